This design comes from an exercise in tuning for small area, a short achievable clock period and few clock cycles per item on the open sky130 flow, not from production work. Function was checked by simulation only, so behaviour that the tests miss may differ from the original. Order is by start time. A run may have started before the one above it ended, and the first run may already hold edits. The series may have gaps, and a smaller design here may also do less where the tests do not look.

==> flow/design.v <==
module lz_compress (
    input  wire        clk,
    input  wire        rst,
    input  wire        start,
    input  wire [12:0] src_len,
    input  wire [12:0] dst_cap,
    output wire        busy,
    output reg         done,
    output reg  [7:0]  err_code,
    output reg  [12:0] result_len,
    output reg  [11:0] src_addr,
    input  wire [7:0]  src_rdata,
    output reg         dst_we,
    output reg  [12:0] dst_addr,
    output reg  [7:0]  dst_wdata,
    output reg  [11:0] head_addr,
    output reg         head_we,
    output reg  [12:0] head_wdata,
    input  wire [12:0] head_rdata,
    output reg  [10:0] chain_addr,
    output reg         chain_we,
    output reg  [10:0] chain_wdata,
    input  wire [10:0] chain_rdata
);
    localparam [12:0] SRC_SIZE = 13'd4096;
    localparam [12:0] DST_SIZE = 13'd4609;
    localparam [7:0] E_BAD_LENGTH    = 8'h02;
    localparam [7:0] E_DST_TOO_SMALL = 8'h03;
    localparam [5:0]
        S_IDLE  = 6'd0,
        S_CLEAR = 6'd1,
        S_LOOP  = 6'd2,
        S_F0    = 6'd3,    
        S_F1    = 6'd4,
        S_F2    = 6'd5,
        S_F3    = 6'd6,
        S_F4    = 6'd7,    
        S_F5    = 6'd8,    
        S_W     = 6'd9,    
        S_C0    = 6'd10,   
        S_C1    = 6'd11,
        S_C2    = 6'd12,
        S_C3    = 6'd13,   
        S_C4    = 6'd14,
        S_D     = 6'd15,   
        S_PE    = 6'd16,   
        S_BE0   = 6'd17,   
        S_BE1   = 6'd18,
        S_BI    = 6'd19,   
        S_LE    = 6'd20,   
        S_FL0   = 6'd21,   
        S_FL1   = 6'd22,
        S_I0    = 6'd23,   
        S_I1    = 6'd24,
        S_I2    = 6'd25,
        S_I3    = 6'd26,
        S_I4    = 6'd27,
        S_I5    = 6'd28,
        S_T0    = 6'd29,   
        S_T1    = 6'd30,
        S_T2    = 6'd31,
        S_T3    = 6'd32,
        S_T4    = 6'd33,
        S_FIN   = 6'd34;
    reg [5:0]  state;
    reg [5:0]  fl_ret;       
    reg [5:0]  ins_ret;      
    reg [12:0] n;
    reg [12:0] ci;
    reg [12:0] co;
    reg [11:0] clr_idx;
    reg [7:0]  b0, b1;       
    reg [7:0]  t0, t1;       
    reg [7:0]  a_byte;       
    reg [11:0] hash;
    reg [11:0] p;
    reg        p_valid;
    reg [3:0]  l;
    reg [3:0]  lim;
    reg [3:0]  best_l;
    reg [10:0] best_d;
    reg [12:0] ins_p;
    reg [12:0] ins_end;
    reg [7:0]  run [0:7];
    reg [3:0]  run_len;
    reg [2:0]  fl_k;
    assign busy = (state != S_IDLE);
    function [11:0] hash3;
        input [7:0] x0, x1, x2;
        begin
            hash3 = {x0, 4'b0} ^ {2'b0, x1, 2'b0} ^ {4'b0, x2};
        end
    endfunction
    function eligible;
        input [7:0] b;
        begin
            eligible = (b == 8'h00) || (b >= 8'h09 && b <= 8'h7F);
        end
    endfunction
    wire [12:0] remain     = n - ci;
    wire [13:0] bound_full = {1'b0, src_len} + {4'b0, src_len[12:3]} + 14'd1;
    wire [12:0] dist_p     = ci - {1'b0, p};
    wire        is_pair    = (b0 == 8'h20) && (b1[7:6] == 2'b01);
    wire [3:0]  match_l    = (best_l >= 4'd3) ? best_l : 4'd0;
    wire [12:0] dist_q     = ins_p - {1'b0, head_rdata[11:0]};
    wire [12:0] dist_ci    = ci - {1'b0, head_rdata[11:0]};
    always @(*) begin
        src_addr    = ci[11:0];
        dst_we      = 1'b0;
        dst_addr    = co;
        dst_wdata   = 8'h00;
        head_addr   = hash;
        head_we     = 1'b0;
        head_wdata  = 13'd0;
        chain_addr  = p[10:0];
        chain_we    = 1'b0;
        chain_wdata = 11'd0;
        case (state)
            S_CLEAR: begin
                head_addr  = clr_idx;
                head_we    = 1'b1;
                chain_addr = clr_idx[10:0];
                chain_we   = ~clr_idx[11];
            end
            S_F0:    src_addr = ci[11:0];
            S_F1:    src_addr = ci[11:0] + 12'd1;
            S_F2:    src_addr = ci[11:0] + 12'd2;
            S_F5: begin
                head_we     = 1'b1;
                head_wdata  = {1'b1, ci[11:0]};
                chain_addr  = ci[10:0];
                chain_we    = 1'b1;
                chain_wdata = (head_rdata[12] && dist_ci <= 13'd2047) ? dist_ci[10:0] : 11'd0;
            end
            S_C0:    src_addr = p + {8'd0, l};
            S_C1:    src_addr = ci[11:0] + {8'd0, l};
            S_PE: begin
                dst_we    = 1'b1;
                dst_wdata = b1 ^ 8'h80;
            end
            S_BE0: begin
                dst_we    = 1'b1;
                dst_wdata = {2'b10, best_d[10:5]};
            end
            S_BE1: begin
                dst_we    = 1'b1;
                dst_wdata = {best_d[4:0], best_l[2:0] - 3'd3};
            end
            S_LE: begin
                dst_we    = eligible(b0) && (run_len == 4'd0);
                dst_wdata = b0;
            end
            S_FL0: begin
                dst_we    = (run_len != 4'd0);
                dst_wdata = {4'd0, run_len};
            end
            S_FL1: begin
                dst_we    = 1'b1;
                dst_wdata = run[fl_k];
            end
            S_I0:    src_addr = ins_p[11:0];
            S_I1:    src_addr = ins_p[11:0] + 12'd1;
            S_I2:    src_addr = ins_p[11:0] + 12'd2;
            S_I5: begin
                head_we     = 1'b1;
                head_wdata  = {1'b1, ins_p[11:0]};
                chain_addr  = ins_p[10:0];
                chain_we    = 1'b1;
                chain_wdata = (head_rdata[12] && dist_q <= 13'd2047) ? dist_q[10:0] : 11'd0;
            end
            S_T1:    src_addr = ci[11:0];
            S_T2:    src_addr = ci[11:0] + 12'd1;
            default: ;
        endcase
    end
    always @(posedge clk) begin
        if (rst) begin
            state      <= S_IDLE;
            done       <= 1'b0;
            err_code   <= 8'h00;
            result_len <= 13'd0;
            run_len    <= 4'd0;
            ci         <= 13'd0;
            hash       <= 12'd0;
            p          <= 12'd0;
        end else begin
            done <= 1'b0;
            case (state)
                S_IDLE: begin
                    if (start) begin
                        if (src_len > SRC_SIZE || dst_cap > DST_SIZE) begin
                            done       <= 1'b1;
                            err_code   <= E_BAD_LENGTH;
                            result_len <= 13'd0;
                        end else if ({1'b0, dst_cap} < bound_full) begin
                            done       <= 1'b1;
                            err_code   <= E_DST_TOO_SMALL;
                            result_len <= 13'd0;
                        end else begin
                            n       <= src_len;
                            ci      <= 13'd0;
                            co      <= 13'd0;
                            run_len <= 4'd0;
                            clr_idx <= 12'd0;
                            state   <= S_CLEAR;
                        end
                    end
                end
                S_CLEAR: begin
                    clr_idx <= clr_idx + 12'd1;
                    if (clr_idx == 12'd4095)
                        state <= S_LOOP;
                end
                S_LOOP: begin
                    if (remain >= 13'd3)
                        state <= S_F0;
                    else
                        state <= S_T0;
                end
                S_F0: state <= S_F1;
                S_F1: begin
                    b0    <= src_rdata;
                    state <= S_F2;
                end
                S_F2: begin
                    b1    <= src_rdata;
                    state <= S_F3;
                end
                S_F3: begin
                    hash  <= hash3(b0, b1, src_rdata);
                    state <= S_F4;
                end
                S_F4: state <= S_F5;
                S_F5: begin
                    p       <= head_rdata[11:0];
                    p_valid <= head_rdata[12];
                    best_l  <= 4'd0;
                    best_d  <= 11'd0;
                    lim     <= (remain >= 13'd10) ? 4'd10 : remain[3:0];
                    state   <= S_W;
                end
                S_W: begin
                    if (p_valid && dist_p <= 13'd2047) begin
                        l     <= 4'd0;
                        state <= S_C0;
                    end else begin
                        state <= S_D;
                    end
                end
                S_C0: state <= S_C1;
                S_C1: begin
                    a_byte <= src_rdata;
                    state  <= S_C2;
                end
                S_C2: begin
                    if (a_byte == src_rdata) begin
                        l <= l + 4'd1;
                        if (l + 4'd1 < lim)
                            state <= S_C0;
                        else
                            state <= S_C3;
                    end else begin
                        state <= S_C3;
                    end
                end
                S_C3: begin
                    if (l > best_l) begin
                        best_l <= l;
                        best_d <= dist_p[10:0];
                    end
                    state <= S_C4;
                end
                S_C4: begin
                    if (chain_rdata == 11'd0) begin
                        state <= S_D;
                    end else begin
                        p     <= p - {1'b0, chain_rdata};
                        state <= S_W;
                    end
                end
                S_D: begin
                    if (is_pair && match_l <= 4'd3) begin
                        fl_ret <= S_PE;
                        state  <= S_FL0;
                    end else if (match_l >= 4'd3) begin
                        fl_ret <= S_BE0;
                        state  <= S_FL0;
                    end else begin
                        state  <= S_LE;
                    end
                end
                S_PE: begin
                    co      <= co + 13'd1;
                    ins_p   <= ci + 13'd1;
                    ci      <= ci + 13'd2;
                    ins_ret <= S_LOOP;
                    state   <= S_I0;
                end
                S_BE0: begin
                    co    <= co + 13'd1;
                    state <= S_BE1;
                end
                S_BE1: begin
                    co      <= co + 13'd1;
                    ins_p   <= ci + 13'd1;
                    ins_end <= ci + {9'd0, best_l};
                    state   <= S_BI;
                end
                S_BI: begin
                    if (ins_p < ins_end) begin
                        ins_ret <= S_BI;
                        state   <= S_I0;
                    end else begin
                        ci    <= ins_end;
                        state <= S_LOOP;
                    end
                end
                S_LE: begin
                    ci <= ci + 13'd1;
                    if (eligible(b0) && run_len == 4'd0) begin
                        co    <= co + 13'd1;
                        state <= S_LOOP;
                    end else begin
                        run[run_len[2:0]] <= b0;
                        run_len           <= run_len + 4'd1;
                        if (run_len == 4'd7) begin
                            fl_ret <= S_LOOP;
                            state  <= S_FL0;
                        end else begin
                            state <= S_LOOP;
                        end
                    end
                end
                S_FL0: begin
                    if (run_len == 4'd0) begin
                        state <= fl_ret;
                    end else begin
                        co    <= co + 13'd1;
                        fl_k  <= 3'd0;
                        state <= S_FL1;
                    end
                end
                S_FL1: begin
                    co   <= co + 13'd1;
                    fl_k <= fl_k + 3'd1;
                    if ({1'b0, fl_k} == run_len - 4'd1) begin
                        run_len <= 4'd0;
                        state   <= fl_ret;
                    end
                end
                S_I0: begin
                    if (ins_p + 13'd3 > n) begin
                        ins_p <= ins_p + 13'd1;
                        state <= ins_ret;
                    end else begin
                        state <= S_I1;
                    end
                end
                S_I1: begin
                    t0    <= src_rdata;
                    state <= S_I2;
                end
                S_I2: begin
                    t1    <= src_rdata;
                    state <= S_I3;
                end
                S_I3: begin
                    hash  <= hash3(t0, t1, src_rdata);
                    state <= S_I4;
                end
                S_I4: state <= S_I5;
                S_I5: begin
                    ins_p <= ins_p + 13'd1;
                    state <= ins_ret;
                end
                S_T0: begin
                    if (remain == 13'd2)
                        state <= S_T1;
                    else
                        state <= S_T4;
                end
                S_T1: state <= S_T2;         
                S_T2: begin                  
                    b0    <= src_rdata;
                    state <= S_T3;
                end
                S_T3: begin
                    b1 <= src_rdata;
                    if (remain == 13'd2 && b0 == 8'h20 && src_rdata[7:6] == 2'b01) begin
                        fl_ret <= S_PE;
                        state  <= S_FL0;
                    end else begin
                        state <= S_LE;       
                    end
                end
                S_T4: begin
                    if (ci == n) begin
                        fl_ret <= S_FIN;
                        state  <= S_FL0;
                    end else begin
                        state <= S_T1;       
                    end
                end
                S_FIN: begin
                    done       <= 1'b1;
                    err_code   <= 8'h00;
                    result_len <= co;
                    state      <= S_IDLE;
                end
                default: state <= S_IDLE;
            endcase
        end
    end
endmodule
==> flow/run.sh <==
#!/bin/bash
# synth_recipe.tcl (not shown) runs the flow's synth.tcl, then flattens the netlist and writes it again
# the make line also repeats each setting of config.mk as NAME=value (left out here)
make -C /OpenROAD-flow-scripts/flow DESIGN_CONFIG=/design/flow/config.mk WORK_HOME=/design/flow/orfs CLKGATE_MAP_FILE= SYNTH_SCRIPT=/design/flow/synth_recipe.tcl finish
==> flow/config.mk <==
export PLATFORM = sky130hd
export DESIGN_NAME = lz_compress
export DESIGN_NICKNAME = lz_compress
export VERILOG_FILES = /design/flow/design.v
export SDC_FILE = /design/flow/constraint.sdc
export NUM_CORES = 4
export LEC_CHECK = 0
export CAP_MARGIN = 20
export CORE_MARGIN = 2
export CORE_UTILIZATION = 40
export SLEW_MARGIN = 20
==> flow/constraint.sdc <==
create_clock -name core_clock -period 10.0 [get_ports {clk}]
set_input_delay 2.0000 -clock core_clock [delete_from_list [all_inputs] [get_ports {clk}]]
set_output_delay 2.0000 -clock core_clock [all_outputs]
set_load 0.01 [all_outputs]
==> results of run 1 <==
==> registers in the layout, summed over array words and instances (netlist names), 6 cells and up, named ones only <==
| name | cells |
|---|---|
| a_byte | 8 |
| p | 12 |
| n | 13 |
| state | 6 |
| best_d | 11 |
| run | 64 |
| t0 | 8 |
| clr_idx | 12 |
| result_len | 13 |
| co | 13 |
| b1 | 8 |
| t1 | 8 |
| hash | 12 |
| b0 | 8 |
| ins_p | 13 |
| ci | 13 |
| ins_end | 13 |
==> placed cells by master (no fill, tap or decap), types with 45 or more instances in the layout <==
cell	n
nand2_1	235
edfxtp_1	200
nor2_1	187
clkdlybuf4s50_1	159
a21oi_1	147
o21ai_0	146
ha_1	134
inv_1	132
xnor2_1	103
nand3_1	74
xor2_1	69
dfxtp_1	66
buf_4	45
==> Yosys cell counts (all sizes together), types with 15 or more instances <==
library cell  number
nand2            235
edfxtp           200
nor2             188
a21oi            148
o21ai            148
ha               134
inv              132
xnor2            103
clkbuf            79
nand3             74
xor2              69
dfxtp             66
nor3              36
and3              32
mux2i             32
a211oi            29
a21o              25
nand4             25
buf               24
nor2b             23
o22ai             23
nand2b            21
nor4              19
o21a              19
or3               18
mux4              16
a221oi            15
==> worst max-delay path, cell delays in order <==
cell and delay (ps):
clkdlybuf4s50_1 500, inv_1 80, ha_1 360, o21ai_0 160, a21oi_1 80, o211ai_1 230, a21oi_1 100, a2111oi_0 860
a21oi_1 200, xnor2_1 170, nand4_1 390, o22ai_1 340, clkdlybuf4s50_1 580
==> final cells by class <==
type / count / area, um^2 / share of cell area, %
Sequential cell: 266 / 7330 / 32.6
Multi-Input combinational cell: 1622 / 10900 / 48.3
Clock inverter: 15 / 149 / 0.662
Inverter: 137 / 514 / 2.29
Timing Repair Buffer: 206 / 1940 / 8.63
Clock buffer: 47 / 941 / 4.18
Tap cell: 607 / 759 / 3.38
==> through the flow <==
step / hold slack, ps / cells
3_3_place_gp: 449 / 2837
3_5_place_dp: 448 / 2837
2_1_floorplan: 444 / 2128
4_1_cts: 461 / 2899
6_report: 459 / 2900
5_1_grt: 487 / 2900
==> routing by layer <==
layer	up-vias	GRT usage (%)	share of wire, %
met5	-	0	0
met4	0	9.29	3.2
met3	144	5.54	9.5
met2	888	40.7	44
met1	8439	36.8	43
li1	8003	-	-
==> kinds of logic (layout without fill, tap and decap cells) <==
kind of cell               count (synthesis)  count (layout)  share of synthesized area (%)
xor gates and xnor gates                 172             172                           7.91
adders and majority gates                142             142                           9.64
AOI/OAI and AO/OA                        528             528                           17.4
DFF                                      266             266                           38.5
other                                      1               6                         0.0197
and+or+nand+nor                          719             719                           17.7
buffers and inverters                    240             405                           4.91
muxes                                     55              55                           3.99
==> worst paths after layout <==
kind                            cells after the start             end          start
worst max register to register                     11       fl_ret[1]          ci[7]
worst min register to register                      2   result_len[3]  result_len[3]
worst min-delay path                                2   result_len[3]  result_len[3]
worst max-delay path                               13  chain_wdata[1]  head_rdata[2]
==> results.txt, run 1 <==
- RSZ-0062 raised after global routing: no
- Worst Setup End Kind: output port
- ANT cells: 0
- # resized after CTS: 0
- Final wirelength: approximately 67000 um
- Die span in x: between 200 and 250 um
- Minimum clock period: 8050 ps
- Crit share post-route: between 80% and 90%
- First-pass GRT wire length: between 100000 and 150000 um
- Global route overflow: 0
- Largest net degree at the start of global routing: 54
- Core Box Area: roughly 47000 um^2
- CP Class: in2out
- Main area contributors after synthesis: edfxtp_1, ha_1, dfxtp_1, xnor2_1, nand2_1
- WP data required: ~8000 ps
- Setup Skew: approximately 12 ps
- Final Hold Fails: 0
- Cell area after layout: 22500 um^2
- Max-cap violations: 0
- Worst Max-Slew Pin Slew: 1100 ps
- Share of post-route cells with drive strength above 1: 6.32%
- Max_slew headroom: roughly a quarter
- Nets: approximately 2500
- Slew Limit Fails: 0
- Unique masters post-synth: slightly below 80
- Chip Height: 222 um
- CTS sink cnt: ~270
- Hold_buf cts: 0
- TritonCTS buffer count: 34
- Post-Syn Area: roughly 19000 um^2
- Root Buffer: clkbuf_16
- Seq/Total Area, Yosys: 38.5%
- Status: finished clean
- Syn_area_per_cell: ~9 um^2
- I/O Pins: 167
- Final core utilization: slightly below 50%
- Die ar.: around 50000 um^2
- Post-synth ARST share: 0%
- Critical Path AT: approximately 6000 ps
- Longest Clk Path Bufs: 3
- DR vias: roughly 17000
- Clk slew on worst S/H paths: 60 ps
- H-tree Lvls: 2
- DR WL/cell: 23.0 um
- Max FO, Critical Path: 11
- Class of the tightest hold or removal check: reg2reg
- Synthesis warning total: 1
- Mapped Cells: around 2100
- Vias in the first global route: 16694
- Starting Density: between 40% and 50%
- Row count: just under 80
- Yosys reg bits: between 200 and 300
- Worst-Skew Late Latency: about 550 ps
- Post-route DRC: 0
- CP Launch Type: input port
- CTS tree: built
- Setup bufs post-CTS: 0
- Reg2Reg Setup Slack: around 5000 ps
- Antenna-violating nets left: 0
- Final worst-path setup slack: between 1500 and 2000 ps
- Post-synth top area share: around a third
- Total Negative Setup Slacks: 0 ps
- DRT iter0 DRCs: about 1900
- HPWL after DPL: between 40000 and 50000 um
- Max Fclk: around 120 MHz
- Area growth, synth to finish: 18.0%
- # setup viols final: 0
- Placed inst area: between 20000 and 25000 um^2
- Placer Congestion: about 0.94
- EDFF count, synth: 200
- Pre-CTS WS: 2090 ps
- Leading area contributor after synthesis: edfxtp_1
- Gr usage total: between 20% and 30%
- Port bufs: 160
- Vias/cell: around 6
- Fill count: 4481
- 1st-pass router iterations: 6
- Initial antenna violation count: 0
- Most used DFF post-synth: edfxtp_1
Testbench counts, summed over its fixed seeds: cycles 1,880,204, bytes 47,585.
Power of run 1 is not shown: the default activity estimate is doubtful for this run.
==> inputs of run 2 (changes only) <==
==> flow/design.v (replaced) <==
module lz_compress (
    input  wire        clk,
    input  wire        rst,
    input  wire        start,
    input  wire [12:0] src_len,
    input  wire [12:0] dst_cap,
    output wire        busy,
    output reg         done,
    output wire [7:0]  err_code,
    output wire [12:0] result_len,
    output wire [11:0] src_addr,
    input  wire [7:0]  src_rdata,
    output reg         dst_we,
    output reg  [12:0] dst_addr,
    output reg  [7:0]  dst_wdata,
    output reg  [11:0] head_addr,
    output reg         head_we,
    output reg  [12:0] head_wdata,
    input  wire [12:0] head_rdata,
    output reg  [10:0] chain_addr,
    output reg         chain_we,
    output wire [10:0] chain_wdata,
    input  wire [10:0] chain_rdata
);
    localparam [3:0]
        S_IDLE = 4'd0,
        S_CHK  = 4'd1,
        S_CLR  = 4'd2,
        S_HA   = 4'd3,    
        S_HB   = 4'd4,    
        S_SRCH = 4'd5,    
        S_DEC  = 4'd6,    
        S_T0   = 4'd7,    
        S_T1   = 4'd8,
        S_FIN  = 4'd9;
    localparam [1:0] PH_V0 = 2'd0,   
                     PH_V1 = 2'd1,   
                     PH_V2 = 2'd2,   
                     PH_E  = 2'd3;   
    reg [3:0]  state;
    reg [1:0]  err;
    reg [12:0] rem;          
    reg [12:0] q;            
    reg [12:0] co;           
    reg [3:0]  cnt;          
    reg [7:0]  w [0:9];      
    reg [11:0] sa;           
    reg [10:0] lk;
    reg [10:0] lka;
    reg        lkp;
    reg [3:0]  run_len;
    reg [12:0] hdr;
    reg        hpend;
    reg [3:0]  hval;
    reg        b1pend;
    reg [11:0] p, pf, cdist;
    reg [11:0] np, npf, ndist;
    reg        nvalid;
    reg        cyc0, cyc1;
    reg [3:0]  bl, lim;
    reg [10:0] bd;
    reg        iv;
    reg [1:0]  iph;
    reg [3:0]  ik;
    reg        fv;
    reg [1:0]  fph;
    reg [3:0]  fk;
    reg [7:0]  ex;
    assign busy        = (state != S_IDLE);
    assign err_code    = {6'd0, err};
    assign result_len  = co;
    assign src_addr    = sa;
    assign chain_wdata = lk;
    function eligible;
        input [7:0] b;
        begin
            eligible = (b == 8'h00) || (b >= 8'h09 && b <= 8'h7F);
        end
    endfunction
    wire [8:0] ha = {1'b0, w[1]};
    wire [8:0] hb = {1'b0, w[2]};
    wire [8:0] hash = {ha[5:0], ha[8:6]} ^ {hb[2:0], hb[8:3]} ^ {1'b0, w[3]};
    wire [11:0] hd     = q[11:0] - head_rdata[11:0];
    wire        hvalid = head_rdata[12] & ~hd[11];
    wire        ins_ok = (rem >= 13'd3);
    wire [11:0] c_np    = p - {1'b0, chain_rdata};
    wire [11:0] c_npf   = pf - {1'b0, chain_rdata};
    wire [11:0] c_ndist = cdist + {1'b0, chain_rdata};
    wire        c_nval  = (chain_rdata != 11'd0) & ~c_ndist[11];
    wire [3:0]  ek = (bl >= 4'd3) ? bl + 4'd1 : 4'd3;    
    reg        nv;
    reg [1:0]  nph;
    reg [3:0]  nk;
    always @(*) begin
        nv  = 1'b0;
        nph = PH_E;
        nk  = ek;
        case (iph)
            PH_V0: begin nv = 1'b1; nph = PH_V1; nk = 4'd0; end
            PH_V1: begin
                if (ik == 4'd0) begin
                    nv = 1'b1; nph = PH_V1; nk = 4'd1;
                end else if (bl > 4'd3) begin
                    nv = 1'b1; nph = PH_V2; nk = 4'd3;
                end else begin
                    nv = (ek < lim);
                end
            end
            PH_V2: begin
                if (ik + 4'd1 < bl) begin
                    nv = 1'b1; nph = PH_V2; nk = ik + 4'd1;
                end else begin
                    nv = (ek < lim);
                end
            end
            default: begin
                nv = (ik + 4'd1 < lim); nk = ik + 4'd1;
            end
        endcase
        if (!iv) nv = 1'b0;
    end
    wire m        = (src_rdata == ex);
    wire last_ver = ((fph == PH_V1) && (fk == 4'd1) && (bl <= 4'd3)) ||
                    ((fph == PH_V2) && (fk + 4'd1 == bl));
    wire ev_rej   = fv && (fph != PH_E) && !m;
    wire ev_end   = fv && (((fph != PH_E) && m && last_ver && !(ek < lim)) ||
                           ((fph == PH_E) && m && (fk + 4'd1 == lim)));
    wire ev_acc   = fv && (fph == PH_E) && !m;
    wire sw       = ev_rej || ev_acc;
    wire sw_valid = cyc1 ? c_nval : nvalid;
    wire [3:0]  bl_new = ev_acc ? fk : bl;
    wire [11:0] sw_p   = cyc1 ? c_np : np;
    wire [11:0] sw_d   = cyc1 ? c_ndist : ndist;
    wire [11:0] sw_a   = ev_acc ? (np + {8'd0, fk}) : (cyc1 ? c_npf : npf);
    wire       is_pair  = (w[0] == 8'h20) && (w[1][7:6] == 2'b01);
    wire       tok_pair = is_pair && (bl <= 4'd3);
    wire       tok_bref = !tok_pair && (bl >= 4'd3);
    wire [3:0] tok_len  = tok_pair ? 4'd2 : (tok_bref ? bl : 4'd1);
    wire [7:0]  lb       = (state == S_T1) ? w[2] : ((state == S_T0) ? w[1] : w[0]);
    wire        lb_lit   = eligible(lb) && (run_len == 4'd0);
    wire [12:0] co1      = co + 13'd1;
    wire        t_pair   = (rem == 13'd2) && (w[1] == 8'h20) && (w[2][7:6] == 2'b01);
    reg new_we;
    always @(*) begin
        head_addr  = {3'd0, hash};
        head_we    = 1'b0;
        head_wdata = {1'b1, q[11:0]};
        chain_addr = lka;
        chain_we   = 1'b0;
        new_we     = 1'b0;
        dst_addr   = co;
        dst_wdata  = lb;
        case (state)
            S_CLR: begin
                head_addr  = {3'd0, q[8:0]};
                head_we    = 1'b1;
                head_wdata = 13'd0;
            end
            S_HB:   head_we = ins_ok;
            S_SRCH: chain_addr = p[10:0];
            S_DEC: begin
                new_we = 1'b1;
                if (tok_pair) begin
                    dst_wdata = w[1] ^ 8'h80;
                end else if (tok_bref) begin
                    dst_wdata = {2'b10, bd[10:5]};
                end else if (!lb_lit && run_len == 4'd0) begin
                    dst_addr = co1;
                end
            end
            S_T0: begin
                if (t_pair) begin
                    new_we    = 1'b1;
                    dst_wdata = w[2] ^ 8'h80;
                end else if (rem != 13'd0) begin
                    new_we = 1'b1;
                    if (!lb_lit && run_len == 4'd0) dst_addr = co1;
                end
            end
            S_T1: begin
                new_we = !hpend;
                if (!lb_lit && run_len == 4'd0) dst_addr = co1;
            end
            S_FIN: begin
                if (!b1pend && !hpend && run_len != 4'd0) begin
                    new_we    = 1'b1;
                    dst_addr  = hdr;
                    dst_wdata = {4'd0, run_len};
                end
            end
            default: ;
        endcase
        if (state != S_SRCH && state != S_IDLE && state != S_CHK && state != S_CLR)
            chain_we = lkp;
        dst_we = new_we;
        if (!new_we) begin
            if (b1pend) begin
                dst_we    = 1'b1;
                dst_addr  = co;
                dst_wdata = {bd[4:0], bl[2:0] - 3'd3};
            end else if (hpend) begin
                dst_we    = 1'b1;
                dst_addr  = hdr;
                dst_wdata = {4'd0, hval};
            end
        end
    end
    integer i;
    always @(posedge clk) begin
        if (rst) begin
            state   <= S_IDLE;
            done    <= 1'b0;
            err     <= 2'd0;
            co      <= 13'd0;
            lkp     <= 1'b0;
            hpend   <= 1'b0;
            b1pend  <= 1'b0;
            run_len <= 4'd0;
            fv      <= 1'b0;
            iv      <= 1'b0;
        end else begin
            done <= 1'b0;
            if (!new_we) begin
                if (b1pend) begin
                    b1pend <= 1'b0;
                    co     <= co1;
                end else if (hpend) begin
                    hpend <= 1'b0;
                end
            end
            if (chain_we) lkp <= 1'b0;
            case (state)
                S_IDLE: begin
                    if (start) begin
                        rem   <= src_len;
                        co    <= dst_cap;
                        state <= S_CHK;
                    end
                end
                S_CHK: begin
                    if (rem > 13'd4096 || co > 13'd4609) begin
                        err   <= 2'd2;
                        co    <= 13'd0;
                        done  <= 1'b1;
                        state <= S_IDLE;
                    end else if (co < rem + {3'd0, rem[12:3]} + 13'd1) begin
                        err   <= 2'd3;
                        co    <= 13'd0;
                        done  <= 1'b1;
                        state <= S_IDLE;
                    end else begin
                        co      <= 13'd0;
                        q       <= 13'd0;
                        sa      <= 12'd3594;     
                        run_len <= 4'd0;
                        hpend   <= 1'b0;
                        b1pend  <= 1'b0;
                        lkp     <= 1'b0;
                        cnt     <= 4'd0;
                        state   <= S_CLR;
                    end
                end
                S_CLR: begin
                    for (i = 0; i < 9; i = i + 1) w[i] <= w[i+1];
                    w[9] <= src_rdata;
                    if (q[8:0] == 9'd511) begin
                        q     <= 13'd0;
                        state <= S_HA;
                    end else begin
                        q  <= q + 13'd1;
                        sa <= sa + 12'd1;
                    end
                end
                S_HA: begin
                    if (cnt == 4'd0 && rem < 13'd3)
                        state <= S_T0;
                    else
                        state <= S_HB;
                end
                S_HB: begin
                    lk  <= hvalid ? hd[10:0] : 11'd0;
                    lka <= q[10:0];
                    lkp <= ins_ok;
                    for (i = 0; i < 9; i = i + 1) w[i] <= w[i+1];
                    w[9] <= src_rdata;
                    if (cnt != 4'd0) begin
                        cnt   <= cnt - 4'd1;
                        q     <= q + 13'd1;
                        rem   <= rem - 13'd1;
                        sa    <= sa + 12'd1;
                        state <= S_HA;
                    end else begin
                        bl    <= 4'd2;
                        lim   <= (rem >= 13'd10) ? 4'd10 : rem[3:0];
                        p     <= head_rdata[11:0];
                        pf    <= head_rdata[11:0];
                        sa    <= head_rdata[11:0];
                        cdist  <= hd;
                        iv    <= 1'b1;
                        iph   <= PH_V1;
                        ik    <= 4'd0;
                        fv    <= 1'b0;
                        cyc0  <= 1'b1;
                        cyc1  <= 1'b0;
                        state <= hvalid ? S_SRCH : S_DEC;
                    end
                end
                S_SRCH: begin
                    cyc0 <= 1'b0;
                    cyc1 <= cyc0;
                    if (cyc1) begin
                        np     <= c_np;
                        npf    <= c_npf;
                        ndist  <= c_ndist;
                        nvalid <= c_nval;
                    end
                    if (ev_end) begin
                        bl    <= lim;
                        bd    <= cdist[10:0];
                        fv    <= 1'b0;
                        state <= S_DEC;
                    end else if (sw) begin
                        if (ev_acc) begin
                            bl <= fk;
                            bd <= cdist[10:0];
                        end
                        fv <= 1'b0;
                        if (!sw_valid) begin
                            state <= S_DEC;
                        end else begin
                            p    <= sw_p;
                            cdist <= sw_d;
                            sa   <= sw_a;
                            pf   <= sw_a;
                            cyc0 <= 1'b1;
                            cyc1 <= 1'b0;
                            iv   <= 1'b1;
                            if (bl_new >= 4'd3) begin
                                iph <= PH_V0;
                                ik  <= bl_new;
                            end else begin
                                iph <= PH_V1;
                                ik  <= 4'd0;
                            end
                        end
                    end else begin
                        fv  <= iv;
                        fph <= iph;
                        fk  <= ik;
                        ex  <= w[ik];
                        iv  <= nv;
                        iph <= nph;
                        ik  <= nk;
                        sa  <= p + {8'd0, nk};
                    end
                end
                S_DEC: begin
                    q   <= q + 13'd1;
                    rem <= rem - 13'd1;
                    sa  <= q[11:0] + 12'd10;
                    cnt <= tok_len - 4'd1;
                    state <= S_HA;
                    if (tok_pair || tok_bref) begin
                        co <= co1;
                        if (run_len != 4'd0) begin
                            hpend   <= 1'b1;
                            hval    <= run_len;
                            run_len <= 4'd0;
                        end
                        b1pend <= tok_bref;
                    end else if (lb_lit) begin
                        co <= co1;
                    end else begin
                        if (run_len == 4'd0) begin
                            hdr <= co;
                            co  <= co + 13'd2;
                        end else begin
                            co  <= co1;
                        end
                        if (run_len == 4'd7) begin
                            hpend   <= 1'b1;
                            hval    <= 4'd8;
                            run_len <= 4'd0;
                        end else begin
                            run_len <= run_len + 4'd1;
                        end
                    end
                end
                S_T0, S_T1: begin
                    if (state == S_T1 && hpend) begin
                        state <= S_T1;
                    end else if (state == S_T0 && t_pair) begin
                        co <= co1;
                        if (run_len != 4'd0) begin
                            hpend   <= 1'b1;
                            hval    <= run_len;
                            run_len <= 4'd0;
                        end
                        state <= S_FIN;
                    end else if (state == S_T0 && rem == 13'd0) begin
                        state <= S_FIN;
                    end else begin
                        if (lb_lit) begin
                            co <= co1;
                        end else begin
                            if (run_len == 4'd0) begin
                                hdr <= co;
                                co  <= co + 13'd2;
                            end else begin
                                co  <= co1;
                            end
                            if (run_len == 4'd7) begin
                                hpend   <= 1'b1;
                                hval    <= 4'd8;
                                run_len <= 4'd0;
                            end else begin
                                run_len <= run_len + 4'd1;
                            end
                        end
                        state <= (state == S_T0 && rem == 13'd2) ? S_T1 : S_FIN;
                    end
                end
                S_FIN: begin
                    if (!b1pend && !hpend) begin
                        if (run_len != 4'd0) begin
                            run_len <= 4'd0;
                        end else begin
                            err   <= 2'd0;
                            done  <= 1'b1;
                            state <= S_IDLE;
                        end
                    end
                end
                default: state <= S_IDLE;
            endcase
        end
    end
endmodule
==> results.txt, run 2 <==
- Seq/Total Area, Yosys: 42.6% (was 38.5%)
- Final Hold Fails: 0 (unchanged)
- Post-synthesis simple-gate area fraction: 17.0% (was 17.7%)
- Largest family of logic cells by synthesized area: compound AO/OA/AOI/OAI gates (was simple AND/OR/NAND/NOR gates)
- Vias in the first global route: 17712 (was 16694)
- Unique masters post-synth: 82 (was 79)
- Hold path depth: 0 (was 2)
- DR vias: 18403 (was 17474)
- Max-cap violations: 0 (unchanged)
- Final wirelength: 71600 um (was 66700 um)
- EDFF count, synth: 274 (was 200)
- Placer Congestion: 0.945 (was 0.940)
- Worst Setup End Kind: output port (unchanged)
- Worst-Skew Late Latency: 560 ps (was 550 ps)
- Hold_buf cts: 0 (unchanged)
- Share of post-route cells with drive strength above 1: 6.33% (was 6.32%)
- Post-Syn Area: 20700 um^2 (was 19100 um^2)
- Gr usage total: 26.5% (was 26.4%)
- Area growth, synth to finish: 16.2% (was 18.0%)
- Post-synthesis adder-cell area fraction: 6.97% (was 9.64%)
- Slowest CP cell: dfxtp_1 (was a2111oi_0)
- Commonest non-fill, non-tap cell in the layout: edfxtp_1 (was nand2_1)
- 1st-pass router iterations: 6 (unchanged)
- Clk slew on worst S/H paths: 60 ps (about the same)
- Most frequent cells in the layout: edfxtp_1, nand2_1, nor2_1 (was nand2_1, edfxtp_1, nor2_1)
- CP dominant cell by count: a31oi_1 (was a21oi_1)
- DRT iter0 DRCs: 2076 (was 1903)
- Antenna-violating nets left: 0 (unchanged)
- First-pass GRT wire length: 109000 um (was 100000 um)
- Most used DFF post-synth: edfxtp_1 (unchanged)
- Worst path depth: 11 (was 13)
- # resized after CTS: 0 (unchanged)
- Chip Height: 231 um (was 222 um)
- RSZ-0062 raised after global routing: no (unchanged)
- Total Negative Setup Slacks: 0 ps (unchanged)
- Compound-Gate Fraction of Synth Area: 19.7% (was 17.4%)
- Starting Density: 40.4% (was 40.8%)
- Main area contributors after synthesis: edfxtp_1, ha_1, nand2_1, xnor2_1, o21ai_0 (was edfxtp_1, ha_1, dfxtp_1, xnor2_1, nand2_1)
- Synthesis warning total: 2 (was 1)
- Setup bufs post-CTS: 0 (unchanged)
- CP Launch Type: register (was input port)
- Minimum clock period: 7270 ps (was 8050 ps)
- DR WL/cell: 23.4 um (was 23.0 um)
- Global route overflow: 0 (unchanged)
- Setup Skew: 17.6 ps (was 12.4 ps)
- Post-synth top area share: 39.8% (was 31.5%)
- Core Box Area: 51200 um^2 (was 46800 um^2)
- CP peak stage delay: 800 ps (was 860 ps)
- WP data required: 8000 ps (about the same)
- CP Class: reg2out (was in2out)
- Slew Limit Fails: 0 (unchanged)
- Mapped Cells: 2241 (was 2123)
- Post-route DRC: 0 (unchanged)
- Syn_area_per_cell: 9.23 um^2 (was 8.98 um^2)
- Row count: 83 (was 79)
- CTS tree: built (unchanged)
- Longest Clk Path Bufs: 3 (unchanged)
- Worst Max-Slew Pin Slew: 1180 ps (was 1100 ps)
- Initial antenna violation count: 1 (was 0)
- Synth cell count leaders: edfxtp_1, nand2_1, nor2_1, o21ai_0, a21oi_1 (was nand2_1, edfxtp_1, nor2_1, a21oi_1, o21ai_0)
- Post-synth ARST share: 0% (unchanged)
- Vias/cell: 6.03 (about the same)
- H-tree Lvls: 2 (unchanged)
- Post-synthesis xor/xnor area fraction: 6.74% (was 7.91%)
- # setup viols final: 0 (unchanged)
- Top delay family on crit path: simple AND/OR/NAND/NOR gates (was compound AO/OA/AOI/OAI gates)
- Max FO, Critical Path: 31 (was 11)
- Critical Path AT: 5270 ps (was 6050 ps)
- CTS sink cnt: 303 (was 266)
- Nets: 2519 (was 2470)
- Largest net degree at the start of global routing: 81 (was 54)
- Mux cell area share after synthesis: 2.45% (was 3.99%)
- Crit share post-route: 72.7% (was 80.5%)
- Root Buffer: clkbuf_16 (unchanged)
- Max_slew headroom: 20.8% (was 26.2%)
- Die span in x: 231 um (was 222 um)
- Status: finished clean (unchanged)
- HPWL after DPL: 52200 um (was 49500 um)
- I/O Pins: 167 (unchanged)
- Count leader, synth: edfxtp_1 (was nand2_1)
- Port bufs: 157 (was 160)
- Die ar.: 53500 um^2 (was 49400 um^2)
- Yosys reg bits: 303 (was 266)
- TritonCTS buffer count: 38 (was 34)
- Largest register FFs: 80 (was 64)
- Max Fclk: 138 MHz (was 124 MHz)
- Class of the tightest hold or removal check: reg2reg (unchanged)
- Leading area contributor after synthesis: edfxtp_1 (unchanged)
- Worst Reg2Reg Path Length in Cells: 22 (was 11)
- Crit-path cells: and4b_1 -> nand2_1 -> a31oi_1 -> or4_4 -> and3_4 -> nor2b_1 -> a31oi_1 -> a21oi_1 -> a221oi_1 -> nor2_1 -> clkdlybuf4s50_1 (was clkdlybuf4s50_1 -> inv_1 -> ha_1 -> o21ai_0 -> a21oi_1 -> o211ai_1 -> a21oi_1 -> a2111oi_0 -> a21oi_1 -> xnor2_1 -> nand4_1 -> o22ai_1 -> clkdlybuf4s50_1)
- Worst Path Buf+Inv: 1 (was 3)
-- run 2: cell count changes in the layout (fill, tap and decap cells not counted), moves of 16 or more --
| cell | previous run | this run |
|---|---|---|
| ha_1 | 134 | 104 |
| edfxtp_1 | 200 | 274 |
| inv_1 | 132 | 101 |
| o21ai_0 | 146 | 171 |
| a31oi_1 | 14 | 42 |
| a221oi_1 | 15 | 31 |
| mux4_2 | 16 | 0 |
| mux2_2 | 7 | 25 |
| dfxtp_1 | 66 | 29 |
| nand2_1 | 235 | 260 |
| nor2_1 | 187 | 211 |
| a22oi_1 | 9 | 35 |
-- run 2: layout make-up --
class	count	area (um^2)
diodes	1	2.50
clock buffers	48	988
clock inverters	16	118
fillers	4869	27200
inverters	101	379
multi-input cells	1713	11000
flip-flops and latches	303	8810
well taps	680	851
repair buffers	190	1820
-- run 2: worst paths after layout --
kind	end	from	slack (ps)
setup reg to reg	q[0]	rem[3]	4470
hold / removal	w[4][2]	w[5][2]	450
hold reg to reg	w[4][2]	w[5][2]	450
setup / recovery	dst_addr[5]	state[0]	2730
-- run 2: cells by family after synthesis --
logic type / count (synthesis)
other: 1
and+or+nand+nor: 757
xor gates and xnor gates: 159
adders and majority gates: 111
AOI/OAI and AO/OA: 630
muxes: 47
buffers and inverters: 233
DFF: 303
-- run 2: through the flow --
step,cell area (um^2),utilization (%),instances,hold WS [ps],setup WS (ps)
detailed placement,22900,44.7,2987,435,3440
global route,24000,46.9,3051,452,2390
finish,24000,46.9,3052,447,2730
floorplan,20700,-,2249,424,3170
global placement,22900,44.7,2986,430,3050
CTS,24000,46.9,3051,446,2830
-- run 2: metal layers --
layer  share of wire [%]  global-route usage, %  up-vias
met5               0.018                      0        -
met4                 3.0                   8.55        2
met3                 8.2                   4.75      136
met2                  45                   41.2      845
met1                  44                   37.3     8949
li1                    -                      -     8471
Testbench counts for the RTL of run 2, summed over its fixed seeds: cycles 354,276, bytes 47,585.
Power of run 2 is not shown: the default activity estimate is doubtful for this run.
==> inputs of run 3 (changes only) <==
--- a/flow/design.v
+++ b/flow/design.v
@@ -47,5 +47,4 @@
     reg [11:0] sa;           
     reg [10:0] lk;
-    reg [10:0] lka;
     reg        lkp;
     reg [3:0]  run_len;
@@ -55,8 +54,7 @@
     reg        b1pend;
     reg [11:0] p, pf, cdist;
-    reg [11:0] np, npf, ndist;
-    reg        nvalid;
+    reg [10:0] delta;
     reg        cyc0, cyc1;
-    reg [3:0]  bl, lim;
+    reg [3:0]  bl;
     reg [10:0] bd;
     reg        iv;
@@ -66,5 +64,4 @@
     reg [1:0]  fph;
     reg [3:0]  fk;
-    reg [7:0]  ex;
     assign busy        = (state != S_IDLE);
     assign err_code    = {6'd0, err};
@@ -84,8 +81,10 @@
     wire        hvalid = head_rdata[12] & ~hd[11];
     wire        ins_ok = (rem >= 13'd3);
-    wire [11:0] c_np    = p - {1'b0, chain_rdata};
-    wire [11:0] c_npf   = pf - {1'b0, chain_rdata};
-    wire [11:0] c_ndist = cdist + {1'b0, chain_rdata};
-    wire        c_nval  = (chain_rdata != 11'd0) & ~c_ndist[11];
+    wire [3:0]  lim    = (rem >= 13'd10) ? 4'd10 : rem[3:0];
+    wire [10:0] dsrc    = cyc1 ? chain_rdata : delta;
+    wire [11:0] c_np    = p - {1'b0, dsrc};
+    wire [11:0] c_npf   = pf - {1'b0, dsrc};
+    wire [11:0] c_ndist = cdist + {1'b0, dsrc};
+    wire        c_nval  = (dsrc != 11'd0) & ~c_ndist[11];
     wire [3:0]  ek = (bl >= 4'd3) ? bl + 4'd1 : 4'd3;    
     reg        nv;
@@ -120,5 +119,5 @@
         if (!iv) nv = 1'b0;
     end
-    wire m        = (src_rdata == ex);
+    wire m        = (src_rdata == w[fk]);
     wire last_ver = ((fph == PH_V1) && (fk == 4'd1) && (bl <= 4'd3)) ||
                     ((fph == PH_V2) && (fk + 4'd1 == bl));
@@ -128,9 +127,9 @@
     wire ev_acc   = fv && (fph == PH_E) && !m;
     wire sw       = ev_rej || ev_acc;
-    wire sw_valid = cyc1 ? c_nval : nvalid;
+    wire sw_valid = c_nval;
     wire [3:0]  bl_new = ev_acc ? fk : bl;
-    wire [11:0] sw_p   = cyc1 ? c_np : np;
-    wire [11:0] sw_d   = cyc1 ? c_ndist : ndist;
-    wire [11:0] sw_a   = ev_acc ? (np + {8'd0, fk}) : (cyc1 ? c_npf : npf);
+    wire [11:0] sw_p   = c_np;
+    wire [11:0] sw_d   = c_ndist;
+    wire [11:0] sw_a   = ev_acc ? (c_np + {8'd0, fk}) : c_npf;
     wire       is_pair  = (w[0] == 8'h20) && (w[1][7:6] == 2'b01);
     wire       tok_pair = is_pair && (bl <= 4'd3);
@@ -146,5 +145,5 @@
         head_we    = 1'b0;
         head_wdata = {1'b1, q[11:0]};
-        chain_addr = lka;
+        chain_addr = q[10:0] - 11'd1;
         chain_we   = 1'b0;
         new_we     = 1'b0;
@@ -160,4 +159,5 @@
             S_SRCH: chain_addr = p[10:0];
             S_DEC: begin
+                chain_addr = q[10:0];
                 new_we = 1'b1;
                 if (tok_pair) begin
@@ -170,5 +170,7 @@
             end
             S_T0: begin
-                if (t_pair) begin
+                if (hpend) begin
+                    new_we = 1'b0;
+                end else if (t_pair) begin
                     new_we    = 1'b1;
                     dst_wdata = w[2] ^ 8'h80;
@@ -280,5 +282,4 @@
                 S_HB: begin
                     lk  <= hvalid ? hd[10:0] : 11'd0;
-                    lka <= q[10:0];
                     lkp <= ins_ok;
                     for (i = 0; i < 9; i = i + 1) w[i] <= w[i+1];
@@ -292,8 +293,7 @@
                     end else begin
                         bl    <= 4'd2;
-                        lim   <= (rem >= 13'd10) ? 4'd10 : rem[3:0];
                         p     <= head_rdata[11:0];
                         pf    <= head_rdata[11:0];
-                        sa    <= head_rdata[11:0];
+                        sa    <= hvalid ? head_rdata[11:0] : q[11:0] + 12'd10;
                         cdist  <= hd;
                         iv    <= 1'b1;
@@ -309,14 +309,10 @@
                     cyc0 <= 1'b0;
                     cyc1 <= cyc0;
-                    if (cyc1) begin
-                        np     <= c_np;
-                        npf    <= c_npf;
-                        ndist  <= c_ndist;
-                        nvalid <= c_nval;
-                    end
+                    if (cyc1) delta <= chain_rdata;
                     if (ev_end) begin
                         bl    <= lim;
                         bd    <= cdist[10:0];
                         fv    <= 1'b0;
+                        sa    <= q[11:0] + 12'd10;
                         state <= S_DEC;
                     end else if (sw) begin
@@ -327,4 +323,5 @@
                         fv <= 1'b0;
                         if (!sw_valid) begin
+                            sa    <= q[11:0] + 12'd10;
                             state <= S_DEC;
                         end else begin
@@ -348,5 +345,4 @@
                         fph <= iph;
                         fk  <= ik;
-                        ex  <= w[ik];
                         iv  <= nv;
                         iph <= nph;
@@ -358,7 +354,6 @@
                     q   <= q + 13'd1;
                     rem <= rem - 13'd1;
-                    sa  <= q[11:0] + 12'd10;
                     cnt <= tok_len - 4'd1;
-                    state <= S_HA;
+                    state <= (tok_len == 4'd1 && rem < 13'd4) ? S_T0 : S_HB;
                     if (tok_pair || tok_bref) begin
                         co <= co1;
@@ -388,6 +383,6 @@
                 end
                 S_T0, S_T1: begin
-                    if (state == S_T1 && hpend) begin
-                        state <= S_T1;
+                    if (hpend) begin
+                        state <= state;
                     end else if (state == S_T0 && t_pair) begin
                         co <= co1;
==> results.txt, run 3 <==
- Status: finished clean (unchanged)
- Worst Max-Slew Pin Slew: 1180 ps (about the same)
- Share of post-route cells with drive strength above 1: 5.78% (was 6.33%)
- First-pass GRT wire length: 110000 um (was 109000 um)
- Final Hold Fails: 0 (unchanged)
- Class of the tightest hold or removal check: reg2reg (unchanged)
- Max-cap violations: 0 (unchanged)
- GR peak layer: met2 (unchanged)
- Total Negative Setup Slacks: 0 ps (unchanged)
- Min-delay src: w[7][0] (was w[5][2])
- Area growth, synth to finish: 16.2% (about the same)
- Reg2reg start: rem[0] (was rem[3])
- TritonCTS buffer count: 34 (was 38)
- Setup bufs post-CTS: 0 (unchanged)
- Final worst-path setup slack: 2570 ps (was 2730 ps)
- CP Class: reg2out (unchanged)
- Max_slew headroom: 21.0% (was 20.8%)
- Longest Clk Path Bufs: 3 (unchanged)
- Minimum clock period: 7430 ps (was 7270 ps)
- Pre-CTS WS: 3210 ps (was 3440 ps)
- Most frequent cells in the layout: nand2_1, edfxtp_1, nor2_1 (was edfxtp_1, nand2_1, nor2_1)
- H-tree Lvls: 2 (unchanged)
- RSZ-0062 raised after global routing: no (unchanged)
- Met1 usage: 39.3% (was 37.3%)
- Largest register FFs: 80 (unchanged)
- Crit share post-route: 74.3% (was 72.7%)
- DR vias: 18537 (was 18403)
- Max Fclk: 135 MHz (was 138 MHz)
- Row count: 81 (was 83)
- DRT iter0 DRCs: 2242 (was 2076)
- Post-synth top area share: 34.2% (was 39.8%)
- Placed cells: 2957 (was 2987)
- Port bufs: 157 (unchanged)
- Largest net degree at the start of global routing: 81 (unchanged)
- ANT cells: 0 (was 1)
- CTS tree: built (unchanged)
- Seq/Total Area, Yosys: 37.2% (was 42.6%)
- WP data required: 8000 ps (about the same)
- Starting Density: 40.4% (about the same)
- Max FO, Critical Path: 13 (was 31)
- Hold_buf cts: 0 (unchanged)
- Yosys reg bits: 254 (was 303)
- Gr usage total: 28.2% (was 26.5%)
- # setup viols final: 0 (unchanged)
- Syn_area_per_cell: 8.84 um^2 (was 9.23 um^2)
- EDFF count, synth: 225 (was 274)
- Hold path depth: 0 (unchanged)
- Final core utilization: 47.0% (was 46.9%)
- Synthesis warning total: 2 (unchanged)
- Antenna-violating nets left: 0 (unchanged)
- Critical Path AT: 5430 ps (was 5270 ps)
- Initial antenna violation count: 2 (was 1)
- Post-Syn Area: 19700 um^2 (was 20700 um^2)
- Commonest non-fill, non-tap cell in the layout: nand2_1 (was edfxtp_1)
- R2R Path End: run_len[3] (was q[0])
- Leading area contributor after synthesis: edfxtp_1 (unchanged)
- Chip Height: 226 um (was 231 um)
- CP Launch Type: register (unchanged)
- HPWL after DPL: 54600 um (was 52200 um)
- Worst Reg2Reg Path Length in Cells: 22 (unchanged)
- Clk slew on worst S/H paths: 60 ps (about the same)
- Placer Congestion: 0.946 (was 0.945)
- Root Buffer: clkbuf_16 (unchanged)
- Slew Limit Fails: 0 (unchanged)
- CTS sink cnt: 254 (was 303)
- Finished Layout Cells: 3018 (was 3052)
- Count leader, synth: nand2_1 (was edfxtp_1)
- I/O Pins: 167 (unchanged)
- Reg2Reg Setup Slack: 4400 ps (was 4470 ps)
- DR WL/cell: 24.2 um (was 23.4 um)
- Vias in the first global route: 17724 (was 17712)
- Global route overflow: 0 (unchanged)
- Die span in x: 226 um (was 231 um)
- Fill count: 4734 (was 4869)
- Worst Setup End Kind: output port (unchanged)
- Nets: 2507 (was 2519)
- Die ar.: 51200 um^2 (was 53500 um^2)
- Worst-Skew Late Latency: 560 ps (about the same)
- Vias/cell: 6.14 (was 6.03)
- Met3 GRT Util: 4.41% (was 4.75%)
- GR Util met2: 44.3% (was 41.2%)
- Final wirelength: 73000 um (was 71600 um)
- Unique masters post-synth: 104 (was 82)
- Hold Crit Endpoint: w[6][0] (was w[4][2])
- Mapped Cells: 2234 (was 2241)
- Synth cell count leaders: nand2_1, edfxtp_1, nor2_1, o21ai_0, a21oi_1 (was edfxtp_1, nand2_1, nor2_1, o21ai_0, a21oi_1)
- Most used DFF post-synth: edfxtp_1 (unchanged)
- Main area contributors after synthesis: edfxtp_1, ha_1, nand2_1, xnor2_1, o21ai_0 (unchanged)
- Post-route DRC: 0 (unchanged)
- 1st-pass router iterations: 6 (unchanged)
- Setup Skew: 20.0 ps (was 17.6 ps)
- Post-synth ARST share: 0% (unchanged)
- Core Box Area: 48800 um^2 (was 51200 um^2)
- # resized after CTS: 0 (unchanged)
[run 3: cell types whose count changed after synthesis, moves of 14 or more]
cell,before,now
nor3_1,41,61
mux2_2,25,4
o21ai_0,171,156
edfxtp_1,274,225
nor2_1,215,176
a211o_1,3,17
mux2i_1,21,37
[run 3: critical path, cell delays in order (launching register included)]
cell and delay (ps):
edfxtp_1 560, inv_1 230, ha_1 250, or3b_2 510
nor4_1 570, o2111ai_1 280, nand2_1 140, nand2_1 300
o22ai_1 770, nor2_1 300, nand2_1 130, o21ai_0 80
a211o_1 270, clkdlybuf4s50_1 470
[run 3: cells by family after synthesis]
logic type               Yosys count  synth area share (%)
multiplexers                      43                  2.22
XOR/XNOR                         159                  7.05
AO/OA/AOI/OAI                    655                  21.9
buffers and inverters            239                  5.05
other                              1                0.0190
AND/OR/NAND/NOR                  766                  18.9
adder cells (fa/ha/maj)          117                  7.68
flip-flops                       254                  37.2
[run 3: per-stage QoR]
stage	hold slack [ps]	area, um^2
global placement	429	21800
global route	453	22900
CTS	451	22900
detailed placement	438	21800
floorplan	424	19800
finish	450	22900
[run 3: area by class of cell]
cell class	instances	area (um^2)	share of cell area (%)
Clock buffer	42	912	3.98
Clock inverter	19	195	0.851
Inverter	103	387	1.68
Multi-Input combinational cell	1749	11500	50.1
Sequential cell	254	7340	32.0
Tap cell	664	831	3.62
Timing Repair Buffer	187	1790	7.81
[run 3: per-layer routing]
metal / part of all wire (%) / vias to the layer above
li1: - / 8460
met1: 43 / 9058
met2: 45 / 878
met3: 8.2 / 141
met4: 3.4 / 0
met5: 0 / -
[run 3: worst max path at each step]
| stage | endpoint | startpoint | cells after the start | slack, ps |
|---|---|---|---|---|
| 2_1_floorplan | cdist[0] | chain_rdata[1] | 13 | 2370 |
| 3_3_place_gp | cdist[5] | chain_rdata[1] | 14 | 3210 |
| 3_5_place_dp | cdist[6] | chain_rdata[1] | 14 | 3210 |
| 4_1_cts | dst_addr[2] | rem[0] | 13 | 2680 |
| 5_1_grt | dst_addr[2] | state[0] | 11 | 2220 |
| 6_report | dst_addr[2] | rem[0] | 13 | 2570 |
Testbench counts for the RTL of run 3, summed over its fixed seeds: cycles 340,128, bytes 47,585.
Power of run 3 is not shown: the default activity estimate is doubtful for this run.
==> inputs of run 4 (changes only) <==
--- a/flow/config.mk
+++ b/flow/config.mk
@@ -9,3 +9,4 @@
 export CORE_MARGIN = 2
 export CORE_UTILIZATION = 40
+export SETUP_SLACK_MARGIN = 4.5
 export SLEW_MARGIN = 20
==> results.txt, run 4 <==
- Status: finished clean (unchanged)
- Synthesis warning total: 2 (unchanged)
- Die ar.: 51200 um^2 (unchanged)
- Gr usage total: 29.2% (was 28.2%)
- Commonest non-fill, non-tap cell in the layout: nand2_1 (unchanged)
- Initial antenna violation count: 3 (was 2)
- DRT iter0 DRCs: 2420 (was 2242)
- Max_slew headroom: 27.6% (was 21.0%)
- Global route overflow: 0 (unchanged)
- Seq/Total Area, Yosys: 37.2% (unchanged)
- Unique masters post-synth: 104 (unchanged)
- R2R Path End: sa[2] (was run_len[3])
- Slowest CP cell: or4_4 (was o22ai_1)
- Met3 GRT Util: 5.44% (was 4.41%)
- CP dominant cell by count: buf_6 (was nand2_1)
- Worst setup startpoint: rem[7] (was rem[0])
- Largest net degree at the start of global routing: 81 (unchanged)
- Placer Congestion: 1.00 (was 0.946)
- Max FO, Critical Path: 4 (was 13)
- Row count: 81 (unchanged)
- WP data required: 8000 ps (about the same)
- Leading area contributor after synthesis: edfxtp_1 (unchanged)
- Area growth, synth to finish: 24.0% (was 16.2%)
- Worst Path Buf+Inv: 5 (was 2)
- CP Class: reg2out (unchanged)
- Synth cell count leaders: nand2_1, edfxtp_1, nor2_1, o21ai_0, a21oi_1 (unchanged)
- Yosys reg bits: 254 (unchanged)
- Port bufs: 157 (unchanged)
- Die span in x: 226 um (unchanged)
- Worst Setup End Kind: output port (unchanged)
- Setup Skew: 21.1 ps (was 20.0 ps)
- HPWL after DPL: 54800 um (was 54600 um)
- GR peak layer: met2 (unchanged)
- Worst-Skew Late Latency: 550 ps (was 560 ps)
- Root Buffer: clkbuf_16 (unchanged)
- Crit-path cells: or4_4 -> buf_6 -> nor4_4 -> o2111ai_4 -> nand2_2 -> nand2_4 -> buf_6 -> o22ai_4 -> buf_6 -> buf_6 -> a21oi_2 -> o21ai_1 -> o21ai_1 -> a211o_1 -> buf_2 (was inv_1 -> ha_1 -> or3b_2 -> nor4_1 -> o2111ai_1 -> nand2_1 -> nand2_1 -> o22ai_1 -> nor2_1 -> nand2_1 -> o21ai_0 -> a211o_1 -> clkdlybuf4s50_1)
- CTS sink cnt: 254 (unchanged)
- TritonCTS buffer count: 34 (unchanged)
- Syn_area_per_cell: 8.84 um^2 (unchanged)
- 1st-pass router iterations: 6 (unchanged)
- Final wirelength: 76600 um (was 73000 um)
- Core Box Area: 48800 um^2 (unchanged)
- CP peak stage delay: 620 ps (was 770 ps)
- RSZ-0062 raised after global routing: yes (was no)
- Main area contributors after synthesis: edfxtp_1, ha_1, nand2_1, xnor2_1, o21ai_0 (unchanged)
- Post-route DRC: 0 (unchanged)
- GR Util met2: 46.8% (was 44.3%)
- Worst Max-Slew Pin Slew: 1080 ps (was 1180 ps)
- DR vias: 19261 (was 18537)
- CP Capture Point: dst_addr[7] (was dst_addr[2])
- Class of the tightest hold or removal check: reg2reg (unchanged)
- EDFF count, synth: 225 (unchanged)
- Reg2Reg Setup Slack: 4840 ps (was 4400 ps)
- Final Hold Fails: 0 (unchanged)
- Largest register FFs: 80 (unchanged)
- Post-synth ARST share: 0% (unchanged)
- Post-Syn Area: 19700 um^2 (unchanged)
- Max-cap violations: 0 (unchanged)
- Reg2reg start: fk[1] (was rem[0])
- Nets: 2617 (was 2507)
- Minimum clock period: 5710 ps (was 7430 ps)
- Clk slew on worst S/H paths: 60 ps (about the same)
- # setup viols final: 0 (unchanged)
- Critical Path AT: 3710 ps (was 5430 ps)
- Vias/cell: 6.16 (was 6.14)
- Most used DFF post-synth: edfxtp_1 (unchanged)
- ANT cells: 0 (unchanged)
- Vias in the first global route: 18477 (was 17724)
- Slew Limit Fails: 0 (unchanged)
- Mapped Cells: 2234 (unchanged)
- Max Fclk: 175 MHz (was 135 MHz)
- H-tree Lvls: 2 (unchanged)
- First-pass GRT wire length: 114000 um (was 110000 um)
- Starting Density: 40.4% (unchanged)
- Count leader, synth: nand2_1 (unchanged)
- Most frequent cells in the layout: nand2_1, edfxtp_1, nor2_1 (unchanged)
- Post-synth top area share: 34.2% (unchanged)
- CTS tree: built (unchanged)
- I/O Pins: 167 (unchanged)
- DR WL/cell: 24.5 um (was 24.2 um)
- Worst path depth: 15 (was 13)
- Worst Reg2Reg Path Length in Cells: 12 (was 22)
- Longest Clk Path Bufs: 3 (unchanged)
- Top delay family on crit path: simple AND/OR/NAND/NOR gates (unchanged)
- Crit share post-route: 57.1% (was 74.3%)
- Total Negative Setup Slacks: 0 ps (unchanged)
- Chip Height: 226 um (unchanged)
- Antenna-violating nets left: 0 (unchanged)
- Share of post-route cells with drive strength above 1: 14.8% (was 5.78%)
- Met1 usage: 39.5% (was 39.3%)
- CP Launch Type: register (unchanged)
-- run 4: changes by cell type in the layout (fill, tap and decap cells not counted), moves of 10 or more --
cell,before,now
buf_2,1,17
buf_4,30,118
buf_6,0,12
clkdlybuf4s50_1,156,134
nand2_1,250,237
nor2_1,175,165
nor3_1,57,47
o21ai_0,156,135
o21ai_1,7,23
-- run 4: cell families after synthesis --
logic type,share of synthesized area [%]
compound gates,21.9
mux,2.22
flops,37.2
xor+xnor,7.05
fa+ha+maj,7.68
buf+inv,5.05
simple gates,18.9
other cells,0.0190
-- run 4: timing repair --
action,CTS,global route
hold buffers,0,0
cloned,4,1
setup buffers,79,26
pin swaps,33,48
resized for setup,172,96
endpoints found under the setup margin,91,132
-- run 4: routing by layer --
| metal | vias up | routed length [um] |
|---|---|---|
| met1 | 9391 | 31600 |
| met2 | 1019 | 35000 |
| met4 | 2 | 2620 |
| met5 | - | 13 |
| li1 | 8689 | - |
| met3 | 160 | 7460 |
-- run 4: cell type report --
cell class,count,area [um^2]
Clock buffer,42,912
Clock inverter,16,154
Fill cell,4652,24400
Inverter,103,394
Multi-Input combinational cell,1753,12200
Sequential cell,254,7360
Tap cell,664,831
Timing Repair Buffer,293,2630
-- run 4: worst min-delay path by stage --
stage | start | to | slack (ps) | cells past startpoint
after floorplan | w[1][4] | w[0][4] | 420 | 0
after global placement | w[5][5] | w[4][5] | 430 | 0
after detailed placement | w[6][1] | w[5][1] | 440 | 0
after CTS | w[9][2] | w[8][2] | 450 | 0
after global routing | w[9][2] | w[8][2] | 450 | 0
final | w[9][2] | w[8][2] | 450 | 0
-- run 4: metrics by stage --
stage	utilization, %	hold slack (ps)	worst slack [ps]	cells	cell area (um^2)
3_5_place_dp	44.8	436	3480	2957	21900
5_1_grt	50.1	451	4210	3125	24500
2_1_floorplan	-	424	4500	2242	19800
4_1_cts	49.2	448	4370	3098	24000
3_3_place_gp	44.8	429	3620	2957	21900
6_report	50.1	448	4290	3125	24500
Power of run 4 is not shown: the default activity estimate is doubtful for this run.
==> inputs of run 5 (changes only) <==
--- a/flow/design.v
+++ b/flow/design.v
@@ -140,5 +140,8 @@
     wire [12:0] co1      = co + 13'd1;
     wire        t_pair   = (rem == 13'd2) && (w[1] == 8'h20) && (w[2][7:6] == 2'b01);
-    reg new_we;
+    reg        new_we;
+    reg        wr_we;
+    reg [12:0] wr_addr;
+    reg [7:0]  wr_data;
     always @(*) begin
         head_addr  = {3'd0, hash};
@@ -148,6 +151,6 @@
         chain_we   = 1'b0;
         new_we     = 1'b0;
-        dst_addr   = co;
-        dst_wdata  = lb;
+        wr_addr   = co;
+        wr_data  = lb;
         case (state)
             S_CLR: begin
@@ -162,9 +165,9 @@
                 new_we = 1'b1;
                 if (tok_pair) begin
-                    dst_wdata = w[1] ^ 8'h80;
+                    wr_data = w[1] ^ 8'h80;
                 end else if (tok_bref) begin
-                    dst_wdata = {2'b10, bd[10:5]};
+                    wr_data = {2'b10, bd[10:5]};
                 end else if (!lb_lit && run_len == 4'd0) begin
-                    dst_addr = co1;
+                    wr_addr = co1;
                 end
             end
@@ -174,19 +177,19 @@
                 end else if (t_pair) begin
                     new_we    = 1'b1;
-                    dst_wdata = w[2] ^ 8'h80;
+                    wr_data = w[2] ^ 8'h80;
                 end else if (rem != 13'd0) begin
                     new_we = 1'b1;
-                    if (!lb_lit && run_len == 4'd0) dst_addr = co1;
+                    if (!lb_lit && run_len == 4'd0) wr_addr = co1;
                 end
             end
             S_T1: begin
                 new_we = !hpend;
-                if (!lb_lit && run_len == 4'd0) dst_addr = co1;
+                if (!lb_lit && run_len == 4'd0) wr_addr = co1;
             end
             S_FIN: begin
                 if (!b1pend && !hpend && run_len != 4'd0) begin
                     new_we    = 1'b1;
-                    dst_addr  = hdr;
-                    dst_wdata = {4'd0, run_len};
+                    wr_addr  = hdr;
+                    wr_data = {4'd0, run_len};
                 end
             end
@@ -195,14 +198,14 @@
         if (state != S_SRCH && state != S_IDLE && state != S_CHK && state != S_CLR)
             chain_we = lkp;
-        dst_we = new_we;
+        wr_we = new_we;
         if (!new_we) begin
             if (b1pend) begin
-                dst_we    = 1'b1;
-                dst_addr  = co;
-                dst_wdata = {bd[4:0], bl[2:0] - 3'd3};
+                wr_we    = 1'b1;
+                wr_addr  = co;
+                wr_data = {bd[4:0], bl[2:0] - 3'd3};
             end else if (hpend) begin
-                dst_we    = 1'b1;
-                dst_addr  = hdr;
-                dst_wdata = {4'd0, hval};
+                wr_we    = 1'b1;
+                wr_addr  = hdr;
+                wr_data = {4'd0, hval};
             end
         end
@@ -211,4 +214,13 @@
     always @(posedge clk) begin
         if (rst) begin
+            dst_we <= 1'b0;
+        end else begin
+            dst_we <= wr_we;
+        end
+        dst_addr  <= wr_addr;
+        dst_wdata <= wr_data;
+    end
+    always @(posedge clk) begin
+        if (rst) begin
             state   <= S_IDLE;
             done    <= 1'b0;
--- a/flow/config.mk
+++ b/flow/config.mk
@@ -9,4 +9,4 @@
 export CORE_MARGIN = 2
 export CORE_UTILIZATION = 40
-export SETUP_SLACK_MARGIN = 4.5
+export SETUP_SLACK_MARGIN = 5.0
 export SLEW_MARGIN = 20
==> results.txt, run 5 <==
- Post-synth top area share: 33.2% (was 34.2%)
- Hold_buf cts: 0 (unchanged)
- Main area contributors after synthesis: edfxtp_1, ha_1, dfxtp_1, a21oi_1, o21ai_0 (was edfxtp_1, ha_1, nand2_1, xnor2_1, o21ai_0)
- Final Hold Fails: 0 (unchanged)
- Most used DFF post-synth: edfxtp_1 (unchanged)
- Minimum clock period: 4970 ps (was 5710 ps)
- Core Box Area: 50300 um^2 (was 48800 um^2)
- Share of post-route cells with drive strength above 1: 10.7% (was 14.8%)
- CP Launch Type: input port (was register)
- Total Negative Setup Slacks: 0 ps (unchanged)
- Placed cells: 3051 (was 2957)
- Fill count: 4773 (was 4652)
- Gr usage total: 28.0% (was 29.2%)
- Longest Clk Path Bufs: 3 (unchanged)
- Largest register FFs: 80 (unchanged)
- Worst Path Buf+Inv: 2 (was 5)
- Most frequent cells in the layout: edfxtp_1, nand2_1, nor2_1 (was nand2_1, edfxtp_1, nor2_1)
- Status: finished clean (unchanged)
- Initial antenna violation count: 0 (was 3)
- Synth cell count leaders: nor2_1, edfxtp_1, nand2_1, a21oi_1, o21ai_0 (was nand2_1, edfxtp_1, nor2_1, o21ai_0, a21oi_1)
- Post-route DRC: 0 (unchanged)
- Max FO, Critical Path: 7 (was 4)
- Yosys reg bits: 276 (was 254)
- Die span in x: 230 um (was 226 um)
- I/O Pins: 167 (unchanged)
- Vias in the first global route: 18582 (was 18477)
- Unique masters post-synth: 92 (was 104)
- CTS tree: built (unchanged)
- CP peak stage delay: 470 ps (was 620 ps)
- Max Fclk: 201 MHz (was 175 MHz)
- ANT cells: 0 (unchanged)
- DRT iter0 DRCs: 2456 (was 2420)
- Max_slew headroom: 23.5% (was 27.6%)
- Critical Path AT: 5250 ps (was 3710 ps)
- Synthesis warning total: 2 (unchanged)
- Post-synth ARST share: 0% (unchanged)
- # setup viols final: 0 (unchanged)
- First-pass GRT wire length: 114000 um (about the same)
- Setup Skew: 19.0 ps (was 21.1 ps)
- Antenna-violating nets left: 0 (unchanged)
- Seq/Total Area, Yosys: 38.2% (was 37.2%)
- Port bufs: 157 (unchanged)
- Vias/cell: 6.20 (was 6.16)
- Root Buffer: clkbuf_16 (unchanged)
- Clk slew on worst S/H paths: 60 ps (about the same)
- Top delay family on crit path: simple AND/OR/NAND/NOR gates (unchanged)
- TritonCTS buffer count: 36 (was 34)
- Max-cap violations: 0 (unchanged)
- Worst Setup End Kind: register (was output port)
- Placer Congestion: 0.970 (was 1.00)
- 1st-pass router iterations: 6 (unchanged)
- CTS sink cnt: 276 (was 254)
- Worst-Skew Late Latency: 550 ps (about the same)
- Crit-path cells: clkdlybuf4s50_1 -> mux2i_2 -> ha_2 -> or3b_2 -> nand3_1 -> a211oi_1 -> or2_1 -> buf_6 -> nor4_4 -> nor3b_2 -> xor2_1 -> a31oi_1 -> a21oi_1 -> o21ai_0 (was or4_4 -> buf_6 -> nor4_4 -> o2111ai_4 -> nand2_2 -> nand2_4 -> buf_6 -> o22ai_4 -> buf_6 -> buf_6 -> a21oi_2 -> o21ai_1 -> o21ai_1 -> a211o_1 -> buf_2)
- Mapped Cells: 2318 (was 2234)
- RSZ-0062 raised after global routing: yes (unchanged)
- Slowest CP cell: or3b_2 (was or4_4)
- HPWL after DPL: 55800 um (was 54800 um)
- Finished Layout Cells: 3172 (was 3125)
- Die ar.: 52800 um^2 (was 51200 um^2)
- Reg2Reg Setup Slack: 5180 ps (was 4840 ps)
- Global route overflow: 0 (unchanged)
- Count leader, synth: nor2_1 (was nand2_1)
- Post-Syn Area: 20400 um^2 (was 19700 um^2)
- Row count: 82 (was 81)
- Class of the tightest hold or removal check: reg2reg (unchanged)
- Nets: 2651 (was 2617)
- Largest net degree at the start of global routing: 81 (unchanged)
- DR WL/cell: 24.1 um (was 24.5 um)
- Starting Density: 40.5% (was 40.4%)
- CP Class: in2reg (was reg2out)
- Commonest non-fill, non-tap cell in the layout: edfxtp_1 (was nand2_1)
- Worst Max-Slew Pin Slew: 1150 ps (was 1080 ps)
- Crit share post-route: 49.7% (was 57.1%)
- EDFF count, synth: 225 (unchanged)
- Leading area contributor after synthesis: edfxtp_1 (unchanged)
- Area growth, synth to finish: 21.7% (was 24.0%)
- Final wirelength: 76500 um (was 76600 um)
- WP data required: 10280 ps (was 8000 ps)
- H-tree Lvls: 2 (unchanged)
- Chip Height: 230 um (was 226 um)
- Syn_area_per_cell: 8.79 um^2 (was 8.84 um^2)
- Slew Limit Fails: 0 (unchanged)
- DR vias: 19667 (was 19261)
-- run 5: cell type report --
cell class	count	area, um^2	area share [%]
clock buffer	43	958	3.86
clock inverter	23	305	1.23
inverter	97	379	1.53
multi-input combinational	1819	12200	49.3
sequential	276	7790	31.4
tap	672	841	3.39
timing repair buffer	242	2300	9.27
-- run 5: path summary, 6_finish.rpt --
path | start | to | depth (start not counted)
worst max-delay path | chain_rdata[4] | sa[11] | 14
worst min-delay path | w[5][0] | w[4][0] | 0
worst max register to register | ik[0] | sa[10] | 23
worst min register to register | w[5][0] | w[4][0] | 0
-- run 5: logic make-up after synthesis --
group | share of synthesized area, %
simple gates | 18.7
compound gates | 21.4
flops | 38.2
buf+inv | 4.71
xor+xnor | 7.13
fa+ha+maj | 7.50
mux | 2.44
other cells | 0.0184
-- run 5: metal layers --
metal,GRT usage [%],part of all wire [%],wire length [um]
met1,38.5,42,31800
met2,43.4,45,34200
met3,5.28,9.6,7330
met4,11.3,4.1,3130
met5,0,0,0
-- run 5: through the flow --
stage / area, um^2 / utilization (%) / worst slack (ps) / hold slack (ps)
floorplan: 20500 / - / 5010 / 418
CTS: 24300 / 48.3 / 4940 / 447
detailed placement: 22500 / 44.8 / 3160 / 434
finish: 24800 / 49.3 / 5030 / 447
global route: 24800 / 49.3 / 4900 / 459
global placement: 22500 / 44.8 / 3240 / 430
-- run 5: what timing repair did --
action,4_1_cts,5_1_grt
setup buffers,26,27
resized for setup,65,69
pin swaps,16,24
cloned,1,1
setup endpoints to repair,120,107
Testbench counts for the RTL of run 5, summed over its fixed seeds: cycles 340,128, bytes 47,585.
Power of run 5 is not shown: the default activity estimate is doubtful for this run.
==> inputs of run 6 (changes only) <==
--- a/flow/design.v
+++ b/flow/design.v
@@ -34,8 +34,4 @@
         S_T1   = 4'd8,
         S_FIN  = 4'd9;
-    localparam [1:0] PH_V0 = 2'd0,   
-                     PH_V1 = 2'd1,   
-                     PH_V2 = 2'd2,   
-                     PH_E  = 2'd3;   
     reg [3:0]  state;
     reg [1:0]  err;
@@ -50,6 +46,5 @@
     reg [3:0]  run_len;
     reg [12:0] hdr;
-    reg        hpend;
-    reg [3:0]  hval;
+    reg        hpend;        
     reg        b1pend;
     reg [11:0] p, pf, cdist;
@@ -59,8 +54,6 @@
     reg [10:0] bd;
     reg        iv;
-    reg [1:0]  iph;
     reg [3:0]  ik;
     reg        fv;
-    reg [1:0]  fph;
     reg [3:0]  fk;
     assign busy        = (state != S_IDLE);
@@ -87,43 +80,21 @@
     wire [11:0] c_ndist = cdist + {1'b0, dsrc};
     wire        c_nval  = (dsrc != 11'd0) & ~c_ndist[11];
-    wire [3:0]  ek = (bl >= 4'd3) ? bl + 4'd1 : 4'd3;    
-    reg        nv;
-    reg [1:0]  nph;
-    reg [3:0]  nk;
-    always @(*) begin
-        nv  = 1'b0;
-        nph = PH_E;
-        nk  = ek;
-        case (iph)
-            PH_V0: begin nv = 1'b1; nph = PH_V1; nk = 4'd0; end
-            PH_V1: begin
-                if (ik == 4'd0) begin
-                    nv = 1'b1; nph = PH_V1; nk = 4'd1;
-                end else if (bl > 4'd3) begin
-                    nv = 1'b1; nph = PH_V2; nk = 4'd3;
-                end else begin
-                    nv = (ek < lim);
-                end
-            end
-            PH_V2: begin
-                if (ik + 4'd1 < bl) begin
-                    nv = 1'b1; nph = PH_V2; nk = ik + 4'd1;
-                end else begin
-                    nv = (ek < lim);
-                end
-            end
-            default: begin
-                nv = (ik + 4'd1 < lim); nk = ik + 4'd1;
-            end
-        endcase
-        if (!iv) nv = 1'b0;
-    end
+    function [3:0] nxt;
+        input [3:0] k;
+        reg   [3:0] s1;
+        begin
+            s1  = (k == 4'd1) ? 4'd3 : k + 4'd1;
+            nxt = (s1 == bl) ? s1 + 4'd1 : s1;
+        end
+    endfunction
+    wire        i_first = (ik == bl) && (bl >= 4'd3);
+    wire [3:0]  nk      = i_first ? 4'd0 : nxt(ik);
+    wire        nv      = iv && (nk < lim);
     wire m        = (src_rdata == w[fk]);
-    wire last_ver = ((fph == PH_V1) && (fk == 4'd1) && (bl <= 4'd3)) ||
-                    ((fph == PH_V2) && (fk + 4'd1 == bl));
-    wire ev_rej   = fv && (fph != PH_E) && !m;
-    wire ev_end   = fv && (((fph != PH_E) && m && last_ver && !(ek < lim)) ||
-                           ((fph == PH_E) && m && (fk + 4'd1 == lim)));
-    wire ev_acc   = fv && (fph == PH_E) && !m;
+    wire f_ext    = (fk > bl);
+    wire f_last   = (fk != bl) && !(nxt(fk) < lim);
+    wire ev_rej   = fv && !f_ext && !m;
+    wire ev_end   = fv && m && f_last;
+    wire ev_acc   = fv && f_ext && !m;
     wire sw       = ev_rej || ev_acc;
     wire sw_valid = c_nval;
@@ -207,5 +178,5 @@
                 wr_we    = 1'b1;
                 wr_addr  = hdr;
-                wr_data = {4'd0, hval};
+                wr_data = {4'd0, run_len};
             end
         end
@@ -240,5 +211,6 @@
                     co     <= co1;
                 end else if (hpend) begin
-                    hpend <= 1'b0;
+                    hpend   <= 1'b0;
+                    run_len <= 4'd0;
                 end
             end
@@ -310,5 +282,4 @@
                         cdist  <= hd;
                         iv    <= 1'b1;
-                        iph   <= PH_V1;
                         ik    <= 4'd0;
                         fv    <= 1'b0;
@@ -345,18 +316,10 @@
                             cyc1 <= 1'b0;
                             iv   <= 1'b1;
-                            if (bl_new >= 4'd3) begin
-                                iph <= PH_V0;
-                                ik  <= bl_new;
-                            end else begin
-                                iph <= PH_V1;
-                                ik  <= 4'd0;
-                            end
+                            ik   <= (bl_new >= 4'd3) ? bl_new : 4'd0;
                         end
                     end else begin
                         fv  <= iv;
-                        fph <= iph;
                         fk  <= ik;
                         iv  <= nv;
-                        iph <= nph;
                         ik  <= nk;
                         sa  <= p + {8'd0, nk};
@@ -370,9 +333,5 @@
                     if (tok_pair || tok_bref) begin
                         co <= co1;
-                        if (run_len != 4'd0) begin
-                            hpend   <= 1'b1;
-                            hval    <= run_len;
-                            run_len <= 4'd0;
-                        end
+                        if (run_len != 4'd0) hpend <= 1'b1;
                         b1pend <= tok_bref;
                     end else if (lb_lit) begin
@@ -385,11 +344,6 @@
                             co  <= co1;
                         end
-                        if (run_len == 4'd7) begin
-                            hpend   <= 1'b1;
-                            hval    <= 4'd8;
-                            run_len <= 4'd0;
-                        end else begin
-                            run_len <= run_len + 4'd1;
-                        end
+                        run_len <= run_len + 4'd1;
+                        if (run_len == 4'd7) hpend <= 1'b1;
                     end
                 end
@@ -399,9 +353,5 @@
                     end else if (state == S_T0 && t_pair) begin
                         co <= co1;
-                        if (run_len != 4'd0) begin
-                            hpend   <= 1'b1;
-                            hval    <= run_len;
-                            run_len <= 4'd0;
-                        end
+                        if (run_len != 4'd0) hpend <= 1'b1;
                         state <= S_FIN;
                     end else if (state == S_T0 && rem == 13'd0) begin
@@ -417,11 +367,6 @@
                                 co  <= co1;
                             end
-                            if (run_len == 4'd7) begin
-                                hpend   <= 1'b1;
-                                hval    <= 4'd8;
-                                run_len <= 4'd0;
-                            end else begin
-                                run_len <= run_len + 4'd1;
-                            end
+                            run_len <= run_len + 4'd1;
+                            if (run_len == 4'd7) hpend <= 1'b1;
                         end
                         state <= (state == S_T0 && rem == 13'd2) ? S_T1 : S_FIN;
--- a/flow/config.mk
+++ b/flow/config.mk
@@ -8,5 +8,6 @@
 export CAP_MARGIN = 20
 export CORE_MARGIN = 2
-export CORE_UTILIZATION = 40
+export CORE_UTILIZATION = 65
+export CTS_BUF_LIST = sky130_fd_sc_hd__clkbuf_8
 export SETUP_SLACK_MARGIN = 5.0
 export SLEW_MARGIN = 20
==> results.txt, run 6 <==
- Hold Crit Endpoint: w[5][3] (was w[4][0])
- HPWL after DPL: 49200 um (was 55800 um)
- Most used DFF post-synth: edfxtp_1 (unchanged)
- Post-synth top area share: 33.6% (was 33.2%)
- R2R Path End: q[0] (was sa[10])
- TritonCTS buffer count: 47 (was 36)
- Antenna-violating nets left: 0 (unchanged)
- Reg2Reg Setup Slack: 5030 ps (was 5180 ps)
- Max_slew headroom: 30.8% (was 23.5%)
- Crit-path cells: dlygate4sd2_1 -> mux2_4 -> ha_4 -> inv_2 -> fa_2 -> xor2_1 -> ha_1 -> nor2b_1 -> o21ai_1 -> nand2b_1 -> nand2_2 -> a211oi_2 -> nand4b_1 -> xor2_1 -> mux2i_1 -> nand2_1 -> a311o_1 (was clkdlybuf4s50_1 -> mux2i_2 -> ha_2 -> or3b_2 -> nand3_1 -> a211oi_1 -> or2_1 -> buf_6 -> nor4_4 -> nor3b_2 -> xor2_1 -> a31oi_1 -> a21oi_1 -> o21ai_0)
- Reg2reg start: rem[4] (was ik[0])
- Nets: 2496 (was 2651)
- Area growth, synth to finish: 18.8% (was 21.7%)
- Final core utilization: 78.0% (was 49.3%)
- Count leader, synth: edfxtp_1 (was nor2_1)
- CTS sink cnt: 268 (was 276)
- Minimum clock period: 5020 ps (was 4970 ps)
- Clk slew on worst S/H paths: 70 ps (was 60 ps)
- Post-route DRC: 0 (unchanged)
- Class of the tightest hold or removal check: reg2reg (unchanged)
- Status: finished clean (unchanged)
- Synth cell count leaders: edfxtp_1, nand2_1, nor2_1, o21ai_0, a21oi_1 (was nor2_1, edfxtp_1, nand2_1, a21oi_1, o21ai_0)
- Main area contributors after synthesis: edfxtp_1, ha_1, dfxtp_1, xnor2_1, o21ai_0 (was edfxtp_1, ha_1, dfxtp_1, a21oi_1, o21ai_0)
- Critical Path AT: 5370 ps (was 5250 ps)
- I/O Pins: 167 (unchanged)
- First-pass GRT wire length: 104000 um (was 114000 um)
- Global route overflow: 0 (unchanged)
- EDFF count, synth: 217 (was 225)
- Total Negative Setup Slacks: 0 ps (unchanged)
- Largest net degree at the start of global routing: 81 (unchanged)
- Row count: 63 (was 82)
- Core Box Area: 29600 um^2 (was 50300 um^2)
- CP peak stage delay: 370 ps (was 470 ps)
- Root Buffer: clkbuf_8 (was clkbuf_16)
- CTS tree: built (unchanged)
- Starting Density: 65.7% (was 40.5%)
- Max-cap violations: 0 (unchanged)
- Placer Congestion: 1.10 (was 0.970)
- WP data required: 10340 ps (was 10280 ps)
- Worst Setup End Kind: register (unchanged)
- Syn_area_per_cell: 9.01 um^2 (was 8.79 um^2)
- Final wirelength: 70300 um (was 76500 um)
- Worst Max-Slew Pin Slew: 1040 ps (was 1150 ps)
- Largest register FFs: 80 (unchanged)
- Vias in the first global route: 18082 (was 18582)
- Die ar.: 31300 um^2 (was 52800 um^2)
- Most frequent cells in the layout: edfxtp_1, nand2_1, nor2_1 (unchanged)
- CP Class: in2reg (unchanged)
- Seq/Total Area, Yosys: 38.8% (was 38.2%)
- Unique masters post-synth: 90 (was 92)
- Chip Height: 177 um (was 230 um)
- Die span in x: 177 um (was 230 um)
- Initial antenna violation count: 1 (was 0)
- DR WL/cell: 25.6 um (was 24.1 um)
- Hold_buf cts: 0 (unchanged)
- ANT cells: 0 (unchanged)
- Yosys reg bits: 268 (was 276)
- Post-Syn Area: 19400 um^2 (was 20400 um^2)
- CP dominant cell by count: xor2_1
- Longest Clk Path Bufs: 3 (unchanged)
- 1st-pass router iterations: 8 (was 6)
- Slowest CP cell: ha_1 (was or3b_2)
- DRT iter0 DRCs: 3051 (was 2456)
- Final Hold Fails: 0 (unchanged)
- DR vias: 19562 (was 19667)
- Port bufs: 157 (unchanged)
- H-tree Lvls: 2 (unchanged)
- Worst Reg2Reg Path Length in Cells: 21 (was 23)
- Hold path depth: 0 (unchanged)
- Commonest non-fill, non-tap cell in the layout: edfxtp_1 (unchanged)
- Max FO, Critical Path: 3 (was 7)
- Share of post-route cells with drive strength above 1: 11.0% (was 10.7%)
- Leading area contributor after synthesis: edfxtp_1 (unchanged)
- Max Fclk: 199 MHz (was 201 MHz)
- Fill count: 1996 (was 4773)
- Gr usage total: 43.4% (was 28.0%)
- Crit share post-route: 50.2% (was 49.7%)
- Mapped Cells: 2156 (was 2318)
- Setup Skew: 45.7 ps (was 19.0 ps)
- Post-synth ARST share: 0% (unchanged)
- RSZ-0062 raised after global routing: no (was yes)
- Min-delay src: w[6][3] (was w[5][0])
- Synthesis warning total: 2 (unchanged)
- # setup viols final: 0 (unchanged)
- Worst-Skew Late Latency: 620 ps (was 550 ps)
- Slew Limit Fails: 0 (unchanged)
- Vias/cell: 7.13 (was 6.20)
- CP Launch Type: input port (unchanged)
run 6: changes by cell type in the layout (fill, tap and decap cells not counted), sizes merged, moves of 15 or more:
cell,before,now
xor2,77,44
a21oi,183,134
xnor2,89,104
nand3,82,51
nand2,227,209
nor2,230,195
o21ai,192,173
inv,95,118
run 6: repair_timing:
action	in CTS	in global routing
resized for setup	80	64
gates cloned	2	1
pin swaps	20	14
endpoints found under the setup margin	127	125
setup buffers	23	28
hold endpoints to repair	0	0
run 6: critical path: cells and delay by family:
kind	cells	cell delay (ps)
compound gates	3	700
xor+xnor	2	400
fa+ha+maj	3	880
buf+inv	2	240
mux	2	470
simple gates	5	670
run 6: final cells by class:
type	count	area (um^2)	share of cell area, %
well taps	390	488	2.12
multi-input cells	1670	11600	50.3
inverters	100	380	1.65
clock inverters	38	236	1.03
repair buffers	228	2150	9.32
flip-flops and latches	268	7550	32.7
repair inverters	1	7.51	0.0326
clock buffers	48	661	2.86
run 6: per-stage QoR:
step / instance area [um^2] / cells / hold slack (ps) / setup WS [ps]
after floorplan: 19500 / 2164 / 418 / 5020
after CTS: 22600 / 2714 / 451 / 4880
after detailed placement: 21200 / 2603 / 433 / 3930
after global placement: 21200 / 2603 / 430 / 3830
after global routing: 23100 / 2743 / 457 / 4790
final: 23100 / 2743 / 449 / 4980
run 6: cell families (layout without fill, tap and decap cells):
kind of cell	count (synthesis)	count (layout)	share of synthesized area, %
and+or+nand+nor	699	700	17.4
AOI/OAI and AO/OA	645	645	21.9
DFF	268	268	38.8
buffers and inverters	227	415	4.74
xor gates and xnor gates	148	148	6.67
adders and majority gates	119	119	7.94
muxes	49	49	2.57
other	1	9	0.0193
run 6: worst max path at each step:
| stage | slack [ps] | start | cells after the start | endpoint |
|---|---|---|---|---|
| floorplan | 5020 | chain_rdata[0] | 15 | sa[11] |
| global placement | 3830 | chain_rdata[1] | 13 | sa[9] |
| detailed placement | 3930 | chain_rdata[1] | 13 | sa[11] |
| CTS | 4880 | rem[4] | 6 | head_we |
| global route | 4790 | rem[4] | 21 | q[0] |
| finish | 4980 | chain_rdata[0] | 17 | sa[10] |
run 6: layer usage:
metal | track usage, % | up-vias | wire length [um]
met5 | 0 | - | 0
met4 | 24.1 | 0 | 5180
met3 | 8.78 | 380 | 8860
met2 | 69.0 | 1693 | 31200
met1 | 55.6 | 9133 | 25000
li1 | - | 8356 | -
Testbench counts for the RTL of run 6, summed over its fixed seeds: cycles 340,128, bytes 47,585.
Power of run 6 is not shown: the default activity estimate is doubtful for this run.
==> inputs of run 7 (changes only) <==
--- a/flow/design.v
+++ b/flow/design.v
@@ -73,5 +73,5 @@
     wire [11:0] hd     = q[11:0] - head_rdata[11:0];
     wire        hvalid = head_rdata[12] & ~hd[11];
-    wire        ins_ok = (rem >= 13'd3);
+    reg         ins_ok;      
     wire [3:0]  lim    = (rem >= 13'd10) ? 4'd10 : rem[3:0];
     wire [10:0] dsrc    = cyc1 ? chain_rdata : delta;
@@ -119,5 +119,5 @@
         head_we    = 1'b0;
         head_wdata = {1'b1, q[11:0]};
-        chain_addr = q[10:0] - 11'd1;
+        chain_addr = q[10:0];
         chain_we   = 1'b0;
         new_we     = 1'b0;
@@ -133,5 +133,4 @@
             S_SRCH: chain_addr = p[10:0];
             S_DEC: begin
-                chain_addr = q[10:0];
                 new_we = 1'b1;
                 if (tok_pair) begin
@@ -220,4 +219,5 @@
                     if (start) begin
                         rem   <= src_len;
+                        ins_ok <= (src_len >= 13'd3);
                         co    <= dst_cap;
                         state <= S_CHK;
@@ -251,5 +251,5 @@
                     w[9] <= src_rdata;
                     if (q[8:0] == 9'd511) begin
-                        q     <= 13'd0;
+                        q     <= 13'h1fff;      
                         state <= S_HA;
                     end else begin
@@ -259,5 +259,6 @@
                 end
                 S_HA: begin
-                    if (cnt == 4'd0 && rem < 13'd3)
+                    q <= q + 13'd1;
+                    if (cnt == 4'd0 && !ins_ok)
                         state <= S_T0;
                     else
@@ -271,6 +272,6 @@
                     if (cnt != 4'd0) begin
                         cnt   <= cnt - 4'd1;
-                        q     <= q + 13'd1;
                         rem   <= rem - 13'd1;
+                        ins_ok <= (rem >= 13'd4);
                         sa    <= sa + 12'd1;
                         state <= S_HA;
@@ -329,4 +330,5 @@
                     q   <= q + 13'd1;
                     rem <= rem - 13'd1;
+                    ins_ok <= (rem >= 13'd4);
                     cnt <= tok_len - 4'd1;
                     state <= (tok_len == 4'd1 && rem < 13'd4) ? S_T0 : S_HB;
==> flow/flow/run.sh (new file) <==
#!/bin/bash
# Standard layout, with plain buffers (buf_2) on the ports instead of the
# delay buffers buffer_ports picks by default.
set -euo pipefail
export BUFFER_PORTS_ARGS="-buffer_cell sky130_fd_sc_hd__buf_2"
bash standard.sh > standard.log 2>&1
==> flow/standard.sh (new file) <==
#!/bin/bash
# synth_recipe.tcl (not shown) runs the flow's synth.tcl, then flattens the netlist and writes it again
# the make line also repeats each setting of config.mk as NAME=value (left out here)
make -C /OpenROAD-flow-scripts/flow DESIGN_CONFIG=/design/flow/config.mk WORK_HOME=/design/flow/orfs CLKGATE_MAP_FILE= SYNTH_SCRIPT=/design/flow/synth_recipe.tcl "${@:-finish}"
removed: flow/run.sh
==> results.txt, run 7 <==
- Status: finished clean (unchanged)
- Initial antenna violation count: 1 (unchanged)
- HPWL after DPL: 49000 um (was 49200 um)
- CP Class: in2reg (unchanged)
- Reg2reg start: fk[1] (was rem[4])
- Post-Syn Area: 19600 um^2 (was 19400 um^2)
- Post-route DRC: 0 (unchanged)
- Syn_area_per_cell: 8.95 um^2 (was 9.01 um^2)
- DRT iter0 DRCs: 2973 (was 3051)
- Count leader, synth: nand2_1 (was edfxtp_1)
- Cell area after layout: 21700 um^2 (was 23100 um^2)
- Antenna-violating nets left: 0 (unchanged)
- Seq/Total Area, Yosys: 38.6% (was 38.8%)
- Gr usage total: 41.9% (was 43.4%)
- Largest register FFs: 80 (unchanged)
- Root Buffer: clkbuf_8 (unchanged)
- CP Launch Type: input port (unchanged)
- CTS tree: built (unchanged)
- Total Negative Setup Slacks: 0 ps (unchanged)
- Post-synth ARST share: 0% (unchanged)
- Critical Path AT: 5350 ps (was 5370 ps)
- Worst-Skew Late Latency: 650 ps (was 620 ps)
- Class of the tightest hold or removal check: reg2reg (unchanged)
- Reg area: 7570 um^2 (was 7550 um^2)
- Starting Density: 66.0% (was 65.7%)
- Area growth, synth to finish: 10.7% (was 18.8%)
- EDFF count, synth: 218 (was 217)
- R2R Path End: sa[1] (was q[0])
- DR vias: 18992 (was 19562)
- WP data required: 10340 ps (about the same)
- Yosys reg bits: 269 (was 268)
- Worst Max-Slew Pin Slew: 1080 ps (was 1040 ps)
- I/O Pins: 167 (unchanged)
- Post-synth top area share: 33.4% (was 33.6%)
- Synth cell count leaders: nand2_1, edfxtp_1, a21oi_1, nor2_1, o21ai_0 (was edfxtp_1, nand2_1, nor2_1, o21ai_0, a21oi_1)
- Core Box Area: 29700 um^2 (was 29600 um^2)
- Chip Height: 178 um (was 177 um)
- Crit share post-route: 50.1% (was 50.2%)
- Final worst-path setup slack: 4990 ps (was 4980 ps)
- Unique masters post-synth: 96 (was 90)
- Global route overflow: 0 (unchanged)
- Hold_buf cts: 0 (unchanged)
- Hold path depth: 0 (unchanged)
- Synthesis warning total: 2 (unchanged)
- Leading area contributor after synthesis: edfxtp_1 (unchanged)
- Max FO, Critical Path: 16 (was 3)
- CTS sink cnt: 269 (was 268)
- 1st-pass router iterations: 8 (unchanged)
- Die span in x: 178 um (was 177 um)
- H-tree Lvls: 2 (unchanged)
- Commonest non-fill, non-tap cell in the layout: nand2_1 (was edfxtp_1)
- Final Hold Fails: 0 (unchanged)
- Minimum clock period: 5010 ps (was 5020 ps)
- Slew Limit Fails: 0 (unchanged)
- Vias/cell: 6.93 (was 7.13)
- Reg2Reg Setup Slack: 5070 ps (was 5030 ps)
- Largest net degree at the start of global routing: 81 (unchanged)
- Final wirelength: 67200 um (was 70300 um)
- Pre-CTS WS: 4350 ps (was 3930 ps)
- # setup viols final: 0 (unchanged)
- Longest Clk Path Bufs: 3 (unchanged)
- Max_slew headroom: 27.6% (was 30.8%)
- Clk slew on worst S/H paths: 60 ps (was 70 ps)
- Hold Crit Endpoint: w[8][5] (was w[5][3])
- Setup Skew: 51.8 ps (was 45.7 ps)
- Placer Congestion: 1.04 (was 1.10)
- TritonCTS buffer count: 49 (was 47)
- Most frequent cells in the layout: nand2_1, edfxtp_1, a21oi_1 (was edfxtp_1, nand2_1, nor2_1)
- Share of post-route cells with drive strength above 1: 13.7% (was 11.0%)
- Max Fclk: 200 MHz (was 199 MHz)
- Area occupied by multi-input gates: 11400 um^2 (was 11600 um^2)
- Nets: 2488 (was 2496)
- Final core utilization: 73.1% (was 78.0%)
- Die ar.: 31600 um^2 (was 31300 um^2)
- RSZ-0062 raised after global routing: yes (was no)
- Worst Reg2Reg Path Length in Cells: 11 (was 21)
- Placed inst area: 20600 um^2 (was 21200 um^2)
- Vias in the first global route: 17466 (was 18082)
- Min-delay src: w[9][5] (was w[6][3])
- Mapped Cells: 2193 (was 2156)
- Fill count: 2199 (was 1996)
- Most used DFF post-synth: edfxtp_1 (unchanged)
- Main area contributors after synthesis: edfxtp_1, ha_1, dfxtp_1, nand2_1, a21oi_1 (was edfxtp_1, ha_1, dfxtp_1, xnor2_1, o21ai_0)
- DR WL/cell: 24.5 um (was 25.6 um)
- First-pass GRT wire length: 101000 um (was 104000 um)
- Row count: 63 (unchanged)
- Port bufs: 157 (unchanged)
- Worst Setup End Kind: register (unchanged)
- Max-cap violations: 0 (unchanged)
-- run 7: cell types whose count changed in the layout (fill, tap and decap cells not counted), moves of 13 or more --
cell	before	now
a21oi_1	128	177
a22oi_1	37	19
a31oi_1	37	18
buf_2	1	157
buf_4	63	23
clkdlybuf4s50_1	148	0
nand2_1	203	243
nor2b_1	23	36
o31ai_1	5	20
xor2_1	42	66
-- run 7: cell families after synthesis --
| logic type | Yosys count | share of synthesized area, % |
|---|---|---|
| fa+ha+maj | 117 | 7.73 |
| flops | 269 | 38.6 |
| mux | 35 | 1.89 |
| buf+inv | 218 | 4.56 |
| other cells | 1 | 0.0191 |
| simple gates | 738 | 18.1 |
| compound gates | 656 | 22.0 |
| xor+xnor | 159 | 7.10 |
-- run 7: timing repair --
action | in CTS | in global routing
gates resized for setup | 7 | 17
setup endpoints to repair | 51 | 94
hold endpoints to repair | 0 | 0
setup buffers | 2 | 5
pin swaps | 1 | 0
-- run 7: cell type report --
| cell class | count | share of cell area [%] |
|---|---|---|
| clock inverter | 37 | 0.922 |
| multi-input combinational | 1714 | 52.3 |
| antenna | 1 | 0.0115 |
| sequential | 269 | 34.9 |
| timing repair buffer | 184 | 4.66 |
| clock buffer | 53 | 3.36 |
| inverter | 92 | 1.61 |
| tap | 390 | 2.25 |
-- run 7: metrics by stage --
| stage | instances | hold WS [ps] |
|---|---|---|
| after detailed placement | 2642 | 438 |
| after floorplan | 2201 | 418 |
| final | 2740 | 452 |
| after global routing | 2740 | 451 |
| after global placement | 2641 | 432 |
| after CTS | 2734 | 454 |
-- run 7: worst max path at each step --
stage / startpoint / to / slack [ps]
final: chain_rdata[1] / sa[1] / 4990
after global placement: chain_rdata[0] / sa[9] / 4440
after detailed placement: fk[1] / sa[1] / 4350
after CTS: fk[1] / sa[1] / 4900
after floorplan: chain_rdata[10] / cdist[0] / 5010
after global routing: fk[1] / sa[1] / 4830
-- run 7: metal layers --
metal  up-vias  global-route usage, %  routed length, um
met5         -                      0                  0
met4         0                   19.8               3660
met3       251                   8.29               8250
met2      1500                   65.6              30200
met1      8872                   55.8              25100
li1       8369                      -                  -
-- run 7: worst max-delay path, stage by stage --
cell and delay [ps]:
buf_2 130, mux2i_4 310, inv_1 150, ha_1 300
a21oi_1 280, o2111a_1 270, o21ai_1 110, and3_1 220
o22ai_4 290, nand2_1 140, mux2i_4 470, a221oi_2 130
or4_1 540
Testbench counts for the RTL of run 7, summed over its fixed seeds: cycles 340,128, bytes 47,585.
Power of run 7 is not shown: the default activity estimate is doubtful for this run.
==> inputs of run 8 (changes only) <==
--- a/flow/design.v
+++ b/flow/design.v
@@ -48,5 +48,5 @@
     reg        hpend;        
     reg        b1pend;
-    reg [11:0] p, pf, cdist;
+    reg [11:0] p;
     reg [10:0] delta;
     reg        cyc0, cyc1;
@@ -77,4 +77,6 @@
     wire [10:0] dsrc    = cyc1 ? chain_rdata : delta;
     wire [11:0] c_np    = p - {1'b0, dsrc};
+    wire [11:0] cdist   = q[11:0] - p;                           
+    wire [11:0] pf      = p + ((bl >= 4'd3) ? {8'd0, bl} : 12'd0);  
     wire [11:0] c_npf   = pf - {1'b0, dsrc};
     wire [11:0] c_ndist = cdist + {1'b0, dsrc};
@@ -279,7 +281,5 @@
                         bl    <= 4'd2;
                         p     <= head_rdata[11:0];
-                        pf    <= head_rdata[11:0];
                         sa    <= hvalid ? head_rdata[11:0] : q[11:0] + 12'd10;
-                        cdist  <= hd;
                         iv    <= 1'b1;
                         ik    <= 4'd0;
@@ -311,7 +311,5 @@
                         end else begin
                             p    <= sw_p;
-                            cdist <= sw_d;
                             sa   <= sw_a;
-                            pf   <= sw_a;
                             cyc0 <= 1'b1;
                             cyc1 <= 1'b0;
==> flow/run.sh (new file) <==
#!/bin/bash
# synth_recipe.tcl (not shown) runs the flow's synth.tcl, then flattens the netlist and writes it again
# the make line also repeats each setting of config.mk as NAME=value (left out here)
make -C /OpenROAD-flow-scripts/flow DESIGN_CONFIG=/design/flow/config.mk WORK_HOME=/design/flow/orfs CLKGATE_MAP_FILE= SYNTH_SCRIPT=/design/flow/synth_recipe.tcl finish
--- a/flow/config.mk
+++ b/flow/config.mk
@@ -8,5 +8,5 @@
 export CAP_MARGIN = 20
 export CORE_MARGIN = 2
-export CORE_UTILIZATION = 65
+export CORE_UTILIZATION = 50
 export CTS_BUF_LIST = sky130_fd_sc_hd__clkbuf_8
 export SETUP_SLACK_MARGIN = 5.0
removed: flow/flow/run.sh
removed: flow/standard.sh
==> results.txt, run 8 <==
- Max Fclk: 200 MHz (about the same)
- Mapped Cells: 2187 (was 2193)
- Worst Max-Slew Pin Slew: 1130 ps (was 1080 ps)
- Chip Height: 200 um (was 178 um)
- Gr usage total: 34.0% (was 41.9%)
- Commonest non-fill, non-tap cell in the layout: nand2_1 (unchanged)
- RSZ-0062 raised after global routing: yes (unchanged)
- Max-cap violations: 0 (unchanged)
- Syn_area_per_cell: 8.81 um^2 (was 8.95 um^2)
- Minimum clock period: 5010 ps (about the same)
- Initial antenna violation count: 3 (was 1)
- Yosys reg bits: 245 (was 269)
- Nets: 2553 (was 2488)
- Synthesis warning total: 2 (unchanged)
- DRT iter0 DRCs: 1951 (was 2973)
- Min-delay src: w[8][5] (was w[9][5])
- R2R Path End: sa[9] (was sa[1])
- Crit-path cells: buf_4 -> nand2b_2 -> or3b_2 -> buf_8 -> o21ai_2 -> clkdlybuf4s50_1 (was buf_2 -> mux2i_4 -> inv_1 -> ha_1 -> a21oi_1 -> o2111a_1 -> o21ai_1 -> and3_1 -> o22ai_4 -> nand2_1 -> mux2i_4 -> a221oi_2 -> or4_1)
- HPWL after DPL: 50800 um (was 49000 um)
- Leading area contributor after synthesis: edfxtp_1 (unchanged)
- Final Hold Fails: 0 (unchanged)
- Max_slew headroom: 24.0% (was 27.6%)
- CTS sink cnt: 245 (was 269)
- Antenna-violating nets left: 0 (unchanged)
- Worst-Skew Late Latency: 670 ps (was 650 ps)
- Area growth, synth to finish: 20.4% (was 10.7%)
- Crit share post-route: 50.1% (about the same)
- Root Buffer: clkbuf_8 (unchanged)
- CP Capture Point: chain_addr[2] (was sa[1])
- DR WL/cell: 24.0 um (was 24.5 um)
- Most used DFF post-synth: edfxtp_1 (unchanged)
- Die ar.: 40100 um^2 (was 31600 um^2)
- Most frequent cells in the layout: nand2_1, edfxtp_1, nor2_1 (was nand2_1, edfxtp_1, a21oi_1)
- Worst setup startpoint: state[3] (was chain_rdata[1])
- CP peak stage delay: 580 ps (was 540 ps)
- Post-synth ARST share: 0% (unchanged)
- Worst Path Buf+Inv: 3 (was 2)
- EDFF count, synth: 194 (was 218)
- Class of the tightest hold or removal check: reg2reg (unchanged)
- First-pass GRT wire length: 107000 um (was 101000 um)
- Row count: 71 (was 63)
- Slowest CP cell: clkdlybuf4s50_1 (was or4_1)
- GR peak layer: met2 (unchanged)
- Longest Clk Path Bufs: 3 (unchanged)
- Main area contributors after synthesis: edfxtp_1, ha_1, dfxtp_1, xnor2_1, a21oi_1 (was edfxtp_1, ha_1, dfxtp_1, nand2_1, a21oi_1)
- Vias in the first global route: 17958 (was 17466)
- Largest register FFs: 80 (unchanged)
- GR Util met2: 54.6% (was 65.6%)
- WP data required: 8000 ps (was 10340 ps)
- Status: finished clean (unchanged)
- H-tree Lvls: 2 (unchanged)
- Share of post-route cells with drive strength above 1: 12.2% (was 13.7%)
- Post-synth top area share: 30.2% (was 33.4%)
- Placed cells: 2757 (was 2642)
- Synth cell count leaders: nand2_1, edfxtp_1, nor2_1, a21oi_1, o21ai_0 (was nand2_1, edfxtp_1, a21oi_1, nor2_1, o21ai_0)
- TritonCTS buffer count: 46 (was 49)
- Port bufs: 157 (unchanged)
- CP Launch Type: register (was input port)
- Post-route DRC: 0 (unchanged)
- DR vias: 18686 (was 18992)
- Global route overflow: 0 (unchanged)
- Total Negative Setup Slacks: 0 ps (unchanged)
- Die span in x: 200 um (was 178 um)
- Met3 GRT Util: 6.48% (was 8.29%)
- Finished Layout Cells: 2901 (was 2740)
- Hold_buf cts: 0 (unchanged)
- Met1 usage: 45.8% (was 55.8%)
- Placer Congestion: 0.978 (was 1.04)
- Clk slew on worst S/H paths: 60 ps (about the same)
- Critical Path AT: 3010 ps (was 5350 ps)
- Seq/Total Area, Yosys: 35.5% (was 38.6%)
- Post-Syn Area: 19300 um^2 (was 19600 um^2)
- Count leader, synth: nand2_1 (unchanged)
- Vias/cell: 6.44 (was 6.93)
- CTS tree: built (unchanged)
- Slew Limit Fails: 0 (unchanged)
- Worst Setup End Kind: output port (was register)
- Reg2Reg Setup Slack: 5110 ps (was 5070 ps)
- Reg2reg start: p[2] (was fk[1])
- Worst Reg2Reg Path Length in Cells: 22 (was 11)
- CP Class: reg2out (was in2reg)
- Core Box Area: 37800 um^2 (was 29700 um^2)
- # setup viols final: 0 (unchanged)
- Worst path depth: 6 (was 13)
- Setup Skew: 53.6 ps (was 51.8 ps)
- Final wirelength: 69700 um (was 67200 um)
- Starting Density: 50.9% (was 66.0%)
- I/O Pins: 167 (unchanged)
- 1st-pass router iterations: 8 (unchanged)
- Top delay family on crit path: buffers and inverters (was compound AO/OA/AOI/OAI gates)
- Max FO, Critical Path: 47 (was 16)
- Unique masters post-synth: 93 (was 96)
- Largest net degree at the start of global routing: 81 (unchanged)
run 8: cell count changes in the layout (fill, tap and decap cells not counted), moves of 34 or more:
| cell | change |
|---|---|
| buf_2 | -156 |
| clkdlybuf4s50_1 | +146 |
| buf_4 | +59 |
| a31oi_1 | +34 |
| a21oi_1 | -37 |
| nand2_1 | -47 |
run 8: kinds of logic (layout without fill, tap and decap cells):
logic type | count (synthesis) | count (layout) | share of synthesized area (%)
AOI/OAI and AO/OA | 669 | 669 | 22.9
xor gates and xnor gates | 147 | 147 | 6.68
adders and majority gates | 136 | 136 | 9.46
buffers and inverters | 257 | 450 | 5.51
DFF | 245 | 245 | 35.5
muxes | 40 | 40 | 2.16
other | 1 | 11 | 0.0195
and+or+nand+nor | 692 | 692 | 17.7
run 8: area by class of cell:
type,instances,area (um^2)
fill,3342,14600
multi-input combinational,1693,12000
sequential,245,6860
timing repair buffer,250,2370
clock buffer,50,688
tap,511,639
inverter,120,450
clock inverter,30,211
antenna,2,5.00
run 8: worst min path at each step:
stage | endpoint | slack (ps) | depth (start not counted)
4_1_cts | w[7][5] | 450 | 0
5_1_grt | w[7][5] | 460 | 0
2_1_floorplan | dst_wdata[4] | 420 | 2
3_3_place_gp | w[6][0] | 430 | 0
6_report | w[7][5] | 450 | 0
3_5_place_dp | w[7][5] | 440 | 0
run 8: metrics by stage:
| step | cell area (um^2) | hold WS [ps] | utilization [%] | setup slack [ps] |
|---|---|---|---|---|
| floorplan | 19400 | 418 | - | 4640 |
| global placement | 21200 | 430 | 56.1 | 3410 |
| detailed placement | 21200 | 435 | 56.1 | 3320 |
| CTS | 22800 | 448 | 60.3 | 4960 |
| global route | 23200 | 458 | 61.3 | 4930 |
| finish | 23200 | 448 | 61.3 | 4990 |
run 8: worst register-to-register path, delay by kind of cell (launching register included):
kind | cells | cell delay [ps]
AO/OA/AOI/OAI | 12 | 1800
AND/OR/NAND/NOR | 2 | 820
flip-flops | 1 | 520
adder cells (fa/ha/maj) | 2 | 520
buffers and inverters | 3 | 490
XOR/XNOR | 2 | 280
multiplexers | 1 | 210
run 8: metal layers:
metal	part of all wire, %	wire length, um
met1	41	28700
met4	3.7	2580
met3	9.1	6320
met2	46	32200
met5	0.020	14
run 8: repair_timing:
item                                    4_1_cts  5_1_grt
gates resized for setup                      89       48
endpoints found under the setup margin      110       85
setup buffers                                40       21
pin swaps                                    32       16
Testbench counts for the RTL of run 8, summed over its fixed seeds: cycles 340,128, bytes 47,585.
Power of run 8 is not shown: the default activity estimate is doubtful for this run.
==> inputs of run 9 (changes only) <==
--- a/flow/design.v
+++ b/flow/design.v
@@ -70,5 +70,5 @@
     wire [8:0] ha = {1'b0, w[1]};
     wire [8:0] hb = {1'b0, w[2]};
-    wire [8:0] hash = {ha[5:0], ha[8:6]} ^ {hb[2:0], hb[8:3]} ^ {1'b0, w[3]};
+    wire [8:0] hash = {ha[3:0], ha[8:4]} ^ (ha >> 3) ^ {hb[6:0], hb[8:7]} ^ (hb >> 3) ^ {1'b0, w[3]};
     wire [11:0] hd     = q[11:0] - head_rdata[11:0];
     wire        hvalid = head_rdata[12] & ~hd[11];
@@ -104,5 +104,6 @@
     wire [11:0] sw_p   = c_np;
     wire [11:0] sw_d   = c_ndist;
-    wire [11:0] sw_a   = ev_acc ? (c_np + {8'd0, fk}) : c_npf;
+    wire [11:0] acc_a  = (p + {8'd0, fk}) - {1'b0, delta};
+    wire [11:0] sw_a   = ev_acc ? acc_a : c_npf;
     wire       is_pair  = (w[0] == 8'h20) && (w[1][7:6] == 2'b01);
     wire       tok_pair = is_pair && (bl <= 4'd3);
==> flow/flow/run.sh (new file) <==
#!/bin/bash
# Standard layout (standard.sh, standard synthesis), with two changes:
# plain buffers (buf_2) on the ports instead of the delay buffers buffer_ports
# picks by default, and timing repair aiming 6 ns below the 10 ns clock.
set -euo pipefail
export BUFFER_PORTS_ARGS="-buffer_cell sky130_fd_sc_hd__buf_2"
export SETUP_SLACK_MARGIN=6.0
bash standard.sh > standard.log 2>&1
==> flow/standard.sh (new file) <==
#!/bin/bash
# synth_recipe.tcl (not shown) runs the flow's synth.tcl, then flattens the netlist and writes it again
# the make line also repeats each setting of config.mk as NAME=value (left out here)
make -C /OpenROAD-flow-scripts/flow DESIGN_CONFIG=/design/flow/config.mk WORK_HOME=/design/flow/orfs CLKGATE_MAP_FILE= SYNTH_SCRIPT=/design/flow/synth_recipe.tcl "${@:-finish}"
--- a/flow/config.mk
+++ b/flow/config.mk
@@ -10,4 +10,3 @@
 export CORE_UTILIZATION = 50
 export CTS_BUF_LIST = sky130_fd_sc_hd__clkbuf_8
-export SETUP_SLACK_MARGIN = 5.0
 export SLEW_MARGIN = 20
removed: flow/run.sh
==> results.txt, run 9 <==
- Gr usage total: 35.7% (was 34.0%)
- Most used DFF post-synth: edfxtp_1 (unchanged)
- Seq/Total Area, Yosys: 35.3% (was 35.5%)
- Worst-Skew Late Latency: 680 ps (was 670 ps)
- Syn_area_per_cell: 8.78 um^2 (was 8.81 um^2)
- Main area contributors after synthesis: edfxtp_1, ha_1, dfxtp_1, xnor2_1, o21ai_0 (was edfxtp_1, ha_1, dfxtp_1, xnor2_1, a21oi_1)
- Die ar.: 40400 um^2 (was 40100 um^2)
- Max_slew headroom: 28.7% (was 24.0%)
- Core Box Area: 38500 um^2 (was 37800 um^2)
- Met3 GRT Util: 6.01% (was 6.48%)
- Final Hold Fails: 0 (unchanged)
- Crit share post-route: 48.6% (was 50.1%)
- DR vias: 19325 (was 18686)
- 1st-pass router iterations: 8 (unchanged)
- Chip Height: 201 um (was 200 um)
- CP Launch Type: register (unchanged)
- Yosys reg bits: 245 (unchanged)
- Setup Skew: 71.1 ps (was 53.6 ps)
- Vias in the first global route: 18385 (was 17958)
- Max-cap violations: 0 (unchanged)
- CTS sink cnt: 245 (unchanged)
- CP Class: reg2reg (was reg2out)
- Synth cell count leaders: nand2_1, edfxtp_1, nor2_1, o21ai_0, a21oi_1 (was nand2_1, edfxtp_1, nor2_1, a21oi_1, o21ai_0)
- Root Buffer: clkbuf_8 (unchanged)
- Leading area contributor after synthesis: edfxtp_1 (unchanged)
- Nets: 2708 (was 2553)
- Unique masters post-synth: 86 (was 93)
- Largest net degree at the start of global routing: 81 (unchanged)
- Vias/cell: 6.34 (was 6.44)
- Worst Max-Slew Pin Slew: 1070 ps (was 1130 ps)
- Final wirelength: 74900 um (was 69700 um)
- HPWL after DPL: 52100 um (was 50800 um)
- # setup viols final: 0 (unchanged)
- Most frequent cells in the layout: nand2_1, edfxtp_1, nor2_1 (unchanged)
- TritonCTS buffer count: 49 (was 46)
- Area growth, synth to finish: 28.2% (was 20.4%)
- Hold WS: 446 ps (was 448 ps)
- Final worst-path setup slack: 5140 ps (was 4990 ps)
- Slew Limit Fails: 0 (unchanged)
- Longest Clk Path Bufs: 3 (unchanged)
- Row count: 72 (was 71)
- Port bufs: 157 (unchanged)
- Total Negative Setup Slacks: 0 ps (unchanged)
- GR peak layer: met2 (unchanged)
- First-pass GRT wire length: 111000 um (was 107000 um)
- Synthesis warning total: 2 (unchanged)
- CTS tree: built (unchanged)
- DR WL/cell: 24.6 um (was 24.0 um)
- Max Fclk: 206 MHz (was 200 MHz)
- Clk slew on worst S/H paths: 60 ps (about the same)
- Minimum clock period: 4860 ps (was 5010 ps)
- Antenna-violating nets left: 0 (unchanged)
- Starting Density: 50.5% (was 50.9%)
- Initial antenna violation count: 3 (unchanged)
- Max FO, Critical Path: 4 (was 47)
- Die span in x: 201 um (was 200 um)
- Global route overflow: 0 (unchanged)
- RSZ-0062 raised after global routing: yes (unchanged)
- DRT iter0 DRCs: 1882 (was 1951)
- Post-route DRC: 0 (unchanged)
- Pre-CTS WS: 4300 ps (was 3320 ps)
- Final core utilization: 64.7% (was 61.3%)
- Class of the tightest hold or removal check: reg2reg (unchanged)
- Critical Path AT: 5260 ps (was 3010 ps)
- Largest register FFs: 80 (unchanged)
- Post-synth top area share: 30.0% (was 30.2%)
- Mapped Cells: 2210 (was 2187)
- Status: finished clean (unchanged)
- Share of post-route cells with drive strength above 1: 26.3% (was 12.2%)
- Post-synth ARST share: 0% (unchanged)
- WP data required: 10400 ps (was 8000 ps)
- Worst Setup End Kind: register (was output port)
- H-tree Lvls: 2 (unchanged)
- Hold_buf cts: 0 (unchanged)
- Placer Congestion: 0.942 (was 0.978)
- GR Util met2: 57.5% (was 54.6%)
- Met1 usage: 47.0% (was 45.8%)
- Post-Syn Area: 19400 um^2 (was 19300 um^2)
- Fill count: 3228 (was 3342)
- Count leader, synth: nand2_1 (unchanged)
- I/O Pins: 167 (unchanged)
- EDFF count, synth: 194 (unchanged)
## run 9: cell count changes after synthesis, sizes merged, moves of 22 or more
cell	previous run	this run
o21ai	146	180
inv	120	142
xnor2	89	115
nor2	151	180
a31oi	54	28
## run 9: cell type report
| cell class | count | area (um^2) | area share, % |
|---|---|---|---|
| tap | 518 | 648 | 2.60 |
| antenna | 2 | 5.00 | 0.0201 |
| multi-input combinational | 1709 | 13000 | 52.2 |
| clock buffer | 60 | 826 | 3.32 |
| inverter | 143 | 557 | 2.24 |
| sequential | 245 | 6860 | 27.5 |
| clock inverter | 31 | 213 | 0.854 |
| timing repair buffer | 341 | 2780 | 11.2 |
## run 9: repair_timing
action,in CTS,in global routing
setup endpoints to repair,168,153
setup buffers,88,53
gates cloned,10,2
gates resized for setup,177,158
pin swaps,48,79
## run 9: cell families (layout without fill, tap and decap cells)
| logic type | count (synthesis) | after routing | synth area share, % |
|---|---|---|---|
| XOR/XNOR | 158 | 158 | 7.13 |
| adder cells (fa/ha/maj) | 158 | 158 | 10.9 |
| other | 1 | 11 | 0.0193 |
| AND/OR/NAND/NOR | 676 | 676 | 16.7 |
| flip-flops | 245 | 245 | 35.3 |
| buffers and inverters | 264 | 575 | 5.45 |
| AO/OA/AOI/OAI | 663 | 663 | 22.2 |
| multiplexers | 45 | 45 | 2.37 |
## run 9: final timing paths
kind                               from      end  slack, ps  cells past startpoint
worst max-delay path               q[0]    sa[2]       5140                     27
worst min register to register  w[9][5]  w[8][5]        450                      0
worst min-delay path            w[9][5]  w[8][5]        450                      0
worst max register to register     q[0]    sa[2]       5140                     27
## run 9: worst max-delay path, stage by stage, from the launching register on
cell	delay [ps]
edfxtp_1	440
inv_2	140
ha_4	150
inv_2	40
fa_2	330
a21o_1	170
a21oi_2	160
o21bai_1	90
a21oi_2	160
nor2b_1	60
o21a_1	200
o21ai_1	140
nand2b_1	90
a21oi_2	190
xnor2_2	140
ha_1	270
o21ai_2	90
a21oi_2	90
a221oi_2	320
o311ai_4	180
xnor2_2	240
buf_4	150
nor3b_4	220
buf_6	170
buf_4	140
a31oi_4	90
o21ai_2	90
o21ai_1	70
## run 9: through the flow
step / cell area (um^2) / cells
floorplan: 19900 / 2218
global placement: 20900 / 2803
detailed placement: 20900 / 2803
CTS: 23700 / 2992
global route: 24900 / 3047
finish: 24900 / 3049
## run 9: per-layer routing
layer	vias up	routed length [um]
li1	8695	-
met1	9317	30100
met2	1075	34100
met3	236	6510
met4	2	4140
met5	-	13
Testbench counts for the RTL of run 9, summed over its fixed seeds: cycles 333,986, bytes 47,585.
Power of run 9 is not shown: the default activity estimate is doubtful for this run.
==> inputs of run 10 (changes only) <==
==> flow/flow/run.sh (replaced) <==
#!/bin/bash
# Standard layout (standard.sh, standard synthesis), with two changes:
# plain buffers (buf_1) on the ports instead of the delay buffers buffer_ports
# picks by default, and timing repair aiming 6 ns below the 10 ns clock.
set -euo pipefail
export BUFFER_PORTS_ARGS="-buffer_cell sky130_fd_sc_hd__buf_1"
export SETUP_SLACK_MARGIN=6.0
bash standard.sh > standard.log 2>&1
--- a/flow/config.mk
+++ b/flow/config.mk
@@ -9,4 +9,4 @@
 export CORE_MARGIN = 2
 export CORE_UTILIZATION = 50
-export CTS_BUF_LIST = sky130_fd_sc_hd__clkbuf_8
+export CTS_BUF_LIST = sky130_fd_sc_hd__clkbuf_4 sky130_fd_sc_hd__clkbuf_8
 export SLEW_MARGIN = 20
==> results.txt, run 10 <==
- Status: finished clean (unchanged)
- DR vias: 19511 (was 19325)
- Max-cap violations: 0 (unchanged)
- Chip Height: 201 um (unchanged)
- Share of post-route cells with drive strength above 1: 23.9% (was 26.3%)
- Post-synth top area share: 30.0% (unchanged)
- Max Fclk: 204 MHz (was 206 MHz)
- Placed cells: 2800 (was 2803)
- RSZ-0062 raised after global routing: yes (unchanged)
- Die ar.: 40400 um^2 (unchanged)
- Yosys reg bits: 245 (unchanged)
- Most frequent cells in the layout: edfxtp_1, nand2_1, nor2_1 (was nand2_1, edfxtp_1, nor2_1)
- Vias in the first global route: 18265 (was 18385)
- CP Launch Type: register (unchanged)
- CTS sink cnt: 245 (unchanged)
- HPWL after DPL: 51600 um (was 52100 um)
- CP dominant cell by count: a21oi_2 (unchanged)
- Total Negative Setup Slacks: 0 ps (unchanged)
- CP peak stage delay: 430 ps (was 440 ps)
- Final wirelength: 75800 um (was 74900 um)
- Hold_buf cts: 0 (unchanged)
- Seq/Total Area, Yosys: 35.3% (unchanged)
- DR WL/cell: 24.6 um (about the same)
- Main area contributors after synthesis: edfxtp_1, ha_1, dfxtp_1, xnor2_1, o21ai_0 (unchanged)
- Max FO, Critical Path: 3 (was 4)
- Root Buffer: clkbuf_8 (unchanged)
- Crit share post-route: 49.1% (was 48.6%)
- Clk slew on worst S/H paths: 60 ps (about the same)
- Post-synth ARST share: 0% (unchanged)
- Longest Clk Path Bufs: 3 (unchanged)
- H-tree Lvls: 2 (unchanged)
- Post-Syn Area: 19400 um^2 (unchanged)
- Commonest non-fill, non-tap cell in the layout: edfxtp_1
- Finished Layout Cells: 3083 (was 3049)
- # setup viols final: 0 (unchanged)
- Final Hold Fails: 0 (unchanged)
- DRT iter0 DRCs: 1974 (was 1882)
- Largest register FFs: 80 (unchanged)
- Most used DFF post-synth: edfxtp_1 (unchanged)
- Syn_area_per_cell: 8.78 um^2 (unchanged)
- TritonCTS buffer count: 46 (was 49)
- Mapped Cells: 2210 (unchanged)
- Starting Density: 50.5% (unchanged)
- Minimum clock period: 4910 ps (was 4860 ps)
- Setup Skew: 42.5 ps (was 71.1 ps)
- Top delay family on crit path: compound AO/OA/AOI/OAI gates (unchanged)
- CP Class: reg2reg (unchanged)
- Worst Max-Slew Pin Slew: 1060 ps (was 1070 ps)
- Critical Path AT: 5370 ps (was 5260 ps)
- Area growth, synth to finish: 29.9% (was 28.2%)
- CTS tree: built (unchanged)
- Synthesis warning total: 2 (unchanged)
- Worst Setup End Kind: register (unchanged)
- EDFF count, synth: 194 (unchanged)
- Final core utilization: 65.5% (was 64.7%)
- Leading area contributor after synthesis: edfxtp_1 (unchanged)
- Worst-Skew Late Latency: 660 ps (was 680 ps)
- I/O Pins: 167 (unchanged)
- Port bufs: 157 (unchanged)
- Global route overflow: 0 (unchanged)
- Max_slew headroom: 29.6% (was 28.7%)
- Class of the tightest hold or removal check: reg2reg (unchanged)
- Synth cell count leaders: nand2_1, edfxtp_1, nor2_1, o21ai_0, a21oi_1 (unchanged)
- Initial antenna violation count: 1 (was 3)
- First-pass GRT wire length: 110000 um (was 111000 um)
- Worst Path Buf+Inv: 5 (unchanged)
- Unique masters post-synth: 86 (unchanged)
- Row count: 72 (unchanged)
- Slew Limit Fails: 0 (unchanged)
- Count leader, synth: nand2_1 (unchanged)
- 1st-pass router iterations: 6 (was 8)
- Largest net degree at the start of global routing: 81 (unchanged)
- Placer Congestion: 0.949 (was 0.942)
- WP data required: 10460 ps (was 10400 ps)
- Die span in x: 201 um (unchanged)
- Slowest CP cell: edfxtp_1 (unchanged)
- Core Box Area: 38500 um^2 (unchanged)
- Antenna-violating nets left: 0 (unchanged)
- Vias/cell: 6.33 (was 6.34)
- Gr usage total: 35.3% (was 35.7%)
- Post-route DRC: 0 (unchanged)
- Nets: 2747 (was 2708)
-- run 10: cell counts after synthesis --
Identical to the previous run, type by type.
-- run 10: path summary, 6_finish.rpt --
check | endpoint | slack [ps] | from | cells after the start
setup / recovery | state[0] | 5090 | q[0] | 26
hold / removal | w[5][4] | 440 | w[6][4] | 0
setup reg to reg | state[0] | 5090 | q[0] | 26
hold reg to reg | w[5][4] | 440 | w[6][4] | 0
-- run 10: cell families after synthesis --
logic type | share of synthesized area [%]
AND/OR/NAND/NOR | 16.7
AO/OA/AOI/OAI | 22.2
buffers and inverters | 5.45
flip-flops | 35.3
adder cells (fa/ha/maj) | 10.9
XOR/XNOR | 7.13
multiplexers | 2.37
other | 0.0193
-- run 10: layout make-up --
cell class	instances	area [um^2]
clock buffers	65	795
well taps	518	648
inverters	143	564
diodes	1	2.50
multi-input cells	1710	13200
clock inverters	19	154
fillers	3195	13300
flip-flops and latches	245	6860
repair buffers	382	2980
-- run 10: stage by stage --
stage	instance area [um^2]	setup WS (ps)	hold WS, ps
final	25200	5090	444
after floorplan	19900	5360	418
after detailed placement	20700	4370	431
after global placement	20700	4460	431
after CTS	23400	5190	441
after global routing	25200	4960	461
-- run 10: layer usage --
layer / share of wire, % / global-route usage (%) / vias to the layer above
met5: 0 / 0 / -
li1: - / - / 8767
met1: 40 / 46.7 / 9419
met3: 9.0 / 6.02 / 246
met4: 5.5 / 16.1 / 0
met2: 45 / 56.7 / 1079
-- run 10: repair_timing --
action / in CTS / in global routing
resized for setup: 206 / 223
cloned: 9 / 5
setup buffers: 95 / 89
pin swaps: 64 / 91
setup endpoints to repair: 176 / 155
Power of run 10 is not shown: the default activity estimate is doubtful for this run.
==> inputs of run 11 (changes only) <==
--- a/flow/design.v
+++ b/flow/design.v
@@ -49,4 +49,5 @@
     reg        b1pend;
     reg [11:0] p;
+    reg [10:0] room;         
     reg [10:0] delta;
     reg        cyc0, cyc1;
@@ -77,9 +78,8 @@
     wire [10:0] dsrc    = cyc1 ? chain_rdata : delta;
     wire [11:0] c_np    = p - {1'b0, dsrc};
-    wire [11:0] cdist   = q[11:0] - p;                           
     wire [11:0] pf      = p + ((bl >= 4'd3) ? {8'd0, bl} : 12'd0);  
     wire [11:0] c_npf   = pf - {1'b0, dsrc};
-    wire [11:0] c_ndist = cdist + {1'b0, dsrc};
-    wire        c_nval  = (dsrc != 11'd0) & ~c_ndist[11];
+    wire [10:0] c_room  = room - dsrc;
+    wire        c_nval  = (dsrc != 11'd0) && (dsrc <= room);
     function [3:0] nxt;
         input [3:0] k;
@@ -103,5 +103,4 @@
     wire [3:0]  bl_new = ev_acc ? fk : bl;
     wire [11:0] sw_p   = c_np;
-    wire [11:0] sw_d   = c_ndist;
     wire [11:0] acc_a  = (p + {8'd0, fk}) - {1'b0, delta};
     wire [11:0] sw_a   = ev_acc ? acc_a : c_npf;
@@ -282,4 +281,5 @@
                         bl    <= 4'd2;
                         p     <= head_rdata[11:0];
+                        room  <= ~hd[10:0];
                         sa    <= hvalid ? head_rdata[11:0] : q[11:0] + 12'd10;
                         iv    <= 1'b1;
@@ -297,5 +297,5 @@
                     if (ev_end) begin
                         bl    <= lim;
-                        bd    <= cdist[10:0];
+                        bd    <= ~room;
                         fv    <= 1'b0;
                         sa    <= q[11:0] + 12'd10;
@@ -304,5 +304,5 @@
                         if (ev_acc) begin
                             bl <= fk;
-                            bd <= cdist[10:0];
+                            bd <= ~room;
                         end
                         fv <= 1'b0;
@@ -312,4 +312,5 @@
                         end else begin
                             p    <= sw_p;
+                            room <= c_room;
                             sa   <= sw_a;
                             cyc0 <= 1'b1;
==> flow/flow/run.sh (replaced) <==
#!/bin/bash
# Standard layout (standard.sh, standard synthesis), with plain
# buffers (buf_1) on the ports instead of the delay buffers buffer_ports picks
# by default, and timing repair aiming 5 ns below the 10 ns clock.
set -euo pipefail
export BUFFER_PORTS_ARGS="-buffer_cell sky130_fd_sc_hd__buf_1"
export SETUP_SLACK_MARGIN=5.0
bash standard.sh > standard.log 2>&1
==> results.txt, run 11 <==
- Final wirelength: 65200 um (was 75800 um)
- HPWL after DPL: 48200 um (was 51600 um)
- Post-synthesis adder-cell area fraction: 10.3% (was 10.9%)
- Clk slew on worst S/H paths: 60 ps (about the same)
- Seq/Total Area, Yosys: 37.2% (was 35.3%)
- Largest family of logic cells by synthesized area: compound AO/OA/AOI/OAI gates (unchanged)
- Max-cap violations: 0 (unchanged)
- Max FO, Critical Path: 17 (was 3)
- Starting Density: 51.0% (was 50.5%)
- Final Hold Fails: 0 (unchanged)
- Yosys reg bits: 256 (was 245)
- DR WL/cell: 23.3 um (was 24.6 um)
- Global route overflow: 0 (unchanged)
- Setup Skew: 45.5 ps (was 42.5 ps)
- Largest net degree at the start of global routing: 81 (unchanged)
- Core Box Area: 37800 um^2 (was 38500 um^2)
- Syn_area_per_cell: 9.06 um^2 (was 8.78 um^2)
- Gr usage total: 31.8% (was 35.3%)
- I/O Pins: 167 (unchanged)
- TritonCTS buffer count: 47 (was 46)
- Count leader, synth: edfxtp_1 (was nand2_1)
- DR vias: 17489 (was 19511)
- Largest register FFs: 80 (unchanged)
- 1st-pass router iterations: 8 (was 6)
- EDFF count, synth: 205 (was 194)
- CP Class: reg2reg (unchanged)
- Antenna-violating nets left: 0 (unchanged)
- Max Fclk: 209 MHz (was 204 MHz)
- Synth cell count leaders: edfxtp_1, nand2_1, a21oi_1, o21ai_0, nor2_1 (was nand2_1, edfxtp_1, nor2_1, o21ai_0, a21oi_1)
- Post-Syn Area: 19300 um^2 (was 19400 um^2)
- Vias in the first global route: 16706 (was 18265)
- WP data required: 10330 ps (was 10460 ps)
- Leading area contributor after synthesis: edfxtp_1 (unchanged)
- Commonest non-fill, non-tap cell in the layout: edfxtp_1 (unchanged)
- Die ar.: 40200 um^2 (was 40400 um^2)
- Longest Clk Path Bufs: 3 (unchanged)
- Post-route DRC: 0 (unchanged)
- CTS tree: built (unchanged)
- Port bufs: 157 (unchanged)
- Placer Congestion: 0.986 (was 0.949)
- Compound-Gate Fraction of Synth Area: 21.7% (was 22.2%)
- Critical Path AT: 5110 ps (was 5370 ps)
- Unique masters post-synth: 89 (was 86)
- First-pass GRT wire length: 99500 um (was 110000 um)
- Row count: 71 (was 72)
- Post-synth ARST share: 0% (unchanged)
- Hold WS: 447 ps (was 444 ps)
- Total Negative Setup Slacks: 0 ps (unchanged)
- # setup viols final: 0 (unchanged)
- Chip Height: 200 um (was 201 um)
- Cell area after layout: 21300 um^2 (was 25200 um^2)
- CP Launch Type: register (unchanged)
- Placed inst area: 20200 um^2 (was 20700 um^2)
- Slew Limit Fails: 0 (unchanged)
- Crit share post-route: 47.8% (was 49.1%)
- Minimum clock period: 4780 ps (was 4910 ps)
- Post-synthesis simple-gate area fraction: 15.6% (was 16.7%)
- Post-synth top area share: 31.9% (was 30.0%)
- Class of the tightest hold or removal check: reg2reg (unchanged)
- Area growth, synth to finish: 10.6% (was 29.9%)
- Share of post-route cells with drive strength above 1: 7.79% (was 23.9%)
- Die span in x: 200 um (was 201 um)
- Worst-Skew Late Latency: 680 ps (was 660 ps)
- CTS sink cnt: 256 (was 245)
- RSZ-0062 raised after global routing: no (was yes)
- Main area contributors after synthesis: edfxtp_1, ha_1, dfxtp_1, xnor2_1, a21oi_1 (was edfxtp_1, ha_1, dfxtp_1, xnor2_1, o21ai_0)
- Worst Max-Slew Pin Slew: 1100 ps (was 1060 ps)
- Worst Setup End Kind: register (unchanged)
- DRT iter0 DRCs: 1685 (was 1974)
- H-tree Lvls: 2 (unchanged)
- Nets: 2457 (was 2747)
- Post-synthesis xor/xnor area fraction: 7.53% (was 7.13%)
- Synthesis warning total: 2 (unchanged)
- Initial antenna violation count: 1 (unchanged)
- Status: finished clean (unchanged)
- Vias/cell: 6.25 (was 6.33)
- Root Buffer: clkbuf_8 (unchanged)
- Mapped Cells: 2131 (was 2210)
- Mux cell area share after synthesis: 1.96% (was 2.37%)
- Max_slew headroom: 26.5% (was 29.6%)
- Most frequent cells in the layout: edfxtp_1, nand2_1, buf_1 (was edfxtp_1, nand2_1, nor2_1)
- Most used DFF post-synth: edfxtp_1 (unchanged)
## run 11: cell types whose count changed after synthesis, moves of 14 or more
cell,before,now
nor2_1,179,141
a311oi_1,6,29
o21ai_0,168,145
nand2_1,206,185
mux2i_1,37,22
nor3_1,61,46
o22ai_1,15,29
## run 11: final cells by class
cell class	instances	area, um^2
Inverter	143	537
Sequential cell	256	7180
Clock buffer	60	744
Antenna cell	1	2.50
Clock inverter	26	199
Timing Repair Buffer	190	838
Tap cell	511	639
Fill cell	3561	16500
Multi-Input combinational cell	1611	11200
## run 11: cells by family (layout without fill, tap and decap cells)
| kind of cell | after synthesis | after routing |
|---|---|---|
| AOI/OAI and AO/OA | 645 | 645 |
| other | 1 | 10 |
| adders and majority gates | 147 | 147 |
| DFF | 256 | 256 |
| buffers and inverters | 272 | 419 |
| and+or+nand+nor | 608 | 608 |
| xor gates and xnor gates | 166 | 166 |
| muxes | 36 | 36 |
## run 11: metal layers
metal / up-vias / global-route usage, % / part of all wire [%] / wire length, um
met3: 159 / 6.02 / 8.5 / 5540
met1: 8392 / 43.2 / 42 / 27500
met4: 0 / 12.2 / 3.9 / 2530
li1: 8076 / - / - / -
met5: - / 0 / 0 / 0
met2: 862 / 50.5 / 45 / 29600
## run 11: what timing repair did
item,in CTS,in global routing
endpoints found under the setup margin,56,70
setup buffers,0,7
gates resized for setup,7,18
hold buffers,0,0
## run 11: worst paths after layout
check / slack, ps / from / endpoint / cells past startpoint
worst min-delay path: 450 / w[6][3] / w[5][3] / 0
worst max register to register: 5220 / fk[0] / fk[2] / 11
worst max-delay path: 5220 / fk[0] / fk[2] / 11
worst min register to register: 450 / w[6][3] / w[5][3] / 0
## run 11: per-stage QoR
| step | cells | util [%] | setup WS [ps] |
|---|---|---|---|
| floorplan | 2139 | - | 5040 |
| detailed placement | 2704 | 53.5 | 4370 |
| global placement | 2704 | 53.5 | 4460 |
| global route | 2797 | 56.4 | 5020 |
| CTS | 2790 | 56.1 | 4810 |
| finish | 2798 | 56.4 | 5220 |
## run 11: worst max-delay path, stage by stage (launching register included)
cell,delay [ps]
edfxtp_1,440
inv_1,200
ha_1,540
a221oi_1,370
a311oi_1,80
a311oi_1,430
a21boi_0,260
o22ai_1,180
or3_1,530
o21ai_1,470
nand2_1,480
nor3_2,450
Testbench counts for the RTL of run 11, summed over its fixed seeds: cycles 333,986, bytes 47,585.
Power of run 11 is not shown: the default activity estimate is doubtful for this run.
==> inputs of run 12 (changes only) <==
==> flow/flow/run.sh (replaced) <==
#!/bin/bash
# Standard layout, with plain buffers (buf_2) on the ports instead of the
# delay buffers buffer_ports picks by default.
set -euo pipefail
export BUFFER_PORTS_ARGS="-buffer_cell sky130_fd_sc_hd__buf_2"
bash standard.sh > standard.log 2>&1
--- a/flow/config.mk
+++ b/flow/config.mk
@@ -8,5 +8,6 @@
 export CAP_MARGIN = 20
 export CORE_MARGIN = 2
-export CORE_UTILIZATION = 50
-export CTS_BUF_LIST = sky130_fd_sc_hd__clkbuf_4 sky130_fd_sc_hd__clkbuf_8
+export CORE_UTILIZATION = 65
+export CTS_BUF_LIST = sky130_fd_sc_hd__clkbuf_8
+export SETUP_SLACK_MARGIN = 5.0
 export SLEW_MARGIN = 20
==> results.txt, run 12 <==
- Max_slew headroom: 29.1% (was 26.5%)
- Minimum clock period: 4900 ps (was 4780 ps)
- Max-cap violations: 0 (unchanged)
- Worst Setup End Kind: output port (was register)
- CP peak stage delay: 950 ps (was 540 ps)
- Largest net degree at the start of global routing: 81 (unchanged)
- Final Hold Fails: 0 (unchanged)
- CTS sink cnt: 256 (unchanged)
- Core Box Area: 29400 um^2 (was 37800 um^2)
- Vias/cell: 6.74 (was 6.25)
- Max Fclk: 204 MHz (was 209 MHz)
- Final wirelength: 62500 um (was 65200 um)
- Final core utilization: 72.9% (was 56.4%)
- Yosys reg bits: 256 (unchanged)
- Post-synth ARST share: 0% (unchanged)
- Main area contributors after synthesis: edfxtp_1, ha_1, dfxtp_1, xnor2_1, a21oi_1 (unchanged)
- Most frequent cells in the layout: edfxtp_1, nand2_1, buf_2 (was edfxtp_1, nand2_1, buf_1)
- TritonCTS buffer count: 46 (was 47)
- CTS tree: built (unchanged)
- Synthesis warning total: 2 (unchanged)
- Total Negative Setup Slacks: 0 ps (unchanged)
- Row count: 63 (was 71)
- H-tree Lvls: 2 (unchanged)
- Nets: 2453 (was 2457)
- Status: finished clean (unchanged)
- Top delay family on crit path: flip-flops (was compound AO/OA/AOI/OAI gates)
- GR peak layer: met2 (unchanged)
- Critical Path AT: 2900 ps (was 5110 ps)
- Commonest non-fill, non-tap cell in the layout: edfxtp_1 (unchanged)
- Leading area contributor after synthesis: edfxtp_1 (unchanged)
- Mapped Cells: 2131 (unchanged)
- Most used DFF post-synth: edfxtp_1 (unchanged)
- Post-synth top area share: 31.9% (unchanged)
- Crit-path cells: nor2b_1 -> nand3b_1 -> buf_4 -> o21ai_0 -> buf_2 (was inv_1 -> ha_1 -> a221oi_1 -> a311oi_1 -> a311oi_1 -> a21boi_0 -> o22ai_1 -> or3_1 -> o21ai_1 -> nand2_1 -> nor3_2)
- Antenna-violating nets left: 0 (unchanged)
- Crit share post-route: 49.0% (was 47.8%)
- Worst Path Buf+Inv: 2 (was 1)
- Longest Clk Path Bufs: 3 (unchanged)
- Met3 GRT Util: 6.46% (was 6.02%)
- Global route overflow: 0 (unchanged)
- CP Class: reg2out (was reg2reg)
- RSZ-0062 raised after global routing: no (unchanged)
- EDFF count, synth: 205 (unchanged)
- # setup viols final: 0 (unchanged)
- Slew Limit Fails: 0 (unchanged)
- DR vias: 18022 (was 17489)
- Clk slew on worst S/H paths: 70 ps (was 60 ps)
- Gr usage total: 39.6% (was 31.8%)
- First-pass GRT wire length: 96000 um (was 99500 um)
- 1st-pass router iterations: 6 (was 8)
- Chip Height: 176 um (was 200 um)
- DRT iter0 DRCs: 2483 (was 1685)
- I/O Pins: 167 (unchanged)
- Unique masters post-synth: 89 (unchanged)
- Die ar.: 31100 um^2 (was 40200 um^2)
- Die span in x: 176 um (was 200 um)
- Port bufs: 157 (unchanged)
- Largest register FFs: 80 (unchanged)
- Class of the tightest hold or removal check: reg2reg (unchanged)
- Share of post-route cells with drive strength above 1: 14.2% (was 7.79%)
- Met1 usage: 53.0% (was 43.2%)
- Placer Congestion: 0.997 (was 0.986)
- Post-route DRC: 0 (unchanged)
- Hold_buf cts: 0 (unchanged)
- Initial antenna violation count: 1 (unchanged)
- WP data required: 8000 ps (was 10330 ps)
- Worst Max-Slew Pin Slew: 1060 ps (was 1100 ps)
- Seq/Total Area, Yosys: 37.2% (unchanged)
- GR Util met2: 63.5% (was 50.5%)
- Root Buffer: clkbuf_8 (unchanged)
- Count leader, synth: edfxtp_1 (unchanged)
- Max FO, Critical Path: 65 (was 17)
- Synth cell count leaders: edfxtp_1, nand2_1, a21oi_1, o21ai_0, nor2_1 (unchanged)
- Post-Syn Area: 19300 um^2 (unchanged)
- Starting Density: 65.6% (was 51.0%)
- HPWL after DPL: 45600 um (was 48200 um)
- Vias in the first global route: 16884 (was 16706)
- Area growth, synth to finish: 11.1% (was 10.6%)
- Setup Skew: 31.2 ps (was 45.5 ps)
- Worst-Skew Late Latency: 600 ps (was 680 ps)
- CP Launch Type: register (unchanged)
- Slowest CP cell: dfxtp_1 (was ha_1)
- Syn_area_per_cell: 9.06 um^2 (unchanged)
- DR WL/cell: 23.4 um (was 23.3 um)
## run 12: cell count changes in the layout (fill, tap and decap cells not counted), sizes merged
cell	delta
buf	-3
bufinv	+3
clkbuf	-9
clkinv	-6
clkinvlp	+1
inv	+11
## run 12: worst paths after layout
kind	slack (ps)	to	start	cells after the start
min reg2reg	450	w[8][5]	w[9][5]	0
max	5100	chain_addr[2]	state[2]	5
min	450	w[8][5]	w[9][5]	0
max reg2reg	5250	sa[3]	fk[0]	13
## run 12: metal layers
metal | routed length, um | part of all wire, % | up-vias
met5 | 0 | 0 | -
met3 | 6630 | 11 | 224
met2 | 28700 | 46 | 1255
met1 | 24100 | 39 | 8466
li1 | - | - | 8077
met4 | 3110 | 5.0 | 0
## run 12: stage by stage
stage               instances  worst slack [ps]  area [um^2]  hold WS (ps)
CTS                      2664              5010        21300           454
global route             2674              5000        21400           463
finish                   2674              5100        21400           453
floorplan                2139              5040        19400           420
detailed placement       2577              4140        20200           439
global placement         2577              4240        20200           431
## run 12: kinds of logic (layout without fill, tap and decap cells)
| family | after synthesis | count (layout) | share of synthesized area, % |
|---|---|---|---|
| other | 1 | 10 | 0.0194 |
| and+or+nand+nor | 608 | 608 | 15.6 |
| xor gates and xnor gates | 166 | 166 | 7.53 |
| DFF | 256 | 256 | 37.2 |
| AOI/OAI and AO/OA | 645 | 645 | 21.7 |
| adders and majority gates | 147 | 147 | 10.3 |
| muxes | 36 | 36 | 1.96 |
| buffers and inverters | 272 | 416 | 5.74 |
## run 12: what timing repair did
item / in CTS / in global routing
gates resized for setup: 5 / 23
pin swaps: 0 / 2
endpoints found under the setup margin: 36 / 73
cloned: 0 / 1
endpoints found under the hold margin: 0 / 0
setup buffers: 1 / 8
## run 12: final cells by class
type,instances,area (um^2)
Inverter,143,541
Sequential cell,256,7180
Fill cell,2243,7960
Multi-Input combinational cell,1611,11200
Antenna cell,1,2.50
Clock buffer,51,702
Tap cell,390,488
Clock inverter,35,303
Timing Repair Buffer,187,1010
Power of run 12 is not shown: the default activity estimate is doubtful for this run.
==> inputs of run 13 (changes only) <==
--- a/flow/design.v
+++ b/flow/design.v
@@ -63,4 +63,17 @@
     assign src_addr    = sa;
     assign chain_wdata = lk;
+    function [12:0] radd;
+        input [12:0] a, b;
+        input        ci;
+        integer      k;
+        reg          c;
+        begin
+            c = ci;
+            for (k = 0; k < 13; k = k + 1) begin
+                radd[k] = a[k] ^ b[k] ^ c;
+                c       = (a[k] & b[k]) | (c & (a[k] ^ b[k]));
+            end
+        end
+    endfunction
     function eligible;
         input [7:0] b;
@@ -111,5 +124,13 @@
     wire [7:0]  lb       = (state == S_T1) ? w[2] : ((state == S_T0) ? w[1] : w[0]);
     wire        lb_lit   = eligible(lb) && (run_len == 4'd0);
-    wire [12:0] co1      = co + 13'd1;
+    wire [12:0] co1      = radd(co, 13'd0, 1'b1);
+    wire [12:0] co2      = radd(co, 13'd1, 1'b1);
+    wire [12:0] q1       = radd(q, 13'd0, 1'b1);
+    wire [12:0] rem1     = radd(rem, 13'h1fff, 1'b0);
+    wire [12:0] sa1      = radd({1'b0, sa}, 13'd0, 1'b1);
+    wire [12:0] q10      = radd(q, 13'd10, 1'b0);
+    wire [12:0] chk_b    = radd(rem, {3'd0, rem[12:3]}, 1'b1);
+    wire [12:0] chk_d    = radd(co, ~chk_b, 1'b1);
+    wire        chk_lt   = (co[12] ^ chk_b[12]) ? chk_b[12] : chk_d[12];
     wire        t_pair   = (rem == 13'd2) && (w[1] == 8'h20) && (w[2][7:6] == 2'b01);
     reg        new_we;
@@ -232,5 +253,5 @@
                         done  <= 1'b1;
                         state <= S_IDLE;
-                    end else if (co < rem + {3'd0, rem[12:3]} + 13'd1) begin
+                    end else if (chk_lt) begin
                         err   <= 2'd3;
                         co    <= 13'd0;
@@ -256,10 +277,10 @@
                         state <= S_HA;
                     end else begin
-                        q  <= q + 13'd1;
-                        sa <= sa + 12'd1;
+                        q  <= q1;
+                        sa <= sa1[11:0];
                     end
                 end
                 S_HA: begin
-                    q <= q + 13'd1;
+                    q <= q1;
                     if (cnt == 4'd0 && !ins_ok)
                         state <= S_T0;
@@ -274,7 +295,7 @@
                     if (cnt != 4'd0) begin
                         cnt   <= cnt - 4'd1;
-                        rem   <= rem - 13'd1;
+                        rem   <= rem1;
                         ins_ok <= (rem >= 13'd4);
-                        sa    <= sa + 12'd1;
+                        sa    <= sa1[11:0];
                         state <= S_HA;
                     end else begin
@@ -282,5 +303,5 @@
                         p     <= head_rdata[11:0];
                         room  <= ~hd[10:0];
-                        sa    <= hvalid ? head_rdata[11:0] : q[11:0] + 12'd10;
+                        sa    <= hvalid ? head_rdata[11:0] : q10[11:0];
                         iv    <= 1'b1;
                         ik    <= 4'd0;
@@ -299,5 +320,5 @@
                         bd    <= ~room;
                         fv    <= 1'b0;
-                        sa    <= q[11:0] + 12'd10;
+                        sa    <= q10[11:0];
                         state <= S_DEC;
                     end else if (sw) begin
@@ -308,5 +329,5 @@
                         fv <= 1'b0;
                         if (!sw_valid) begin
-                            sa    <= q[11:0] + 12'd10;
+                            sa    <= q10[11:0];
                             state <= S_DEC;
                         end else begin
@@ -328,6 +349,6 @@
                 end
                 S_DEC: begin
-                    q   <= q + 13'd1;
-                    rem <= rem - 13'd1;
+                    q   <= q1;
+                    rem <= rem1;
                     ins_ok <= (rem >= 13'd4);
                     cnt <= tok_len - 4'd1;
@@ -342,5 +363,5 @@
                         if (run_len == 4'd0) begin
                             hdr <= co;
-                            co  <= co + 13'd2;
+                            co  <= co2;
                         end else begin
                             co  <= co1;
@@ -365,5 +386,5 @@
                             if (run_len == 4'd0) begin
                                 hdr <= co;
-                                co  <= co + 13'd2;
+                                co  <= co2;
                             end else begin
                                 co  <= co1;
==> flow/flow/run.sh (replaced) <==
#!/bin/bash
# Standard layout (standard.sh, standard synthesis), with plain
# buffers (buf_1) on the ports instead of the delay buffers buffer_ports picks
# by default, and timing repair aiming 5 ns below the 10 ns clock.
set -euo pipefail
export BUFFER_PORTS_ARGS="-buffer_cell sky130_fd_sc_hd__buf_1"
export SETUP_SLACK_MARGIN=5.0
bash standard.sh > standard.log 2>&1
--- a/flow/config.mk
+++ b/flow/config.mk
@@ -8,6 +8,5 @@
 export CAP_MARGIN = 20
 export CORE_MARGIN = 2
-export CORE_UTILIZATION = 65
-export CTS_BUF_LIST = sky130_fd_sc_hd__clkbuf_8
-export SETUP_SLACK_MARGIN = 5.0
+export CORE_UTILIZATION = 50
+export CTS_BUF_LIST = sky130_fd_sc_hd__clkbuf_4 sky130_fd_sc_hd__clkbuf_8
 export SLEW_MARGIN = 20
==> results.txt, run 13 <==
- Top delay family on crit path: adder cells (was flip-flops)
- Final wirelength: 59900 um (was 62500 um)
- ANT cells: 0 (was 1)
- TritonCTS buffer count: 47 (was 46)
- Chip Height: 196 um (was 176 um)
- Root Buffer: clkbuf_8 (unchanged)
- Compound-Gate Fraction of Synth Area: 18.1% (was 21.7%)
- Initial antenna violation count: 1 (unchanged)
- Count leader, synth: edfxtp_1 (unchanged)
- Max Fclk: 173 MHz (was 204 MHz)
- CP peak stage delay: 430 ps (was 950 ps)
- Commonest non-fill, non-tap cell in the layout: edfxtp_1 (unchanged)
- Largest net degree at the start of global routing: 81 (unchanged)
- Worst Setup End Kind: register (was output port)
- Longest Clk Path Bufs: 3 (unchanged)
- Crit-path cells: inv_2 -> ha_4 -> fa_2 -> fa_2 -> fa_2 -> fa_2 -> fa_2 -> fa_2 -> fa_2 -> fa_2 -> inv_2 -> fa_2 -> inv_2 -> ha_4 -> o21a_1 -> o211ai_1 -> nand2_1 -> fa_2 -> a2111oi_4 -> buf_4 -> a21oi_4 -> a22oi_1 -> nor2_1 (was nor2b_1 -> nand3b_1 -> buf_4 -> o21ai_0 -> buf_2)
- Row count: 70 (was 63)
- Mapped Cells: 1910 (was 2131)
- Unique masters post-synth: 83 (was 89)
- Minimum clock period: 5770 ps (was 4900 ps)
- Worst path depth: 23 (was 5)
- Fill count: 3298 (was 2243)
- I/O Pins: 167 (unchanged)
- Total Negative Setup Slacks: 0 ps (unchanged)
- Global route overflow: 0 (unchanged)
- Antenna-violating nets left: 0 (unchanged)
- Class of the tightest hold or removal check: reg2reg (unchanged)
- CP Class: reg2reg (was reg2out)
- Die ar.: 38300 um^2 (was 31100 um^2)
- Max_slew headroom: 29.3% (was 29.1%)
- WP data required: 10500 ps (was 8000 ps)
- First-pass GRT wire length: 90500 um (was 96000 um)
- Leading area contributor after synthesis: edfxtp_1 (unchanged)
- H-tree Lvls: 2 (unchanged)
- Worst Path Buf+Inv: 4 (was 2)
- Max FO, Critical Path: 3 (was 65)
- Critical Path AT: 6270 ps (was 2900 ps)
- Crit share post-route: 57.7% (was 49.0%)
- Area growth, synth to finish: 13.1% (was 11.1%)
- Hold path depth: 0 (unchanged)
- HPWL after DPL: 44000 um (was 45600 um)
- DR vias: 15740 (was 18022)
- Yosys reg bits: 256 (unchanged)
- Hold_buf cts: 0 (unchanged)
- CP dominant cell by count: fa_2
- Placer Congestion: 0.968 (was 0.997)
- Starting Density: 50.4% (was 65.6%)
- Worst Max-Slew Pin Slew: 1060 ps (about the same)
- Largest register FFs: 80 (unchanged)
- Post-synthesis adder-cell area fraction: 14.8% (was 10.3%)
- Vias/cell: 6.10 (was 6.74)
- Worst-Skew Late Latency: 650 ps (was 600 ps)
- Share of post-route cells with drive strength above 1: 10.7% (was 14.2%)
- Most used DFF post-synth: edfxtp_1 (unchanged)
- Post-synthesis xor/xnor area fraction: 5.05% (was 7.53%)
- Nets: 2337 (was 2453)
- Setup Skew: 33.9 ps (was 31.2 ps)
- 1st-pass router iterations: 7 (was 6)
- CTS tree: built (unchanged)
- Syn_area_per_cell: 9.62 um^2 (was 9.06 um^2)
- RSZ-0062 raised after global routing: yes (was no)
- Reg2Reg Setup Slack: 4230 ps (was 5250 ps)
- Post-synth top area share: 33.5% (was 31.9%)
- Status: finished clean (unchanged)
- Post-synth ARST share: 0% (unchanged)
- CP Launch Type: register (unchanged)
- Slew Limit Fails: 0 (unchanged)
- Most frequent cells in the layout: edfxtp_1, ha_1, inv_1 (was edfxtp_1, nand2_1, buf_2)
- Max-cap violations: 0 (unchanged)
- Mux cell area share after synthesis: 3.60% (was 1.96%)
- Main area contributors after synthesis: edfxtp_1, ha_1, dfxtp_1, a21oi_1, inv_1 (was edfxtp_1, ha_1, dfxtp_1, xnor2_1, a21oi_1)
- DRT iter0 DRCs: 1622 (was 2483)
- # setup viols final: 0 (unchanged)
- Largest family of logic cells by synthesized area: compound AO/OA/AOI/OAI gates (unchanged)
- Die span in x: 196 um (was 176 um)
- Port bufs: 157 (unchanged)
- EDFF count, synth: 205 (unchanged)
- Synthesis warning total: 2 (unchanged)
- Vias in the first global route: 15383 (was 16884)
- Synth cell count leaders: edfxtp_1, ha_1, inv_1, nand2_1, nor2_1 (was edfxtp_1, nand2_1, a21oi_1, o21ai_0, nor2_1)
- Post-synthesis simple-gate area fraction: 13.3% (was 15.6%)
- Slowest CP cell: fa_2 (was dfxtp_1)
- DR WL/cell: 23.2 um (was 23.4 um)
- Clk slew on worst S/H paths: 60 ps (was 70 ps)
- Worst Reg2Reg Path Length in Cells: 23 (was 13)
- Final Hold Fails: 0 (unchanged)
- Seq/Total Area, Yosys: 39.1% (was 37.2%)
- Gr usage total: 31.0% (was 39.6%)
- Post-Syn Area: 18400 um^2 (was 19300 um^2)
- Post-route DRC: 0 (unchanged)
- Core Box Area: 36400 um^2 (was 29400 um^2)
- CTS sink cnt: 256 (unchanged)
[run 13: cell count changes after synthesis, sizes merged, moves of 26 or more]
| cell | before | now |
|---|---|---|
| o21ai | 153 | 119 |
| clkbuf | 93 | 57 |
| ha | 128 | 173 |
| a311oi | 29 | 1 |
| nand2 | 186 | 160 |
| xnor2 | 111 | 70 |
| inv | 140 | 168 |
[run 13: metrics by stage]
step | util [%] | hold slack, ps | setup WS [ps] | std cells | cell area (um^2)
floorplan | - | 417 | 4380 | 1918 | 18500
global placement | 53.4 | 423 | 4070 | 2470 | 19400
detailed placement | 53.4 | 437 | 3900 | 2471 | 19500
CTS | 56.7 | 452 | 4270 | 2580 | 20700
global route | 57.0 | 465 | 4050 | 2582 | 20800
finish | 57.0 | 448 | 4230 | 2582 | 20800
[run 13: cells by family (layout without fill, tap and decap cells)]
kind of cell / after synthesis / in the layout
mux: 64 / 64
simple gates: 516 / 517
buf+inv: 266 / 461
compound gates: 500 / 500
fa+ha+maj: 201 / 201
flops: 256 / 256
xor+xnor: 106 / 106
other cells: 1 / 9
[run 13: worst paths after layout]
kind                   to    start
setup / recovery   err[0]   rem[3]
hold reg to reg   w[3][5]  w[4][5]
hold / removal    w[3][5]  w[4][5]
setup reg to reg   err[0]   rem[3]
[run 13: area by class of cell]
class                           instances  area [um^2]  share of cell area (%)
Clock buffer                           72          853                    4.11
Clock inverter                         16          113                   0.542
Inverter                              170          644                    3.10
Multi-Input combinational cell       1397        10400                    50.2
Sequential cell                       256         7180                    34.6
Tap cell                              468          586                    2.82
Timing Repair Buffer                  203          965                    4.64
[run 13: layer usage]
layer  wire, um  share of wire (%)  GRT usage [%]  up-vias
li1           -                  -              -     7309
met1      24900                 42           40.4     7600
met2      28500                 48           51.6      699
met3       4000                6.7           4.59      130
met4       2520                4.2           13.4        2
met5         13              0.022              0        -
[run 13: repair_timing]
item	4_1_cts	5_1_grt
cloned	1	0
pin swaps	9	4
setup endpoints to repair	77	104
gates resized for setup	19	22
setup buffers	20	2
Testbench counts for the RTL of run 13, summed over its fixed seeds: cycles 333,986, bytes 47,585.
Power of run 13 is not shown: the default activity estimate is doubtful for this run.
==> inputs of run 14 (changes only) <==
--- a/flow/design.v
+++ b/flow/design.v
@@ -130,7 +130,4 @@
     wire [12:0] sa1      = radd({1'b0, sa}, 13'd0, 1'b1);
     wire [12:0] q10      = radd(q, 13'd10, 1'b0);
-    wire [12:0] chk_b    = radd(rem, {3'd0, rem[12:3]}, 1'b1);
-    wire [12:0] chk_d    = radd(co, ~chk_b, 1'b1);
-    wire        chk_lt   = (co[12] ^ chk_b[12]) ? chk_b[12] : chk_d[12];
     wire        t_pair   = (rem == 13'd2) && (w[1] == 8'h20) && (w[2][7:6] == 2'b01);
     reg        new_we;
@@ -253,5 +250,5 @@
                         done  <= 1'b1;
                         state <= S_IDLE;
-                    end else if (chk_lt) begin
+                    end else if (co < rem + {3'd0, rem[12:3]} + 13'd1) begin
                         err   <= 2'd3;
                         co    <= 13'd0;
==> results.txt, run 14 <==
- Status: finished clean (unchanged)
- Starting Density: 50.4% (about the same)
- WP data required: 10360 ps (was 10500 ps)
- Slowest CP cell: fa_1 (was fa_2)
- Minimum clock period: 4820 ps (was 5770 ps)
- Clk slew on worst S/H paths: 60 ps (about the same)
- Max_slew headroom: 29.2% (was 29.3%)
- Commonest non-fill, non-tap cell in the layout: edfxtp_1 (unchanged)
- Synth cell count leaders: edfxtp_1, ha_1, nand2_1, nor2_1, inv_1 (was edfxtp_1, ha_1, inv_1, nand2_1, nor2_1)
- Largest net degree at the start of global routing: 81 (unchanged)
- Nets: 2407 (was 2337)
- Most used DFF post-synth: edfxtp_1 (unchanged)
- Worst-Skew Late Latency: 650 ps (about the same)
- Leading area contributor after synthesis: edfxtp_1 (unchanged)
- Crit-path cells: buf_1 -> mux2i_4 -> inv_2 -> fa_1 -> inv_1 -> ha_1 -> a211oi_1 -> o21bai_1 -> a21oi_2 -> o21a_1 -> o41ai_2 -> o41a_1 -> xor2_1 -> mux2i_1 -> xnor2_1 -> a2bb2oi_2 (was inv_2 -> ha_4 -> fa_2 -> fa_2 -> fa_2 -> fa_2 -> fa_2 -> fa_2 -> fa_2 -> fa_2 -> inv_2 -> fa_2 -> inv_2 -> ha_4 -> o21a_1 -> o211ai_1 -> nand2_1 -> fa_2 -> a2111oi_4 -> buf_4 -> a21oi_4 -> a22oi_1 -> nor2_1)
- First-pass GRT wire length: 88700 um (was 90500 um)
- Critical Path AT: 5180 ps (was 6270 ps)
- Share of post-route cells with drive strength above 1: 7.61% (was 10.7%)
- Yosys reg bits: 256 (unchanged)
- Total Negative Setup Slacks: 0 ps (unchanged)
- Max FO, Critical Path: 4 (was 3)
- DR WL/cell: 22.1 um (was 23.2 um)
- Crit share post-route: 48.2% (was 57.7%)
- Synthesis warning total: 2 (unchanged)
- Root Buffer: clkbuf_8 (unchanged)
- Mapped Cells: 1994 (was 1910)
- Final core utilization: 56.0% (was 57.0%)
- Max-cap violations: 0 (unchanged)
- I/O Pins: 167 (unchanged)
- Chip Height: 198 um (was 196 um)
- Die span in x: 198 um (was 196 um)
- Post-synthesis adder-cell area fraction: 14.1% (was 14.8%)
- Antenna-violating nets left: 0 (unchanged)
- Vias/cell: 6.06 (was 6.10)
- Placer Congestion: 0.929 (was 0.968)
- Vias in the first global route: 15215 (was 15383)
- Worst Max-Slew Pin Slew: 1060 ps (about the same)
- Syn_area_per_cell: 9.42 um^2 (was 9.62 um^2)
- Worst Setup End Kind: register (unchanged)
- RSZ-0062 raised after global routing: yes (unchanged)
- Hold WS: 440 ps (was 448 ps)
- CP peak stage delay: 560 ps (was 430 ps)
- Longest Clk Path Bufs: 3 (unchanged)
- Final Hold Fails: 0 (unchanged)
- Port bufs: 157 (unchanged)
- CP Launch Type: input port (was register)
- Largest register FFs: 80 (unchanged)
- TritonCTS buffer count: 48 (was 47)
- Max Fclk: 207 MHz (was 173 MHz)
- Setup Skew: 44.6 ps (was 33.9 ps)
- Global route overflow: 0 (unchanged)
- H-tree Lvls: 2 (unchanged)
- # setup viols final: 0 (unchanged)
- Unique masters post-synth: 92 (was 83)
- Post-route DRC: 0 (unchanged)
- Final wirelength: 58600 um (was 59900 um)
- Initial antenna violation count: 1 (unchanged)
- Compound-Gate Fraction of Synth Area: 19.2% (was 18.1%)
- Gr usage total: 29.8% (was 31.0%)
- Most frequent cells in the layout: edfxtp_1, ha_1, nand2_1 (was edfxtp_1, ha_1, inv_1)
- Count leader, synth: edfxtp_1 (unchanged)
- Area growth, synth to finish: 11.3% (was 13.1%)
- Post-synthesis xor/xnor area fraction: 5.71% (was 5.05%)
- Row count: 71 (was 70)
- Seq/Total Area, Yosys: 38.2% (was 39.1%)
- Post-synthesis simple-gate area fraction: 14.6% (was 13.3%)
- Core Box Area: 37300 um^2 (was 36400 um^2)
- Post-synth ARST share: 0% (unchanged)
- Slew Limit Fails: 0 (unchanged)
- Post-Syn Area: 18800 um^2 (was 18400 um^2)
- 1st-pass router iterations: 8 (was 7)
- DR vias: 16110 (was 15740)
- CTS tree: built (unchanged)
- HPWL after DPL: 43600 um (was 44000 um)
- Largest family of logic cells by synthesized area: compound AO/OA/AOI/OAI gates (unchanged)
- CTS sink cnt: 256 (unchanged)
- EDFF count, synth: 205 (unchanged)
- Fill count: 3402 (was 3298)
- CP Class: in2reg (was reg2reg)
- DRT iter0 DRCs: 1659 (was 1622)
- Mux cell area share after synthesis: 2.77% (was 3.60%)
- Class of the tightest hold or removal check: reg2reg (unchanged)
- Post-synth top area share: 32.8% (was 33.5%)
- Main area contributors after synthesis: edfxtp_1, ha_1, dfxtp_1, xnor2_1, o21ai_0 (was edfxtp_1, ha_1, dfxtp_1, a21oi_1, inv_1)
- Die ar.: 39100 um^2 (was 38300 um^2)
==> run 14: what timing repair did <==
| action | in CTS | in global routing |
|---|---|---|
| gates resized for setup | 9 | 13 |
| endpoints found under the setup margin | 79 | 89 |
| setup buffers | 2 | 5 |
| hold endpoints to repair | 0 | 0 |
| hold buffers | 0 | 0 |
| pin swaps | 2 | 4 |
| gates cloned | 0 | 0 |
==> run 14: path summary, 6_finish.rpt <==
kind                                     start          to  slack [ps]  depth (start not counted)
worst min register to register         w[6][1]     w[5][1]         440                          0
worst min-delay path                   w[6][1]     w[5][1]         440                          0
worst max-delay path            chain_rdata[1]      sa[11]        5180                         16
worst max register to register          rem[3]  run_len[3]        5240                         25
==> run 14: cell type report <==
cell class | count | area (um^2) | share of cell area [%]
clock buffer | 67 | 828 | 3.96
timing repair buffer | 186 | 853 | 4.08
multi-input combinational | 1499 | 10700 | 51.4
clock inverter | 19 | 118 | 0.563
antenna | 1 | 2.50 | 0.0120
sequential | 256 | 7180 | 34.3
tap | 474 | 593 | 2.84
inverter | 155 | 589 | 2.82
==> run 14: routing by layer <==
layer  global-route usage [%]  share of wire (%)
met5                        0                  0
met4                     11.9                3.6
met3                     4.56                6.1
met2                     49.5                 48
met1                     39.0                 42
==> run 14: stage by stage <==
stage / cells / worst slack, ps / instance area [um^2]
5_1_grt: 2656 / 4860 / 20900
3_3_place_gp: 2563 / 4420 / 19800
3_5_place_dp: 2563 / 4320 / 19800
6_report: 2657 / 5180 / 20900
2_1_floorplan: 2002 / 5000 / 18800
4_1_cts: 2651 / 5030 / 20800
==> run 14: critical path, delay by kind of cell <==
kind            cells  cell delay [ps]
compound gates      7             1290
xor+xnor            2              310
fa+ha+maj           2              860
buf+inv             3              290
mux                 2              430
==> run 14: cell families (layout without fill, tap and decap cells) <==
logic type	count (synthesis)	count (layout)
other	1	10
muxes	50	50
adders and majority gates	200	200
DFF	256	256
buffers and inverters	247	427
xor gates and xnor gates	121	121
and+or+nand+nor	572	572
AOI/OAI and AO/OA	547	547
Testbench counts for the RTL of run 14, summed over its fixed seeds: cycles 333,986, bytes 47,585.
Power of run 14 is not shown: the default activity estimate is doubtful for this run.
==> inputs of run 15 (changes only) <==
==> flow/flow/run.sh (replaced) <==
#!/bin/bash
# Standard layout (standard.sh, standard synthesis), with plain
# buffers (buf_1) on the ports instead of the delay buffers buffer_ports picks
# by default, and timing repair aiming 5.5 ns below the 10 ns clock.
set -euo pipefail
export BUFFER_PORTS_ARGS="-buffer_cell sky130_fd_sc_hd__buf_1"
export SETUP_SLACK_MARGIN=5.5
bash standard.sh > standard.log 2>&1
==> results.txt, run 15 <==
- Worst-Skew Late Latency: 660 ps (was 650 ps)
- Worst Setup End Kind: register (unchanged)
- CP dominant cell by count: inv_2
- Class of the tightest hold or removal check: reg2reg (unchanged)
- Root Buffer: clkbuf_8 (unchanged)
- # setup viols final: 0 (unchanged)
- Placed inst area: 19900 um^2 (was 19800 um^2)
- Core Box Area: 37300 um^2 (unchanged)
- Placer Congestion: 0.915 (was 0.929)
- CP Class: in2reg (unchanged)
- Vias in the first global route: 15645 (was 15215)
- CP peak stage delay: 520 ps (was 560 ps)
- First-pass GRT wire length: 91200 um (was 88700 um)
- Die span in x: 198 um (unchanged)
- Synth cell count leaders: edfxtp_1, ha_1, nand2_1, nor2_1, inv_1 (unchanged)
- Yosys reg bits: 256 (unchanged)
- Leading area contributor after synthesis: edfxtp_1 (unchanged)
- Status: finished clean (unchanged)
- Met3 GRT Util: 4.50% (was 4.56%)
- Syn_area_per_cell: 9.42 um^2 (unchanged)
- Synthesis warning total: 2 (unchanged)
- DR WL/cell: 22.3 um (was 22.1 um)
- H-tree Lvls: 2 (unchanged)
- Slowest CP cell: fa_1 (unchanged)
- I/O Pins: 167 (unchanged)
- Crit-path cells: buf_8 -> mux2i_4 -> inv_2 -> fa_1 -> inv_2 -> ha_4 -> a211oi_2 -> o21bai_1 -> a21oi_2 -> o21a_1 -> o41ai_4 -> o41a_1 -> xor2_1 -> mux2i_1 -> xnor2_1 -> a2bb2oi_2 (was buf_1 -> mux2i_4 -> inv_2 -> fa_1 -> inv_1 -> ha_1 -> a211oi_1 -> o21bai_1 -> a21oi_2 -> o21a_1 -> o41ai_2 -> o41a_1 -> xor2_1 -> mux2i_1 -> xnor2_1 -> a2bb2oi_2)
- Commonest non-fill, non-tap cell in the layout: edfxtp_1 (unchanged)
- Unique masters post-synth: 92 (unchanged)
- Starting Density: 50.4% (unchanged)
- Minimum clock period: 4500 ps (was 4820 ps)
- Largest register FFs: 80 (unchanged)
- Worst Reg2Reg Path Length in Cells: 24 (was 25)
- HPWL after DPL: 44000 um (was 43600 um)
- Post-synth top area share: 32.8% (unchanged)
- Setup Skew: 60.0 ps (was 44.6 ps)
- CTS tree: built (unchanged)
- EDFF count, synth: 205 (unchanged)
- Area growth, synth to finish: 15.9% (was 11.3%)
- Vias/cell: 6.07 (was 6.06)
- Fill count: 3408 (was 3402)
- Most frequent cells in the layout: edfxtp_1, ha_1, nand2_1 (unchanged)
- Met1 usage: 39.4% (was 39.0%)
- DRT iter0 DRCs: 1386 (was 1659)
- Gr usage total: 30.5% (was 29.8%)
- Clk slew on worst S/H paths: 60 ps (about the same)
- Max FO, Critical Path: 2 (was 4)
- Most used DFF post-synth: edfxtp_1 (unchanged)
- TritonCTS buffer count: 48 (unchanged)
- Main area contributors after synthesis: edfxtp_1, ha_1, dfxtp_1, xnor2_1, o21ai_0 (unchanged)
- Antenna-violating nets left: 0 (unchanged)
- Global route overflow: 0 (unchanged)
- GR Util met2: 51.5% (was 49.5%)
- WP data required: 10400 ps (was 10360 ps)
- GR peak layer: met2 (unchanged)
- Share of post-route cells with drive strength above 1: 12.2% (was 7.61%)
- Hold path depth: 0 (unchanged)
- Cell area after layout: 21800 um^2 (was 20900 um^2)
- Critical Path AT: 4900 ps (was 5180 ps)
- Max Fclk: 222 MHz (was 207 MHz)
- CTS sink cnt: 256 (unchanged)
- CP Launch Type: input port (unchanged)
- DR vias: 16422 (was 16110)
- Mapped Cells: 1994 (unchanged)
- RSZ-0062 raised after global routing: yes (unchanged)
- Post-Syn Area: 18800 um^2 (unchanged)
- Slew Limit Fails: 0 (unchanged)
- Row count: 71 (unchanged)
- Max_slew headroom: 27.1% (was 29.2%)
- Largest net degree at the start of global routing: 81 (unchanged)
- Chip Height: 198 um (unchanged)
- Max-cap violations: 0 (unchanged)
- Die ar.: 39100 um^2 (unchanged)
- Final wirelength: 60300 um (was 58600 um)
- Seq/Total Area, Yosys: 38.2% (unchanged)
- Nets: 2455 (was 2407)
- Total Negative Setup Slacks: 0 ps (unchanged)
- Final core utilization: 58.4% (was 56.0%)
- 1st-pass router iterations: 6 (was 8)
- Post-route DRC: 0 (unchanged)
- Port bufs: 157 (unchanged)
- Crit share post-route: 45.0% (was 48.2%)
- Final Hold Fails: 0 (unchanged)
- Longest Clk Path Bufs: 3 (unchanged)
- Post-synth ARST share: 0% (unchanged)
- Hold_buf cts: 0 (unchanged)
- Count leader, synth: edfxtp_1 (unchanged)
- Initial antenna violation count: 0 (was 1)
- Worst Max-Slew Pin Slew: 1090 ps (was 1060 ps)
- ANT cells: 0 (was 1)
run 15: cell counts after synthesis:
No cell type changed its count.
run 15: cell families after synthesis:
family | count (synthesis) | share of synthesized area (%)
muxes | 50 | 2.77
DFF | 256 | 38.2
buffers and inverters | 247 | 5.43
other | 1 | 0.0200
and+or+nand+nor | 572 | 14.6
xor gates and xnor gates | 121 | 5.71
AOI/OAI and AO/OA | 547 | 19.2
adders and majority gates | 200 | 14.1
run 15: area by class of cell:
class	instances	area (um^2)	area share, %
inverters	155	588	2.70
multi-input cells	1500	11100	51.1
repair buffers	232	1260	5.80
clock inverters	30	279	1.28
clock buffers	56	727	3.34
flip-flops and latches	256	7190	33.0
well taps	474	593	2.72
repair inverters	1	7.51	0.0345
run 15: worst max-delay path, delay by kind of cell:
| kind | cells | cell delay [ps] |
|---|---|---|
| AO/OA/AOI/OAI | 7 | 1220 |
| XOR/XNOR | 2 | 340 |
| adder cells (fa/ha/maj) | 2 | 730 |
| buffers and inverters | 3 | 220 |
| multiplexers | 2 | 390 |
run 15: final timing paths:
check,from,endpoint,slack [ps]
hold reg to reg,w[9][0],w[8][0],450
hold / removal,w[9][0],w[8][0],450
setup reg to reg,rem[3],sa[5],5570
setup / recovery,chain_rdata[1],sa[11],5500
run 15: layer usage:
metal	vias up	share of wire (%)	wire (um)
li1	7692	-	-
met1	7959	42	25200
met2	624	48	28800
met3	147	6.4	3830
met4	0	4.0	2440
met5	-	0	0
run 15: metrics by stage:
step	hold slack (ps)	instances	setup slack, ps
3_5_place_dp	428	2559	4620
3_3_place_gp	428	2559	4760
5_1_grt	457	2704	5320
6_report	446	2704	5500
2_1_floorplan	418	2002	5190
4_1_cts	445	2671	5500
run 15: timing repair:
| item | 4_1_cts | 5_1_grt |
|---|---|---|
| resized for setup | 35 | 76 |
| setup buffers | 25 | 30 |
| pin swaps | 10 | 35 |
| cloned | 1 | 2 |
| setup endpoints to repair | 122 | 121 |
Power of run 15 is not shown: the default activity estimate is doubtful for this run.
==> inputs of run 16 (changes only) <==
--- a/flow/design.v
+++ b/flow/design.v
@@ -88,4 +88,7 @@
     wire        hvalid = head_rdata[12] & ~hd[11];
     reg         ins_ok;      
+    reg         clr_f;       
+    reg         hb_f;        
+    reg         srch_f;      
     wire [3:0]  lim    = (rem >= 13'd10) ? 4'd10 : rem[3:0];
     wire [10:0] dsrc    = cyc1 ? chain_rdata : delta;
@@ -136,20 +139,13 @@
     reg [7:0]  wr_data;
     always @(*) begin
-        head_addr  = {3'd0, hash};
-        head_we    = 1'b0;
-        head_wdata = {1'b1, q[11:0]};
-        chain_addr = q[10:0];
-        chain_we   = 1'b0;
+        head_addr  = {3'd0, clr_f ? q[8:0] : hash};
+        head_we    = clr_f | (hb_f & ins_ok);
+        head_wdata = {~clr_f, q[11:0]};       
+        chain_addr = srch_f ? p[10:0] : q[10:0];
+        chain_we   = lkp & ~srch_f;
         new_we     = 1'b0;
         wr_addr   = co;
         wr_data  = lb;
         case (state)
-            S_CLR: begin
-                head_addr  = {3'd0, q[8:0]};
-                head_we    = 1'b1;
-                head_wdata = 13'd0;
-            end
-            S_HB:   head_we = ins_ok;
-            S_SRCH: chain_addr = p[10:0];
             S_DEC: begin
                 new_we = 1'b1;
@@ -186,6 +182,4 @@
             default: ;
         endcase
-        if (state != S_SRCH && state != S_IDLE && state != S_CHK && state != S_CLR)
-            chain_we = lkp;
         wr_we = new_we;
         if (!new_we) begin
@@ -214,4 +208,7 @@
         if (rst) begin
             state   <= S_IDLE;
+            clr_f   <= 1'b0;
+            hb_f    <= 1'b0;
+            srch_f  <= 1'b0;
             done    <= 1'b0;
             err     <= 2'd0;
@@ -225,4 +222,5 @@
         end else begin
             done <= 1'b0;
+            hb_f <= 1'b0;
             if (!new_we) begin
                 if (b1pend) begin
@@ -265,4 +263,5 @@
                         cnt     <= 4'd0;
                         state   <= S_CLR;
+                        clr_f   <= 1'b1;
                     end
                 end
@@ -273,4 +272,5 @@
                         q     <= 13'h1fff;      
                         state <= S_HA;
+                        clr_f <= 1'b0;
                     end else begin
                         q  <= q1;
@@ -280,8 +280,10 @@
                 S_HA: begin
                     q <= q1;
-                    if (cnt == 4'd0 && !ins_ok)
+                    if (cnt == 4'd0 && !ins_ok) begin
                         state <= S_T0;
-                    else
+                    end else begin
                         state <= S_HB;
+                        hb_f  <= 1'b1;
+                    end
                 end
                 S_HB: begin
@@ -307,4 +309,5 @@
                         cyc1  <= 1'b0;
                         state <= hvalid ? S_SRCH : S_DEC;
+                        srch_f <= hvalid;
                     end
                 end
@@ -319,4 +322,5 @@
                         sa    <= q10[11:0];
                         state <= S_DEC;
+                        srch_f <= 1'b0;
                     end else if (sw) begin
                         if (ev_acc) begin
@@ -328,4 +332,5 @@
                             sa    <= q10[11:0];
                             state <= S_DEC;
+                            srch_f <= 1'b0;
                         end else begin
                             p    <= sw_p;
@@ -351,4 +356,5 @@
                     cnt <= tok_len - 4'd1;
                     state <= (tok_len == 4'd1 && rem < 13'd4) ? S_T0 : S_HB;
+                    hb_f  <= !(tok_len == 4'd1 && rem < 13'd4);
                     if (tok_pair || tok_bref) begin
                         co <= co1;
==> results.txt, run 16 <==
- Status: finished clean (unchanged)
- Worst Setup End Kind: register (unchanged)
- Synthesis warning total: 2 (unchanged)
- Gr usage total: 31.7% (was 30.5%)
- Seq/Total Area, Yosys: 37.4% (was 38.2%)
- Final core utilization: 57.5% (was 58.4%)
- Reg2Reg Setup Slack: 5680 ps (was 5570 ps)
- Crit share post-route: 45.0% (about the same)
- CP Capture Point: sa[10] (was sa[11])
- Most used DFF post-synth: edfxtp_1 (unchanged)
- Minimum clock period: 4500 ps (about the same)
- Post-Syn Area: 19300 um^2 (was 18800 um^2)
- Class of the tightest hold or removal check: reg2reg (unchanged)
- CTS tree: built (unchanged)
- Count leader, synth: edfxtp_1 (unchanged)
- Total Negative Setup Slacks: 0 ps (unchanged)
- Starting Density: 50.4% (about the same)
- Core Box Area: 38400 um^2 (was 37300 um^2)
- Port bufs: 157 (unchanged)
- Worst Reg2Reg Path Length in Cells: 15 (was 24)
- # setup viols final: 0 (unchanged)
- Largest family of logic cells by synthesized area: compound AO/OA/AOI/OAI gates (unchanged)
- Worst Max-Slew Pin Slew: 1220 ps (was 1090 ps)
- Placed cells: 2640 (was 2559)
- Post-synthesis simple-gate area fraction: 13.1% (was 14.6%)
- Max Used Layer: met4 (unchanged)
- TritonCTS buffer count: 49 (was 48)
- Post-route DRC: 0 (unchanged)
- Global route overflow: 0 (unchanged)
- Max_slew headroom: 18.8% (was 27.1%)
- Die span in x: 201 um (was 198 um)
- Crit-path cells: buf_1 -> mux2i_4 -> inv_2 -> fa_1 -> inv_1 -> ha_4 -> nor2b_1 -> o21ai_0 -> nand2b_1 -> a31oi_4 -> o31ai_4 -> a221oi_1 -> xnor2_1 -> mux2i_1 -> o22ai_1 -> o21ai_0 (was buf_8 -> mux2i_4 -> inv_2 -> fa_1 -> inv_2 -> ha_4 -> a211oi_2 -> o21bai_1 -> a21oi_2 -> o21a_1 -> o41ai_4 -> o41a_1 -> xor2_1 -> mux2i_1 -> xnor2_1 -> a2bb2oi_2)
- Worst setup startpoint: chain_rdata[2] (was chain_rdata[1])
- Area growth, synth to finish: 14.2% (was 15.9%)
- DR WL/cell: 23.8 um (was 22.3 um)
- Largest register FFs: 80 (unchanged)
- I/O Pins: 167 (unchanged)
- Placer Congestion: 0.993 (was 0.915)
- Slew Limit Fails: 0 (unchanged)
- Mapped Cells: 2036 (was 1994)
- Final wirelength: 65700 um (was 60300 um)
- HPWL after DPL: 47800 um (was 44000 um)
- Unique masters post-synth: 91 (was 92)
- Antenna-violating nets left: 0 (unchanged)
- Post-synth top area share: 31.9% (was 32.8%)
- Max-cap violations: 0 (unchanged)
- Clk slew on worst S/H paths: 60 ps (about the same)
- Critical Path AT: 4860 ps (was 4900 ps)
- Largest net degree at the start of global routing: 81 (unchanged)
- First-pass GRT wire length: 98600 um (was 91200 um)
- Chip Height: 201 um (was 198 um)
- Initial antenna violation count: 0 (unchanged)
- Mux cell area share after synthesis: 3.72% (was 2.77%)
- Wire length on met2: 30700 um (was 28800 um)
- Die ar.: 40200 um^2 (was 39100 um^2)
- RSZ-0062 raised after global routing: yes (unchanged)
- Commonest non-fill, non-tap cell in the layout: edfxtp_1 (unchanged)
- DRT iter0 DRCs: 1774 (was 1386)
- Syn_area_per_cell: 9.49 um^2 (was 9.42 um^2)
- WP data required: 10360 ps (was 10400 ps)
- Longest Clk Path Bufs: 3 (unchanged)
- Nets: 2458 (was 2455)
- CP dominant cell by count: o21ai_0 (was inv_2)
- Max FO, Critical Path: 4 (was 2)
- Wl on met1: 27500 um (was 25200 um)
- Post-synthesis adder-cell area fraction: 13.7% (was 14.1%)
- Synth cell count leaders: edfxtp_1, nand2_1, ha_1, inv_1, o21ai_0 (was edfxtp_1, ha_1, nand2_1, nor2_1, inv_1)
- DR WL met3: 4570 um (was 3830 um)
- Finished Layout Cells: 2756 (was 2704)
- Root Buffer: clkbuf_8 (unchanged)
- Final Hold Fails: 0 (unchanged)
- Vias in the first global route: 16223 (was 15645)
- 1st-pass router iterations: 12 (was 6)
- EDFF count, synth: 205 (unchanged)
- Slowest CP cell: fa_1 (unchanged)
- CTS sink cnt: 259 (was 256)
- Most frequent cells in the layout: edfxtp_1, nand2_1, ha_1 (was edfxtp_1, ha_1, nand2_1)
- Worst-Skew Late Latency: 650 ps (was 660 ps)
- Vias/cell: 6.23 (was 6.07)
- CP Launch Type: input port (unchanged)
- R2R Path End: bl[1] (was sa[5])
- Reg2reg start: fk[1] (was rem[3])
- DR vias: 17181 (was 16422)
- Max Fclk: 222 MHz (about the same)
- Row count: 72 (was 71)
- Post-synth ARST share: 0% (unchanged)
- CP peak stage delay: 500 ps (was 520 ps)
- Share of post-route cells with drive strength above 1: 11.1% (was 12.2%)
- Leading area contributor after synthesis: edfxtp_1 (unchanged)
- Setup Skew: 35.5 ps (was 60.0 ps)
- Yosys reg bits: 259 (was 256)
- H-tree Lvls: 2 (unchanged)
- Post-synthesis xor/xnor area fraction: 5.44% (was 5.71%)
- Main area contributors after synthesis: edfxtp_1, ha_1, dfxtp_1, nand2_1, xnor2_1 (was edfxtp_1, ha_1, dfxtp_1, xnor2_1, o21ai_0)
- ANT cells: 0 (unchanged)
- CP Class: in2reg (unchanged)
- Compound-Gate Fraction of Synth Area: 20.9% (was 19.2%)
## run 16: cell count changes in the layout (fill, tap and decap cells not counted), moves of 11 or more
cell | previous run | this run
a22o_1 | 5 | 17
a32oi_1 | 2 | 17
buf_4 | 64 | 44
inv_1 | 146 | 157
mux2i_1 | 27 | 41
nand2_1 | 169 | 188
nor2_1 | 159 | 107
o22ai_1 | 22 | 10
o2bb2ai_1 | 13 | 1
## run 16: critical path, delay by kind of cell
kind | cells | cell delay, ps
AOI/OAI and AO/OA | 6 | 1120
adders and majority gates | 2 | 750
muxes | 2 | 340
and+or+nand+nor | 2 | 260
buffers and inverters | 3 | 240
xor gates and xnor gates | 1 | 150
## run 16: what timing repair did
item,4_1_cts,5_1_grt
gates resized for setup,37,41
setup endpoints to repair,112,97
setup buffers,2,19
gates cloned,2,1
pin swaps,6,10
hold buffers,0,0
## run 16: layout make-up
class | count | area, um^2
clock buffers | 64 | 812
clock inverters | 28 | 214
fillers | 3542 | 16300
inverters | 164 | 616
multi-input cells | 1519 | 11600
flip-flops and latches | 259 | 7240
well taps | 518 | 648
repair buffers | 204 | 981
## run 16: how the worst min path moves through the flow
stage / from / end / slack (ps) / cells past startpoint
after floorplan: bd[1] / dst_wdata[4] / 420 / 2
after global placement: w[4][2] / w[3][2] / 430 / 0
after detailed placement: w[5][6] / w[4][6] / 430 / 0
after CTS: w[9][5] / w[8][5] / 450 / 0
after global routing: w[9][5] / w[8][5] / 450 / 0
final: w[8][7] / w[7][7] / 450 / 0
## run 16: logic make-up (layout without fill, tap and decap cells)
family	count (synthesis)	after routing
AO/OA/AOI/OAI	594	594
AND/OR/NAND/NOR	524	527
buffers and inverters	269	460
flip-flops	259	259
adder cells (fa/ha/maj)	200	200
XOR/XNOR	120	120
multiplexers	69	69
other	1	9
## run 16: routing by layer
layer / vias to the layer above / GRT usage, %
met5: - / 0
met4: 0 / 13.5
met3: 146 / 4.37
met2: 783 / 51.9
met1: 8364 / 42.3
li1: 7888 / -
## run 16: stage by stage
| stage | area, um^2 | hold WS, ps | setup slack [ps] |
|---|---|---|---|
| 2_1_floorplan | 19500 | 418 | 5290 |
| 3_3_place_gp | 20500 | 432 | 4490 |
| 3_5_place_dp | 20500 | 435 | 4430 |
| 4_1_cts | 21700 | 449 | 5500 |
| 5_1_grt | 22100 | 453 | 5320 |
| 6_report | 22100 | 449 | 5500 |
Testbench counts for the RTL of run 16, summed over its fixed seeds: cycles 333,986, bytes 47,585.
Power of run 16 is not shown: the default activity estimate is doubtful for this run.
==> inputs of run 17 (changes only) <==
==> flow/design.v: back to that of run 14 <==
--- a/flow/config.mk
+++ b/flow/config.mk
@@ -9,4 +9,6 @@
 export CORE_MARGIN = 2
 export CORE_UTILIZATION = 50
-export CTS_BUF_LIST = sky130_fd_sc_hd__clkbuf_4 sky130_fd_sc_hd__clkbuf_8
+export CTS_BUF_LIST = sky130_fd_sc_hd__clkbuf_8
+export CTS_CLUSTER_DIAMETER = 60
+export CTS_CLUSTER_SIZE = 20
 export SLEW_MARGIN = 20
==> results.txt, run 17 <==
- Vias/cell: 6.10 (was 6.23)
- Root Buffer: clkbuf_8 (unchanged)
- Syn_area_per_cell: 9.42 um^2 (was 9.49 um^2)
- Slowest CP cell: fa_1 (unchanged)
- Count leader, synth: edfxtp_1 (unchanged)
- Die ar.: 39100 um^2 (was 40200 um^2)
- Worst setup startpoint: chain_rdata[1] (was chain_rdata[2])
- Post-synth ARST share: 0% (unchanged)
- Reg2Reg Setup Slack: 5500 ps (was 5680 ps)
- Cell area after layout: 21500 um^2 (was 22100 um^2)
- Longest Clk Path Bufs: 3 (unchanged)
- CP dominant cell by count: inv_2 (was o21ai_0)
- DR vias: 16341 (was 17181)
- Max-cap violations: 0 (unchanged)
- Max Fclk: 221 MHz (was 222 MHz)
- Core Box Area: 37300 um^2 (was 38400 um^2)
- R2R Path End: sa[11] (was bl[1])
- Hold WS: 455 ps (was 449 ps)
- First-pass GRT wire length: 90200 um (was 98600 um)
- CTS tree: built (unchanged)
- Final Hold Fails: 0 (unchanged)
- HPWL after DPL: 44000 um (was 47800 um)
- Post-Syn Area: 18800 um^2 (was 19300 um^2)
- I/O Pins: 167 (unchanged)
- 1st-pass router iterations: 7 (was 12)
- TritonCTS buffer count: 34 (was 49)
- CP Launch Type: input port (unchanged)
- Antenna-violating nets left: 0 (unchanged)
- Area growth, synth to finish: 14.5% (was 14.2%)
- Hold Crit Endpoint: w[8][6] (was w[7][7])
- Reg2reg start: rem[5] (was fk[1])
- Crit share post-route: 45.3% (was 45.0%)
- Leading area contributor after synthesis: edfxtp_1 (unchanged)
- Clk slew on worst S/H paths: 100 ps (was 60 ps)
- Post-synthesis adder-cell area fraction: 14.1% (was 13.7%)
- WP data required: 10370 ps (was 10360 ps)
- Max FO, Critical Path: 2 (was 4)
- Unique masters post-synth: 92 (was 91)
- CTS sink cnt: 256 (was 259)
- Placer Congestion: 0.915 (was 0.993)
- Main area contributors after synthesis: edfxtp_1, ha_1, dfxtp_1, xnor2_1, o21ai_0 (was edfxtp_1, ha_1, dfxtp_1, nand2_1, xnor2_1)
- Chip Height: 198 um (was 201 um)
- Global route overflow: 0 (unchanged)
- Post-synthesis simple-gate area fraction: 14.6% (was 13.1%)
- Hold path depth: 0 (unchanged)
- Row count: 71 (was 72)
- Hold_buf cts: 0 (unchanged)
- Mapped Cells: 1994 (was 2036)
- DR WL/cell: 22.5 um (was 23.8 um)
- Post-route DRC: 0 (unchanged)
- Most frequent cells in the layout: edfxtp_1, ha_1, nand2_1 (was edfxtp_1, nand2_1, ha_1)
- Seq/Total Area, Yosys: 38.2% (was 37.4%)
- CP peak stage delay: 520 ps (was 500 ps)
- Final worst-path setup slack: 5470 ps (was 5500 ps)
- Yosys reg bits: 256 (was 259)
- Class of the tightest hold or removal check: reg2reg (unchanged)
- EDFF count, synth: 205 (unchanged)
- Status: finished clean (unchanged)
- Post-synthesis xor/xnor area fraction: 5.71% (was 5.44%)
- Worst-Skew Late Latency: 630 ps (was 650 ps)
- Critical Path AT: 4890 ps (was 4860 ps)
- Most used DFF post-synth: edfxtp_1 (unchanged)
- Setup Skew: 41.7 ps (was 35.5 ps)
- Compound-Gate Fraction of Synth Area: 19.2% (was 20.9%)
- Port bufs: 157 (unchanged)
- Slew Limit Fails: 0 (unchanged)
- Placed inst area: 19900 um^2 (was 20500 um^2)
- RSZ-0062 raised after global routing: yes (unchanged)
- Synthesis warning total: 2 (unchanged)
- Vias in the first global route: 15421 (was 16223)
- Minimum clock period: 4530 ps (was 4500 ps)
- Largest family of logic cells by synthesized area: compound AO/OA/AOI/OAI gates (unchanged)
- H-tree Lvls: 2 (unchanged)
- DRT iter0 DRCs: 1412 (was 1774)
- Mux cell area share after synthesis: 2.77% (was 3.72%)
- Worst Setup End Kind: register (unchanged)
- Final wirelength: 60200 um (was 65700 um)
- Worst Reg2Reg Path Length in Cells: 13 (was 15)
- Initial antenna violation count: 2 (was 0)
- Commonest non-fill, non-tap cell in the layout: edfxtp_1 (unchanged)
- Nets: 2439 (was 2458)
- Share of post-route cells with drive strength above 1: 11.4% (was 11.1%)
- Max_slew headroom: 17.3% (was 18.8%)
- Crit-path cells: buf_8 -> mux2i_4 -> inv_2 -> fa_1 -> inv_2 -> ha_4 -> a211oi_2 -> o21bai_1 -> a21oi_2 -> o21a_1 -> o41ai_4 -> o41a_1 -> xor2_1 -> mux2i_1 -> xnor2_1 -> a2bb2oi_2 (was buf_1 -> mux2i_4 -> inv_2 -> fa_1 -> inv_1 -> ha_4 -> nor2b_1 -> o21ai_0 -> nand2b_1 -> a31oi_4 -> o31ai_4 -> a221oi_1 -> xnor2_1 -> mux2i_1 -> o22ai_1 -> o21ai_0)
- Largest net degree at the start of global routing: 81 (unchanged)
- Min-delay src: w[9][6] (was w[8][7])
- Post-synth top area share: 32.8% (was 31.9%)
- Starting Density: 50.4% (about the same)
- Total Negative Setup Slacks: 0 ps (unchanged)
- Synth cell count leaders: edfxtp_1, ha_1, nand2_1, nor2_1, inv_1 (was edfxtp_1, nand2_1, ha_1, inv_1, o21ai_0)
- Gr usage total: 30.3% (was 31.7%)
- CP Class: in2reg (unchanged)
- Worst Max-Slew Pin Slew: 1240 ps (was 1220 ps)
- Pre-CTS WS: 4620 ps (was 4430 ps)
- # setup viols final: 0 (unchanged)
- Die span in x: 198 um (was 201 um)
- Largest register FFs: 80 (unchanged)
[run 17: cell families after synthesis]
kind of cell	Yosys count
mux	50
buf+inv	247
flops	256
fa+ha+maj	200
other cells	1
simple gates	572
compound gates	547
xor+xnor	121
[run 17: final cells by class]
class	instances	area, um^2
Timing Repair inverter	1	7.51
Fill cell	3408	15800
Antenna cell	1	2.50
Inverter	155	588
Sequential cell	256	7190
Clock buffer	34	468
Timing Repair Buffer	229	1250
Tap cell	474	593
Multi-Input combinational cell	1501	11100
Clock inverter	28	324
[run 17: through the flow]
step | util [%] | instances
global placement | 53.2 | 2559
CTS | 56.2 | 2645
floorplan | - | 2002
finish | 57.6 | 2679
global route | 57.6 | 2678
detailed placement | 53.2 | 2559
[run 17: worst max path at each step]
stage / slack [ps] / cells past startpoint / end
after CTS: 5470 / 16 / sa[11]
after detailed placement: 4620 / 18 / sa[9]
after global placement: 4760 / 14 / sa[11]
after floorplan: 5190 / 15 / sa[11]
after global routing: 5320 / 24 / sa[1]
final: 5470 / 16 / sa[11]
[run 17: per-layer routing]
metal	track usage, %	part of all wire (%)	vias to the layer above	routed length, um
met2	50.6	48	695	28800
met5	0	0.027	-	16
met4	13.6	4.3	2	2560
li1	-	-	7658	-
met1	39.2	41	7841	24900
met3	4.29	6.7	145	4010
[run 17: critical path: cells and delay by family]
kind	cells	cell delay [ps]
compound gates	7	1220
xor+xnor	2	340
fa+ha+maj	2	730
buf+inv	3	220
mux	2	370
[run 17: timing repair]
| item | in CTS | in global routing |
|---|---|---|
| gates resized for setup | 39 | 63 |
| pin swaps | 10 | 31 |
| setup buffers | 23 | 29 |
| gates cloned | 1 | 4 |
| setup endpoints to repair | 123 | 119 |
Testbench counts for the RTL of run 17, summed over its fixed seeds: cycles 333,986, bytes 47,585.
Power of run 17 is not shown: the default activity estimate is doubtful for this run.
==> inputs of run 18 (changes only) <==
--- a/flow/config.mk
+++ b/flow/config.mk
@@ -10,5 +10,5 @@
 export CORE_UTILIZATION = 50
 export CTS_BUF_LIST = sky130_fd_sc_hd__clkbuf_8
-export CTS_CLUSTER_DIAMETER = 60
-export CTS_CLUSTER_SIZE = 20
+export CTS_CLUSTER_DIAMETER = 40
+export CTS_CLUSTER_SIZE = 12
 export SLEW_MARGIN = 20
==> results.txt, run 18 <==
- Seq/Total Area, Yosys: 38.2% (unchanged)
- Post-synth ARST share: 0% (unchanged)
- Setup Skew: 20.5 ps (was 41.7 ps)
- EDFF count, synth: 205 (unchanged)
- Synth cell count leaders: edfxtp_1, ha_1, nand2_1, nor2_1, inv_1 (unchanged)
- Count leader, synth: edfxtp_1 (unchanged)
- Cell area after layout: 21900 um^2 (was 21500 um^2)
- CP peak stage delay: 520 ps (about the same)
- Mux cell area share after synthesis: 2.77% (unchanged)
- CTS tree: built (unchanged)
- Post-synthesis xor/xnor area fraction: 5.71% (unchanged)
- CP Launch Type: input port (unchanged)
- TritonCTS buffer count: 47 (was 34)
- Main area contributors after synthesis: edfxtp_1, ha_1, dfxtp_1, xnor2_1, o21ai_0 (unchanged)
- Post-route DRC: 0 (unchanged)
- Unique masters post-synth: 92 (unchanged)
- Final Hold Fails: 0 (unchanged)
- Vias in the first global route: 15480 (was 15421)
- # setup viols final: 0 (unchanged)
- Hold path depth: 0 (unchanged)
- Max-cap violations: 0 (unchanged)
- H-tree Lvls: 2 (unchanged)
- Antenna-violating nets left: 0 (unchanged)
- Share of post-route cells with drive strength above 1: 12.5% (was 11.4%)
- Gr usage total: 30.3% (about the same)
- Most used DFF post-synth: edfxtp_1 (unchanged)
- Initial antenna violation count: 1 (was 2)
- Row count: 71 (unchanged)
- Post-synth top area share: 32.8% (unchanged)
- Post-Syn Area: 18800 um^2 (unchanged)
- Longest Clk Path Bufs: 3 (unchanged)
- Crit share post-route: 45.0% (was 45.3%)
- Max FO, Critical Path: 2 (unchanged)
- Minimum clock period: 4500 ps (was 4530 ps)
- Root Buffer: clkbuf_8 (unchanged)
- CP Class: in2reg (unchanged)
- Worst Setup End Kind: register (unchanged)
- Mapped Cells: 1994 (unchanged)
- Worst Path Buf+Inv: 3 (unchanged)
- RSZ-0062 raised after global routing: yes (unchanged)
- Die ar.: 39100 um^2 (unchanged)
- Worst Reg2Reg Path Length in Cells: 16 (was 13)
- Final worst-path setup slack: 5500 ps (was 5470 ps)
- Largest register FFs: 80 (unchanged)
- I/O Pins: 167 (unchanged)
- Compound-Gate Fraction of Synth Area: 19.2% (unchanged)
- Post-synthesis simple-gate area fraction: 14.6% (unchanged)
- DR vias: 16412 (was 16341)
- R2R Path End: sa[11] (unchanged)
- Hold Crit Endpoint: w[7][3] (was w[8][6])
- Top delay family on crit path: compound AO/OA/AOI/OAI gates (unchanged)
- Largest family of logic cells by synthesized area: compound AO/OA/AOI/OAI gates (unchanged)
- 1st-pass router iterations: 8 (was 7)
- Class of the tightest hold or removal check: reg2reg (unchanged)
- Synthesis warning total: 2 (unchanged)
- Crit-path cells: buf_8 -> mux2i_4 -> inv_2 -> fa_1 -> inv_2 -> ha_4 -> a211oi_2 -> o21bai_1 -> a21oi_2 -> o21a_1 -> o41ai_4 -> o41a_1 -> xor2_1 -> mux2i_1 -> xnor2_1 -> a2bb2oi_2 (unchanged)
- Max Fclk: 222 MHz (was 221 MHz)
- WP data required: 10380 ps (was 10370 ps)
- Pre-CTS WS: 4620 ps (unchanged)
- Most frequent cells in the layout: edfxtp_1, ha_1, nand2_1 (unchanged)
- Clk slew on worst S/H paths: 70 ps (was 100 ps)
- Reg2Reg Setup Slack: 5580 ps (was 5500 ps)
- Reg2reg start: bl[1] (was rem[5])
- CTS sink cnt: 256 (unchanged)
- Global route overflow: 0 (unchanged)
- Largest net degree at the start of global routing: 81 (unchanged)
- Hold WS: 449 ps (was 455 ps)
- Syn_area_per_cell: 9.42 um^2 (unchanged)
- Chip Height: 198 um (unchanged)
- Critical Path AT: 4880 ps (was 4890 ps)
- Commonest non-fill, non-tap cell in the layout: edfxtp_1 (unchanged)
- Placer Congestion: 0.915 (unchanged)
- Vias/cell: 6.08 (was 6.10)
- Final wirelength: 60100 um (was 60200 um)
- Slowest CP cell: fa_1 (unchanged)
- Starting Density: 50.4% (unchanged)
- Yosys reg bits: 256 (unchanged)
- Max_slew headroom: 23.2% (was 17.3%)
- DR WL/cell: 22.3 um (was 22.5 um)
- HPWL after DPL: 44000 um (unchanged)
- Worst Max-Slew Pin Slew: 1150 ps (was 1240 ps)
- Status: finished clean (unchanged)
- Min-delay src: w[8][3] (was w[9][6])
- Leading area contributor after synthesis: edfxtp_1 (unchanged)
- Core Box Area: 37300 um^2 (unchanged)
- First-pass GRT wire length: 90500 um (was 90200 um)
- Hold_buf cts: 0 (unchanged)
- Port bufs: 157 (unchanged)
- Area growth, synth to finish: 16.3% (was 14.5%)
- Slew Limit Fails: 0 (unchanged)
- Nets: 2448 (was 2439)
- Post-synthesis adder-cell area fraction: 14.1% (unchanged)
- Placed inst area: 19900 um^2 (unchanged)
- DRT iter0 DRCs: 1447 (was 1412)
- Die span in x: 198 um (unchanged)
- Worst-Skew Late Latency: 640 ps (was 630 ps)
- Total Negative Setup Slacks: 0 ps (unchanged)
- CP dominant cell by count: inv_2 (unchanged)
-- run 18: cell families after synthesis --
| family | after synthesis |
|---|---|
| AO/OA/AOI/OAI | 547 |
| XOR/XNOR | 121 |
| adder cells (fa/ha/maj) | 200 |
| buffers and inverters | 247 |
| flip-flops | 256 |
| multiplexers | 50 |
| other | 1 |
| AND/OR/NAND/NOR | 572 |
-- run 18: area by class of cell --
type	count	area (um^2)
Tap cell	474	593
Sequential cell	256	7190
Clock buffer	49	674
Multi-Input combinational cell	1502	11100
Timing Repair inverter	1	7.51
Antenna cell	1	2.50
Clock inverter	38	463
Fill cell	3372	15500
Timing Repair Buffer	224	1220
Inverter	155	588
-- run 18: worst max-delay path by stage --
stage          cells after the start      startpoint         end
6_report                          16  chain_rdata[1]      sa[11]
5_1_grt                           23          rem[3]  run_len[3]
4_1_cts                           16  chain_rdata[2]      sa[11]
3_3_place_gp                      14   head_rdata[1]      sa[11]
2_1_floorplan                     15  chain_rdata[1]      sa[11]
3_5_place_dp                      18          rem[1]       sa[9]
-- run 18: worst reg2reg max path: stages (launching register included) --
cell and delay (ps):
edfxtp_1 640, ha_1 360, or3_1 500, nand2_1 160
fa_1 460, inv_2 80, ha_4 190, a211oi_2 200
o21bai_1 110, a21oi_2 160, o21a_1 230, o41ai_4 90
o41a_1 350, xor2_1 150, mux2i_1 230, xnor2_1 190
a2bb2oi_2 80
-- run 18: what timing repair did --
action                                  in CTS  in global routing
gates cloned                                 1                  4
resized for setup                           40                 74
setup buffers                               18                 29
pin swaps                                   10                 40
endpoints found under the setup margin     125                129
-- run 18: routing by layer --
metal | GRT usage [%] | wire length (um) | vias to the layer above
met2 | 50.6 | 28600 | 703
met5 | 0 | 0 | -
met4 | 13.3 | 2540 | 0
li1 | - | - | 7683
met1 | 39.3 | 24700 | 7884
met3 | 4.48 | 4240 | 142
-- run 18: metrics by stage --
step,util (%),instances
after floorplan,-,2002
after global placement,53.2,2559
after detailed placement,53.2,2559
after CTS,57.1,2665
after global routing,58.6,2699
final,58.6,2700
Power of run 18 is not shown: the default activity estimate is doubtful for this run.
==> inputs of run 19 (changes only) <==
==> flow/flow/run.sh (replaced) <==
#!/bin/bash
# Standard layout (standard.sh, standard synthesis), with plain
# buffers (buf_1) on the ports instead of the delay buffers buffer_ports picks
# by default, and timing repair aiming 5.75 ns below the 10 ns clock.
set -euo pipefail
export BUFFER_PORTS_ARGS="-buffer_cell sky130_fd_sc_hd__buf_1"
export SETUP_SLACK_MARGIN=5.75
bash standard.sh > standard.log 2>&1
--- a/flow/config.mk
+++ b/flow/config.mk
@@ -8,7 +8,7 @@
 export CAP_MARGIN = 20
 export CORE_MARGIN = 2
-export CORE_UTILIZATION = 50
+export CORE_UTILIZATION = 55
 export CTS_BUF_LIST = sky130_fd_sc_hd__clkbuf_8
-export CTS_CLUSTER_DIAMETER = 40
-export CTS_CLUSTER_SIZE = 12
+export CTS_CLUSTER_DIAMETER = 60
+export CTS_CLUSTER_SIZE = 20
 export SLEW_MARGIN = 20
==> results.txt, run 19 <==
- Die span in x: 189 um (was 198 um)
- Worst setup startpoint: rem[0] (was chain_rdata[1])
- Syn_area_per_cell: 9.42 um^2 (unchanged)
- R2R Path End: run_len[3] (was sa[11])
- Wl on met1: 24700 um (about the same)
- Max-cap violations: 0 (unchanged)
- Main area contributors after synthesis: edfxtp_1, ha_1, dfxtp_1, xnor2_1, o21ai_0 (unchanged)
- Status: finished clean (unchanged)
- Vias/cell: 6.24 (was 6.08)
- Unique masters post-synth: 92 (unchanged)
- H-tree Lvls: 1 (was 2)
- Wire length on met2: 29400 um (was 28600 um)
- Synthesis warning total: 2 (unchanged)
- Worst-Skew Late Latency: 690 ps (was 640 ps)
- DR WL met3: 4280 um (was 4240 um)
- Fill count: 2801 (was 3372)
- Placer Congestion: 0.979 (was 0.915)
- Most used DFF post-synth: edfxtp_1 (unchanged)
- Gr usage total: 33.2% (was 30.3%)
- Commonest non-fill, non-tap cell in the layout: edfxtp_1 (unchanged)
- DRT iter0 DRCs: 1848 (was 1447)
- CTS sink cnt: 256 (unchanged)
- Crit share post-route: 44.5% (was 45.0%)
- Post-Syn Area: 18800 um^2 (unchanged)
- Slew Limit Fails: 0 (unchanged)
- Minimum clock period: 4450 ps (was 4500 ps)
- Max FO, Critical Path: 2 (unchanged)
- Count leader, synth: edfxtp_1 (unchanged)
- Critical Path AT: 4990 ps (was 4880 ps)
- Chip Height: 189 um (was 198 um)
- Global route overflow: 0 (unchanged)
- Seq/Total Area, Yosys: 38.2% (unchanged)
- Vias in the first global route: 15802 (was 15480)
- Initial antenna violation count: 0 (was 1)
- Worst Reg2Reg Path Length in Cells: 25 (was 16)
- Die ar.: 35700 um^2 (was 39100 um^2)
- CP Capture Point: run_len[3] (was sa[11])
- I/O Pins: 167 (unchanged)
- CTS tree: built (unchanged)
- Row count: 67 (was 71)
- Post-route DRC: 0 (unchanged)
- Post-synth ARST share: 0% (unchanged)
- Area growth, synth to finish: 18.6% (was 16.3%)
- HPWL after DPL: 43500 um (was 44000 um)
- Area occupied by multi-input gates: 11600 um^2 (was 11100 um^2)
- TritonCTS buffer count: 29 (was 47)
- Core Box Area: 33600 um^2 (was 37300 um^2)
- Yosys reg bits: 256 (unchanged)
- Setup Skew: 62.0 ps (was 20.5 ps)
- Total Negative Setup Slacks: 0 ps (unchanged)
- Worst Max-Slew Pin Slew: 1070 ps (was 1150 ps)
- Hold_buf cts: 0 (unchanged)
- Largest net degree at the start of global routing: 81 (unchanged)
- Longest Clk Path Bufs: 3 (unchanged)
- # setup viols final: 0 (unchanged)
- EDFF count, synth: 205 (unchanged)
- Largest register FFs: 80 (unchanged)
- Reg2reg start: rem[0] (was bl[1])
- Post-synth top area share: 32.8% (unchanged)
- Starting Density: 55.9% (was 50.4%)
- Reg2Reg Setup Slack: 5550 ps (was 5580 ps)
- Class of the tightest hold or removal check: reg2reg (unchanged)
- CP Class: reg2reg (was in2reg)
- Final Hold Fails: 0 (unchanged)
- Max Fclk: 225 MHz (was 222 MHz)
- Nets: 2473 (was 2448)
- Worst Setup End Kind: register (unchanged)
- Most frequent cells in the layout: edfxtp_1, nand2_1, ha_1 (was edfxtp_1, ha_1, nand2_1)
- Leading area contributor after synthesis: edfxtp_1 (unchanged)
- Max_slew headroom: 28.8% (was 23.2%)
- Max Used Layer: met4 (unchanged)
- Final wirelength: 60800 um (was 60100 um)
- Reg area: 7190 um^2 (about the same)
- RSZ-0062 raised after global routing: yes (unchanged)
- Antenna-violating nets left: 0 (unchanged)
- First-pass GRT wire length: 92000 um (was 90500 um)
- DR vias: 16759 (was 16412)
- Clk slew on worst S/H paths: 110 ps (was 70 ps)
- WP data required: 10540 ps (was 10380 ps)
- Port bufs: 157 (unchanged)
- 1st-pass router iterations: 8 (unchanged)
- Mapped Cells: 1994 (unchanged)
- Root Buffer: clkbuf_8 (unchanged)
- DR WL/cell: 22.7 um (was 22.3 um)
- CP Launch Type: register (was input port)
- Share of post-route cells with drive strength above 1: 16.0% (was 12.5%)
- Synth cell count leaders: edfxtp_1, ha_1, nand2_1, nor2_1, inv_1 (unchanged)
## run 19: cell counts after synthesis
No cell type changed its count.
## run 19: per-stage QoR
| step | worst slack [ps] | hold WS (ps) | instances | area [um^2] | util [%] |
|---|---|---|---|---|---|
| floorplan | 5210 | 418 | 2002 | 19200 | - |
| global placement | 4820 | 431 | 2535 | 20000 | 59.6 |
| detailed placement | 4740 | 429 | 2535 | 20000 | 59.6 |
| CTS | 5610 | 412 | 2638 | 21400 | 63.7 |
| global route | 5300 | 421 | 2683 | 22300 | 66.3 |
| finish | 5550 | 414 | 2684 | 22300 | 66.3 |
## run 19: what timing repair did
| action | 4_1_cts | 5_1_grt |
|---|---|---|
| gates cloned | 5 | 2 |
| endpoints found under the setup margin | 146 | 145 |
| setup buffers | 44 | 42 |
| pin swaps | 11 | 43 |
| gates resized for setup | 78 | 94 |
## run 19: kinds of logic (layout without fill, tap and decap cells)
group	Yosys count	in the layout	synth area share [%]
XOR/XNOR	121	121	5.71
other	1	10	0.0200
multiplexers	50	50	2.77
adder cells (fa/ha/maj)	200	200	14.1
AND/OR/NAND/NOR	572	576	14.6
flip-flops	256	256	38.2
AO/OA/AOI/OAI	547	547	19.2
buffers and inverters	247	476	5.43
## run 19: area by class of cell
cell class / count / share of cell area, %
multi-input cells: 1503 / 52.1
flip-flops and latches: 256 / 32.3
repair buffers: 266 / 7.14
inverters: 155 / 2.74
well taps: 448 / 2.52
clock buffers: 31 / 1.91
clock inverters: 23 / 1.25
repair inverters: 1 / 0.0337
diodes: 1 / 0.0112
## run 19: how the worst min path moves through the flow
stage / startpoint / end / slack (ps) / cells after the start
floorplan: bd[2] / dst_wdata[5] / 420 / 2
finish: w[9][5] / w[8][5] / 410 / 0
detailed placement: w[9][0] / w[8][0] / 430 / 0
CTS: w[9][5] / w[8][5] / 410 / 0
global placement: w[9][1] / w[8][1] / 430 / 0
global route: w[9][5] / w[8][5] / 420 / 0
## run 19: routing by layer
metal	up-vias	global-route usage, %
li1	7732	-
met1	8088	44.1
met2	788	56.3
met3	151	3.52
met4	0	12.2
met5	-	0
## run 19: worst max-delay path, cell delays in order, from the launching register on
cell and delay [ps]:
edfxtp_1 390, inv_2 70, ha_4 160, fa_2 340
nor2b_1 120, o21ai_1 90, a21boi_1 210, o21ai_1 110
a21boi_1 190, o21ai_2 80, a21boi_1 120, o21a_1 160
nor2_2 50, xnor2_2 140, ha_1 300, a21o_1 110
a21o_1 120, a21oi_2 60, a221o_1 370, a311oi_4 260
buf_4 180, o21a_1 140, o211ai_1 120, a21o_1 190
a32oi_1 180, nor2_1 60
Power of run 19 is not shown: the default activity estimate is doubtful for this run.

-- static timing again, ports no longer ideal --
The results above use ideal ports. As a check the final layouts listed here were re-extracted and re-timed, cells and wires unchanged. Step 1 (the two cells are an assumption about what drives the block):
set clk [get_ports {clk}]
set_driving_cell -lib_cell sky130_fd_sc_hd__clkbuf_16 $clk
set_driving_cell -lib_cell sky130_fd_sc_hd__buf_2 [delete_from_list [all_inputs] $clk]
Step 2, shift: input delay + t, output delay - t, t = (earliest + latest rising clock arrival at the registers) / 2. This alone moves slack from input paths to output paths. Slacks: no drivers / after step 1 / after step 2; pairs: no drivers / after step 1.
run	shift t [ns]	setup WS [ns]	worst setup path after step 2
run 1	0.599	1.948 / 1.916 / 1.916	input to output
run 2	0.610	2.729 / 2.671 / 3.281	register to output
run 3	0.609	2.569 / 2.506 / 3.115	register to output
run 4	0.599	4.291 / 4.231 / 4.013	input to register
run 5	0.604	5.034 / 4.997 / 4.466	input to register
run 6	0.643	4.977 / 4.989 / 4.363	input to register
run 7	0.676	4.992 / 5.013 / 4.346	input to register
run 8	0.703	4.988 / 4.932 / 4.368	input to register
run 9	0.703	5.141 / 5.141 / 4.686	input to register
run 10	0.698	5.089 / 5.089 / 4.703	input to register
run 11	0.710	5.225 / 5.225 / 4.549	input to register
run 12	0.637	5.097 / 5.046 / 4.507	input to register
run 13	0.682	4.234 / 4.234 / 4.234	register to register
run 14	0.678	5.179 / 5.147 / 4.533	input to register
run 15	0.681	5.503 / 5.515 / 4.834	input to register
run 16	0.688	5.499 / 5.469 / 4.846	input to register
run 17	0.661	5.474 / 5.482 / 4.821	input to register
run 18	0.673	5.499 / 5.507 / 4.833	input to register
run 19	0.706	5.552 / 5.552 / 4.922	input to register
After both steps every run listed still meets setup and hold. For run 11, which loses most, drivers alone change the setup slack by 0.000 ns; drivers and shift together by -0.676 ns.
